This is an optimization exercise on Yosys and OpenROAD, whose aim is small area, not a production implementation.
At most, simulation tests tie the RTL to the original design; equivalence was not proved.
Runs are listed by start time; runs that overlapped did not see each other's results, and the first one shown may already differ from the original design.
Not every run is shown, and edits may drop behaviour that the tests do not exercise.
No functional check of the RTL was part of runs 5 and 6.
Power figures rest on the tool's default switching activity, not on a simulated workload.

`design/flow/config.mk`:
```
export PLATFORM = sky130hd
export DESIGN_NAME = scd41_meas_decoder
export DESIGN_NICKNAME = scd41_meas_decoder
export VERILOG_FILES = /design/flow/design.v
export SDC_FILE = /design/flow/constraint.sdc
export NUM_CORES = 4
export LEC_CHECK = 0
export CAP_MARGIN = 20
export CORE_MARGIN = 2
export CORE_UTILIZATION = 40
export PLACE_DENSITY = 0.6
export SLEW_MARGIN = 20
```
`design/flow/run.sh`:
```
#!/bin/bash
# synth_recipe.tcl (not shown) runs the flow's synth.tcl, then flattens the netlist and writes it again
# the make line also repeats each setting of config.mk as NAME=value (left out here)
make -C /OpenROAD-flow-scripts/flow DESIGN_CONFIG=/design/flow/config.mk WORK_HOME=/design/flow/orfs CLKGATE_MAP_FILE= SYNTH_SCRIPT=/design/flow/synth_recipe.tcl finish
```
`design/flow/design.v`:
```
module scd41_fconv (
    input  wire               clk,
    input  wire               rst,
    input  wire               start,
    input  wire signed [24:0] num,
    output wire               done,
    output wire [31:0]        result
);
    localparam [16:0] DIVISOR = 17'd65535;
    reg        sign;
    reg [15:0] rem;       
    reg [43:0] dq;        
    reg [5:0]  count;     
    reg        busy;
    wire [23:0] mag = num[24] ? -num[23:0] : num[23:0];
    wire [16:0] trial = {rem, dq[43]};
    wire        qbit  = trial >= DIVISOR;
    wire [16:0] diff  = trial - DIVISOR;
    always @(posedge clk) begin
        if (rst) begin
            busy  <= 1'b0;
            count <= 6'd0;
        end else if (start) begin
            sign  <= num[24];
            rem   <= mag[23:8];
            dq    <= {mag[7:0], 36'd0};
            count <= 6'd44;
            busy  <= 1'b1;
        end else if (busy) begin
            rem   <= qbit ? diff[15:0] : trial[15:0];
            dq    <= {dq[42:0], qbit};
            count <= count - 6'd1;
            if (count == 6'd1)
                busy <= 1'b0;
        end
    end
    assign done = busy && (count == 6'd1);
    wire [43:0] q = {dq[42:0], qbit};
    wire        rem_nz = (qbit ? diff[15:0] : trial[15:0]) != 16'd0;
    reg [5:0] lz;
    integer   i;
    always @(*) begin
        lz = 6'd44;
        for (i = 0; i < 44; i = i + 1)
            if (q[i])
                lz = 6'd43 - i[5:0];
    end
    wire [43:0] norm   = q << lz;
    wire [22:0] mant   = norm[42:20];
    wire        guard  = norm[19];
    wire        sticky = (|norm[18:0]) | rem_nz;
    wire        rnd    = guard & (sticky | mant[0]);
    wire [23:0] mant_r = {1'b0, mant} + {23'd0, rnd};
    wire [7:0]  expo   = 8'd134 - {2'b00, lz} + {7'd0, mant_r[23]};
    assign result = (q == 44'd0) ? 32'd0 : {sign, expo, mant_r[22:0]};
endmodule
module scd41_meas_decoder (
    input  wire        clk,
    input  wire        rst,
    input  wire        in_valid,
    input  wire [7:0]  in_data,
    output wire        in_ready,
    output reg         out_valid,
    output reg  [15:0] co2,
    output reg  [15:0] raw_t,
    output reg  [15:0] raw_rh,
    output reg  [31:0] temp,
    output reg  [31:0] rh
);
    localparam S_RECV = 1'b0;
    localparam S_CONV = 1'b1;
    reg       state;
    reg [3:0] idx;
    reg [7:0] b0, b1, b3, b4, b6, b7;
    wire accept = in_valid && in_ready;
    wire last   = accept && (idx == 4'd8);
    assign in_ready = (state == S_RECV);
    wire [15:0]        t_word  = {b3, b4};
    wire [15:0]        rh_word = {b6, b7};
    wire signed [24:0] t_num   = $signed({9'd0, t_word}) * 25'sd175 - 25'sd2949075;
    wire signed [24:0] rh_num  = $signed({9'd0, rh_word}) * 25'sd100;
    wire        t_done, rh_done;
    wire [31:0] t_f32, rh_f32;
    scd41_fconv u_fconv_t (
        .clk(clk), .rst(rst), .start(last), .num(t_num),
        .done(t_done), .result(t_f32)
    );
    scd41_fconv u_fconv_rh (
        .clk(clk), .rst(rst), .start(last), .num(rh_num),
        .done(rh_done), .result(rh_f32)
    );
    always @(posedge clk) begin
        if (rst) begin
            state     <= S_RECV;
            idx       <= 4'd0;
            out_valid <= 1'b0;
        end else begin
            out_valid <= 1'b0;
            case (state)
                S_RECV: if (accept) begin
                    case (idx)
                        4'd0: b0 <= in_data;
                        4'd1: b1 <= in_data;
                        4'd3: b3 <= in_data;
                        4'd4: b4 <= in_data;
                        4'd6: b6 <= in_data;
                        4'd7: b7 <= in_data;
                        default: ;
                    endcase
                    if (last) begin
                        idx   <= 4'd0;
                        state <= S_CONV;
                    end else begin
                        idx <= idx + 4'd1;
                    end
                end
                S_CONV: if (t_done && rh_done) begin
                    co2       <= {b0, b1};
                    raw_t     <= t_word;
                    raw_rh    <= rh_word;
                    temp      <= t_f32;
                    rh        <= rh_f32;
                    out_valid <= 1'b1;
                    state     <= S_RECV;
                end
            endcase
        end
    end
endmodule
```
`design/flow/constraint.sdc`:
```
create_clock -name core_clock -period 10.0 [get_ports {clk}]
set_input_delay 2.0000 -clock core_clock [delete_from_list [all_inputs] [get_ports {clk}]]
set_output_delay 2.0000 -clock core_clock [all_outputs]
set_load 0.01 [all_outputs]
```
==> results of run 1 <==
-- per-layer routing --
layer	routed length [um]	part of all wire (%)	global-route usage, %	vias up
li1	-	-	-	10410
met1	36630	44	35.20	10650
met2	36630	44	39.50	993
met3	6236	7.6	4.378	172
met4	2829	3.4	8.538	0
met5	0	0	0	-
-- cells by family after synthesis --
group	count (synthesis)
flip-flops	300
AO/OA/AOI/OAI	748
XOR/XNOR	142
adder cells (fa/ha/maj)	202
multiplexers	80
other	1
AND/OR/NAND/NOR	949
buffers and inverters	371
-- sequential cells by signal, summed over array words and instances, names as in the netlist, 4 cells and up --
signal and cells:
u_fconv_rh.count 6, b4 8, u_fconv_t.dq 44, raw_rh 16, u_fconv_rh.dq 44, raw_t 16
b6 8, b7 8, u_fconv_rh.rem 16, b3 8, temp 32, idx 4
b1 8, u_fconv_t.count 6, co2 16, b0 8, rh 31, u_fconv_t.rem 16
-- critical path: stages, from the launching register on --
cell and delay [ns]:
edfxtp_1 0.56, fa_1 0.48, ha_1 0.28, inv_1 0.05, fa_1 0.46, fa_1 0.56
inv_1 0.04, ha_1 0.34, a211oi_1 0.30, o21ai_0 0.17, a221oi_1 0.45, o21ai_0 0.25
o41ai_1 0.41, o21ai_0 0.21, o41a_1 0.39, a21o_1 0.21, a21o_1 0.18, xnor2_1 0.12
buf_4 0.21, clkinv_1 0.27, and2_1 0.24, xnor2_1 0.15, a21oi_1 0.08
-- per-stage QoR --
| step | worst slack (ns) | instance area [um^2] |
|---|---|---|
| 2_1_floorplan | 2.768 | 25160 |
| 3_3_place_gp | 3.362 | 27160 |
| 3_5_place_dp | 3.295 | 27160 |
| 4_1_cts | 3.247 | 28440 |
| 5_1_grt | 2.663 | 28440 |
| 6_report | 3.258 | 28440 |
-- layout by cell type, fill, tap and decap left out, types with 11 or more instances in the layout --
master | netlist | layout
nand2b_1 | 18 | 18
nand2_1 | 249 | 248
xnor2_1 | 95 | 95
and3_1 | 19 | 19
edfxtp_1 | 280 | 280
a211oi_1 | 87 | 87
nand3_1 | 68 | 68
ha_1 | 133 | 133
and2_1 | 56 | 55
or4_1 | 14 | 14
a31oi_1 | 29 | 29
clkdlybuf4s50_1 | 0 | 123
xor2_1 | 47 | 47
a21o_1 | 25 | 25
buf_4 | 2 | 43
or2_2 | 14 | 14
or3_1 | 15 | 15
a21oi_1 | 197 | 196
nor2_1 | 270 | 268
inv_1 | 207 | 207
dfxtp_1 | 20 | 20
o31ai_1 | 12 | 12
fa_1 | 69 | 69
mux2_2 | 11 | 11
o22ai_1 | 20 | 20
nor4_1 | 42 | 40
mux2i_1 | 60 | 60
a2111oi_0 | 14 | 12
nor3_1 | 104 | 103
clkbuf_16 | 0 | 37
o21ai_0 | 132 | 132
o211ai_1 | 32 | 32
nor2b_1 | 12 | 12
o221ai_1 | 13 | 13
nand4_1 | 24 | 24
a221oi_1 | 21 | 21
a22oi_1 | 20 | 20
-- cell type report --
| class | count | area, um^2 | area share [%] |
|---|---|---|---|
| clock buffer | 44 | 952.2 | 3.347 |
| clock inverter | 22 | 334.1 | 1.174 |
| inverter | 211 | 797.0 | 2.802 |
| multi-input combinational | 2122 | 14950 | 52.56 |
| sequential | 300 | 8808 | 30.97 |
| tap | 837 | 1047 | 3.682 |
| timing repair buffer | 166 | 1554 | 5.463 |
-- worst paths after layout --
path	slack, ns	endpoint	start	cells past startpoint
worst max-delay path	3.26	u_fconv_t.rem[0]	b4[1]	22
worst min-delay path	0.42	co2[7]	b1[7]	0
worst max register to register	3.26	u_fconv_t.rem[0]	b4[1]	22
worst min register to register	0.42	co2[7]	b1[7]	0
-- cells in the mapped netlist, types with 11 or more instances --
cell       number
a2111oi_0      14
a211oi_1       87
a21o_1         25
a21oi_1       197
a221oi_1       21
a22oi_1        20
a31oi_1        29
and2_1         56
and3_1         19
buf_1          16
buf_2          33
clkbuf_1      103
dfxtp_1        20
edfxtp_1      280
fa_1           69
ha_1          133
inv_1         207
mux2_2         11
mux2i_1        60
nand2_1       249
nand2b_1       18
nand3_1        68
nand4_1        24
nor2_1        270
nor2b_1        12
nor3_1        104
nor4_1         42
o211ai_1       32
o21ai_0       132
o221ai_1       13
o22ai_1        20
o31ai_1        12
or2_2          14
or3_1          15
or4_1          14
xnor2_1        95
xor2_1         47
==> impl_metrics.json, run 1 <==
{
  "measured_slew_at_the_worst_slew_check_pin_ns": 1.228,
  "postCtsHoldBufs": 0,
  "cp_max_fo": 15,
  "globalplace.congestion": 0.9917,
  "grt_first_pass_wirelength_um": 127500,
  "globalRoute.totalOverflow": 0,
  "initial_utilization_pct": 40.61,
  "synth_enable_flop_cells": 280,
  "synth.cell_area_um2": 25150,
  "gates_resized_cts_repair": 0,
  "ys_top_cells_by_area": "edfxtp_1 33%, ha_1 6.6%, fa_1 5.5%",
  "synth_comb_area_leader": "compound AO/OA/AOI/OAI gates",
  "ys_types": 109,
  "placed_cells_incl_taps": 3636,
  "launching_element_type_of_the_critical_path": "flip-flop",
  "tritoncts_clock_tree": "done",
  "die-area_um2": 64900,
  "horizontal_die_dimension_um": 254.8,
  "drive_gt1_share_pct": 6.318,
  "seq_area_frac_synth_pct": 35.02,
  "synthMuxAreaShare_pct": 3.622,
  "firstDrtPassIters": 6,
  "timing.final.crit_period_ns": 6.742,
  "post_synth.cell_area_avg_um2": 9.005,
  "synth-xor-area-share_pct": 4.945,
  "layout.core_utilization_pct": 45.92,
  "drt_iter0_drc": 2420,
  "critical_path.endpoint_type": "flip-flop",
  "timing.final.hold_violations": 0,
  "worst_case_headroom_to_the_max_slew_limit_pct": 17.40,
  "synth_simple_gate_area_share_pct": 18.31,
  "pin_count": 125,
  "ctsRootBufferMaster": "clkbuf_16",
  "worstSkewPairLatency_ns": 0.59,
  "nFillCells": 6076,
  "yosys.area_share.adder_pct": 12.11,
  "cts_max_path_buffers": 3,
  "grt_antenna_before_repair": 0,
  "fp-row-count": 91,
  "port_buf_inserts": 123,
  "fmax_ghz": 0.1483,
  "synth_warnings": 2,
  "diodes": 0,
  "synth_compound_area_share_pct": 20.05,
  "postCtsSetupBuffers": 0,
  "synthCells": 2793,
  "max_h_tree_level": 2,
  "max_cap_viol_count": 0,
  "cts_inserted_buffers": 37,
  "wirelength_um": 82330,
  "synth_flop_cell": "edfxtp_1",
  "status": "complete, no violations",
  "timing.final.crit_share_pct": 67.42,
  "via_per_inst": 6.002,
  "wire_per_inst_um": 22.24,
  "yosys_register_bits": 300,
  "final.setup.tns_ns": 0,
  "synth_nets": 3006,
  "synth_largest_type_area_fraction_pct": 33.43,
  "area_growth_syn_to_layout_pct": 13.09,
  "synthDominantAreaCellType": "edfxtp_1",
  "hp-class": "flip-flop to flip-flop",
  "grt_start_max_net_pins": 105,
  "drt.antenna.violating_nets": 0,
  "dieHeight_um": 254.8,
  "finish.cell_count_without_fillers": 3702,
  "groute.usage.overall_pct": 25.22,
  "finalSetupViolations": 0,
  "nets": 3051,
  "postSynth.asyncResetShare_pct": 0,
  "rsz0062_at_grt": "no",
  "critical_path_arrival_ns": 7.03,
  "core_area_um2": 61940,
  "worst_clk_skew_ns": 0.02190,
  "detailed_place_hpwl_um": 61970,
  "finalHoldWorstSlack_ns": 0.4205,
  "vias": 22220,
  "cts_sinks": 300,
  "clock_pin_transition_on_the_worst_setup_and_hold_timing_paths_ns": 0.06,
  "remaining_drc_errors": 0,
  "required_arrival_time_at_the_worst_endpoint_ns": 10.28,
  "worst-setup-path-type": "flip-flop to flip-flop",
  "slew_viol_final": 0,
  "vias_in_the_first_global_route": 21540
}
Power of run 1 is not shown: the default activity estimate is doubtful for this run.
==> inputs of run 2 (changes only) <==
==> design/flow/design.v (replaced) <==
module scd41_meas_decoder (
    input  wire        clk,
    input  wire        rst,
    input  wire        in_valid,
    input  wire [7:0]  in_data,
    output wire        in_ready,
    output reg         out_valid,
    output reg  [15:0] co2,
    output reg  [15:0] raw_t,
    output reg  [15:0] raw_rh,
    output reg  [31:0] temp,
    output wire [31:0] rh
);
    localparam [2:0] C_IDLE = 3'd0, C_TEMP = 3'd1, C_WAIT = 3'd2,
                     C_RH = 3'd3, C_DONE = 3'd4;
    reg [4:0]  g;
    reg [3:0]  n;         
    reg        pending;   
    reg        f;         
    reg [2:0]  cst;
    reg [2:0]  sc;        
    reg [15:0] rc, rt, rr;
    reg [23:0] w;
    reg [31:0] rtf, rrf;
    reg        cy, ea, sign, found;
    reg [4:0]  u;
    reg [30:0] rh_q;
    assign rh = {1'b0, rh_q};
    wire is_data = (n != 4'd2) && (n != 4'd5) && (n != 4'd8);
    wire hi      = (n == 4'd0) || (n == 4'd3) || (n == 4'd6);
    wire acc     = (n == 4'd0) ? !pending :
                   (n == 4'd8) ? (cst == C_RH || cst == C_DONE) : 1'b1;
    wire wr      = in_valid && acc && is_data && (g[3] == hi);
    assign in_ready = acc && (!is_data || (g[3] == hi && g[2:0] == 3'd7 && f));
    wire take    = in_valid && in_ready;
    wire in_bit  = in_data[g[2:0]];
    wire wr_c = wr && (n == 4'd0 || n == 4'd1);
    wire wr_t = wr && (n == 4'd3 || n == 4'd4);
    wire wr_r = wr && (n == 4'd6 || n == 4'd7);
    wire ch    = (cst == C_RH);                      
    wire prod  = (cst == C_TEMP && sc <= 3'd3) || (cst == C_RH && sc <= 3'd2);
    wire first = prod && sc == 3'd0;
    wire pg    = (cst == C_TEMP && sc == 3'd4) || (cst == C_RH && sc == 3'd3);
    wire em    = (cst == C_TEMP && sc == 3'd5) || (cst == C_RH && sc == 3'd4);
    wire lo16  = !g[4];
    wire act   = !(g[4] && g[3]);                    
    reg       tap;
    reg [2:0] s;
    reg       neg;
    always @(*) begin
        neg = 1'b0;
        case ({ch, sc[1:0]})
            3'b000:  begin tap = rt[9];   s = 3'd7; end
            3'b001:  begin tap = rt[11];  s = 3'd5; end
            3'b010:  begin tap = rt[12];  s = 3'd4; end
            3'b011:  begin tap = rt[0];   s = 3'd0; neg = 1'b1; end
            3'b100:  begin tap = rr[10];  s = 3'd6; end
            3'b101:  begin tap = rr[11];  s = 3'd5; end
            default: begin tap = rr[14];  s = 3'd2; end
        endcase
    end
    localparam [7:0] K_Q   = 8'd211;    
    localparam [7:0] K_EXP = 8'd111;    
    wire op  = neg ^ (tap & (lo16 || (g[2:0] < s)));
    wire fa_a = first ? (!lo16 && !ch && K_Q[g[2:0]]) : (lo16 ? w[0] : w[16]);
    wire fa_c = (g == 5'd0) ? (!first && ea) : cy;
    wire fa_s = fa_a ^ op ^ fa_c;
    wire fa_o = (fa_a & op) | (fa_a & fa_c) | (op & fa_c);
    wire hc   = (g == 5'd0) ? ea : cy;
    wire hs   = w[0] ^ hc;
    wire ho   = w[0] & hc;
    wire sbit = (lo16 ? hs : w[16]) ^ sign;
    wire [5:0] gu   = {1'b0, g} + {1'b0, u};
    wire       qsel = gu >= 6'd40;
    wire       src  = qsel ? w[16 + u[2:0]] : w[{~u[3], u[2:0]}];
    wire       ebit = src ^ sign;
    wire [2:0] ei   = g[2:0];
    wire       ub   = (ei < 3'd5) ? u[ei] : 1'b0;
    wire       kb   = K_EXP[ei];
    reg        eout, ecy;
    always @(*) begin
        if (g == 5'd0) begin
            eout = sign;
            ecy  = ebit;
        end else if (act) begin
            eout = ebit ^ cy;
            ecy  = ebit & cy;
        end else begin
            eout = ub ^ kb ^ cy;
            ecy  = (ub & kb) | (ub & cy) | (kb & cy);
        end
        if (!found)
            eout = 1'b0;
    end
    always @(posedge clk) begin
        rc  <= {wr_c ? in_bit : rc[0], rc[15:1]};
        rt  <= {wr_t ? in_bit : rt[0], rt[15:1]};
        rr  <= {wr_r ? in_bit : rr[0], rr[15:1]};
        w[14:0]  <= w[15:1];
        w[15]    <= (prod && lo16) ? fa_s : (pg && lo16) ? hs : w[0];
        w[22:16] <= w[23:17];
        w[23]    <= (prod && !lo16 && act) ? fa_s : w[16];
        rtf <= {(em && !ch) ? eout : rtf[0], rtf[31:1]};
        rrf <= {(em &&  ch) ? eout : rrf[0], rrf[31:1]};
        if (prod && act)
            cy <= fa_o;
        else if (pg && lo16)
            cy <= ho;
        else if (em)
            cy <= ecy;
        if (prod && g == 5'd16)
            ea <= cy;
        if (prod && g == 5'd30)
            sign <= w[16] & w[17];
        if (pg && act) begin
            if (g == 5'd0) begin
                found <= sbit;
                u     <= 5'd0;
            end else if (sbit) begin
                found <= 1'b1;
                u     <= g;
            end
        end
        if (rst) begin
            g         <= 5'd0;
            n         <= 4'd0;
            pending   <= 1'b0;
            f         <= 1'b0;
            cst       <= C_IDLE;
            sc        <= 3'd0;
            out_valid <= 1'b0;
        end else begin
            g <= g + 5'd1;
            f <= (g[2:0] == 3'd0) ? wr : (f && wr);
            if (take) begin
                n <= (n == 4'd8) ? 4'd0 : n + 4'd1;
                if (n == 4'd8)
                    pending <= 1'b1;
            end
            out_valid <= 1'b0;
            if (g == 5'd31) begin
                case (cst)
                    C_IDLE: if (n >= 4'd5 && !pending) begin
                        cst <= C_TEMP;
                        sc  <= 3'd0;
                    end
                    C_TEMP: if (sc == 3'd5) begin
                        cst <= (n == 4'd8) ? C_RH : C_WAIT;
                        sc  <= 3'd0;
                    end else
                        sc <= sc + 3'd1;
                    C_WAIT: if (n == 4'd8) begin
                        cst <= C_RH;
                        sc  <= 3'd0;
                    end
                    C_RH: if (sc == 3'd4)
                        cst <= C_DONE;
                    else
                        sc <= sc + 3'd1;
                    default: ;
                endcase
            end
            if (cst == C_DONE && g == 5'd0 && pending) begin
                co2       <= rc;
                raw_t     <= rt;
                raw_rh    <= rr;
                temp      <= {rtf[0], rtf[31:24], rtf[23:1]};
                rh_q      <= {rrf[31:24], rrf[23:1]};
                out_valid <= 1'b1;
                pending   <= 1'b0;
                cst       <= C_IDLE;
            end
        end
    end
endmodule
==> impl_metrics.json, run 2 <==
{
  "sequential_cell_area_um2": 6686,
  "synthCells": 566,
  "final_common_cell": "dfxtp_1",
  "ys_types": 60,
  "p_switching_w": 0.0004145,
  "diodes": 0,
  "initial_utilization_pct": 40.35,
  "timing.final.hold_violations": 0,
  "synth_warnings": 1,
  "die-area_um2": 23010,
  "grt_antenna_before_repair": 0,
  "combinationalPowerShare_pct": 1.5,
  "worst_clk_skew_ns": 0.01255,
  "layout_setup_ws_ns": 5.185,
  "critPathTopFamily": "flip-flops",
  "horizontal_die_dimension_um": 151.7,
  "port_buf_inserts": 123,
  "synth_flop_cell": "dfxtp_1",
  "max_stage_delay_ns": 0.72,
  "dieHeight_um": 151.7,
  "slowest_stage_cell_crit_path": "dfxtp_1",
  "measured_slew_at_the_worst_slew_check_pin_ns": 0.9407,
  "share_seq_of_total_power_pct": 52.5,
  "ys_top_cells_by_count": "154 x dfxtp_1, 120 x edfxtp_1, 31 x nand2_1",
  "hp-class": "flip-flop to flip-flop",
  "finalHoldWorstSlack_ns": 0.3371,
  "area_growth_syn_to_layout_pct": 27.81,
  "synth_largest_type_area_fraction_pct": 41.30,
  "synth.cell_area_um2": 8725,
  "ys_top_cells_by_area": "edfxtp_1 41%, dfxtp_1 35%, ha_1 3.6%",
  "clock_pin_transition_on_the_worst_setup_and_hold_timing_paths_ns": 0.07,
  "firstDrtPassIters": 5,
  "timing.final.crit_share_pct": 48.15,
  "critical_path_arrival_ns": 2.81,
  "max_cap_viol_count": 0,
  "postSynth.asyncResetShare_pct": 0,
  "nFillCells": 1773,
  "detailed_place_hpwl_um": 10560,
  "rsz0062_at_grt": "no",
  "slew_viol_final": 0,
  "grt_use_met1_pct": 17.15,
  "wirelength_um": 15310,
  "status": "complete, no violations",
  "multiInputGateArea_um2": 1891,
  "vias_in_the_first_global_route": 4595,
  "globalplace.congestion": 0.8200,
  "drt_iter0_drc": 234,
  "grt_first_pass_wirelength_um": 23890,
  "mostFrequentLayoutCells": "154 x dfxtp_1, 123 x clkdlybuf4s50_1, 120 x edfxtp_1, 31 x nand2_1, 27 x clkbuf_16",
  "drt.antenna.violating_nets": 0,
  "finalSetupViolations": 0,
  "launching_element_type_of_the_critical_path": "flip-flop",
  "timing.final.crit_period_ns": 4.815,
  "postCtsSetupBuffers": 0,
  "cts_max_path_buffers": 3,
  "static-leakage-power_nw": 4.086,
  "worst-path-buf-inv": 1,
  "remaining_drc_errors": 0,
  "cts_inserted_buffers": 26,
  "worstSkewPairLatency_ns": 0.52,
  "core_area_um2": 21620,
  "required_arrival_time_at_the_worst_endpoint_ns": 8.00,
  "fp-row-count": 54,
  "critical_path.endpoint_type": "primary output",
  "place_worst_setup_slack_ns": 4.945,
  "grt_start_max_net_pins": 80,
  "layout.core_utilization_pct": 51.57,
  "pin_count": 125,
  "max_h_tree_level": 1,
  "seq_area_frac_synth_pct": 76.64,
  "wire_per_inst_um": 15.33,
  "ctsRootBufferMaster": "clkbuf_16",
  "vias": 4736,
  "globalRouteMet3Util_pct": 2.335,
  "vdd.ir_drop.worst_mv": 0.1147,
  "globalRoute.totalOverflow": 0,
  "met2_usage_pct": 22.66,
  "fmax_ghz": 0.2077,
  "finalPower_w": 0.002221,
  "yosys_register_bits": 274,
  "synth.most_common_cell": "dfxtp_1",
  "final.setup.tns_ns": 0,
  "synth_nets": 604,
  "synth_enable_flop_cells": 120,
  "p_int_w": 0.001806,
  "worst_case_headroom_to_the_max_slew_limit_pct": 36.81,
  "power_per_cell_area_nw_per_um2": 199.2,
  "nets": 737,
  "via_per_inst": 4.741,
  "largest_registers": "rrf x32, rtf x32, temp x32",
  "cell_chain_of_the_critical_path": "nand3b_1 -> a31oi_1 -> nor3_1 -> a21oi_2 -> clkdlybuf4s50_1",
  "grt-busiest-layer": "met2",
  "tritoncts_clock_tree": "done",
  "post_synth.cell_area_avg_um2": 15.41,
  "power.share.switching_pct": 18.66,
  "cp_max_fo": 20,
  "postCtsHoldBufs": 0,
  "synthDominantAreaCellType": "edfxtp_1",
  "p_clk_share_pct": 46.1,
  "drive_gt1_share_pct": 8.901,
  "gates_resized_cts_repair": 0,
  "worst-setup-path-type": "flip-flop to primary output",
  "cts_sinks": 274,
  "groute.usage.overall_pct": 13.18
}
[run 2: stage by stage]
| stage | cells | area (um^2) |
|---|---|---|
| floorplan | 566 | 8725 |
| global placement | 951 | 10230 |
| detailed placement | 951 | 10230 |
| CTS | 999 | 11150 |
| global route | 999 | 11150 |
| finish | 999 | 11150 |
[run 2: kinds of logic after synthesis]
kind of cell	after synthesis	share of synthesized area [%]
xor+xnor	8	0.8031
fa+ha+maj	27	4.044
other cells	1	0.04298
buf+inv	36	1.778
compound gates	80	5.765
simple gates	116	6.683
flops	274	76.64
mux	24	4.245
[run 2: final timing paths]
kind	start	end	slack [ns]	cells after the start
max	cst[1]	in_ready	5.19	5
max reg2reg	cst[1]	cy	6.20	13
min	w[3]	w[2]	0.34	0
min reg2reg	w[3]	w[2]	0.34	0
[run 2: final cells by class]
cell class	count	share of cell area, %
timing repair buffer	125	11.18
tap	280	3.142
multi-input combinational	256	16.95
clock buffer	30	6.250
clock inverter	18	1.975
sequential	274	59.96
inverter	16	0.5386
[run 2: power by group through the flow]
stage | logic (W) | registers, W | clock network (W)
floorplan | 0.0000232 | 0.00119 | 0
global placement | 0.0000317 | 0.00119 | 0
detailed placement | 0.0000324 | 0.00119 | 0
CTS | 0.0000327 | 0.00117 | 0.00105
global route | 0.0000359 | 0.00117 | 0.00109
finish | 0.0000323 | 0.00117 | 0.00102
[run 2: routing by layer]
metal | share of wire [%] | wire (um)
met5 | 0 | 0
met4 | 1.7 | 253
met2 | 50 | 7587
met3 | 5.2 | 800
met1 | 44 | 6669
==> inputs of run 3 (changes only) <==
==> design/flow/flow/run.sh (new file) <==
#!/bin/bash
# Standard ORFS layout with two changes: ports are buffered with buf_1
# instead of the flow's default buffer, and CTS uses clkbuf_2/clkbuf_4
# without dummy loads.
set -euo pipefail
bash standard.sh \
  'BUFFER_PORTS_ARGS=-buffer_cell sky130_fd_sc_hd__buf_1' \
  'CTS_ARGS=-sink_clustering_enable -repair_clock_nets -dont_use_dummy_load -buf_list {sky130_fd_sc_hd__clkbuf_2 sky130_fd_sc_hd__clkbuf_4}' \
  finish > standard_flow.log 2>&1
==> design/flow/standard.sh (new file) <==
#!/bin/bash
# synth_recipe.tcl (not shown) runs the flow's synth.tcl, then flattens the netlist and writes it again
# the make line also repeats each setting of config.mk as NAME=value (left out here)
make -C /OpenROAD-flow-scripts/flow DESIGN_CONFIG=/design/flow/config.mk WORK_HOME=/design/flow/orfs CLKGATE_MAP_FILE= SYNTH_SCRIPT=/design/flow/synth_recipe.tcl "${@:-finish}"
removed: design/flow/run.sh
==> impl_metrics.json, run 3 <==
{
  "status": "complete, no violations",
  "fmax_ghz": 0.2245,
  "clock_pin_transition_on_the_worst_setup_and_hold_timing_paths_ns": 0.06,
  "area_growth_syn_to_layout_pct": 14.15,
  "measured_slew_at_the_worst_slew_check_pin_ns": 1.024,
  "hold_path.startpoint": "rtf[30]",
  "grt_antenna_before_repair": 0,
  "critPathTopFamily": "flip-flops",
  "postSynth.asyncResetShare_pct": 0,
  "vias_in_the_first_global_route": 4925,
  "static-leakage-power_nw": 3.594,
  "drt_iter0_drc": 265,
  "synth_largest_type_area_fraction_pct": 41.30,
  "finalSetupViolations": 0,
  "drive_gt1_share_pct": 11.67,
  "combinationalPowerShare_pct": 1.6,
  "cp_max_fo": 20,
  "required_arrival_time_at_the_worst_endpoint_ns": 8.00,
  "worst-setup-path-type": "flip-flop to primary output",
  "critical_path_cell_count": 5,
  "groute.usage.overall_pct": 13.17,
  "postCtsHoldBufs": 0,
  "power_per_cell_area_nw_per_um2": 185.4,
  "timing.final.crit_period_ns": 4.454,
  "ys_types": 60,
  "final_common_cell": "dfxtp_1",
  "ys_top_cells_by_area": "edfxtp_1 41%, dfxtp_1 35%, ha_1 3.6%",
  "die-area_um2": 23010,
  "nets": 777,
  "reg2reg_from": "g[1]",
  "synthDominantAreaCellType": "edfxtp_1",
  "globalRoute.totalOverflow": 0,
  "initial_utilization_pct": 40.35,
  "cts_sinks": 274,
  "globalplace.congestion": 0.8088,
  "largest_registers": "rrf x32, rtf x32, temp x32",
  "worst-path-buf-inv": 1,
  "worst_clk_skew_ns": 0.06662,
  "post_synth.cell_area_avg_um2": 15.41,
  "synth.most_common_cell": "dfxtp_1",
  "slowest_stage_cell_crit_path": "dfxtp_1",
  "synth.cell_area_um2": 8725,
  "ys_top_cells_by_count": "154 x dfxtp_1, 120 x edfxtp_1, 31 x nand2_1",
  "worstRegToRegCells": 7,
  "p_int_w": 0.001480,
  "share_seq_of_total_power_pct": 63.2,
  "cell_chain_of_the_critical_path": "nand3b_1 -> a31oi_1 -> nor3_1 -> a21oi_2 -> buf_1",
  "cts_max_path_buffers": 3,
  "via_per_inst": 4.812,
  "diodes": 0,
  "yosys_register_bits": 274,
  "launching_element_type_of_the_critical_path": "flip-flop",
  "p_clk_share_pct": 35.2,
  "hp-class": "flip-flop to flip-flop",
  "dieHeight_um": 151.7,
  "synth_flop_cell": "dfxtp_1",
  "grt_first_pass_wirelength_um": 23540,
  "synth_enable_flop_cells": 120,
  "port_buf_inserts": 123,
  "vias": 4894,
  "tritoncts_clock_tree": "done",
  "final.setup.tns_ns": 0,
  "max_cap_viol_count": 0,
  "postCtsSetupBuffers": 0,
  "wire_per_inst_um": 14.79,
  "finalHoldWorstSlack_ns": 0.3077,
  "synth_warnings": 1,
  "fp-row-count": 54,
  "max_stage_delay_ns": 0.70,
  "core_area_um2": 21620,
  "horizontal_die_dimension_um": 151.7,
  "wirelength_um": 15040,
  "gates_resized_cts_repair": 0,
  "pin_count": 125,
  "vdd.ir_drop.worst_mv": 0.05452,
  "timing.final.hold_violations": 0,
  "critical_path.endpoint_type": "primary output",
  "power.share.switching_pct": 19.87,
  "worstHoldPathCells": 0,
  "mostFrequentLayoutCells": "154 x dfxtp_1, 123 x buf_1, 120 x edfxtp_1, 67 x clkbuf_4, 31 x nand2_1",
  "rsz0062_at_grt": "no",
  "slew_viol_final": 0,
  "detailed_place_hpwl_um": 10130,
  "timing.final.crit_share_pct": 44.54,
  "remaining_drc_errors": 0,
  "worstSkewPairLatency_ns": 0.64,
  "p_switching_w": 0.0003669,
  "ctsRootBufferMaster": "clkbuf_4",
  "seq_area_frac_synth_pct": 76.64,
  "critical_path_arrival_ns": 2.45,
  "synth_nets": 604,
  "drt.antenna.violating_nets": 0,
  "worst_case_headroom_to_the_max_slew_limit_pct": 31.24,
  "timing.critical_path.from": "cst[1]",
  "grt_start_max_net_pins": 80,
  "max_h_tree_level": 3,
  "synthCells": 566,
  "firstDrtPassIters": 4,
  "cts_inserted_buffers": 67
}
[run 3: cell families (layout without fill, tap and decap cells)]
kind of cell | after synthesis | in the layout | share of synthesized area, %
XOR/XNOR | 8 | 8 | 0.8031
AND/OR/NAND/NOR | 116 | 116 | 6.683
flip-flops | 274 | 274 | 76.64
other | 1 | 1 | 0.04298
multiplexers | 24 | 24 | 4.245
AO/OA/AOI/OAI | 80 | 80 | 5.765
buffers and inverters | 36 | 207 | 1.778
adder cells (fa/ha/maj) | 27 | 27 | 4.044
[run 3: per-stage QoR]
step / utilization, % / cell area (um^2) / std cells / power (W) / worst slack, ns
after floorplan: - / 8725 / 566 / 0.001210 / 2.579
after global placement: 43.74 / 9457 / 950 / 0.001218 / 5.552
after detailed placement: 43.74 / 9457 / 950 / 0.001219 / 5.436
after CTS: 46.06 / 9960 / 1017 / 0.001879 / 5.514
after global routing: 46.06 / 9960 / 1017 / 0.001933 / 5.253
final: 46.06 / 9960 / 1017 / 0.001847 / 5.546
[run 3: layout make-up]
cell class | instances | area [um^2]
clock buffer | 67 | 503.0
inverter | 16 | 60.06
multi-input combinational | 256 | 1891
timing repair buffer | 124 | 469.2
fill | 1948 | 11660
sequential | 274 | 6686
tap | 280 | 350.3
[run 3: worst paths after layout]
path	to	slack, ns
min	rtf[29]	0.31
max	in_ready	5.55
min reg2reg	rtf[29]	0.31
max reg2reg	co2[14]	5.86
[run 3: layer usage]
| layer | vias to the layer above | track usage, % | wire [um] |
|---|---|---|---|
| met5 | - | 0 | 0 |
| met4 | 0 | 7.176 | 399 |
| met3 | 34 | 3.922 | 953 |
| met2 | 144 | 21.44 | 7207 |
| met1 | 2329 | 15.72 | 6477 |
| li1 | 2387 | - | - |
[run 3: power by group through the flow]
| stage | clock network [W] | logic, W | registers (W) |
|---|---|---|---|
| floorplan | 0 | 0.0000232 | 0.00119 |
| global placement | 0 | 0.0000280 | 0.00119 |
| global route | 0.000734 | 0.0000331 | 0.00117 |
| finish | 0.000651 | 0.0000294 | 0.00117 |
| CTS | 0.000684 | 0.0000294 | 0.00117 |
| detailed placement | 0 | 0.0000291 | 0.00119 |
==> inputs of run 4 (changes only) <==
==> design/flow/run.sh (new file) <==
#!/bin/bash
# synth_recipe.tcl (not shown) runs the flow's synth.tcl, then flattens the netlist and writes it again
# the make line also repeats each setting of config.mk as NAME=value (left out here)
make -C /OpenROAD-flow-scripts/flow DESIGN_CONFIG=/design/flow/config.mk WORK_HOME=/design/flow/orfs CLKGATE_MAP_FILE= SYNTH_SCRIPT=/design/flow/synth_recipe.tcl finish
--- a/design/flow/config.mk
+++ b/design/flow/config.mk
@@ -8,5 +8,6 @@
 export CAP_MARGIN = 20
 export CORE_MARGIN = 2
 export CORE_UTILIZATION = 40
+export CTS_BUF_LIST = sky130_fd_sc_hd__clkbuf_2 sky130_fd_sc_hd__clkbuf_4
 export PLACE_DENSITY = 0.6
 export SLEW_MARGIN = 20
removed: design/flow/flow/run.sh
removed: design/flow/standard.sh
==> impl_metrics.json, run 4 <==
{
  "cts_max_path_buffers": 3,
  "synthDominantAreaCellType": "edfxtp_1",
  "critical_path.endpoint_type": "primary output",
  "timing.final.crit_share_pct": 49.16,
  "globalRoute.totalOverflow": 0,
  "cp_max_fo": 20,
  "synth_flop_cell": "dfxtp_1",
  "via_per_inst": 4.639,
  "globalplace.congestion": 0.8200,
  "gates_resized_cts_repair": 0,
  "core_area_um2": 21620,
  "synth_largest_type_area_fraction_pct": 41.30,
  "postCtsSetupBuffers": 0,
  "launching_element_type_of_the_critical_path": "flip-flop",
  "max_h_tree_level": 3,
  "cts_inserted_buffers": 67,
  "grt_antenna_before_repair": 0,
  "synth.most_common_cell": "dfxtp_1",
  "max_stage_delay_ns": 0.71,
  "worst_case_headroom_to_the_max_slew_limit_pct": 35.29,
  "drt.antenna.violating_nets": 0,
  "vias_in_the_first_global_route": 4928,
  "synth_enable_flop_cells": 120,
  "required_arrival_time_at_the_worst_endpoint_ns": 8.00,
  "drive_gt1_share_pct": 15.68,
  "mostFrequentLayoutCells": "154 x dfxtp_1, 123 x clkdlybuf4s50_1, 120 x edfxtp_1, 97 x clkbuf_4, 31 x nand2_1",
  "finalSetupViolations": 0,
  "vdd.ir_drop.worst_mv": 0.07356,
  "post_synth.cell_area_avg_um2": 15.41,
  "fp-row-count": 54,
  "static-leakage-power_nw": 4.128,
  "die-area_um2": 23010,
  "final.setup.tns_ns": 0,
  "horizontal_die_dimension_um": 151.7,
  "remaining_drc_errors": 0,
  "max_cap_viol_count": 0,
  "slew_viol_final": 0,
  "ys_top_cells_by_count": "154 x dfxtp_1, 120 x edfxtp_1, 31 x nand2_1",
  "measured_slew_at_the_worst_slew_check_pin_ns": 0.9706,
  "synth_nets": 604,
  "wire_per_inst_um": 14.74,
  "slowest_stage_cell_crit_path": "dfxtp_1",
  "fmax_ghz": 0.2034,
  "timing.final.crit_period_ns": 4.916,
  "tritoncts_clock_tree": "done",
  "rsz0062_at_grt": "no",
  "clock_pin_transition_on_the_worst_setup_and_hold_timing_paths_ns": 0.07,
  "yosys_register_bits": 274,
  "ctsRootBufferMaster": "clkbuf_4",
  "ys_types": 60,
  "grt_start_max_net_pins": 80,
  "status": "complete, no violations",
  "pin_count": 125,
  "vias": 4968,
  "dieHeight_um": 151.7,
  "initial_utilization_pct": 40.35,
  "firstDrtPassIters": 5,
  "nets": 778,
  "postSynth.asyncResetShare_pct": 0,
  "port_buf_inserts": 123,
  "timing.final.hold_violations": 0,
  "worst_clk_skew_ns": 0.01983,
  "worstSkewPairLatency_ns": 0.63,
  "drt_iter0_drc": 239,
  "finalHoldWorstSlack_ns": 0.3285,
  "worst-setup-path-type": "flip-flop to primary output",
  "synth_warnings": 1,
  "postCtsHoldBufs": 0,
  "critical_path_arrival_ns": 2.92,
  "largest_registers": "rrf x32, rtf x32, temp x32",
  "final_common_cell": "dfxtp_1",
  "groute.usage.overall_pct": 13.81,
  "synth.cell_area_um2": 8725,
  "detailed_place_hpwl_um": 10560,
  "diodes": 0,
  "ys_top_cells_by_area": "edfxtp_1 41%, dfxtp_1 35%, ha_1 3.6%",
  "area_growth_syn_to_layout_pct": 27.08,
  "grt_first_pass_wirelength_um": 24630,
  "synthCells": 566,
  "cell_chain_of_the_critical_path": "nand3b_1 -> a31oi_1 -> nor3_1 -> a21oi_2 -> clkdlybuf4s50_1",
  "hp-class": "flip-flop to flip-flop",
  "cts_sinks": 274,
  "seq_area_frac_synth_pct": 76.64,
  "wirelength_um": 15780,
  "power_per_cell_area_nw_per_um2": 188.7
}
==> run 4: worst max-delay path: cells and delay by family, from the launching register on <==
family                 cells  cell delay (ns)
and+or+nand+nor            2             0.45
AOI/OAI and AO/OA          2             0.52
buffers and inverters      1             0.61
DFF                        1             0.71
==> run 4: kinds of logic (layout without fill, tap and decap cells) <==
| kind of cell | after synthesis | in the layout | synth area share, % |
|---|---|---|---|
| compound gates | 80 | 80 | 5.765 |
| other cells | 1 | 1 | 0.04298 |
| fa+ha+maj | 27 | 27 | 4.044 |
| mux | 24 | 24 | 4.245 |
| xor+xnor | 8 | 8 | 0.8031 |
| simple gates | 116 | 116 | 6.683 |
| buf+inv | 36 | 261 | 1.778 |
| flops | 274 | 274 | 76.64 |
==> run 4: worst paths after layout <==
path | startpoint | to | slack (ns) | cells after the start
min | w[21] | w[20] | 0.33 | 0
max | cst[1] | in_ready | 5.08 | 5
min reg2reg | w[21] | w[20] | 0.33 | 0
max reg2reg | cst[1] | cy | 6.22 | 13
==> run 4: per-stage QoR <==
stage	cells	util (%)	setup slack, ns	cell area (um^2)	power, W
3_5_place_dp	951	47.33	4.945	10230	0.001223
5_1_grt	1071	51.28	4.799	11090	0.002194
3_3_place_gp	951	47.33	5.070	10230	0.001222
2_1_floorplan	566	-	2.579	8725	0.001210
4_1_cts	1071	51.28	5.026	11090	0.002130
6_report	1071	51.28	5.084	11090	0.002092
==> run 4: per-layer routing <==
metal  part of all wire (%)  GRT usage, %
met4                    1.6         4.954
met5                      0             0
met3                    7.1         5.180
met2                     48         22.79
met1                     43         16.60
==> run 4: layout make-up <==
cell class | count | area, um^2
Clock buffer | 97 | 728.2
Clock inverter | 23 | 125.1
Fill cell | 1826 | 10530
Inverter | 16 | 60.06
Multi-Input combinational cell | 256 | 1891
Sequential cell | 274 | 6686
Tap cell | 280 | 350.3
Timing Repair Buffer | 125 | 1246
==> run 4: power by group <==
group          switching (W)  total [W]  internal [W]
Sequential        0.00000486    0.00117       0.00116
Combinational      0.0000165  0.0000325     0.0000160
Clock               0.000419   0.000894      0.000475
Total               0.000440    0.00209       0.00165
==> inputs of run 5 (changes only) <==
==> design/flow/design.v (replaced) <==
module scd41_meas_decoder (
    input  wire        clk,
    input  wire        rst,
    input  wire        in_valid,
    input  wire [7:0]  in_data,
    output wire        in_ready,
    output reg         out_valid,
    output reg  [15:0] co2,
    output reg  [15:0] raw_t,
    output reg  [15:0] raw_rh,
    output wire [31:0] temp,
    output wire [31:0] rh
);
    reg [4:0]  g;
    reg [3:0]  n;         
    reg        f;         
    reg [3:0]  st;
    reg [15:0] rc, rt, rr;
    reg [23:0] w;
    reg [31:0] rtf, rrf;
    reg        cy, ea, sign;
    reg [4:0]  u;
    reg [30:0] rh_q;
    reg [28:0] temp_q;
    assign rh   = {1'b0, rh_q};
    assign temp = {temp_q[28:27], {3{~temp_q[27]}}, temp_q[26:0]};
    wire       ch = st[3];
    wire [2:0] sc = st[2:0];
    wire       g0  = (g == 5'd0);
    wire       g16 = (g == 5'd16);
    wire       g30 = (g == 5'd30);
    wire       g31 = (g == 5'd31);
    reg is_data, hi, n_ge5;
    always @(*) begin
        case (n)
            4'd0, 4'd3, 4'd6: begin is_data = 1'b1; hi = 1'b1; end
            4'd1, 4'd4, 4'd7: begin is_data = 1'b1; hi = 1'b0; end
            default:          begin is_data = 1'b0; hi = 1'b0; end
        endcase
        n_ge5 = (n == 4'd5) || (n == 4'd6) || (n == 4'd7) || (n == 4'd8);
    end
    wire n8 = (n == 4'd8);
    wire acc = n8 ? (ch && st != 4'b1111) : (n != 4'd9);
    wire wr  = in_valid && acc && is_data && (g[3] == hi);
    assign in_ready = acc && (!is_data || (g[3] == hi && g[2:0] == 3'd7 && f));
    wire take   = in_valid && in_ready;
    wire in_bit = in_data[g[2:0]];
    wire wr_c = wr && (n[3:1] == 3'd0);
    wire wr_t = wr && (n == 4'd3 || n == 4'd4);
    wire wr_r = wr && (n == 4'd6 || n == 4'd7);
    wire run   = (st[2:1] != 2'b11);                 
    wire prod  = run && !sc[2];
    wire first = run && sc == 3'd0;
    wire pg    = run && sc == 3'd4;
    wire em    = run && sc == 3'd5;
    wire lo16  = !g[4];
    wire act   = !(g[4] && g[3]);                    
    wire [2:0] i = g[2:0];
    reg tap, msk, neg;
    always @(*) begin
        case ({ch, sc[1:0]})
            3'b000:  begin tap = rt[9];  msk = (i != 3'd7);            neg = 1'b0; end  
            3'b001:  begin tap = rt[11]; msk = (i[2:1] != 2'b11) && (i != 3'd5); neg = 1'b0; end  
            3'b010:  begin tap = rt[12]; msk = !i[2];                  neg = 1'b0; end  
            3'b011:  begin tap = rt[0];  msk = 1'b0;                   neg = 1'b1; end  
            3'b100:  begin tap = rr[9];  msk = (i != 3'd7);            neg = 1'b0; end  
            3'b101:  begin tap = rr[11]; msk = (i[2:1] != 2'b11) && (i != 3'd5); neg = 1'b1; end  
            3'b110:  begin tap = rr[14]; msk = (i[2:1] == 2'b00);      neg = 1'b0; end  
            default: begin tap = 1'b0;   msk = 1'b0;                   neg = 1'b0; end
        endcase
    end
    localparam [7:0] K_Q   = 8'd211;    
    localparam [7:0] K_EXP = 8'd111;    
    wire op   = neg ^ (tap & (lo16 || msk));
    wire fa_a = first ? (!lo16 && !ch && K_Q[i]) : (lo16 ? w[0] : w[16]);
    wire fa_c = g0 ? (!first && ea) : cy;
    wire fa_s = fa_a ^ op ^ fa_c;
    wire fa_o = (fa_a & op) | (fa_a & fa_c) | (op & fa_c);
    wire hc   = g0 ? ea : cy;
    wire hs   = w[0] ^ hc;
    wire ho   = w[0] & hc;
    wire sbit = (lo16 ? hs : w[16]) ^ sign;
    wire found = |u;
    wire c3   = (g[2] & u[2]) | ((g[2] | u[2]) & ((g[1] & u[1]) | ((g[1] | u[1]) & g[0] & u[0])));
    wire qsel = u[4] && g[4] && !g[3] && c3;
    wire src  = qsel ? w[16 + u[2:0]] : w[{~u[3], u[2:0]}];
    wire ebit = src ^ sign;
    reg  ub;
    always @(*) begin
        case (i)
            3'd0: ub = u[0];
            3'd1: ub = u[1];
            3'd2: ub = u[2];
            3'd3: ub = u[3];
            3'd4: ub = u[4];
            default: ub = 1'b0;
        endcase
    end
    wire kb = K_EXP[i];
    reg  eout, ecy;
    always @(*) begin
        if (g0) begin
            eout = sign;
            ecy  = ebit;
        end else if (act) begin
            eout = ebit ^ cy;
            ecy  = ebit & cy;
        end else begin
            eout = ub ^ kb ^ cy;
            ecy  = (ub & kb) | (ub & cy) | (kb & cy);
        end
        if (!found)
            eout = 1'b0;
    end
    always @(posedge clk) begin
        rc  <= {wr_c ? in_bit : rc[0], rc[15:1]};
        rt  <= {wr_t ? in_bit : rt[0], rt[15:1]};
        rr  <= {wr_r ? in_bit : rr[0], rr[15:1]};
        w[14:0]  <= w[15:1];
        w[15]    <= (prod && lo16) ? fa_s : (pg && lo16) ? hs : w[0];
        w[22:16] <= w[23:17];
        w[23]    <= (prod && !lo16 && act) ? fa_s : w[16];
        rtf <= {(em && !ch) ? eout : rtf[0], rtf[31:1]};
        rrf <= {(em &&  ch) ? eout : rrf[0], rrf[31:1]};
        if (prod && act)
            cy <= fa_o;
        else if (pg && lo16)
            cy <= ho;
        else if (em)
            cy <= ecy;
        if (prod && g16)
            ea <= cy;
        if (prod && g30)
            sign <= w[16] & w[17];
        if (pg && act && (g0 || sbit))
            u <= sbit ? g : 5'd0;
        if (rst) begin
            g         <= 5'd0;
            n         <= 4'd0;
            f         <= 1'b0;
            st        <= 4'b1111;
            out_valid <= 1'b0;
        end else begin
            g <= g + 5'd1;
            f <= (g[2:0] == 3'd0) ? wr : (f && wr);
            if (take) begin
                n <= n + 4'd1;
            end
            out_valid <= 1'b0;
            if (g31) begin
                if (st == 4'b1111) begin
                    if (n_ge5)
                        st <= 4'b0000;
                end else if (st == 4'b0101) begin
                    if (n8)
                        st <= 4'b1000;
                end else if (st != 4'b1110)
                    st <= (st == 4'b1101) ? 4'b1110 : st + 4'd1;
            end
            if (st == 4'b1110 && g0 && n == 4'd9) begin
                co2       <= rc;
                raw_t     <= rt;
                raw_rh    <= rr;
                temp_q    <= {rtf[0], rtf[31], rtf[27:1]};
                rh_q      <= {rrf[31:24], rrf[23:1]};
                out_valid <= 1'b1;
                n         <= 4'd0;
                st        <= 4'b1111;
            end
        end
    end
endmodule
==> design/flow/flow/run.sh (new file) <==
#!/bin/bash
# Standard ORFS layout with these changes: synthesis skips the full-adder
# extraction (ADDER_MAP_FILE empty); ports are buffered with buf_1 instead
# of the flow's default buffer; CTS clusters sinks with small clock buffers
# and no dummy loads.
set -euo pipefail
bash standard.sh \
  'ADDER_MAP_FILE=' \
  'BUFFER_PORTS_ARGS=-buffer_cell sky130_fd_sc_hd__buf_1' \
  'CTS_ARGS=-sink_clustering_enable -repair_clock_nets -dont_use_dummy_load -sink_clustering_size 20 -sink_clustering_max_diameter 60 -buf_list {sky130_fd_sc_hd__clkbuf_8}' \
  finish > standard_flow.log 2>&1
==> design/flow/standard.sh (new file) <==
#!/bin/bash
# synth_recipe.tcl (not shown) runs the flow's synth.tcl, then flattens the netlist and writes it again
# the make line also repeats each setting of config.mk as NAME=value (left out here)
make -C /OpenROAD-flow-scripts/flow DESIGN_CONFIG=/design/flow/config.mk WORK_HOME=/design/flow/orfs CLKGATE_MAP_FILE= SYNTH_SCRIPT=/design/flow/synth_recipe.tcl "${@:-finish}"
==> design/flow/config.mk (replaced) <==
export PLATFORM = sky130hd
export DESIGN_NAME = scd41_meas_decoder
export DESIGN_NICKNAME = scd41_meas_decoder
export VERILOG_FILES = /design/flow/design.v
export SDC_FILE = /design/flow/constraint.sdc
export NUM_CORES = 4
export LEC_CHECK = 0
export ABC_AREA = 1
export CAP_MARGIN = 20
export CORE_MARGIN = 2
export CORE_UTILIZATION = 40
export PLACE_DENSITY = 0.6
export SLEW_MARGIN = 20
removed: design/flow/run.sh
==> impl_metrics.json, run 5 <==
{
  "nets": 743,
  "cts_inserted_buffers": 17,
  "core_area_um2": 20100,
  "yosys.area_share.adder_pct": 0,
  "fmax_ghz": 0.2320,
  "initial_utilization_pct": 40.38,
  "synth_compound_area_share_pct": 4.022,
  "cts_sinks": 267,
  "globalplace.congestion": 0.8896,
  "worst-path-buf-inv": 2,
  "groute.usage.overall_pct": 12.50,
  "required_arrival_time_at_the_worst_endpoint_ns": 8.00,
  "grt_first_pass_wirelength_um": 21930,
  "postSynth.asyncResetShare_pct": 0,
  "synth.cell_area_um2": 8119,
  "postCtsHoldBufs": 0,
  "ys_types": 41,
  "firstDrtPassIters": 7,
  "die-area_um2": 21450,
  "cts_max_path_buffers": 3,
  "remaining_drc_errors": 0,
  "cell_chain_of_the_critical_path": "inv_2 -> nor2_1 -> nand2_1 -> nand2_1 -> nand2_1 -> nand2_1 -> xor2_1 -> nor2_1 -> nand2_1 -> a21boi_1 -> buf_1",
  "synth.most_common_cell": "dfxtp_1",
  "cp_max_fo": 5,
  "detailed_place_hpwl_um": 9709,
  "seq_area_frac_synth_pct": 80.14,
  "area_growth_syn_to_layout_pct": 12.07,
  "finalSetupViolations": 0,
  "pin_count": 125,
  "power_per_cell_area_nw_per_um2": 175.8,
  "synth_nets": 612,
  "static-leakage-power_nw": 3.302,
  "post_synth.cell_area_avg_um2": 13.51,
  "grt_antenna_before_repair": 0,
  "synth_warnings": 1,
  "drt_iter0_drc": 304,
  "path_common_cell": "nand2_1",
  "vias_in_the_first_global_route": 4435,
  "synth_comb_area_leader": "simple AND/OR/NAND/NOR gates",
  "clock_pin_transition_on_the_worst_setup_and_hold_timing_paths_ns": 0.11,
  "final.setup.tns_ns": 0,
  "finalPower_w": 0.001600,
  "wirelength_um": 13820,
  "diodes": 0,
  "ys_top_cells_by_count": "151 x dfxtp_1, 116 x edfxtp_1, 88 x nand2_1",
  "max_h_tree_level": 1,
  "critical_path_arrival_ns": 2.31,
  "worst_clk_skew_ns": 0.03833,
  "max_cap_viol_count": 0,
  "globalRoute.totalOverflow": 0,
  "place_worst_setup_slack_ns": 5.935,
  "yosys_register_bits": 267,
  "grt_start_max_net_pins": 91,
  "synthDominantAreaCellType": "edfxtp_1",
  "ys_top_cells_by_area": "edfxtp_1 43%, dfxtp_1 37%, nand2_1 4.1%",
  "slowest_stage_cell_crit_path": "dfxtp_1",
  "vdd.ir_drop.worst_mv": 0.06637,
  "layout_setup_ws_ns": 5.690,
  "synth_largest_type_area_fraction_pct": 42.90,
  "ctsRootBufferMaster": "clkbuf_8",
  "slew_viol_final": 0,
  "synthCells": 601,
  "synthMuxAreaShare_pct": 0,
  "synth_flop_cell": "dfxtp_1",
  "port_buf_inserts": 123,
  "drt.antenna.violating_nets": 0,
  "final_common_cell": "dfxtp_1",
  "gates_resized_cts_repair": 0,
  "setup.reg_to_reg.worst_slack_ns": 7.14,
  "wire_per_inst_um": 13.82,
  "rsz0062_at_grt": "no",
  "synth_simple_gate_area_share_pct": 12.45,
  "horizontal_die_dimension_um": 146.5,
  "dieHeight_um": 146.5,
  "launching_element_type_of_the_critical_path": "flip-flop",
  "via_per_inst": 4.659,
  "critPathTopFamily": "simple AND/OR/NAND/NOR gates",
  "vias": 4659,
  "timing.final.crit_share_pct": 43.10,
  "timing.final.hold_violations": 0,
  "synth-xor-area-share_pct": 0.3236,
  "drive_gt1_share_pct": 6.164,
  "largest_registers": "rrf x32, rtf x32, rh_q x31",
  "worst-setup-path-type": "flip-flop to primary output",
  "critical_path.endpoint_type": "primary output",
  "measured_slew_at_the_worst_slew_check_pin_ns": 0.8269,
  "worst_case_headroom_to_the_max_slew_limit_pct": 44.87,
  "postCtsSetupBuffers": 0,
  "worstSkewPairLatency_ns": 0.50,
  "max_stage_delay_ns": 0.43,
  "mostFrequentLayoutCells": "151 x dfxtp_1, 123 x buf_1, 116 x edfxtp_1, 88 x nand2_1, 51 x nand3_1",
  "status": "complete, no violations",
  "timing.final.crit_period_ns": 4.310,
  "synth_enable_flop_cells": 116,
  "tritoncts_clock_tree": "done",
  "fp-row-count": 52,
  "hp-class": "flip-flop to flip-flop"
}
## run 5: cell types whose count changed in the layout (fill, tap and decap cells not counted), sizes merged, moves of 27 or more
| cell | change |
|---|---|
| buf | +122 |
| clkbuf | -80 |
| clkdlybuf4s50 | -123 |
| inv | +27 |
| nand2 | +61 |
| nand3 | +44 |
## run 5: logic make-up (layout without fill, tap and decap cells)
| kind of cell | count (synthesis) | count (layout) |
|---|---|---|
| AND/OR/NAND/NOR | 218 | 218 |
| buffers and inverters | 58 | 187 |
| AO/OA/AOI/OAI | 54 | 54 |
| other | 1 | 1 |
| flip-flops | 267 | 267 |
| XOR/XNOR | 3 | 3 |
## run 5: metrics by stage
step	hold WS [ns]	util (%)	std cells	area, um^2
2_1_floorplan	0.3096	-	601	8119
3_3_place_gp	0.3133	44.08	983	8861
3_5_place_dp	0.3165	44.08	983	8861
4_1_cts	0.3117	45.24	1000	9095
5_1_grt	0.3092	45.26	1000	9099
6_report	0.3166	45.26	1000	9099
## run 5: report_power, final
group | internal (W) | leakage (nW) | switching [W] | total [W]
clock | 0.000155 | 0.122 | 0.000289 | 0.000444
combinational | 0.00000813 | 0.881 | 0.0000172 | 0.0000253
sequential | 0.00113 | 2.30 | 0.00000215 | 0.00113
total | 0.00129 | 3.30 | 0.000308 | 0.00160
## run 5: layout make-up
class	instances	area, um^2
timing repair buffer	124	473.0
clock buffer	17	234.0
multi-input combinational	276	1375
tap	270	337.8
fill	1817	11010
sequential	267	6506
inverter	46	172.7
## run 5: per-layer routing
layer | up-vias | track usage, % | part of all wire, %
li1 | 2294 | - | -
met2 | 151 | 21.42 | 48
met5 | - | 0 | 0
met4 | 0 | 3.447 | 2.0
met3 | 25 | 2.344 | 5.4
met1 | 2189 | 16.39 | 45
## run 5: worst paths after layout
| path | startpoint | to | cells after the start |
|---|---|---|---|
| worst min-delay path | w[22] | w[21] | 0 |
| worst max-delay path | n[2] | in_ready | 11 |
| worst min register to register | w[22] | w[21] | 0 |
| worst max register to register | g[0] | raw_rh[12] | 8 |
## run 5: worst reg2reg max path, cell delays in order, from the launching register on
cell and delay [ns]:
dfxtp_1 0.40, nor2_4 0.20, inv_2 0.09, nor2_8 0.11, nand3_4 0.11, inv_1 0.14
nand3_1 0.20, nor2_4 0.49, buf_6 0.65
==> inputs of run 6 (changes only) <==
--- a/design/flow/flow/run.sh
+++ b/design/flow/flow/run.sh
@@ -7,5 +7,5 @@
 bash standard.sh \
   'ADDER_MAP_FILE=' \
   'BUFFER_PORTS_ARGS=-buffer_cell sky130_fd_sc_hd__buf_1' \
-  'CTS_ARGS=-sink_clustering_enable -repair_clock_nets -dont_use_dummy_load -sink_clustering_size 20 -sink_clustering_max_diameter 60 -buf_list {sky130_fd_sc_hd__clkbuf_8}' \
+  'CTS_ARGS=-sink_clustering_enable -repair_clock_nets -dont_use_dummy_load -sink_clustering_size 12 -sink_clustering_max_diameter 40 -buf_list {sky130_fd_sc_hd__clkbuf_4}' \
   finish > standard_flow.log 2>&1
==> impl_metrics.json, run 6 <==
{
  "status": "complete, no violations",
  "synth_simple_gate_area_share_pct": 12.45,
  "ys_top_cells_by_count": "151 x dfxtp_1, 116 x edfxtp_1, 88 x nand2_1",
  "measured_slew_at_the_worst_slew_check_pin_ns": 0.8019,
  "yosys_register_bits": 267,
  "groute.usage.overall_pct": 12.96,
  "timing.final.crit_period_ns": 4.362,
  "wire_per_inst_um": 13.69,
  "seq_area_frac_synth_pct": 80.14,
  "area_growth_syn_to_layout_pct": 12.42,
  "cell_chain_of_the_critical_path": "inv_2 -> nor2_1 -> nand2_1 -> nand2_1 -> nand2_1 -> nand2_1 -> xor2_1 -> nor2_1 -> nand2_1 -> a21boi_1 -> buf_1",
  "largest_registers": "rrf x32, rtf x32, rh_q x31",
  "place_area_um2": 8861,
  "synth_enable_flop_cells": 116,
  "synth-xor-area-share_pct": 0.3236,
  "gates_resized_cts_repair": 0,
  "synth_compound_area_share_pct": 4.022,
  "max_stage_delay_ns": 0.42,
  "horizontal_die_dimension_um": 146.5,
  "nFillCells": 1818,
  "timing.final.hold_violations": 0,
  "mostFrequentLayoutCells": "151 x dfxtp_1, 123 x buf_1, 116 x edfxtp_1, 88 x nand2_1, 51 x nand3_1",
  "via_per_inst": 4.637,
  "grt_start_max_net_pins": 91,
  "tritoncts_clock_tree": "done",
  "pin_count": 125,
  "worst_clk_skew_ns": 0.1146,
  "placed_cells_incl_taps": 983,
  "critPathTopFamily": "simple AND/OR/NAND/NOR gates",
  "post_synth.cell_area_avg_um2": 13.51,
  "slowest_stage_cell_crit_path": "dfxtp_1",
  "cts_inserted_buffers": 35,
  "timing.final.crit_share_pct": 43.62,
  "launching_element_type_of_the_critical_path": "flip-flop",
  "diodes": 0,
  "vias_in_the_first_global_route": 4587,
  "synth.cell_area_um2": 8119,
  "synth_largest_type_area_fraction_pct": 42.90,
  "worst-path-buf-inv": 2,
  "fin_area_um2": 9128,
  "path_common_cell": "nand2_1",
  "drive_gt1_share_pct": 8.422,
  "synth_nets": 612,
  "port_buf_inserts": 123,
  "detailed_place_hpwl_um": 9709,
  "fp-row-count": 52,
  "synthCells": 601,
  "globalRoute.totalOverflow": 0,
  "static-leakage-power_nw": 3.341,
  "synthMuxAreaShare_pct": 0,
  "hp-class": "flip-flop to flip-flop",
  "nets": 761,
  "dieHeight_um": 146.5,
  "postCtsHoldBufs": 0,
  "slew_viol_final": 0,
  "clock_pin_transition_on_the_worst_setup_and_hold_timing_paths_ns": 0.11,
  "synth_flop_cell": "dfxtp_1",
  "wirelength_um": 13940,
  "die-area_um2": 21450,
  "multiInputGateArea_um2": 1375,
  "worstSkewPairLatency_ns": 0.61,
  "ys_top_cells_by_area": "edfxtp_1 43%, dfxtp_1 37%, nand2_1 4.1%",
  "core_area_um2": 20100,
  "globalplace.congestion": 0.8896,
  "cts_sinks": 267,
  "setup.reg_to_reg.worst_slack_ns": 7.11,
  "synthDominantAreaCellType": "edfxtp_1",
  "final.setup.tns_ns": 0,
  "drt.antenna.violating_nets": 0,
  "vias": 4720,
  "worst-setup-path-type": "flip-flop to primary output",
  "ctsRootBufferMaster": "clkbuf_4",
  "postCtsSetupBuffers": 0,
  "power_per_cell_area_nw_per_um2": 177.7,
  "cts_max_path_buffers": 3,
  "firstDrtPassIters": 4,
  "ys_types": 41,
  "synth_warnings": 1,
  "synth_comb_area_leader": "simple AND/OR/NAND/NOR gates",
  "synth.most_common_cell": "dfxtp_1",
  "critical_path_arrival_ns": 2.36,
  "cp_max_fo": 5,
  "vdd.ir_drop.worst_mv": 0.06423,
  "final_common_cell": "dfxtp_1",
  "required_arrival_time_at_the_worst_endpoint_ns": 8.00,
  "rsz0062_at_grt": "no",
  "fmax_ghz": 0.2292,
  "finish.cell_count_without_fillers": 1018,
  "critical_path.endpoint_type": "primary output",
  "worst_case_headroom_to_the_max_slew_limit_pct": 46.54,
  "remaining_drc_errors": 0,
  "finalSetupViolations": 0,
  "max_h_tree_level": 2,
  "yosys.area_share.adder_pct": 0,
  "initial_utilization_pct": 40.38,
  "max_cap_viol_count": 0,
  "sequential_cell_area_um2": 6506,
  "grt_first_pass_wirelength_um": 22360,
  "postSynth.asyncResetShare_pct": 0,
  "drt_iter0_drc": 240,
  "grt_antenna_before_repair": 0
}
## run 6: cell type report
class                      count  area share, %
sequential                   267          71.28
clock buffer                  35          2.879
tap                          270          3.701
timing repair buffer         124          5.182
inverter                      46          1.892
multi-input combinational    276          15.07
## run 6: report_power, final
part	switching [W]	leakage, nW	internal [W]
sequential	0.00000213	2.30	0.00113
clock	0.000304	0.161	0.000162
combinational	0.0000173	0.881	0.00000813
total	0.000323	3.34	0.00130
## run 6: final timing paths
| path | end | start | depth (start not counted) |
|---|---|---|---|
| min reg2reg | rt[6] | rt[7] | 0 |
| min | rt[6] | rt[7] | 0 |
| max reg2reg | raw_rh[12] | g[0] | 8 |
| max | in_ready | n[2] | 11 |
## run 6: cells by family after synthesis
| family | count (synthesis) |
|---|---|
| other | 1 |
| buffers and inverters | 58 |
| DFF | 267 |
| AOI/OAI and AO/OA | 54 |
| xor gates and xnor gates | 3 |
| and+or+nand+nor | 218 |
## run 6: metal layers
layer / vias to the layer above / share of wire, % / track usage, %
li1: 2341 / - / -
met1: 2212 / 44 / 16.23
met2: 141 / 48 / 21.56
met3: 26 / 6.1 / 3.719
met4: 0 / 2.2 / 4.660
met5: - / 0 / 0
## run 6: metrics by stage
stage                     setup slack (ns)  hold slack [ns]  total power [W]  utilization, %
after floorplan                      2.956           0.3096         0.001174               -
after global placement               6.013           0.3133         0.001181           44.08
after detailed placement             5.935           0.3165         0.001181           44.08
after CTS                            5.642           0.2654         0.001648           45.38
after global routing                 5.386           0.2692         0.001695           45.40
final                                5.638           0.2832         0.001622           45.40
==> inputs of run 7 (changes only) <==
--- a/design/flow/design.v
+++ b/design/flow/design.v
@@ -20,9 +20,10 @@
     reg [31:0] rtf, rrf;
     reg        cy, ea, sign;
     reg [4:0]  u;
-    reg [30:0] rh_q;
+    reg [27:0] rh_q;
     reg [28:0] temp_q;
-    assign rh   = {1'b0, rh_q};
+    wire rh_e654 = !rh_q[27] && (rh_q[26:23] != 4'd0);
+    assign rh   = {1'b0, rh_q[27], {3{rh_e654}}, rh_q[26:0]};
     assign temp = {temp_q[28:27], {3{~temp_q[27]}}, temp_q[26:0]};
     wire       ch = st[3];
     wire [2:0] sc = st[2:0];
@@ -122,12 +123,7 @@
         w[23]    <= (prod && !lo16 && act) ? fa_s : w[16];
         rtf <= {(em && !ch) ? eout : rtf[0], rtf[31:1]};
         rrf <= {(em &&  ch) ? eout : rrf[0], rrf[31:1]};
-        if (prod && act)
-            cy <= fa_o;
-        else if (pg && lo16)
-            cy <= ho;
-        else if (em)
-            cy <= ecy;
+        cy <= (prod && act) ? fa_o : (pg && lo16) ? ho : ecy;
         if (prod && g16)
             ea <= cy;
         if (prod && g30)
@@ -162,7 +158,7 @@
                 raw_t     <= rt;
                 raw_rh    <= rr;
                 temp_q    <= {rtf[0], rtf[31], rtf[27:1]};
-                rh_q      <= {rrf[31:24], rrf[23:1]};
+                rh_q      <= {rrf[31], rrf[27:1]};
                 out_valid <= 1'b1;
                 n         <= 4'd0;
                 st        <= 4'b1111;
==> design/flow/flow/run.sh (replaced) <==
#!/bin/bash
# The standard ORFS layout (standard.sh) with these changes:
#  - synthesis is synth_recipe.tcl unchanged except that ABC maps for area
#    only (flow/abc_area.script: no buffering or sizing, no delay target),
#    and the full-adder extraction is skipped (ADDER_MAP_FILE empty);
#  - ports are buffered with buf_1 instead of the flow's default buffer;
#  - CTS clusters sinks with small clock buffers and no dummy loads.
set -euo pipefail
here=$(pwd)
{
  head -n 1 synth_recipe.tcl
  echo 'proc abc {args} {'
  echo '  set i [lsearch $args -script]'
  echo "  if {\$i >= 0} { lset args [expr {\$i + 1}] $here/flow/abc_area.script }"
  echo '  set j [lsearch $args -D]'
  echo '  if {$j >= 0} { set args [lreplace $args $j [expr {$j + 1}]] }'
  echo '  yosys abc {*}$args'
  echo '}'
  tail -n +2 synth_recipe.tcl
} > synth_area.tcl
bash standard.sh \
  "SYNTH_SCRIPT=$here/synth_area.tcl" \
  'ADDER_MAP_FILE=' \
  'BUFFER_PORTS_ARGS=-buffer_cell sky130_fd_sc_hd__buf_1' \
  'CTS_ARGS=-sink_clustering_enable -repair_clock_nets -dont_use_dummy_load -sink_clustering_size 20 -sink_clustering_max_diameter 60 -buf_list {sky130_fd_sc_hd__clkbuf_8}' \
  finish > standard_flow.log 2>&1
==> design/flow/flow/abc_area.script (new file) <==
strash; dch -f; amap; topo
==> impl_metrics.json, run 7 <==
{
  "status": "complete, no violations",
  "nFillCells": 1668,
  "cts_sinks": 264,
  "synth.most_common_cell": "dfxtp_1",
  "hp-class": "flip-flop to flip-flop",
  "power_per_cell_area_nw_per_um2": 184.1,
  "worst-setup-path-type": "flip-flop to primary output",
  "critical_path_arrival_ns": 2.37,
  "area_growth_syn_to_layout_pct": 12.69,
  "wire_per_inst_um": 15.20,
  "timing.final.crit_period_ns": 4.368,
  "timing.final.crit_share_pct": 43.68,
  "synthDominantAreaCellType": "edfxtp_1",
  "cts_max_path_buffers": 3,
  "port_buf_inserts": 123,
  "synth_enable_flop_cells": 112,
  "via_per_inst": 4.898,
  "globalRouteMet3Util_pct": 3.028,
  "wirelength_um": 13240,
  "final.setup.tns_ns": 0,
  "critical_path.endpoint_type": "primary output",
  "tritoncts_clock_tree": "done",
  "synthCells": 502,
  "drive_gt1_share_pct": 3.140,
  "finish.cell_count_without_fillers": 871,
  "core_area_um2": 18770,
  "vias_in_the_first_global_route": 4113,
  "launching_element_type_of_the_critical_path": "flip-flop",
  "mostFrequentLayoutCells": "152 x dfxtp_1, 123 x buf_1, 112 x edfxtp_1, 66 x nor2_1, 41 x clkinv_1",
  "drt_iter0_drc": 313,
  "seq_area_frac_synth_pct": 83.61,
  "finalSetupViolations": 0,
  "layout_setup_ws_ns": 5.632,
  "drt.antenna.violating_nets": 0,
  "max_cap_viol_count": 0,
  "dieHeight_um": 142.4,
  "ys_top_cells_by_area": "edfxtp_1 44%, dfxtp_1 40%, nor2_1 3.2%",
  "postSynth.asyncResetShare_pct": 0,
  "cts_inserted_buffers": 18,
  "postCtsHoldBufs": 0,
  "firstDrtPassIters": 5,
  "die-area_um2": 20280,
  "post_synth.cell_area_avg_um2": 15.26,
  "met2_usage_pct": 20.19,
  "synth_largest_type_area_fraction_pct": 43.89,
  "diodes": 0,
  "horizontal_die_dimension_um": 142.4,
  "worst_clk_skew_ns": 0.06824,
  "ctsRootBufferMaster": "clkbuf_8",
  "nets": 650,
  "grt_start_max_net_pins": 94,
  "finalHoldWorstSlack_ns": 0.2863,
  "grt_use_met1_pct": 17.50,
  "synth_flop_cell": "dfxtp_1",
  "largest_registers": "rrf x32, rtf x32, temp_q x29",
  "rsz0062_at_grt": "no",
  "fp-row-count": 50,
  "synth.cell_area_um2": 7662,
  "ys_types": 31,
  "final_common_cell": "dfxtp_1",
  "static-leakage-power_nw": 2.997,
  "ys_top_cells_by_count": "152 x dfxtp_1, 112 x edfxtp_1, 66 x nor2_1",
  "placed_cells_incl_taps": 853,
  "vdd.ir_drop.worst_mv": 0.06879,
  "vias": 4266,
  "globalRoute.totalOverflow": 0,
  "grt-busiest-layer": "met2",
  "slew_viol_final": 0,
  "max_h_tree_level": 1,
  "place_worst_setup_slack_ns": 5.903,
  "gates_resized_cts_repair": 0,
  "initial_utilization_pct": 40.83,
  "fmax_ghz": 0.2289,
  "grt_first_pass_wirelength_um": 20640,
  "remaining_drc_errors": 0,
  "worst_case_headroom_to_the_max_slew_limit_pct": 44.42,
  "synth_nets": 513,
  "globalplace.congestion": 0.8287,
  "grt_antenna_before_repair": 0,
  "cp_max_fo": 7,
  "detailed_place_hpwl_um": 9244,
  "worstSkewPairLatency_ns": 0.50,
  "timing.final.hold_violations": 0,
  "clock_pin_transition_on_the_worst_setup_and_hold_timing_paths_ns": 0.11,
  "required_arrival_time_at_the_worst_endpoint_ns": 8.00,
  "synth_warnings": 1,
  "measured_slew_at_the_worst_slew_check_pin_ns": 0.8336,
  "yosys_register_bits": 264,
  "postCtsSetupBuffers": 0,
  "pin_count": 125,
  "groute.usage.overall_pct": 12.65
}
==> run 7: cell types whose count changed after synthesis, moves of 6 or more <==
cell	change
clkinv_1	+41
a22o_1	+6
o21ai_1	-6
a211oi_1	+7
o22ai_1	+14
o21ai_0	-7
nand2_1	-75
nand4_1	-10
o221ai_1	+9
buf_2	-7
nor2_1	+21
inv_2	-9
nand3_1	-47
inv_1	-37
==> run 7: cells by family after synthesis <==
logic type,Yosys count,share of synthesized area (%)
simple gates,102,5.536
flops,264,83.61
other cells,1,0.04894
compound gates,87,8.165
buf+inv,48,2.645
==> run 7: final timing paths <==
path / depth (start not counted) / end / from / slack [ns]
max: 9 / in_ready / n[1] / 5.63
max reg2reg: 13 / u[3] / g[1] / 6.16
min: 0 / w[1] / w[2] / 0.29
min reg2reg: 0 / w[1] / w[2] / 0.29
==> run 7: final cells by class <==
class                   count  area [um^2]  area share [%]
clock buffers              18        247.7           2.869
multi-input cells         190         1061           12.29
repair buffers            124        473.0           5.477
inverters                  41        153.9           1.782
well taps                 234        292.8           3.391
flip-flops and latches    264         6406           74.19
==> run 7: metal layers <==
metal | part of all wire [%] | up-vias
li1 | - | 2081
met1 | 46 | 2000
met2 | 45 | 166
met3 | 7.6 | 19
met4 | 1.4 | 0
met5 | 0 | -
==> run 7: worst max-delay path: stages, from the launching register on <==
cell and delay [ns]:
dfxtp_1 0.44, clkinv_1 0.16, nor2_1 0.22, clkinv_1 0.13
o32ai_1 0.17, nor2_1 0.07, a21oi_1 0.22, a31oi_1 0.15
nor2_1 0.17, buf_1 0.18
==> run 7: through the flow <==
step                instance area [um^2]  utilization [%]  power, W
floorplan                           7662                -  0.001160
global placement                    8383            44.67  0.001166
detailed placement                  8383            44.67  0.001167
CTS                                 8631            45.99  0.001613
global route                        8635            46.01  0.001654
finish                              8635            46.01  0.001590
==> run 7: power by group <==
group / switching, W / internal, W / total [W] / leakage, nW
Sequential: 0.00000288 / 0.00112 / 0.00112 / 2.33
Combinational: 0.0000153 / 0.00000740 / 0.0000227 / 0.534
Clock: 0.000284 / 0.000163 / 0.000447 / 0.129
Total: 0.000302 / 0.00129 / 0.00159 / 3.00
==> inputs of run 8 (changes only) <==
--- a/design/flow/flow/run.sh
+++ b/design/flow/flow/run.sh
@@ -22,5 +22,5 @@
   "SYNTH_SCRIPT=$here/synth_area.tcl" \
   'ADDER_MAP_FILE=' \
   'BUFFER_PORTS_ARGS=-buffer_cell sky130_fd_sc_hd__buf_1' \
-  'CTS_ARGS=-sink_clustering_enable -repair_clock_nets -dont_use_dummy_load -sink_clustering_size 20 -sink_clustering_max_diameter 60 -buf_list {sky130_fd_sc_hd__clkbuf_8}' \
+  'CTS_ARGS=-sink_clustering_enable -repair_clock_nets -dont_use_dummy_load -sink_clustering_size 16 -sink_clustering_max_diameter 50 -buf_list {sky130_fd_sc_hd__clkbuf_4 sky130_fd_sc_hd__clkbuf_8}' \
   finish > standard_flow.log 2>&1
==> impl_metrics.json, run 8 <==
{
  "power_per_cell_area_nw_per_um2": 188.7,
  "synth_enable_flop_cells": 112,
  "tritoncts_clock_tree": "done",
  "grt_start_max_net_pins": 94,
  "yosys_register_bits": 264,
  "postCtsSetupBuffers": 0,
  "die-area_um2": 20280,
  "postSynth.asyncResetShare_pct": 0,
  "seq_area_frac_synth_pct": 83.61,
  "final.setup.tns_ns": 0,
  "static-leakage-power_nw": 3.033,
  "grt-busiest-layer": "met2",
  "drt.antenna.violating_nets": 0,
  "fp-row-count": 50,
  "synthCells": 502,
  "mostFrequentLayoutCells": "152 x dfxtp_1, 123 x buf_1, 112 x edfxtp_1, 66 x nor2_1, 41 x clkinv_1",
  "globalplace.congestion": 0.8287,
  "grt_use_met1_pct": 17.32,
  "vias": 4304,
  "required_arrival_time_at_the_worst_endpoint_ns": 8.00,
  "synth_nets": 513,
  "pin_count": 125,
  "ctsRootBufferMaster": "clkbuf_8",
  "critical_path_arrival_ns": 2.34,
  "cp_max_fo": 7,
  "drive_gt1_share_pct": 3.894,
  "cts_max_path_buffers": 3,
  "grt_antenna_before_repair": 0,
  "largest_registers": "rrf x32, rtf x32, temp_q x29",
  "worstRegToRegCells": 13,
  "clock_pin_transition_on_the_worst_setup_and_hold_timing_paths_ns": 0.09,
  "dieHeight_um": 142.4,
  "via_per_inst": 4.913,
  "ys_types": 31,
  "vdd.ir_drop.worst_mv": 0.05863,
  "firstDrtPassIters": 4,
  "status": "complete, no violations",
  "timing.final.crit_share_pct": 43.39,
  "place_worst_setup_slack_ns": 5.903,
  "reg2reg_from": "g[1]",
  "timing.critical_path.from": "n[1]",
  "finalSetupViolations": 0,
  "fmax_ghz": 0.2305,
  "layout_setup_ws_ns": 5.661,
  "setup.reg_to_reg.worst_slack_ns": 6.12,
  "horizontal_die_dimension_um": 142.4,
  "cts_sinks": 264,
  "detailed_place_hpwl_um": 9244,
  "nets": 655,
  "ys_top_cells_by_count": "152 x dfxtp_1, 112 x edfxtp_1, 66 x nor2_1",
  "synth_flop_cell": "dfxtp_1",
  "groute.usage.overall_pct": 12.63,
  "area_growth_syn_to_layout_pct": 13.59,
  "max_cap_viol_count": 0,
  "remaining_drc_errors": 0,
  "globalRoute.totalOverflow": 0,
  "diodes": 0,
  "grt_first_pass_wirelength_um": 20670,
  "worst-setup-path-type": "flip-flop to primary output",
  "post_synth.cell_area_avg_um2": 15.26,
  "timing.final.crit_period_ns": 4.339,
  "drt_iter0_drc": 300,
  "globalRouteMet3Util_pct": 2.860,
  "cts_inserted_buffers": 23,
  "wire_per_inst_um": 15.17,
  "worstHoldPathCells": 0,
  "worst_case_headroom_to_the_max_slew_limit_pct": 43.24,
  "core_area_um2": 18770,
  "max_h_tree_level": 1,
  "wirelength_um": 13290,
  "synth_largest_type_area_fraction_pct": 43.89,
  "timing.final.hold_violations": 0,
  "capture_point_of_the_worst_path": "in_ready",
  "worst_clk_skew_ns": 0.04943,
  "worstReg2RegEnd": "u[3]",
  "final_common_cell": "dfxtp_1",
  "rsz0062_at_grt": "no",
  "worstSkewPairLatency_ns": 0.52,
  "initial_utilization_pct": 40.83,
  "met2_usage_pct": 20.04,
  "critical_path.endpoint_type": "primary output",
  "synthDominantAreaCellType": "edfxtp_1",
  "ys_top_cells_by_area": "edfxtp_1 44%, dfxtp_1 40%, nor2_1 3.2%",
  "vias_in_the_first_global_route": 4112,
  "port_buf_inserts": 123,
  "hp-class": "flip-flop to flip-flop",
  "synth_warnings": 1,
  "launching_element_type_of_the_critical_path": "flip-flop",
  "postCtsHoldBufs": 0,
  "synth.most_common_cell": "dfxtp_1",
  "synth.cell_area_um2": 7662,
  "gates_resized_cts_repair": 0,
  "slew_viol_final": 0,
  "measured_slew_at_the_worst_slew_check_pin_ns": 0.8464
}
==> run 8: final cells by class <==
| type | count | area [um^2] |
|---|---|---|
| fill | 1664 | 10060 |
| sequential | 264 | 6406 |
| multi-input combinational | 190 | 1061 |
| timing repair buffer | 124 | 473.0 |
| clock buffer | 23 | 316.6 |
| tap | 234 | 292.8 |
| inverter | 41 | 153.9 |
==> run 8: worst max-delay path, stage by stage, from the launching register on <==
cell	delay [ns]
dfxtp_1	0.45
clkinv_1	0.16
nor2_1	0.20
clkinv_1	0.12
o32ai_1	0.17
nor2_1	0.07
a21oi_1	0.20
a31oi_1	0.12
nor2_1	0.16
buf_1	0.18
==> run 8: metrics by stage <==
stage / utilization (%) / total power (W) / cell area, um^2 / hold WS, ns / instances
4_1_cts: 46.35 / 0.001668 / 8700 / 0.3101 / 876
2_1_floorplan: - / 0.001160 / 7662 / 0.3096 / 502
3_5_place_dp: 44.67 / 0.001167 / 8383 / 0.3153 / 853
6_report: 46.37 / 0.001642 / 8703 / 0.3065 / 876
3_3_place_gp: 44.67 / 0.001166 / 8383 / 0.3120 / 853
5_1_grt: 46.37 / 0.001708 / 8703 / 0.3132 / 876
==> run 8: how the worst min path moves through the flow <==
stage | startpoint | to | slack (ns)
after floorplan | rrf[28] | rrf[27] | 0.31
after global placement | rtf[30] | rtf[29] | 0.31
after detailed placement | rtf[29] | rtf[28] | 0.32
after CTS | rtf[30] | rtf[29] | 0.31
after global routing | rtf[30] | rtf[29] | 0.31
final | rtf[30] | rtf[29] | 0.31
==> run 8: cell families after synthesis <==
group / Yosys count / synth area share, %
AOI/OAI and AO/OA: 87 / 8.165
buffers and inverters: 48 / 2.645
DFF: 264 / 83.61
other: 1 / 0.04894
and+or+nand+nor: 102 / 5.536
==> run 8: routing by layer <==
metal	vias to the layer above	wire, um
li1	2090	-
met1	2021	6083
met2	170	5942
met3	23	1015
met4	0	244
met5	-	0
==> run 8: power by group <==
part           internal [W]  switching [W]   total, W
combinational    0.00000741      0.0000154  0.0000228
sequential          0.00112     0.00000298    0.00112
clock              0.000205       0.000293   0.000499
==> inputs of run 9 (changes only) <==
--- a/design/flow/flow/run.sh
+++ b/design/flow/flow/run.sh
@@ -22,5 +22,5 @@
   "SYNTH_SCRIPT=$here/synth_area.tcl" \
   'ADDER_MAP_FILE=' \
   'BUFFER_PORTS_ARGS=-buffer_cell sky130_fd_sc_hd__buf_1' \
-  'CTS_ARGS=-sink_clustering_enable -repair_clock_nets -dont_use_dummy_load -sink_clustering_size 16 -sink_clustering_max_diameter 50 -buf_list {sky130_fd_sc_hd__clkbuf_4 sky130_fd_sc_hd__clkbuf_8}' \
+  'CTS_ARGS=-sink_clustering_enable -repair_clock_nets -dont_use_dummy_load -sink_clustering_size 20 -sink_clustering_max_diameter 50 -buf_list {sky130_fd_sc_hd__clkbuf_8}' \
   finish > standard_flow.log 2>&1
--- a/design/flow/config.mk
+++ b/design/flow/config.mk
@@ -8,6 +8,6 @@
 export ABC_AREA = 1
 export CAP_MARGIN = 20
 export CORE_MARGIN = 2
-export CORE_UTILIZATION = 40
-export PLACE_DENSITY = 0.6
+export CORE_UTILIZATION = 50
+export PLACE_DENSITY = 0.7
 export SLEW_MARGIN = 20
==> impl_metrics.json, run 9 <==
{
  "status": "complete, no violations",
  "remaining_drc_errors": 0,
  "globalplace.congestion": 0.9010,
  "globalRoute.totalOverflow": 0,
  "layout_setup_ws_ns": 5.636,
  "worst_clk_skew_ns": 0.04157,
  "timing.final.crit_period_ns": 4.364,
  "groute.usage.overall_pct": 14.79,
  "ys_types": 31,
  "synth_simple_gate_area_share_pct": 5.536,
  "cp_max_fo": 7,
  "rsz0062_at_grt": "no",
  "postSynth.asyncResetShare_pct": 0,
  "reg2reg_from": "g[1]",
  "gates_resized_cts_repair": 0,
  "finalSetupViolations": 0,
  "initial_utilization_pct": 50.78,
  "fp-row-count": 45,
  "dieHeight_um": 127.8,
  "horizontal_die_dimension_um": 127.8,
  "max_cap_viol_count": 0,
  "vias_in_the_first_global_route": 3982,
  "synth_nets": 513,
  "core_area_um2": 15090,
  "cts_max_path_buffers": 3,
  "cts_sinks": 264,
  "ys_top_cells_by_count": "152 x dfxtp_1, 112 x edfxtp_1, 66 x nor2_1",
  "pin_count": 125,
  "die-area_um2": 16330,
  "detailed_place_hpwl_um": 8615,
  "grt_first_pass_wirelength_um": 19350,
  "combinationalPowerShare_pct": 1.4,
  "synth_compound_area_share_pct": 8.165,
  "p_int_w": 0.001296,
  "slowest_stage_cell_crit_path": "dfxtp_1",
  "critical_path_arrival_ns": 2.36,
  "drive_gt1_share_pct": 3.292,
  "ys_top_cells_by_area": "edfxtp_1 44%, dfxtp_1 40%, nor2_1 3.2%",
  "synth.cell_area_um2": 7662,
  "power_per_cell_area_nw_per_um2": 186.7,
  "vdd.ir_drop.worst_mv": 0.09601,
  "yosys.area_share.adder_pct": 0,
  "synthMuxAreaShare_pct": 0,
  "share_seq_of_total_power_pct": 69.9,
  "port_buf_inserts": 123,
  "synth_enable_flop_cells": 112,
  "layout.core_utilization_pct": 56.91,
  "timing.final.crit_share_pct": 43.64,
  "synthCells": 502,
  "power.share.switching_pct": 19.15,
  "worstSkewPairLatency_ns": 0.51,
  "fin_area_um2": 8587,
  "cell_chain_of_the_critical_path": "clkinv_1 -> nor2_1 -> clkinv_1 -> o32ai_1 -> nor2_1 -> a21oi_1 -> a31oi_1 -> nor2_1 -> buf_1",
  "synth_warnings": 1,
  "synth_largest_type_area_fraction_pct": 43.89,
  "postCtsSetupBuffers": 0,
  "largest_registers": "rrf x32, rtf x32, temp_q x29",
  "wire_per_inst_um": 15.21,
  "synth_flop_cell": "dfxtp_1",
  "finalPower_w": 0.001603,
  "clock_pin_transition_on_the_worst_setup_and_hold_timing_paths_ns": 0.11,
  "drt_iter0_drc": 379,
  "seq_area_frac_synth_pct": 83.61,
  "synthDominantAreaCellType": "edfxtp_1",
  "slew_viol_final": 0,
  "path_common_cell": "nor2_1",
  "post_synth.cell_area_avg_um2": 15.26,
  "p_switching_w": 0.0003069,
  "measured_slew_at_the_worst_slew_check_pin_ns": 1.041,
  "wirelength_um": 12570,
  "vias": 4255,
  "synth.most_common_cell": "dfxtp_1",
  "postCtsHoldBufs": 0,
  "tritoncts_clock_tree": "done",
  "nets": 651,
  "place_area_um2": 8325,
  "ctsRootBufferMaster": "clkbuf_8",
  "required_arrival_time_at_the_worst_endpoint_ns": 8.00,
  "p_clk_share_pct": 28.7,
  "area_growth_syn_to_layout_pct": 12.07,
  "critical_path.endpoint_type": "primary output",
  "cts_inserted_buffers": 19,
  "hold_path.startpoint": "rc[7]",
  "launching_element_type_of_the_critical_path": "flip-flop",
  "max_h_tree_level": 1,
  "yosys_register_bits": 264,
  "grt_start_max_net_pins": 88,
  "fmax_ghz": 0.2291,
  "timing.critical_path.from": "n[1]",
  "worst-setup-path-type": "flip-flop to primary output",
  "synth-xor-area-share_pct": 0,
  "max_stage_delay_ns": 0.44,
  "static-leakage-power_nw": 3.004,
  "grt_antenna_before_repair": 0,
  "hp-class": "flip-flop to flip-flop",
  "firstDrtPassIters": 5,
  "place_worst_setup_slack_ns": 5.903,
  "mostFrequentLayoutCells": "152 x dfxtp_1, 123 x buf_1, 112 x edfxtp_1, 66 x nor2_1, 41 x clkinv_1",
  "timing.final.hold_violations": 0,
  "drt.antenna.violating_nets": 0,
  "diodes": 0,
  "final.setup.tns_ns": 0,
  "synth_comb_area_leader": "compound AO/OA/AOI/OAI gates",
  "worst_case_headroom_to_the_max_slew_limit_pct": 30.60,
  "via_per_inst": 5.151,
  "final_common_cell": "dfxtp_1"
}
run 9: changes by cell type in the layout (fill, tap and decap cells not counted), sizes merged:
cell    delta
clkbuf     -4
run 9: layout make-up:
type	instances	area (um^2)
Sequential cell	264	6406
Tap cell	188	235.2
Multi-Input combinational cell	190	1061
Clock buffer	19	261.5
Fill cell	1205	6502
Inverter	41	153.9
Timing Repair Buffer	124	469.2
run 9: worst paths after layout:
kind                              endpoint  slack (ns)  depth (start not counted)
worst max-delay path              in_ready        5.64                          9
worst max register to register  temp_q[26]        5.97                          9
worst min register to register       rc[6]        0.33                          0
worst min-delay path                 rc[6]        0.33                          0
run 9: power by group through the flow:
stage / logic [W] / registers [W] / clock network (W)
after floorplan: 0.0000159 / 0.00114 / 0
after global placement: 0.0000212 / 0.00114 / 0
after CTS: 0.0000220 / 0.00112 / 0.000475
final: 0.0000223 / 0.00112 / 0.000461
after global routing: 0.0000254 / 0.00112 / 0.000517
after detailed placement: 0.0000219 / 0.00114 / 0
run 9: kinds of logic after synthesis:
family,Yosys count
DFF,264
and+or+nand+nor,102
AOI/OAI and AO/OA,87
other,1
buffers and inverters,48
run 9: metal layers:
metal	global-route usage, %	part of all wire (%)	up-vias
met3	3.673	7.9	13
met1	21.05	47	1987
li1	-	-	2074
met4	3.620	0.99	0
met2	23.15	44	181
met5	0	0	-
run 9: critical path: cells and delay by family (launching register included):
kind                   cells  cell delay [ns]
buffers and inverters      3             0.47
AO/OA/AOI/OAI              3             0.54
AND/OR/NAND/NOR            3             0.43
flip-flops                 1             0.44
run 9: through the flow:
step,cells,hold WS (ns)
detailed placement,807,0.3135
floorplan,502,0.3096
finish,826,0.3287
global placement,807,0.3124
global route,826,0.3306
CTS,826,0.3309
==> inputs of run 10 (changes only) <==
--- a/design/flow/flow/run.sh
+++ b/design/flow/flow/run.sh
@@ -22,5 +22,5 @@
   "SYNTH_SCRIPT=$here/synth_area.tcl" \
   'ADDER_MAP_FILE=' \
   'BUFFER_PORTS_ARGS=-buffer_cell sky130_fd_sc_hd__buf_1' \
-  'CTS_ARGS=-sink_clustering_enable -repair_clock_nets -dont_use_dummy_load -sink_clustering_size 20 -sink_clustering_max_diameter 50 -buf_list {sky130_fd_sc_hd__clkbuf_8}' \
+  'CTS_ARGS=-sink_clustering_enable -repair_clock_nets -dont_use_dummy_load -sink_clustering_size 30 -sink_clustering_max_diameter 50 -buf_list {sky130_fd_sc_hd__clkbuf_16}' \
   finish > standard_flow.log 2>&1
--- a/design/flow/config.mk
+++ b/design/flow/config.mk
@@ -8,6 +8,6 @@
 export ABC_AREA = 1
 export CAP_MARGIN = 20
 export CORE_MARGIN = 2
-export CORE_UTILIZATION = 50
-export PLACE_DENSITY = 0.7
+export CORE_UTILIZATION = 40
+export PLACE_DENSITY = 0.6
 export SLEW_MARGIN = 20
==> impl_metrics.json, run 10 <==
{
  "synth_comb_area_leader": "compound AO/OA/AOI/OAI gates",
  "max_cap_viol_count": 0,
  "synth_enable_flop_cells": 112,
  "grt-busiest-layer": "met2",
  "drt.antenna.violating_nets": 0,
  "timing.final.hold_violations": 0,
  "area_growth_syn_to_layout_pct": 15.66,
  "dieHeight_um": 142.4,
  "vias_in_the_first_global_route": 4087,
  "pin_count": 125,
  "timing.final.crit_period_ns": 4.257,
  "sequential_cell_area_um2": 6406,
  "mostFrequentLayoutCells": "152 x dfxtp_1, 123 x buf_1, 112 x edfxtp_1, 66 x nor2_1, 41 x clkinv_1",
  "vias": 4250,
  "fp-row-count": 50,
  "worstReg2RegEnd": "u[4]",
  "worst_case_headroom_to_the_max_slew_limit_pct": 43.43,
  "tritoncts_clock_tree": "done",
  "yosys_register_bits": 264,
  "fin_area_um2": 8862,
  "cts_sinks": 264,
  "synth_warnings": 1,
  "place_area_um2": 8383,
  "core_area_um2": 18770,
  "firstDrtPassIters": 5,
  "diodes": 0,
  "initial_utilization_pct": 40.83,
  "measured_slew_at_the_worst_slew_check_pin_ns": 0.8434,
  "rsz0062_at_grt": "no",
  "synth.cell_area_um2": 7662,
  "cts_inserted_buffers": 19,
  "die-area_um2": 20280,
  "met2_usage_pct": 20.19,
  "setup.reg_to_reg.worst_slack_ns": 6.06,
  "max_h_tree_level": 1,
  "path_common_cell": "nor2_1",
  "drive_gt1_share_pct": 3.292,
  "slew_viol_final": 0,
  "timing.critical_path.from": "n[1]",
  "finish.cell_count_without_fillers": 872,
  "gates_resized_cts_repair": 0,
  "hp-class": "flip-flop to flip-flop",
  "post_synth.cell_area_avg_um2": 15.26,
  "globalplace.congestion": 0.8287,
  "capture_point_of_the_worst_path": "in_ready",
  "synth.most_common_cell": "dfxtp_1",
  "multiInputGateArea_um2": 1061,
  "ys_types": 31,
  "grt_use_met1_pct": 17.63,
  "critical_path_arrival_ns": 2.26,
  "placed_cells_incl_taps": 853,
  "fmax_ghz": 0.2349,
  "max_stage_delay_ns": 0.44,
  "via_per_inst": 4.874,
  "cp_max_fo": 7,
  "ctsRootBufferMaster": "clkbuf_16",
  "synthDominantAreaCellType": "edfxtp_1",
  "static-leakage-power_nw": 3.102,
  "ys_top_cells_by_count": "152 x dfxtp_1, 112 x edfxtp_1, 66 x nor2_1",
  "power_per_cell_area_nw_per_um2": 202.0,
  "status": "complete, no violations",
  "cell_chain_of_the_critical_path": "clkinv_1 -> nor2_1 -> clkinv_1 -> o32ai_1 -> nor2_1 -> a21oi_1 -> a31oi_1 -> nor2_1 -> buf_1",
  "worst-setup-path-type": "flip-flop to primary output",
  "reg2reg_from": "g[1]",
  "grt_antenna_before_repair": 0,
  "timing.final.crit_share_pct": 42.57,
  "worstSkewPairLatency_ns": 0.50,
  "globalRouteMet3Util_pct": 2.961,
  "horizontal_die_dimension_um": 142.4,
  "postCtsSetupBuffers": 0,
  "yosys.area_share.adder_pct": 0,
  "synth_simple_gate_area_share_pct": 5.536,
  "final.setup.tns_ns": 0,
  "detailed_place_hpwl_um": 9244,
  "globalRoute.totalOverflow": 0,
  "wire_per_inst_um": 15.21,
  "port_buf_inserts": 123,
  "clock_pin_transition_on_the_worst_setup_and_hold_timing_paths_ns": 0.09,
  "postSynth.asyncResetShare_pct": 0,
  "synth_nets": 513,
  "synthCells": 502,
  "synthMuxAreaShare_pct": 0,
  "seq_area_frac_synth_pct": 83.61,
  "worst_clk_skew_ns": 0.05568,
  "synth_largest_type_area_fraction_pct": 43.89,
  "cts_max_path_buffers": 3,
  "grt_start_max_net_pins": 94,
  "launching_element_type_of_the_critical_path": "flip-flop",
  "vdd.ir_drop.worst_mv": 0.09135,
  "nets": 651,
  "synth-xor-area-share_pct": 0,
  "layout.core_utilization_pct": 47.22,
  "ys_top_cells_by_area": "edfxtp_1 44%, dfxtp_1 40%, nor2_1 3.2%",
  "remaining_drc_errors": 0,
  "synth_compound_area_share_pct": 8.165,
  "required_arrival_time_at_the_worst_endpoint_ns": 8.00,
  "wirelength_um": 13260,
  "synth_flop_cell": "dfxtp_1",
  "postCtsHoldBufs": 0,
  "finalSetupViolations": 0,
  "largest_registers": "rrf x32, rtf x32, temp_q x29",
  "drt_iter0_drc": 266,
  "final_common_cell": "dfxtp_1",
  "worstRegToRegCells": 13,
  "nFillCells": 1640,
  "critical_path.endpoint_type": "primary output",
  "groute.usage.overall_pct": 12.70,
  "grt_first_pass_wirelength_um": 20800,
  "slowest_stage_cell_crit_path": "dfxtp_1"
}
[run 10: power by group]
group          switching, W   total, W  internal [W]
Combinational     0.0000156  0.0000230    0.00000740
Sequential       0.00000292    0.00112       0.00112
Clock              0.000311   0.000647      0.000336
[run 10: final cells by class]
type	instances	share of cell area, %
clock buffers	19	5.365
flip-flops and latches	264	72.29
multi-input cells	190	11.97
well taps	234	3.304
repair buffers	124	5.337
inverters	41	1.737
[run 10: metal layers]
layer  vias up  wire length (um)
met4         0               226
met2       161              5889
met1      1984              6115
met3        21              1029
met5         -                 0
li1       2084                 -
[run 10: worst min-delay path by stage]
stage                       start  endpoint  slack [ns]  cells after the start
after CTS                   rc[9]     rc[8]        0.30                      0
after floorplan           rrf[28]   rrf[27]        0.31                      0
after global placement    rtf[30]   rtf[29]        0.31                      0
after detailed placement  rtf[29]   rtf[28]        0.32                      0
after global routing        rc[9]     rc[8]        0.29                      0
final                       rc[9]     rc[8]        0.29                      0
[run 10: critical path: cells and delay by family, from the launching register on]
family / cells / cell delay, ns
buffers and inverters: 3 / 0.46
flip-flops: 1 / 0.44
AND/OR/NAND/NOR: 3 / 0.43
AO/OA/AOI/OAI: 3 / 0.47
[run 10: logic make-up (layout without fill, tap and decap cells)]
logic type / after synthesis / count (layout)
AOI/OAI and AO/OA: 87 / 87
buffers and inverters: 48 / 184
DFF: 264 / 264
other: 1 / 1
and+or+nand+nor: 102 / 102
[run 10: per-stage QoR]
step / hold WS [ns] / worst slack, ns / total power, W
after floorplan: 0.3096 / 2.718 / 0.001160
after global placement: 0.3120 / 5.994 / 0.001166
after detailed placement: 0.3153 / 5.903 / 0.001167
after CTS: 0.2960 / 5.727 / 0.001811
after global routing: 0.2908 / 5.527 / 0.001854
final: 0.2928 / 5.743 / 0.001791
==> inputs of run 11 (changes only) <==
--- a/design/flow/flow/run.sh
+++ b/design/flow/flow/run.sh
@@ -22,5 +22,5 @@
   "SYNTH_SCRIPT=$here/synth_area.tcl" \
   'ADDER_MAP_FILE=' \
   'BUFFER_PORTS_ARGS=-buffer_cell sky130_fd_sc_hd__buf_1' \
-  'CTS_ARGS=-sink_clustering_enable -repair_clock_nets -dont_use_dummy_load -sink_clustering_size 30 -sink_clustering_max_diameter 50 -buf_list {sky130_fd_sc_hd__clkbuf_16}' \
+  'CTS_ARGS=-sink_clustering_enable -repair_clock_nets -dont_use_dummy_load -distance_between_buffers 200 -sink_clustering_size 20 -sink_clustering_max_diameter 60 -buf_list {sky130_fd_sc_hd__clkbuf_8}' \
   finish > standard_flow.log 2>&1
==> impl_metrics.json, run 11 <==
{
  "worstRegToRegCells": 13,
  "synth_warnings": 1,
  "yosys_register_bits": 264,
  "synth.most_common_cell": "dfxtp_1",
  "initial_utilization_pct": 40.83,
  "worst_clk_skew_ns": 0.06824,
  "required_arrival_time_at_the_worst_endpoint_ns": 8.00,
  "critical_path.endpoint_type": "primary output",
  "slew_viol_final": 0,
  "vias_in_the_first_global_route": 4113,
  "max_cap_viol_count": 0,
  "worstSkewPairLatency_ns": 0.50,
  "synth_flop_cell": "dfxtp_1",
  "grt_start_max_net_pins": 94,
  "clock_pin_transition_on_the_worst_setup_and_hold_timing_paths_ns": 0.11,
  "finalHoldWorstSlack_ns": 0.2863,
  "fp-row-count": 50,
  "layout.core_utilization_pct": 46.01,
  "drive_gt1_share_pct": 3.140,
  "groute.usage.overall_pct": 12.65,
  "ctsRootBufferMaster": "clkbuf_8",
  "synth.cell_area_um2": 7662,
  "cp_max_fo": 7,
  "globalplace.congestion": 0.8287,
  "drt_iter0_drc": 313,
  "mostFrequentLayoutCells": "152 x dfxtp_1, 123 x buf_1, 112 x edfxtp_1, 66 x nor2_1, 41 x clkinv_1",
  "max_h_tree_level": 1,
  "synth_enable_flop_cells": 112,
  "final.setup.tns_ns": 0,
  "vias": 4266,
  "drt.antenna.violating_nets": 0,
  "reg2reg_from": "g[1]",
  "synthCells": 502,
  "postCtsHoldBufs": 0,
  "status": "complete, no violations",
  "port_buf_inserts": 123,
  "globalRoute.totalOverflow": 0,
  "timing.final.crit_share_pct": 43.68,
  "post_synth.cell_area_avg_um2": 15.26,
  "firstDrtPassIters": 5,
  "gates_resized_cts_repair": 0,
  "grt_antenna_before_repair": 0,
  "seq_area_frac_synth_pct": 83.61,
  "postCtsSetupBuffers": 0,
  "final_common_cell": "dfxtp_1",
  "diodes": 0,
  "largest_registers": "rrf x32, rtf x32, temp_q x29",
  "placed_cells_incl_taps": 853,
  "rsz0062_at_grt": "no",
  "die-area_um2": 20280,
  "fmax_ghz": 0.2289,
  "remaining_drc_errors": 0,
  "nFillCells": 1668,
  "ys_types": 31,
  "cts_sinks": 264,
  "ys_top_cells_by_area": "edfxtp_1 44%, dfxtp_1 40%, nor2_1 3.2%",
  "timing.final.hold_violations": 0,
  "horizontal_die_dimension_um": 142.4,
  "setup.reg_to_reg.worst_slack_ns": 6.16,
  "nets": 650,
  "critical_path_arrival_ns": 2.37,
  "ys_top_cells_by_count": "152 x dfxtp_1, 112 x edfxtp_1, 66 x nor2_1",
  "finish.cell_count_without_fillers": 871,
  "dieHeight_um": 142.4,
  "static-leakage-power_nw": 2.997,
  "core_area_um2": 18770,
  "cts_max_path_buffers": 3,
  "finalSetupViolations": 0,
  "timing.final.crit_period_ns": 4.368,
  "worst-setup-path-type": "flip-flop to primary output",
  "tritoncts_clock_tree": "done",
  "launching_element_type_of_the_critical_path": "flip-flop",
  "synth_largest_type_area_fraction_pct": 43.89,
  "worst_case_headroom_to_the_max_slew_limit_pct": 44.42,
  "wire_per_inst_um": 15.20,
  "measured_slew_at_the_worst_slew_check_pin_ns": 0.8336,
  "fin_area_um2": 8635,
  "power_per_cell_area_nw_per_um2": 184.1,
  "cts_inserted_buffers": 18,
  "vdd.ir_drop.worst_mv": 0.06879,
  "grt_first_pass_wirelength_um": 20640,
  "area_growth_syn_to_layout_pct": 12.69,
  "place_area_um2": 8383,
  "capture_point_of_the_worst_path": "in_ready",
  "wirelength_um": 13240,
  "worstReg2RegEnd": "u[3]",
  "postSynth.asyncResetShare_pct": 0,
  "hp-class": "flip-flop to flip-flop",
  "synth_nets": 513,
  "via_per_inst": 4.898,
  "pin_count": 125,
  "detailed_place_hpwl_um": 9244,
  "synthDominantAreaCellType": "edfxtp_1",
  "timing.critical_path.from": "n[1]"
}
## run 11: cell counts after synthesis
No cell type changed its count.
## run 11: metal layers
layer	track usage, %	share of wire, %
met1	17.50	46
met2	20.19	45
met5	0	0
met3	3.028	7.6
met4	3.283	1.4
## run 11: stage by stage
stage	setup slack, ns	power, W
2_1_floorplan	2.718	0.001160
3_3_place_gp	5.994	0.001166
3_5_place_dp	5.903	0.001167
4_1_cts	5.628	0.001613
5_1_grt	5.353	0.001654
6_report	5.632	0.001590
## run 11: cell type report
type / instances / area (um^2) / area share, %
timing repair buffer: 124 / 473.0 / 5.477
tap: 234 / 292.8 / 3.391
inverter: 41 / 153.9 / 1.782
clock buffer: 18 / 247.7 / 2.869
sequential: 264 / 6406 / 74.19
multi-input combinational: 190 / 1061 / 12.29
## run 11: where the power goes
group          internal [W]  leakage [nW]  switching (W)
Combinational    0.00000740         0.534      0.0000153
Clock              0.000163         0.129       0.000284
Sequential          0.00112          2.33     0.00000288
## run 11: worst min path at each step
stage / to / slack, ns / from / depth (start not counted)
6_report: w[1] / 0.29 / w[2] / 0
5_1_grt: w[7] / 0.28 / w[8] / 0
4_1_cts: w[7] / 0.28 / w[8] / 0
3_5_place_dp: rtf[28] / 0.32 / rtf[29] / 0
3_3_place_gp: rtf[29] / 0.31 / rtf[30] / 0
2_1_floorplan: rrf[27] / 0.31 / rrf[28] / 0
## run 11: critical path, cell delays in order, from the launching register on
cell      delay [ns]
dfxtp_1         0.44
clkinv_1        0.16
nor2_1          0.22
clkinv_1        0.13
o32ai_1         0.17
nor2_1          0.07
a21oi_1         0.22
a31oi_1         0.15
nor2_1          0.17
buf_1           0.18
## run 11: logic make-up (layout without fill, tap and decap cells)
| family | count (synthesis) | count (layout) | share of synthesized area (%) |
|---|---|---|---|
| and+or+nand+nor | 102 | 102 | 5.536 |
| other | 1 | 1 | 0.04894 |
| AOI/OAI and AO/OA | 87 | 87 | 8.165 |
| DFF | 264 | 264 | 83.61 |
| buffers and inverters | 48 | 183 | 2.645 |
==> inputs of run 12 (changes only) <==
--- a/design/flow/flow/run.sh
+++ b/design/flow/flow/run.sh
@@ -22,5 +22,5 @@
   "SYNTH_SCRIPT=$here/synth_area.tcl" \
   'ADDER_MAP_FILE=' \
   'BUFFER_PORTS_ARGS=-buffer_cell sky130_fd_sc_hd__buf_1' \
-  'CTS_ARGS=-sink_clustering_enable -repair_clock_nets -dont_use_dummy_load -distance_between_buffers 200 -sink_clustering_size 20 -sink_clustering_max_diameter 60 -buf_list {sky130_fd_sc_hd__clkbuf_8}' \
+  'CTS_ARGS=-sink_clustering_enable -repair_clock_nets -dont_use_dummy_load -sink_clustering_size 22 -sink_clustering_max_diameter 45 -buf_list {sky130_fd_sc_hd__clkbuf_8}' \
   finish > standard_flow.log 2>&1
--- a/design/flow/config.mk
+++ b/design/flow/config.mk
@@ -8,6 +8,6 @@
 export ABC_AREA = 1
 export CAP_MARGIN = 20
 export CORE_MARGIN = 2
-export CORE_UTILIZATION = 40
-export PLACE_DENSITY = 0.6
+export CORE_UTILIZATION = 50
+export PLACE_DENSITY = 0.7
 export SLEW_MARGIN = 20
==> impl_metrics.json, run 12 <==
{
  "status": "complete, no violations",
  "postCtsSetupBuffers": 0,
  "synthDominantAreaCellType": "edfxtp_1",
  "critical_path_arrival_ns": 2.36,
  "rsz0062_at_grt": "no",
  "initial_utilization_pct": 50.78,
  "horizontal_die_dimension_um": 127.8,
  "mostFrequentLayoutCells": "152 x dfxtp_1, 123 x buf_1, 112 x edfxtp_1, 66 x nor2_1, 41 x clkinv_1",
  "globalplace.congestion": 0.9010,
  "worstReg2RegEnd": "co2[14]",
  "timing.final.hold_violations": 0,
  "synth_flop_cell": "dfxtp_1",
  "pin_count": 125,
  "clock_pin_transition_on_the_worst_setup_and_hold_timing_paths_ns": 0.09,
  "finalSetupViolations": 0,
  "max_h_tree_level": 1,
  "core_area_um2": 15090,
  "ys_top_cells_by_count": "152 x dfxtp_1, 112 x edfxtp_1, 66 x nor2_1",
  "largest_registers": "rrf x32, rtf x32, temp_q x29",
  "hp-class": "flip-flop to flip-flop",
  "worst_clk_skew_ns": 0.07193,
  "ys_top_cells_by_area": "edfxtp_1 44%, dfxtp_1 40%, nor2_1 3.2%",
  "worstSkewPairLatency_ns": 0.52,
  "required_arrival_time_at_the_worst_endpoint_ns": 8.00,
  "fmax_ghz": 0.2293,
  "synth_largest_type_area_fraction_pct": 43.89,
  "ys_types": 31,
  "yosys_register_bits": 264,
  "cell_chain_of_the_critical_path": "clkinv_1 -> nor2_1 -> clkinv_1 -> o32ai_1 -> nor2_1 -> a21oi_1 -> a31oi_1 -> nor2_1 -> buf_1",
  "fp-row-count": 45,
  "hold_path.startpoint": "rc[12]",
  "path_common_cell": "nor2_1",
  "finish.cell_count_without_fillers": 828,
  "post_synth.cell_area_avg_um2": 15.26,
  "p_clk_share_pct": 29.4,
  "cts_inserted_buffers": 21,
  "placed_cells_incl_taps": 807,
  "slowest_stage_cell_crit_path": "dfxtp_1",
  "static-leakage-power_nw": 3.018,
  "via_per_inst": 5.146,
  "vias": 4261,
  "port_buf_inserts": 123,
  "cp_max_fo": 7,
  "worstHoldPathCells": 0,
  "synthCells": 502,
  "firstDrtPassIters": 4,
  "p_int_w": 0.001313,
  "critical_path.endpoint_type": "primary output",
  "cts_sinks": 264,
  "nFillCells": 1197,
  "postSynth.asyncResetShare_pct": 0,
  "wire_per_inst_um": 14.99,
  "worstRegToRegCells": 9,
  "setup.reg_to_reg.worst_slack_ns": 5.94,
  "grt_first_pass_wirelength_um": 19250,
  "vdd.ir_drop.worst_mv": 0.08022,
  "nets": 653,
  "power.share.switching_pct": 18.81,
  "drive_gt1_share_pct": 3.594,
  "p_switching_w": 0.0003043,
  "ctsRootBufferMaster": "clkbuf_8",
  "drt.antenna.violating_nets": 0,
  "gates_resized_cts_repair": 0,
  "vias_in_the_first_global_route": 3998,
  "detailed_place_hpwl_um": 8615,
  "cts_max_path_buffers": 3,
  "measured_slew_at_the_worst_slew_check_pin_ns": 1.050,
  "diodes": 0,
  "die-area_um2": 16330,
  "share_seq_of_total_power_pct": 69.3,
  "timing.final.crit_share_pct": 43.62,
  "grt_antenna_before_repair": 0,
  "worst-setup-path-type": "flip-flop to primary output",
  "tritoncts_clock_tree": "done",
  "launching_element_type_of_the_critical_path": "flip-flop",
  "hold_end": "rc[11]",
  "synth.cell_area_um2": 7662,
  "synth_enable_flop_cells": 112,
  "max_cap_viol_count": 0,
  "remaining_drc_errors": 0,
  "globalRoute.totalOverflow": 0,
  "max_stage_delay_ns": 0.44,
  "timing.final.crit_period_ns": 4.362,
  "reg2reg_from": "g[1]",
  "grt_start_max_net_pins": 88,
  "area_growth_syn_to_layout_pct": 12.43,
  "drt_iter0_drc": 390,
  "slew_viol_final": 0,
  "groute.usage.overall_pct": 14.70,
  "power_per_cell_area_nw_per_um2": 187.8,
  "seq_area_frac_synth_pct": 83.61,
  "wirelength_um": 12410,
  "final_common_cell": "dfxtp_1",
  "synth_warnings": 1,
  "combinationalPowerShare_pct": 1.4,
  "synth_nets": 513,
  "worst_case_headroom_to_the_max_slew_limit_pct": 29.98,
  "postCtsHoldBufs": 0,
  "dieHeight_um": 127.8,
  "synth.most_common_cell": "dfxtp_1",
  "final.setup.tns_ns": 0
}
[run 12: cell counts after synthesis]
No cell type changed its count.
[run 12: cell families after synthesis]
kind of cell | after synthesis | synth area share (%)
buf+inv | 48 | 2.645
flops | 264 | 83.61
other cells | 1 | 0.04894
simple gates | 102 | 5.536
compound gates | 87 | 8.165
[run 12: worst max path at each step]
stage | start | endpoint | slack (ns) | cells after the start
global placement | rst | temp_q[26] | 5.96 | 3
finish | n[1] | in_ready | 5.64 | 9
global route | n[1] | in_ready | 5.39 | 9
floorplan | rst | co2[0] | 2.72 | 1
detailed placement | rst | temp_q[15] | 5.90 | 3
CTS | n[1] | in_ready | 5.63 | 9
[run 12: per-stage QoR]
step | power, W | cell area, um^2 | setup WS [ns] | hold slack (ns) | utilization, %
floorplan | 0.001160 | 7662 | 2.718 | 0.3096 | -
global placement | 0.001166 | 8325 | 5.962 | 0.3124 | 55.17
detailed placement | 0.001167 | 8325 | 5.903 | 0.3135 | 55.17
CTS | 0.001636 | 8615 | 5.632 | 0.2977 | 57.09
global route | 0.001681 | 8615 | 5.385 | 0.2939 | 57.09
finish | 0.001618 | 8615 | 5.638 | 0.3028 | 57.09
[run 12: final cells by class]
type	instances	area (um^2)	share of cell area [%]
timing repair buffer	124	469.2	5.447
tap	188	235.2	2.731
clock buffer	21	289.0	3.355
sequential	264	6406	74.36
inverter	41	153.9	1.786
multi-input combinational	190	1061	12.32
[run 12: critical path: cells and delay by family, from the launching register on]
kind            cells  cell delay [ns]
simple gates        3             0.43
compound gates      3             0.54
buf+inv             3             0.47
flops               1             0.44
[run 12: routing by layer]
layer	share of wire (%)	wire (um)	GRT usage [%]	vias up
met4	1.4	170	3.943	0
met5	0	0	0	-
met1	47	5774	20.65	1995
met3	7.9	982	3.506	18
met2	44	5486	23.25	172
li1	-	-	-	2076
[run 12: power by group through the flow]
stage,Sequential [W],Clock [W],Combinational (W)
6_report,0.00112,0.000475,0.0000222
5_1_grt,0.00112,0.000534,0.0000254
4_1_cts,0.00112,0.000493,0.0000220
3_5_place_dp,0.00114,0,0.0000219
3_3_place_gp,0.00114,0,0.0000212
2_1_floorplan,0.00114,0,0.0000159
==> inputs of run 13 (changes only) <==
--- a/design/flow/design.v
+++ b/design/flow/design.v
@@ -17,8 +17,10 @@
     reg [3:0]  st;
     reg [15:0] rc, rt, rr;
     reg [23:0] w;
-    reg [31:0] rtf, rrf;
-    reg        cy, ea, sign;
+    reg [31:0] rtf;
+    reg [15:0] rm16;
+    reg [7:0]  rm8;
+    reg        cy, sign;
     reg [4:0]  u;
     reg [27:0] rh_q;
     reg [28:0] temp_q;
@@ -31,6 +33,7 @@
     wire       g16 = (g == 5'd16);
     wire       g30 = (g == 5'd30);
     wire       g31 = (g == 5'd31);
+    wire       ea  = rm16[0];      
     reg is_data, hi, n_ge5;
     always @(*) begin
         case (n)
@@ -120,12 +123,11 @@
         w[14:0]  <= w[15:1];
         w[15]    <= (prod && lo16) ? fa_s : (pg && lo16) ? hs : w[0];
         w[22:16] <= w[23:17];
-        w[23]    <= (prod && !lo16 && act) ? fa_s : w[16];
-        rtf <= {(em && !ch) ? eout : rtf[0], rtf[31:1]};
-        rrf <= {(em &&  ch) ? eout : rrf[0], rrf[31:1]};
+        w[23]    <= (prod && !lo16 && act) ? fa_s : (em && ch && !act) ? eout : w[16];
+        rtf  <= {(em && !ch) ? eout : rtf[0], rtf[31:1]};
+        rm16 <= {(em && ch && lo16 && !g0) ? eout : (prod && g16) ? cy : rm16[0], rm16[15:1]};
+        rm8  <= {(em && ch && !lo16 && act) ? eout : rm8[0], rm8[7:1]};
         cy <= (prod && act) ? fa_o : (pg && lo16) ? ho : ecy;
-        if (prod && g16)
-            ea <= cy;
         if (prod && g30)
             sign <= w[16] & w[17];
         if (pg && act && (g0 || sbit))
@@ -158,7 +160,7 @@
                 raw_t     <= rt;
                 raw_rh    <= rr;
                 temp_q    <= {rtf[0], rtf[31], rtf[27:1]};
-                rh_q      <= {rrf[31], rrf[27:1]};
+                rh_q      <= {w[23], w[19:16], rm8, rm16[15:1]};
                 out_valid <= 1'b1;
                 n         <= 4'd0;
                 st        <= 4'b1111;
--- a/design/flow/flow/run.sh
+++ b/design/flow/flow/run.sh
@@ -22,5 +22,5 @@
   "SYNTH_SCRIPT=$here/synth_area.tcl" \
   'ADDER_MAP_FILE=' \
   'BUFFER_PORTS_ARGS=-buffer_cell sky130_fd_sc_hd__buf_1' \
-  'CTS_ARGS=-sink_clustering_enable -repair_clock_nets -dont_use_dummy_load -sink_clustering_size 22 -sink_clustering_max_diameter 45 -buf_list {sky130_fd_sc_hd__clkbuf_8}' \
+  'CTS_ARGS=-sink_clustering_enable -repair_clock_nets -dont_use_dummy_load -sink_clustering_size 20 -sink_clustering_max_diameter 60 -buf_list {sky130_fd_sc_hd__clkbuf_8}' \
   finish > standard_flow.log 2>&1
==> design/flow/flow/abc_area.script (replaced) <==
strash; dch -f; amap; mfs2; strash; dch -f; amap; topo
--- a/design/flow/config.mk
+++ b/design/flow/config.mk
@@ -8,6 +8,6 @@
 export ABC_AREA = 1
 export CAP_MARGIN = 20
 export CORE_MARGIN = 2
-export CORE_UTILIZATION = 50
-export PLACE_DENSITY = 0.7
+export CORE_UTILIZATION = 40
+export PLACE_DENSITY = 0.6
 export SLEW_MARGIN = 20
==> impl_metrics.json, run 13 <==
{
  "cts_max_path_buffers": 3,
  "final.setup.tns_ns": 0,
  "hold_path.startpoint": "rtf[30]",
  "cp_max_fo": 6,
  "synth.cell_area_um2": 7467,
  "capture_point_of_the_worst_path": "in_ready",
  "static-leakage-power_nw": 2.830,
  "ctsRootBufferMaster": "clkbuf_8",
  "synthMuxAreaShare_pct": 0,
  "setup.reg_to_reg.worst_slack_ns": 6.00,
  "synth_largest_type_area_fraction_pct": 44.64,
  "combinationalPowerShare_pct": 1.6,
  "mostFrequentLayoutCells": "144 x dfxtp_1, 123 x buf_1, 111 x edfxtp_1, 55 x nor2_1, 35 x clkinv_1",
  "critical_path_arrival_ns": 2.53,
  "measured_slew_at_the_worst_slew_check_pin_ns": 0.8866,
  "p_switching_w": 0.0002940,
  "vias": 4229,
  "synth.most_common_cell": "dfxtp_1",
  "drt_iter0_drc": 359,
  "cts_sinks": 255,
  "synth_simple_gate_area_share_pct": 6.200,
  "diodes": 0,
  "power.share.switching_pct": 19.02,
  "share_seq_of_total_power_pct": 70.2,
  "seq_area_frac_synth_pct": 83.24,
  "critical_path.endpoint_type": "primary output",
  "remaining_drc_errors": 0,
  "area_growth_syn_to_layout_pct": 12.95,
  "timing.final.hold_violations": 0,
  "tritoncts_clock_tree": "done",
  "fmax_ghz": 0.2208,
  "largest_registers": "rtf x32, temp_q x29, rh_q x28",
  "ys_top_cells_by_area": "edfxtp_1 45%, dfxtp_1 39%, nor2_1 2.8%",
  "gates_resized_cts_repair": 0,
  "max_stage_delay_ns": 0.41,
  "rsz0062_at_grt": "no",
  "ys_top_cells_by_count": "144 x dfxtp_1, 111 x edfxtp_1, 55 x nor2_1",
  "ys_types": 37,
  "synth_nets": 508,
  "horizontal_die_dimension_um": 140.6,
  "largest_register_ffs": 32,
  "worstRegToRegCells": 13,
  "hp-class": "flip-flop to flip-flop",
  "yosys_register_bits": 255,
  "wire_per_inst_um": 14.69,
  "vias_in_the_first_global_route": 4007,
  "fp-row-count": 49,
  "timing.final.crit_share_pct": 45.30,
  "worst_case_headroom_to_the_max_slew_limit_pct": 40.89,
  "synthDominantAreaCellType": "edfxtp_1",
  "worstReg2RegEnd": "u[1]",
  "detailed_place_hpwl_um": 8832,
  "die-area_um2": 19780,
  "wirelength_um": 12670,
  "grt_start_max_net_pins": 74,
  "vdd.ir_drop.worst_mv": 0.07612,
  "core_area_um2": 18150,
  "grt_first_pass_wirelength_um": 20080,
  "dieHeight_um": 140.6,
  "nFillCells": 1618,
  "finalSetupViolations": 0,
  "power_per_cell_area_nw_per_um2": 183.3,
  "drt.antenna.violating_nets": 0,
  "reg2reg_from": "g[0]",
  "globalplace.congestion": 0.9104,
  "synth_flop_cell": "dfxtp_1",
  "grt_antenna_before_repair": 0,
  "yosys.area_share.adder_pct": 0,
  "clock_pin_transition_on_the_worst_setup_and_hold_timing_paths_ns": 0.11,
  "drive_gt1_share_pct": 3.318,
  "pin_count": 125,
  "via_per_inst": 4.906,
  "launching_element_type_of_the_critical_path": "flip-flop",
  "port_buf_inserts": 123,
  "post_synth.cell_area_avg_um2": 15.02,
  "cts_inserted_buffers": 18,
  "postCtsHoldBufs": 0,
  "synth_compound_area_share_pct": 7.976,
  "globalRoute.totalOverflow": 0,
  "max_h_tree_level": 1,
  "synthCells": 497,
  "layout.core_utilization_pct": 46.48,
  "groute.usage.overall_pct": 12.52,
  "layout_setup_ws_ns": 5.470,
  "fin_area_um2": 8434,
  "p_int_w": 0.001252,
  "timing.critical_path.from": "g[1]",
  "cell_chain_of_the_critical_path": "clkinv_1 -> nor2_1 -> clkinv_1 -> nor2_1 -> a31oi_1 -> nor3_1 -> buf_1",
  "initial_utilization_pct": 41.15,
  "worst-setup-path-type": "flip-flop to primary output",
  "postCtsSetupBuffers": 0,
  "final_common_cell": "dfxtp_1",
  "max_flop_register": "rtf",
  "slowest_stage_cell_crit_path": "dfxtp_1",
  "worstHoldPathCells": 0,
  "timing.final.crit_period_ns": 4.530,
  "synth_enable_flop_cells": 111,
  "p_clk_share_pct": 28.3,
  "synth_comb_area_leader": "compound AO/OA/AOI/OAI gates",
  "synth_warnings": 1,
  "synth-xor-area-share_pct": 0.1173,
  "nets": 646,
  "slew_viol_final": 0,
  "required_arrival_time_at_the_worst_endpoint_ns": 8.00,
  "postSynth.asyncResetShare_pct": 0,
  "finalHoldWorstSlack_ns": 0.3008,
  "status": "complete, no violations",
  "max_cap_viol_count": 0,
  "place_worst_setup_slack_ns": 5.994,
  "place_area_um2": 8187,
  "worstSkewPairLatency_ns": 0.52,
  "worst_clk_skew_ns": 0.09049,
  "firstDrtPassIters": 5
}
==> run 13: metrics by stage <==
step           instances  power, W
2_1_floorplan        497  0.001125
3_3_place_gp         844  0.001132
3_5_place_dp         844  0.001132
4_1_cts              862  0.001570
5_1_grt              862  0.001611
6_report             862  0.001546
==> run 13: final cells by class <==
class	count	area [um^2]	share of cell area [%]
Inverter	35	131.4	1.558
Timing Repair Buffer	125	476.7	5.652
Multi-Input combinational cell	200	1076	12.76
Tap cell	229	286.5	3.397
Sequential cell	255	6216	73.70
Clock buffer	18	247.7	2.937
==> run 13: logic make-up after synthesis <==
group,count (synthesis)
AO/OA/AOI/OAI,89
XOR/XNOR,1
buffers and inverters,42
flip-flops,255
other,1
AND/OR/NAND/NOR,109
==> run 13: per-layer routing <==
metal  track usage (%)  vias up  share of wire, %
li1                  -     2065                 -
met1             16.64     1977                45
met2             20.21      165                46
met3             3.159       22               7.0
met4             4.263        0               2.2
met5                 0        -                 0
==> run 13: critical path: cells and delay by family (launching register included) <==
kind	cells	cell delay, ns
simple gates	3	0.95
flops	1	0.41
compound gates	1	0.15
buf+inv	3	0.53
==> run 13: worst min path at each step <==
stage / end / slack, ns
2_1_floorplan: rtf[27] / 0.31
3_3_place_gp: rtf[29] / 0.31
3_5_place_dp: rtf[28] / 0.31
4_1_cts: rm16[13] / 0.30
5_1_grt: rtf[29] / 0.31
6_report: rtf[29] / 0.30
==> run 13: power by group through the flow <==
| stage | clock network, W | registers, W | logic (W) |
|---|---|---|---|
| floorplan | 0 | 0.00111 | 0.0000175 |
| global placement | 0 | 0.00111 | 0.0000236 |
| detailed placement | 0 | 0.00111 | 0.0000239 |
| CTS | 0.000461 | 0.00108 | 0.0000240 |
| global route | 0.000498 | 0.00109 | 0.0000274 |
| finish | 0.000437 | 0.00108 | 0.0000242 |
==> inputs of run 14 (changes only) <==
--- a/design/flow/design.v
+++ b/design/flow/design.v
@@ -12,7 +12,7 @@
     output wire [31:0] rh
 );
     reg [4:0]  g;
-    reg [3:0]  n;         
+    reg [3:0]  n;
     reg        f;         
     reg [3:0]  st;
     reg [15:0] rc, rt, rr;
@@ -34,24 +34,19 @@
     wire       g30 = (g == 5'd30);
     wire       g31 = (g == 5'd31);
     wire       ea  = rm16[0];      
-    reg is_data, hi, n_ge5;
-    always @(*) begin
-        case (n)
-            4'd0, 4'd3, 4'd6: begin is_data = 1'b1; hi = 1'b1; end
-            4'd1, 4'd4, 4'd7: begin is_data = 1'b1; hi = 1'b0; end
-            default:          begin is_data = 1'b0; hi = 1'b0; end
-        endcase
-        n_ge5 = (n == 4'd5) || (n == 4'd6) || (n == 4'd7) || (n == 4'd8);
-    end
-    wire n8 = (n == 4'd8);
-    wire acc = n8 ? (ch && st != 4'b1111) : (n != 4'd9);
+    wire is_data = !n[1];
+    wire hi      = !n[1] && !n[0];
+    wire n_ge5   = n[3] || (n[2] && n[1]);        
+    wire n8      = (n == 4'b1010);                 
+    wire n9      = n[3] && n[2];
+    wire acc = n8 ? (ch && st != 4'b1111) : !n9;
     wire wr  = in_valid && acc && is_data && (g[3] == hi);
     assign in_ready = acc && (!is_data || (g[3] == hi && g[2:0] == 3'd7 && f));
     wire take   = in_valid && in_ready;
     wire in_bit = in_data[g[2:0]];
-    wire wr_c = wr && (n[3:1] == 3'd0);
-    wire wr_t = wr && (n == 4'd3 || n == 4'd4);
-    wire wr_r = wr && (n == 4'd6 || n == 4'd7);
+    wire wr_c = wr && n[3:2] == 2'd0;
+    wire wr_t = wr && n[3:2] == 2'd1;
+    wire wr_r = wr && n[3:2] == 2'd2;
     wire run   = (st[2:1] != 2'b11);                 
     wire prod  = run && !sc[2];
     wire first = run && sc == 3'd0;
@@ -142,7 +137,7 @@
             g <= g + 5'd1;
             f <= (g[2:0] == 3'd0) ? wr : (f && wr);
             if (take) begin
-                n <= n + 4'd1;
+                n <= n[1] ? {n[3:2] + 2'd1, 2'd0} : {n[3:2], n[1:0] + 2'd1};
             end
             out_valid <= 1'b0;
             if (g31) begin
@@ -155,7 +150,7 @@
                 end else if (st != 4'b1110)
                     st <= (st == 4'b1101) ? 4'b1110 : st + 4'd1;
             end
-            if (st == 4'b1110 && g0 && n == 4'd9) begin
+            if (st == 4'b1110 && g0 && n9) begin
                 co2       <= rc;
                 raw_t     <= rt;
                 raw_rh    <= rr;
==> impl_metrics.json, run 14 <==
{
  "setup.reg_to_reg.worst_slack_ns": 5.84,
  "launching_element_type_of_the_critical_path": "flip-flop",
  "placed_cells_incl_taps": 841,
  "slew_viol_final": 0,
  "synth_nets": 505,
  "synth.most_common_cell": "dfxtp_1",
  "postSynth.asyncResetShare_pct": 0,
  "power_per_cell_area_nw_per_um2": 183.3,
  "synth_enable_flop_cells": 111,
  "drt.antenna.violating_nets": 0,
  "multiInputGateArea_um2": 1065,
  "horizontal_die_dimension_um": 140.4,
  "worst-path-buf-inv": 3,
  "pin_count": 125,
  "worst_clk_skew_ns": 0.06061,
  "tritoncts_clock_tree": "done",
  "area_growth_syn_to_layout_pct": 12.81,
  "synthCells": 494,
  "critical_path.endpoint_type": "primary output",
  "timing.final.crit_period_ns": 4.319,
  "postCtsSetupBuffers": 0,
  "ctsRootBufferMaster": "clkbuf_8",
  "ys_top_cells_by_area": "edfxtp_1 45%, dfxtp_1 39%, nor2_1 3.0%",
  "die-area_um2": 19720,
  "vias": 4204,
  "yosys_register_bits": 255,
  "ys_top_cells_by_count": "144 x dfxtp_1, 111 x edfxtp_1, 59 x nor2_1",
  "max_h_tree_level": 1,
  "cp_max_fo": 6,
  "timing.final.crit_share_pct": 43.19,
  "cts_max_path_buffers": 3,
  "cts_inserted_buffers": 17,
  "grt_first_pass_wirelength_um": 20290,
  "wire_per_inst_um": 15.16,
  "synth.cell_area_um2": 7445,
  "max_cap_viol_count": 0,
  "worst_case_headroom_to_the_max_slew_limit_pct": 46.30,
  "status": "complete, no violations",
  "path_common_cell": "nor2_1",
  "ys_types": 33,
  "slowest_stage_cell_crit_path": "dfxtp_1",
  "fin_area_um2": 8398,
  "seq_area_frac_synth_pct": 83.50,
  "initial_utilization_pct": 41.16,
  "static-leakage-power_nw": 2.797,
  "finalSetupViolations": 0,
  "layout_setup_ws_ns": 5.681,
  "groute.usage.overall_pct": 12.76,
  "fmax_ghz": 0.2315,
  "nets": 642,
  "vias_in_the_first_global_route": 4000,
  "nFillCells": 1604,
  "worst-setup-path-type": "flip-flop to primary output",
  "port_buf_inserts": 123,
  "drive_gt1_share_pct": 3.180,
  "fp-row-count": 49,
  "max_flop_register": "rtf",
  "dieHeight_um": 140.4,
  "largest_registers": "rtf x32, temp_q x29, rh_q x28",
  "hp-class": "flip-flop to flip-flop",
  "grt_start_max_net_pins": 66,
  "measured_slew_at_the_worst_slew_check_pin_ns": 0.8054,
  "post_synth.cell_area_avg_um2": 15.07,
  "required_arrival_time_at_the_worst_endpoint_ns": 8.00,
  "postCtsHoldBufs": 0,
  "cell_chain_of_the_critical_path": "clkinv_1 -> nor2_1 -> clkinv_1 -> nor2_1 -> nand2_1 -> nor2_1 -> o21a_1 -> buf_1",
  "sequential_cell_area_um2": 6216,
  "largest_register_ffs": 32,
  "finish.cell_count_without_fillers": 858,
  "synth_flop_cell": "dfxtp_1",
  "diodes": 0,
  "mostFrequentLayoutCells": "144 x dfxtp_1, 123 x buf_1, 111 x edfxtp_1, 59 x nor2_1, 32 x clkinv_1",
  "final_common_cell": "dfxtp_1",
  "finalPower_w": 0.001539,
  "globalplace.congestion": 0.9224,
  "synthDominantAreaCellType": "edfxtp_1",
  "place_area_um2": 8164,
  "drt_iter0_drc": 388,
  "gates_resized_cts_repair": 0,
  "synth_warnings": 1,
  "critical_path_arrival_ns": 2.32,
  "vdd.ir_drop.worst_mv": 0.06798,
  "detailed_place_hpwl_um": 8969,
  "rsz0062_at_grt": "no",
  "place_worst_setup_slack_ns": 5.935,
  "critPathTopFamily": "simple AND/OR/NAND/NOR gates",
  "timing.final.hold_violations": 0,
  "remaining_drc_errors": 0,
  "grt_antenna_before_repair": 0,
  "worstSkewPairLatency_ns": 0.52,
  "synth_largest_type_area_fraction_pct": 44.77,
  "final.setup.tns_ns": 0,
  "via_per_inst": 4.900,
  "wirelength_um": 13010,
  "clock_pin_transition_on_the_worst_setup_and_hold_timing_paths_ns": 0.11,
  "core_area_um2": 18090,
  "firstDrtPassIters": 7,
  "globalRoute.totalOverflow": 0,
  "max_stage_delay_ns": 0.38,
  "cts_sinks": 255
}
[run 14: final timing paths]
path | from | end | cells after the start
worst min-delay path | rr[12] | rr[11] | 0
worst max-delay path | g[1] | in_ready | 8
worst max register to register | g[0] | u[3] | 13
worst min register to register | rr[12] | rr[11] | 0
[run 14: power by group]
group          switching (W)  internal (W)
clock network       0.000280      0.000154
registers         0.00000221       0.00108
logic              0.0000161    0.00000732
[run 14: per-stage QoR]
stage | util [%] | hold WS [ns]
after detailed placement | 45.14 | 0.3136
final | 46.43 | 0.3110
after CTS | 46.43 | 0.3140
after floorplan | - | 0.3096
after global routing | 46.43 | 0.3156
after global placement | 45.14 | 0.3113
[run 14: logic make-up (layout without fill, tap and decap cells)]
| kind of cell | count (synthesis) | count (layout) | share of synthesized area, % |
|---|---|---|---|
| AOI/OAI and AO/OA | 88 | 88 | 7.815 |
| xor gates and xnor gates | 1 | 1 | 0.1177 |
| buffers and inverters | 39 | 174 | 2.269 |
| DFF | 255 | 255 | 83.50 |
| other | 1 | 1 | 0.05037 |
| and+or+nand+nor | 110 | 110 | 6.252 |
[run 14: area by class of cell]
cell class | instances | area share [%]
sequential | 255 | 74.02
multi-input combinational | 200 | 12.68
timing repair buffer | 125 | 5.676
tap | 229 | 3.412
clock buffer | 17 | 2.786
inverter | 32 | 1.430
[run 14: worst reg2reg max path: cells and delay by family (launching register included)]
| kind | cells | cell delay (ns) |
|---|---|---|
| and+or+nand+nor | 6 | 1.47 |
| DFF | 1 | 0.35 |
| AOI/OAI and AO/OA | 4 | 1.29 |
| buffers and inverters | 3 | 0.70 |
[run 14: routing by layer]
metal  routed length (um)  track usage [%]
met1                 5974            17.54
met2                 5643            19.84
met3                 1036            3.248
met4                  353            4.359
met5                    0                0
==> inputs of run 15 (changes only) <==
--- a/design/flow/design.v
+++ b/design/flow/design.v
@@ -55,30 +55,22 @@
     wire lo16  = !g[4];
     wire act   = !(g[4] && g[3]);                    
     wire [2:0] i = g[2:0];
+    localparam [7:0] K_Q   = 8'd210;    
+    localparam [7:0] K_EXP = 8'd111;    
     reg tap, msk, neg;
     always @(*) begin
         case ({ch, sc[1:0]})
             3'b000:  begin tap = rt[9];  msk = (i != 3'd7);            neg = 1'b0; end  
             3'b001:  begin tap = rt[11]; msk = (i[2:1] != 2'b11) && (i != 3'd5); neg = 1'b0; end  
             3'b010:  begin tap = rt[12]; msk = !i[2];                  neg = 1'b0; end  
-            3'b011:  begin tap = rt[0];  msk = 1'b0;                   neg = 1'b1; end  
+            3'b011:  begin tap = rt[0];  msk = 1'b0;                   neg = lo16 || K_Q[i]; end  
             3'b100:  begin tap = rr[9];  msk = (i != 3'd7);            neg = 1'b0; end  
             3'b101:  begin tap = rr[11]; msk = (i[2:1] != 2'b11) && (i != 3'd5); neg = 1'b1; end  
             3'b110:  begin tap = rr[14]; msk = (i[2:1] == 2'b00);      neg = 1'b0; end  
             default: begin tap = 1'b0;   msk = 1'b0;                   neg = 1'b0; end
         endcase
     end
-    localparam [7:0] K_Q   = 8'd211;    
-    localparam [7:0] K_EXP = 8'd111;    
     wire op   = neg ^ (tap & (lo16 || msk));
-    wire fa_a = first ? (!lo16 && !ch && K_Q[i]) : (lo16 ? w[0] : w[16]);
-    wire fa_c = g0 ? (!first && ea) : cy;
-    wire fa_s = fa_a ^ op ^ fa_c;
-    wire fa_o = (fa_a & op) | (fa_a & fa_c) | (op & fa_c);
-    wire hc   = g0 ? ea : cy;
-    wire hs   = w[0] ^ hc;
-    wire ho   = w[0] & hc;
-    wire sbit = (lo16 ? hs : w[16]) ^ sign;
     wire found = |u;
     wire c3   = (g[2] & u[2]) | ((g[2] | u[2]) & ((g[1] & u[1]) | ((g[1] | u[1]) & g[0] & u[0])));
     wire qsel = u[4] && g[4] && !g[3] && c3;
@@ -96,46 +88,37 @@
         endcase
     end
     wire kb = K_EXP[i];
-    reg  eout, ecy;
-    always @(*) begin
-        if (g0) begin
-            eout = sign;
-            ecy  = ebit;
-        end else if (act) begin
-            eout = ebit ^ cy;
-            ecy  = ebit & cy;
-        end else begin
-            eout = ub ^ kb ^ cy;
-            ecy  = (ub & kb) | (ub & cy) | (kb & cy);
-        end
-        if (!found)
-            eout = 1'b0;
-    end
+    wire ad_a = em ? (act ? ebit : ub) : (!first && (lo16 ? w[0] : w[16]));
+    wire ad_b = prod ? op : (em && (g0 || (!act && kb && found)));
+    wire ad_c = g0 ? (!em && !first && ea) : cy;
+    wire ad_s = ad_a ^ ad_b ^ ad_c;
+    wire ad_o = (ad_a & ad_b) | (ad_a & ad_c) | (ad_b & ad_c);
+    wire eout = g0 ? sign : ad_s;
+    wire sbit = ad_s ^ sign;           
     always @(posedge clk) begin
         rc  <= {wr_c ? in_bit : rc[0], rc[15:1]};
         rt  <= {wr_t ? in_bit : rt[0], rt[15:1]};
         rr  <= {wr_r ? in_bit : rr[0], rr[15:1]};
         w[14:0]  <= w[15:1];
-        w[15]    <= (prod && lo16) ? fa_s : (pg && lo16) ? hs : w[0];
+        w[15]    <= ((prod || pg) && lo16) ? ad_s : w[0];
         w[22:16] <= w[23:17];
-        w[23]    <= (prod && !lo16 && act) ? fa_s : (em && ch && !act) ? eout : w[16];
+        w[23]    <= (!lo16 && (act ? (prod || pg) : (em && ch))) ? ad_s : w[16];
         rtf  <= {(em && !ch) ? eout : rtf[0], rtf[31:1]};
-        rm16 <= {(em && ch && lo16 && !g0) ? eout : (prod && g16) ? cy : rm16[0], rm16[15:1]};
-        rm8  <= {(em && ch && !lo16 && act) ? eout : rm8[0], rm8[7:1]};
-        cy <= (prod && act) ? fa_o : (pg && lo16) ? ho : ecy;
+        rm16 <= {(em && ch && lo16 && !g0) ? ad_s : (prod && g16) ? cy : rm16[0], rm16[15:1]};
+        rm8  <= {(em && ch && !lo16 && act) ? ad_s : rm8[0], rm8[7:1]};
+        cy <= ad_o;
         if (prod && g30)
             sign <= w[16] & w[17];
         if (pg && act && (g0 || sbit))
             u <= sbit ? g : 5'd0;
+        f <= (g[2:0] == 3'd0) ? wr : (f && wr);
         if (rst) begin
             g         <= 5'd0;
             n         <= 4'd0;
-            f         <= 1'b0;
             st        <= 4'b1111;
             out_valid <= 1'b0;
         end else begin
             g <= g + 5'd1;
-            f <= (g[2:0] == 3'd0) ? wr : (f && wr);
             if (take) begin
                 n <= n[1] ? {n[3:2] + 2'd1, 2'd0} : {n[3:2], n[1:0] + 2'd1};
             end
==> impl_metrics.json, run 15 <==
{
  "measured_slew_at_the_worst_slew_check_pin_ns": 0.9645,
  "core_area_um2": 17960,
  "mostFrequentLayoutCells": "144 x dfxtp_1, 123 x buf_1, 111 x edfxtp_1, 55 x nor2_1, 29 x clkinv_1",
  "worst-setup-path-type": "flip-flop to flip-flop",
  "final.setup.tns_ns": 0,
  "initial_utilization_pct": 40.89,
  "finalHoldWorstSlack_ns": 0.2877,
  "placed_cells_incl_taps": 819,
  "drt.antenna.violating_nets": 0,
  "horizontal_die_dimension_um": 139.5,
  "via_per_inst": 4.819,
  "remaining_drc_errors": 0,
  "synthCells": 472,
  "firstDrtPassIters": 4,
  "required_arrival_time_at_the_worst_endpoint_ns": 10.19,
  "port_buf_inserts": 123,
  "gates_resized_cts_repair": 0,
  "synth_flop_cell": "dfxtp_1",
  "grt_start_max_net_pins": 77,
  "globalplace.congestion": 0.9095,
  "post_synth.cell_area_avg_um2": 15.56,
  "tritoncts_clock_tree": "done",
  "max_cap_viol_count": 0,
  "yosys_register_bits": 255,
  "fp-row-count": 49,
  "drt_iter0_drc": 426,
  "max_stage_delay_ns": 0.60,
  "hold_path.startpoint": "rt[3]",
  "launching_element_type_of_the_critical_path": "flip-flop",
  "grt_antenna_before_repair": 0,
  "pin_count": 125,
  "synthDominantAreaCellType": "edfxtp_1",
  "area_growth_syn_to_layout_pct": 13.01,
  "synth_nets": 483,
  "grt_first_pass_wirelength_um": 19710,
  "finalPower_w": 0.001529,
  "synth_warnings": 1,
  "cts_max_path_buffers": 3,
  "worstHoldPathCells": 0,
  "postCtsHoldBufs": 0,
  "cts_sinks": 255,
  "cts_inserted_buffers": 17,
  "dieHeight_um": 139.5,
  "slew_viol_final": 0,
  "critical_path_arrival_ns": 5.00,
  "worstRegToRegCells": 15,
  "finalSetupViolations": 0,
  "timing.final.crit_share_pct": 48.10,
  "critical_path_cell_count": 15,
  "status": "complete, no violations",
  "power_per_cell_area_nw_per_um2": 184.2,
  "worst_clk_skew_ns": 0.05210,
  "globalRoute.totalOverflow": 0,
  "critical_path.endpoint_type": "flip-flop",
  "worst_case_headroom_to_the_max_slew_limit_pct": 35.70,
  "wire_per_inst_um": 14.60,
  "timing.final.crit_period_ns": 4.810,
  "diodes": 0,
  "ys_top_cells_by_count": "144 x dfxtp_1, 111 x edfxtp_1, 56 x nor2_1",
  "critPathTopFamily": "compound AO/OA/AOI/OAI gates",
  "vias_in_the_first_global_route": 3889,
  "worst-path-buf-inv": 2,
  "detailed_place_hpwl_um": 8512,
  "ys_types": 36,
  "synth_enable_flop_cells": 111,
  "synth.most_common_cell": "dfxtp_1",
  "hp-class": "flip-flop to flip-flop",
  "postSynth.asyncResetShare_pct": 0,
  "postCtsSetupBuffers": 0,
  "seq_area_frac_synth_pct": 84.62,
  "cell_chain_of_the_critical_path": "clkinv_1 -> a211oi_1 -> a221oi_1 -> a2111oi_0 -> nand3_1 -> o31ai_1 -> o21ai_0 -> a221oi_1 -> o21a_1 -> or2_0 -> nor2_1 -> a21oi_1 -> xor2_1 -> a2111oi_0 -> buf_4",
  "synth_largest_type_area_fraction_pct": 45.38,
  "largest_registers": "rtf x32, temp_q x29, rh_q x28",
  "rsz0062_at_grt": "no",
  "static-leakage-power_nw": 2.772,
  "final_common_cell": "dfxtp_1",
  "clock_pin_transition_on_the_worst_setup_and_hold_timing_paths_ns": 0.12,
  "timing.critical_path.from": "u[0]",
  "vdd.ir_drop.worst_mv": 0.09172,
  "synth.cell_area_um2": 7346,
  "fmax_ghz": 0.2079,
  "finish.cell_count_without_fillers": 836,
  "vias": 4029,
  "largest_register_ffs": 32,
  "max_flop_register": "rtf",
  "slowest_stage_cell_crit_path": "edfxtp_1",
  "reg2reg_from": "u[0]",
  "cp_max_fo": 13,
  "layout.core_utilization_pct": 46.21,
  "worstSkewPairLatency_ns": 0.50,
  "timing.final.hold_violations": 0,
  "groute.usage.overall_pct": 12.36,
  "die-area_um2": 19460,
  "max_h_tree_level": 1,
  "wirelength_um": 12210,
  "drive_gt1_share_pct": 3.295,
  "ctsRootBufferMaster": "clkbuf_8",
  "ys_top_cells_by_area": "edfxtp_1 45%, dfxtp_1 39%, nor2_1 2.9%",
  "nets": 620
}
-- run 15: cell type report --
cell class              instances  area, um^2
fillers                      1616        9662
clock buffers                  17       234.0
repair buffers                125       476.7
well taps                     229       286.5
multi-input cells             181       979.7
flip-flops and latches        255        6216
inverters                      29       108.9
-- run 15: cells by family after synthesis --
logic type	share of synthesized area [%]
AOI/OAI and AO/OA	7.188
other	0.05105
DFF	84.62
xor gates and xnor gates	0.1193
buffers and inverters	2.146
and+or+nand+nor	5.876
-- run 15: path summary, 6_finish.rpt --
check                           slack (ns)     to
worst max-delay path                  5.19   u[0]
worst min-delay path                  0.29  rt[2]
worst max register to register        5.19   u[0]
worst min register to register        0.29  rt[2]
-- run 15: per-stage QoR --
step	instance area (um^2)	setup slack, ns
2_1_floorplan	7346	3.058
3_3_place_gp	8068	5.626
3_5_place_dp	8068	5.298
4_1_cts	8302	5.246
5_1_grt	8302	4.623
6_report	8302	5.190
-- run 15: metal layers --
metal  track usage (%)  wire length [um]
met5                 0                 0
met4             3.190               155
met3             2.650               827
met2             19.17              5448
met1             17.85              5775
-- run 15: worst register-to-register path, stage by stage, from the launching register on --
cell and delay (ns):
edfxtp_1 0.60, clkinv_1 0.41, a211oi_1 0.32, a221oi_1 0.07
a2111oi_0 0.57, nand3_1 0.13, o31ai_1 0.12, o21ai_0 0.14
a221oi_1 0.38, o21a_1 0.18, or2_0 0.14, nor2_1 0.05
a21oi_1 0.42, xor2_1 0.27, a2111oi_0 0.52, buf_4 0.23
-- run 15: report_power, final --
group,internal (W),switching (W)
logic,0.00000627,0.0000142
clock network,0.000154,0.000273
registers,0.00108,0.00000203
total,0.00124,0.000289
==> inputs of run 16 (changes only) <==
--- a/design/flow/flow/run.sh
+++ b/design/flow/flow/run.sh
@@ -22,5 +22,5 @@
   "SYNTH_SCRIPT=$here/synth_area.tcl" \
   'ADDER_MAP_FILE=' \
   'BUFFER_PORTS_ARGS=-buffer_cell sky130_fd_sc_hd__buf_1' \
-  'CTS_ARGS=-sink_clustering_enable -repair_clock_nets -dont_use_dummy_load -sink_clustering_size 20 -sink_clustering_max_diameter 60 -buf_list {sky130_fd_sc_hd__clkbuf_8}' \
+  'CTS_ARGS=-sink_clustering_enable -repair_clock_nets -dont_use_dummy_load -sink_clustering_size 11 -sink_clustering_max_diameter 40 -buf_list {sky130_fd_sc_hd__clkbuf_4} -root_buf sky130_fd_sc_hd__clkbuf_8 -tree_buf {sky130_fd_sc_hd__clkbuf_8}' \
   finish > standard_flow.log 2>&1
==> impl_metrics.json, run 16 <==
{
  "area_growth_syn_to_layout_pct": 13.05,
  "worstSkewPairLatency_ns": 0.52,
  "max_h_tree_level": 1,
  "synth_largest_type_area_fraction_pct": 45.38,
  "ys_top_cells_by_count": "144 x dfxtp_1, 111 x edfxtp_1, 56 x nor2_1",
  "combinationalPowerShare_pct": 1.3,
  "clock_pin_transition_on_the_worst_setup_and_hold_timing_paths_ns": 0.09,
  "post_synth.cell_area_avg_um2": 15.56,
  "share_seq_of_total_power_pct": 70.5,
  "max_cap_viol_count": 0,
  "power_per_cell_area_nw_per_um2": 184.7,
  "horizontal_die_dimension_um": 139.5,
  "timing.final.crit_period_ns": 4.910,
  "finalSetupViolations": 0,
  "grt_antenna_before_repair": 0,
  "p_int_w": 0.001233,
  "required_arrival_time_at_the_worst_endpoint_ns": 10.21,
  "vias_in_the_first_global_route": 3966,
  "worstReg2RegEnd": "u[2]",
  "initial_utilization_pct": 40.89,
  "synth_nets": 483,
  "hp-class": "flip-flop to flip-flop",
  "nets": 632,
  "synth.cell_area_um2": 7346,
  "detailed_place_hpwl_um": 8512,
  "finish.cell_count_without_fillers": 848,
  "fp-row-count": 49,
  "critical_path_arrival_ns": 5.12,
  "worst_clk_skew_ns": 0.03841,
  "ctsRootBufferMaster": "clkbuf_8",
  "vdd.ir_drop.worst_mv": 0.07695,
  "setup.reg_to_reg.worst_slack_ns": 5.09,
  "timing.final.crit_share_pct": 49.10,
  "tritoncts_clock_tree": "done",
  "wirelength_um": 12320,
  "vias": 4099,
  "port_buf_inserts": 123,
  "ys_types": 36,
  "final.setup.tns_ns": 0,
  "wire_per_inst_um": 14.53,
  "via_per_inst": 4.834,
  "ys_top_cells_by_area": "edfxtp_1 45%, dfxtp_1 39%, nor2_1 2.9%",
  "die-area_um2": 19460,
  "measured_slew_at_the_worst_slew_check_pin_ns": 0.9330,
  "drt_iter0_drc": 360,
  "mostFrequentLayoutCells": "144 x dfxtp_1, 123 x buf_1, 111 x edfxtp_1, 55 x nor2_1, 29 x clkinv_1",
  "static-leakage-power_nw": 2.791,
  "remaining_drc_errors": 0,
  "cts_sinks": 255,
  "dieHeight_um": 139.5,
  "grt_first_pass_wirelength_um": 20010,
  "pin_count": 125,
  "largest_register_ffs": 32,
  "cp_max_fo": 13,
  "worst_case_headroom_to_the_max_slew_limit_pct": 37.80,
  "synthCells": 472,
  "timing.critical_path.from": "u[0]",
  "nFillCells": 1625,
  "synth_warnings": 1,
  "yosys_register_bits": 255,
  "seq_area_frac_synth_pct": 84.62,
  "gates_resized_cts_repair": 0,
  "postCtsSetupBuffers": 0,
  "worst-setup-path-type": "flip-flop to flip-flop",
  "worstRegToRegCells": 15,
  "power.share.switching_pct": 19.59,
  "core_area_um2": 17960,
  "groute.usage.overall_pct": 12.52,
  "drive_gt1_share_pct": 5.170,
  "postSynth.asyncResetShare_pct": 0,
  "postCtsHoldBufs": 0,
  "final_common_cell": "dfxtp_1",
  "diodes": 0,
  "max_flop_register": "rtf",
  "sequential_cell_area_um2": 6216,
  "p_clk_share_pct": 28.2,
  "slew_viol_final": 0,
  "rsz0062_at_grt": "no",
  "firstDrtPassIters": 5,
  "capture_point_of_the_worst_path": "u[2]",
  "p_switching_w": 0.0003004,
  "globalRoute.totalOverflow": 0,
  "synth_enable_flop_cells": 111,
  "launching_element_type_of_the_critical_path": "flip-flop",
  "synthDominantAreaCellType": "edfxtp_1",
  "reg2reg_from": "u[0]",
  "timing.final.hold_violations": 0,
  "synth_flop_cell": "dfxtp_1",
  "synth.most_common_cell": "dfxtp_1",
  "cts_max_path_buffers": 3,
  "globalplace.congestion": 0.9095,
  "cts_inserted_buffers": 29,
  "placed_cells_incl_taps": 819,
  "status": "complete, no violations",
  "multiInputGateArea_um2": 979.7,
  "largest_registers": "rtf x32, temp_q x29, rh_q x28",
  "fmax_ghz": 0.2037,
  "critical_path.endpoint_type": "flip-flop",
  "drt.antenna.violating_nets": 0,
  "grt_start_max_net_pins": 77
}
run 16: changes by cell type in the layout (fill, tap and decap cells not counted), sizes merged:
cell	before	now
clkbuf	17	29
run 16: final cells by class:
class / instances / area share (%)
clock buffer: 29 / 2.848
inverter: 29 / 1.311
multi-input combinational: 181 / 11.80
sequential: 255 / 74.85
tap: 229 / 3.450
timing repair buffer: 125 / 5.741
run 16: how the worst min path moves through the flow:
stage	depth (start not counted)	to	slack, ns	startpoint
2_1_floorplan	0	rtf[27]	0.31	rtf[28]
3_3_place_gp	0	rtf[27]	0.31	rtf[28]
3_5_place_dp	0	rtf[28]	0.31	rtf[29]
4_1_cts	0	rtf[28]	0.33	rtf[29]
5_1_grt	0	rtf[30]	0.33	rtf[31]
6_report	0	rtf[30]	0.33	rtf[31]
run 16: cell families (layout without fill, tap and decap cells):
| family | Yosys count | in the layout | share of synthesized area [%] |
|---|---|---|---|
| flip-flops | 255 | 255 | 84.62 |
| other | 1 | 1 | 0.05105 |
| buffers and inverters | 36 | 183 | 2.146 |
| AND/OR/NAND/NOR | 101 | 101 | 5.876 |
| XOR/XNOR | 1 | 1 | 0.1193 |
| AO/OA/AOI/OAI | 78 | 78 | 7.188 |
run 16: power groups by stage:
stage	sequential (W)	combinational [W]	clock (W)
final	0.00108	0.0000204	0.000432
after CTS	0.00108	0.0000203	0.000457
after global routing	0.00108	0.0000226	0.000496
after floorplan	0.00110	0.0000135	0
after global placement	0.00110	0.0000198	0
after detailed placement	0.00110	0.0000202	0
run 16: per-stage QoR:
step	setup slack (ns)	cell area [um^2]	utilization, %	power [W]	hold WS (ns)
final	5.090	8304	46.23	0.001534	0.3294
after global routing	4.585	8304	46.23	0.001600	0.3309
after CTS	5.210	8304	46.23	0.001558	0.3328
after detailed placement	5.298	8068	44.91	0.001125	0.3143
after global placement	5.626	8068	44.91	0.001125	0.3108
after floorplan	3.058	7346	-	0.001118	0.3096
run 16: per-layer routing:
metal / track usage (%) / wire, um / vias to the layer above
met1: 17.85 / 5640 / 1921
met2: 19.17 / 5493 / 157
met4: 3.934 / 247 / 0
met5: 0 / 0 / -
met3: 2.925 / 940 / 26
li1: - / - / 1995
run 16: critical path: stages (launching register included):
cell and delay [ns]:
edfxtp_1 0.60, clkinv_1 0.41, a211oi_1 0.32, a221oi_1 0.07, a2111oi_0 0.57, nand3_1 0.13
o31ai_1 0.12, o21ai_0 0.14, a221oi_1 0.38, o21a_1 0.18, or2_0 0.14, nor2_1 0.05
a21oi_1 0.42, xor2_1 0.27, a2111oi_0 0.57, buf_4 0.24
==> inputs of run 17 (changes only) <==
==> design/flow/design.v (replaced) <==
module scd41_meas_decoder (
    input  wire        clk,
    input  wire        rst,
    input  wire        in_valid,
    input  wire [7:0]  in_data,
    output wire        in_ready,
    output reg         out_valid,
    output reg  [15:0] co2,
    output reg  [15:0] raw_t,
    output reg  [15:0] raw_rh,
    output wire [31:0] temp,
    output wire [31:0] rh
);
    reg [4:0]  g;
    reg [3:0]  n;
    reg        f;         
    reg [3:0]  st;
    reg [15:0] rc, rt, rr;
    reg [23:0] w;
    reg [31:0] rtf;
    reg [7:0]  rm8;
    reg        cy, sign;
    reg [4:0]  u;
    reg [27:0] rh_q;
    reg [28:0] temp_q;
    wire rh_e654 = !rh_q[27] && (rh_q[26:23] != 4'd0);
    assign rh   = {1'b0, rh_q[27], {3{rh_e654}}, rh_q[26:0]};
    assign temp = {temp_q[28:27], {3{~temp_q[27]}}, temp_q[26:0]};
    wire       ch   = st[3];
    wire [2:0] sc   = st[2:0];
    wire       idle = (st == 4'b1011);
    wire       g0  = (g == 5'd0);
    wire       g16 = (g == 5'd16);
    wire       g30 = (g == 5'd30);
    wire       g31 = (g == 5'd31);
    wire       ea  = rm8[0];       
    wire is_data = !n[1];
    wire hi      = !n[1] && !n[0];
    wire n7      = (n == 4'b1001);                 
    wire n8      = (n == 4'b1010);                 
    wire n9      = n[3] && n[2];
    wire start   = (n == 4'b0110) || (n == 4'b1000) || n7;
    wire acc = n8 ? ch : n7 ? !idle : !n9;
    wire wr  = in_valid && acc && is_data && (g[3] == hi);
    assign in_ready = acc && (!is_data || (g[3] == hi && g[2:0] == 3'd7 && f));
    wire take   = in_valid && in_ready;
    wire in_bit = in_data[g[2:0]];
    wire wr_c = wr && n[3:2] == 2'd0;
    wire wr_t = wr && n[3:2] == 2'd1;
    wire wr_r = wr && n[3:2] == 2'd2;
    wire prod  = !idle && !sc[2];
    wire first = !idle && sc == 3'd0;
    wire pg    = sc == 3'd4;
    wire rota  = sc == 3'd5;
    wire rotb  = sc == 3'd6;
    wire em    = sc == 3'd7;
    wire lo16  = !g[4];
    wire act   = !(g[4] && g[3]);                    
    wire [2:0] i = g[2:0];
    localparam [7:0] K_Q   = 8'd210;    
    localparam [7:0] K_EXP = 8'd111;    
    reg tap, msk, neg;
    always @(*) begin
        case ({ch, sc[1:0]})
            3'b000:  begin tap = rt[9];  msk = (i != 3'd7);            neg = 1'b0; end  
            3'b001:  begin tap = rt[11]; msk = (i[2:1] != 2'b11) && (i != 3'd5); neg = 1'b0; end  
            3'b010:  begin tap = rt[12]; msk = !i[2];                  neg = 1'b0; end  
            3'b011:  begin tap = rt[0];  msk = 1'b0;                   neg = lo16 || K_Q[i]; end  
            3'b100:  begin tap = rr[9];  msk = (i != 3'd7);            neg = 1'b0; end  
            3'b101:  begin tap = rr[11]; msk = (i[2:1] != 2'b11) && (i != 3'd5); neg = 1'b1; end  
            default: begin tap = rr[14]; msk = (i[2:1] == 2'b00);      neg = 1'b0; end  
        endcase
    end
    wire op   = neg ^ (tap & (lo16 || msk));
    wire [3:0] d  = 4'd8 - u[3:0];
    wire       la = rota && (d[2:0] != 3'd0) && (lo16 || (!g[3] && i < d[2:0]));   
    wire       lb = rotb && d[3] && act;
    wire       loop = la || lb;
    wire       rm_tap = rm8[~d[2:0] + 3'd1];                   
    wire found = |u;
    wire c3   = (g[2] & u[2]) | ((g[2] | u[2]) & ((g[1] & u[1]) | ((g[1] | u[1]) & g[0] & u[0])));
    wire qsel = u[4] && g[4] && !g[3] && c3;
    wire src  = qsel ? w[16 + u[2:0]] : w[0];
    wire ebit = src ^ sign;
    reg  ub;
    always @(*) begin
        case (i)
            3'd0: ub = u[0];
            3'd1: ub = u[1];
            3'd2: ub = u[2];
            3'd3: ub = u[3];
            3'd4: ub = u[4];
            default: ub = 1'b0;
        endcase
    end
    wire kb = K_EXP[i];
    wire ad_a = em ? (act ? ebit : ub) : (!first && (lo16 ? w[0] : w[16]));
    wire ad_b = prod ? op : (em && (g0 || (!act && kb && found)));
    wire ad_c = g0 ? (!em && !first && ea) : cy;
    wire ad_s = ad_a ^ ad_b ^ ad_c;
    wire ad_o = (ad_a & ad_b) | (ad_a & ad_c) | (ad_b & ad_c);
    wire eout = g0 ? sign : ad_s;
    wire sbit = ad_s ^ sign;           
    wire em_rh = em && ch;
    wire w15_ad = ((prod || pg) && lo16) || (em_rh && act && (g[4] || g[3]));
    wire rm_ad  = em_rh && !g[4] && !g[3] && !g0;
    always @(posedge clk) begin
        rc  <= {wr_c ? in_bit : rc[0], rc[15:1]};
        rt  <= {wr_t ? in_bit : rt[0], rt[15:1]};
        rr  <= {wr_r ? in_bit : rr[0], rr[15:1]};
        w[14:0]  <= w[15:1];
        w[15]    <= w15_ad ? ad_s : la ? rm_tap : lb ? rm8[0] : w[0];
        w[22:16] <= w[23:17];
        w[23]    <= (!lo16 && (act ? (prod || pg) : em_rh)) ? ad_s : w[16];
        rtf <= {(em && !ch) ? eout : rtf[0], rtf[31:1]};
        rm8 <= {rm_ad ? ad_s : loop ? w[0] : (prod && g16) ? cy : rm8[0], rm8[7:1]};
        cy <= ad_o;
        if (prod && g30)
            sign <= w[16] & w[17];
        if (pg && act && (g0 || sbit))
            u <= sbit ? g : 5'd0;
        f <= (g[2:0] == 3'd0) ? wr : (f && wr);
        if (rst) begin
            g         <= 5'd0;
            n         <= 4'd0;
            st        <= 4'b1011;
            out_valid <= 1'b0;
        end else begin
            g <= g + 5'd1;
            if (take) begin
                n <= n[1] ? {n[3:2] + 2'd1, 2'd0} : {n[3:2], n[1:0] + 2'd1};
            end
            out_valid <= 1'b0;
            if (g31) begin
                if (idle) begin
                    if (start)
                        st <= 4'b0000;
                end else if (st == 4'b0111) begin
                    if (n8)
                        st <= 4'b1000;
                end else if (st == 4'b1010)
                    st <= 4'b1100;
                else if (st == 4'b1111)
                    st <= 4'b1011;
                else
                    st <= st + 4'd1;
            end
            if (idle && g0 && n9) begin
                co2       <= rc;
                raw_t     <= rt;
                raw_rh    <= rr;
                temp_q    <= {rtf[0], rtf[31], rtf[27:1]};
                rh_q      <= {w[23], w[19:16], w[7:0], w[15:8], rm8[7:1]};
                out_valid <= 1'b1;
                n         <= 4'd0;
            end
        end
    end
endmodule
==> impl_metrics.json, run 17 <==
{
  "timing.final.crit_share_pct": 46.09,
  "static-leakage-power_nw": 2.667,
  "worstRegToRegCells": 13,
  "launching_element_type_of_the_critical_path": "flip-flop",
  "synth_warnings": 1,
  "via_per_inst": 4.802,
  "nFillCells": 1579,
  "max_flop_register": "rtf",
  "drive_gt1_share_pct": 5.008,
  "cts_inserted_buffers": 29,
  "dieHeight_um": 137.2,
  "pin_count": 125,
  "combinationalPowerShare_pct": 1.9,
  "die-area_um2": 18830,
  "synth_nets": 484,
  "hp-class": "flip-flop to flip-flop",
  "ys_top_cells_by_count": "128 x dfxtp_1, 111 x edfxtp_1, 63 x nor2_1",
  "firstDrtPassIters": 5,
  "postSynth.asyncResetShare_pct": 0,
  "mostFrequentLayoutCells": "128 x dfxtp_1, 123 x buf_1, 111 x edfxtp_1, 62 x nor2_1, 39 x clkinv_1",
  "fp-row-count": 48,
  "groute.usage.overall_pct": 13.22,
  "postCtsHoldBufs": 0,
  "synth_enable_flop_cells": 111,
  "largest_registers": "rtf x32, temp_q x29, rh_q x28",
  "synthCells": 473,
  "worst-setup-path-type": "flip-flop to primary output",
  "drt.antenna.violating_nets": 0,
  "timing.final.hold_violations": 0,
  "gates_resized_cts_repair": 0,
  "rsz0062_at_grt": "no",
  "cts_max_path_buffers": 3,
  "ys_types": 31,
  "critical_path_arrival_ns": 2.61,
  "vias_in_the_first_global_route": 3928,
  "max_h_tree_level": 1,
  "worst_clk_skew_ns": 0.08527,
  "wirelength_um": 12490,
  "port_buf_inserts": 123,
  "core_area_um2": 17300,
  "layout.core_utilization_pct": 46.51,
  "fmax_ghz": 0.2169,
  "grt_first_pass_wirelength_um": 19550,
  "synth_flop_cell": "dfxtp_1",
  "remaining_drc_errors": 0,
  "largest_register_ffs": 32,
  "worstSkewPairLatency_ns": 0.52,
  "wire_per_inst_um": 14.80,
  "tritoncts_clock_tree": "done",
  "seq_area_frac_synth_pct": 83.05,
  "share_seq_of_total_power_pct": 70.0,
  "diodes": 0,
  "timing.final.crit_period_ns": 4.609,
  "nets": 632,
  "yosys_register_bits": 239,
  "p_clk_share_pct": 28.1,
  "ctsRootBufferMaster": "clkbuf_8",
  "p_switching_w": 0.0002876,
  "final.setup.tns_ns": 0,
  "globalRoute.totalOverflow": 0,
  "synth_largest_type_area_fraction_pct": 46.95,
  "cts_sinks": 239,
  "grt_start_max_net_pins": 80,
  "globalplace.congestion": 0.8845,
  "area_growth_syn_to_layout_pct": 13.32,
  "clock_pin_transition_on_the_worst_setup_and_hold_timing_paths_ns": 0.12,
  "capture_point_of_the_worst_path": "in_ready",
  "p_int_w": 0.001176,
  "final_common_cell": "dfxtp_1",
  "status": "complete, no violations",
  "worstReg2RegEnd": "u[4]",
  "detailed_place_hpwl_um": 8870,
  "vias": 4053,
  "drt_iter0_drc": 341,
  "timing.critical_path.from": "st[1]",
  "power.share.switching_pct": 19.64,
  "vdd.ir_drop.worst_mv": 0.06708,
  "horizontal_die_dimension_um": 137.2,
  "slew_viol_final": 0,
  "post_synth.cell_area_avg_um2": 15.01,
  "synthDominantAreaCellType": "edfxtp_1",
  "reg2reg_from": "g[1]",
  "max_cap_viol_count": 0,
  "critical_path.endpoint_type": "primary output",
  "ys_top_cells_by_area": "edfxtp_1 47%, dfxtp_1 36%, nor2_1 3.3%",
  "postCtsSetupBuffers": 0,
  "synth.cell_area_um2": 7099,
  "finalSetupViolations": 0,
  "synth.most_common_cell": "dfxtp_1",
  "setup.reg_to_reg.worst_slack_ns": 5.54,
  "measured_slew_at_the_worst_slew_check_pin_ns": 0.9533,
  "grt_antenna_before_repair": 0,
  "cp_max_fo": 8,
  "worst_case_headroom_to_the_max_slew_limit_pct": 36.45,
  "power_per_cell_area_nw_per_um2": 182.0,
  "required_arrival_time_at_the_worst_endpoint_ns": 8.00,
  "initial_utilization_pct": 41.04
}
-- run 17: area by class of cell --
cell class | count | area, um^2 | area share (%)
Clock buffer | 29 | 236.5 | 2.939
Inverter | 39 | 146.4 | 1.820
Multi-Input combinational cell | 188 | 1016 | 12.63
Sequential cell | 239 | 5896 | 73.28
Tap cell | 225 | 281.5 | 3.499
Timing Repair Buffer | 124 | 469.2 | 5.832
-- run 17: cells by family after synthesis --
kind of cell | synth area share (%)
AO/OA/AOI/OAI | 8.354
other | 0.05282
buffers and inverters | 2.749
flip-flops | 83.05
AND/OR/NAND/NOR | 5.798
-- run 17: per-stage QoR --
step	instances	power [W]	instance area (um^2)	hold WS [ns]	setup WS, ns
detailed placement	815	0.001074	7809	0.3121	5.646
global route	844	0.001528	8045	0.3012	5.090
finish	844	0.001464	8045	0.3128	5.391
CTS	844	0.001489	8045	0.3032	5.428
floorplan	473	0.001065	7099	0.3096	3.058
global placement	815	0.001073	7809	0.3126	5.767
-- run 17: worst min-delay path by stage --
stage	start	cells after the start	slack [ns]	end
after floorplan	rtf[28]	0	0.31	rtf[27]
after global placement	rtf[28]	0	0.31	rtf[27]
after detailed placement	rtf[28]	0	0.31	rtf[27]
after CTS	rm8[7]	0	0.30	rm8[6]
after global routing	rm8[7]	0	0.30	rm8[6]
final	rtf[31]	0	0.31	rtf[30]
-- run 17: power by group through the flow --
| stage | sequential [W] | combinational [W] | clock (W) |
|---|---|---|---|
| 6_report | 0.00102 | 0.0000281 | 0.000412 |
| 5_1_grt | 0.00103 | 0.0000310 | 0.000472 |
| 4_1_cts | 0.00102 | 0.0000278 | 0.000437 |
| 3_5_place_dp | 0.00105 | 0.0000277 | 0 |
| 3_3_place_gp | 0.00105 | 0.0000271 | 0 |
| 2_1_floorplan | 0.00104 | 0.0000198 | 0 |
-- run 17: routing by layer --
metal	vias to the layer above	GRT usage, %	part of all wire [%]
met5	-	0	0
met4	0	5.097	1.8
met3	19	2.796	6.7
met2	151	21.25	46
met1	1874	17.65	46
li1	2009	-	-
-- run 17: worst max-delay path, cell delays in order (launching register included) --
cell      delay [ns]
dfxtp_1         0.48
clkinv_1        0.18
nor2_1          0.29
clkinv_1        0.19
nor3_1          0.45
a221oi_1        0.21
o21a_1          0.16
buf_1           0.13
==> inputs of run 18 (changes only) <==
--- a/design/flow/flow/run.sh
+++ b/design/flow/flow/run.sh
@@ -22,5 +22,5 @@
   "SYNTH_SCRIPT=$here/synth_area.tcl" \
   'ADDER_MAP_FILE=' \
   'BUFFER_PORTS_ARGS=-buffer_cell sky130_fd_sc_hd__buf_1' \
-  'CTS_ARGS=-sink_clustering_enable -repair_clock_nets -dont_use_dummy_load -sink_clustering_size 11 -sink_clustering_max_diameter 40 -buf_list {sky130_fd_sc_hd__clkbuf_4} -root_buf sky130_fd_sc_hd__clkbuf_8 -tree_buf {sky130_fd_sc_hd__clkbuf_8}' \
+  'CTS_ARGS=-sink_clustering_enable -repair_clock_nets -dont_use_dummy_load -sink_clustering_size 20 -sink_clustering_max_diameter 60 -buf_list {sky130_fd_sc_hd__clkbuf_8}' \
   finish > standard_flow.log 2>&1
==> impl_metrics.json, run 18 <==
{
  "status": "complete, no violations",
  "post_synth.cell_area_avg_um2": 15.01,
  "largest_registers": "rtf x32, temp_q x29, rh_q x28",
  "remaining_drc_errors": 0,
  "hp-class": "flip-flop to flip-flop",
  "place_worst_setup_slack_ns": 5.646,
  "synth_comb_area_leader": "compound AO/OA/AOI/OAI gates",
  "cts_max_path_buffers": 3,
  "clock_pin_transition_on_the_worst_setup_and_hold_timing_paths_ns": 0.11,
  "measured_slew_at_the_worst_slew_check_pin_ns": 0.9545,
  "drive_gt1_share_pct": 3.130,
  "synth_flop_cell": "dfxtp_1",
  "port_buf_inserts": 123,
  "area_growth_syn_to_layout_pct": 13.29,
  "reg2reg_from": "g[1]",
  "die-area_um2": 18830,
  "largest_register_ffs": 32,
  "synth_largest_type_area_fraction_pct": 46.95,
  "worst_clk_skew_ns": 0.07461,
  "drt.antenna.violating_nets": 0,
  "worstHoldPathCells": 0,
  "finalSetupViolations": 0,
  "final.setup.tns_ns": 0,
  "horizontal_die_dimension_um": 137.2,
  "synth.most_common_cell": "dfxtp_1",
  "max_cap_viol_count": 0,
  "critical_path_arrival_ns": 2.55,
  "vias_in_the_first_global_route": 3818,
  "nFillCells": 1574,
  "timing.final.crit_share_pct": 45.49,
  "critical_path.endpoint_type": "primary output",
  "worstRegToRegCells": 14,
  "multiInputGateArea_um2": 1016,
  "postCtsSetupBuffers": 0,
  "yosys_register_bits": 239,
  "synth_warnings": 1,
  "place_area_um2": 7809,
  "nets": 620,
  "tritoncts_clock_tree": "done",
  "setup.reg_to_reg.worst_slack_ns": 5.54,
  "vias": 3993,
  "max_flop_register": "rtf",
  "synth_enable_flop_cells": 111,
  "cts_inserted_buffers": 17,
  "layout.core_utilization_pct": 46.50,
  "sequential_cell_area_um2": 5896,
  "core_area_um2": 17300,
  "synth_simple_gate_area_share_pct": 5.798,
  "wirelength_um": 12420,
  "diodes": 0,
  "seq_area_frac_synth_pct": 83.05,
  "grt_antenna_before_repair": 0,
  "mostFrequentLayoutCells": "128 x dfxtp_1, 123 x buf_1, 111 x edfxtp_1, 62 x nor2_1, 39 x clkinv_1",
  "synthMuxAreaShare_pct": 0,
  "wire_per_inst_um": 14.92,
  "hold_path.startpoint": "rtf[28]",
  "ys_top_cells_by_count": "128 x dfxtp_1, 111 x edfxtp_1, 63 x nor2_1",
  "ctsRootBufferMaster": "clkbuf_8",
  "firstDrtPassIters": 5,
  "synth.cell_area_um2": 7099,
  "via_per_inst": 4.799,
  "worst_case_headroom_to_the_max_slew_limit_pct": 36.37,
  "pin_count": 125,
  "gates_resized_cts_repair": 0,
  "synthCells": 473,
  "grt_start_max_net_pins": 80,
  "yosys.area_share.adder_pct": 0,
  "layout_setup_ws_ns": 5.451,
  "vdd.ir_drop.worst_mv": 0.08289,
  "detailed_place_hpwl_um": 8870,
  "slew_viol_final": 0,
  "synth-xor-area-share_pct": 0,
  "fmax_ghz": 0.2198,
  "cts_sinks": 239,
  "launching_element_type_of_the_critical_path": "flip-flop",
  "synth_compound_area_share_pct": 8.354,
  "timing.final.hold_violations": 0,
  "globalRoute.totalOverflow": 0,
  "postCtsHoldBufs": 0,
  "fp-row-count": 48,
  "grt_first_pass_wirelength_um": 19240,
  "synth_nets": 484,
  "static-leakage-power_nw": 2.648,
  "groute.usage.overall_pct": 13.01,
  "cp_max_fo": 6,
  "initial_utilization_pct": 41.04,
  "worstSkewPairLatency_ns": 0.52,
  "worst-setup-path-type": "flip-flop to primary output",
  "drt_iter0_drc": 360,
  "hold_end": "rtf[27]",
  "synthDominantAreaCellType": "edfxtp_1",
  "ys_types": 31,
  "globalplace.congestion": 0.8845,
  "required_arrival_time_at_the_worst_endpoint_ns": 8.00,
  "worstReg2RegEnd": "u[0]",
  "dieHeight_um": 137.2,
  "rsz0062_at_grt": "no",
  "postSynth.asyncResetShare_pct": 0,
  "final_common_cell": "dfxtp_1",
  "fin_area_um2": 8043,
  "ys_top_cells_by_area": "edfxtp_1 47%, dfxtp_1 36%, nor2_1 3.3%",
  "timing.final.crit_period_ns": 4.549,
  "power_per_cell_area_nw_per_um2": 182.5,
  "max_h_tree_level": 1
}
[run 18: kinds of logic after synthesis]
family / Yosys count
compound gates: 86
buf+inv: 46
flops: 239
other cells: 1
simple gates: 101
[run 18: metrics by stage]
step / std cells / hold slack, ns / total power, W
floorplan: 473 / 0.3096 / 0.001065
global placement: 815 / 0.3126 / 0.001073
detailed placement: 815 / 0.3121 / 0.001074
CTS: 832 / 0.3130 / 0.001490
global route: 832 / 0.3238 / 0.001522
finish: 832 / 0.3183 / 0.001468
[run 18: how the worst max path moves through the flow]
stage / start / endpoint / slack [ns] / cells past startpoint
4_1_cts: st[3] / in_ready / 5.43 / 7
2_1_floorplan: rst / co2[0] / 3.06 / 1
6_report: st[3] / in_ready / 5.45 / 7
3_5_place_dp: g[1] / u[0] / 5.65 / 14
5_1_grt: st[3] / in_ready / 5.10 / 7
3_3_place_gp: st[3] / u[0] / 5.77 / 14
[run 18: report_power, final]
group          internal [W]  leakage (nW)  switching [W]  total [W]
Sequential          0.00102          2.05     0.00000479    0.00102
Combinational    0.00000936         0.473      0.0000185  0.0000279
Clock              0.000154         0.122       0.000262   0.000415
Total               0.00118          2.65       0.000285    0.00147
[run 18: final cells by class]
class                           instances  share of cell area (%)
Clock buffer                           17                   2.909
Tap cell                              225                   3.500
Timing Repair Buffer                  124                   5.834
Multi-Input combinational cell        188                   12.63
Sequential cell                       239                   73.30
Inverter                               39                   1.820
[run 18: worst max-delay path: stages (launching register included)]
cell and delay, ns:
dfxtp_1 0.45, clkinv_1 0.24, nor2_1 0.28, clkinv_1 0.18
nor3_1 0.41, a221oi_1 0.20, o21a_1 0.16, buf_1 0.13
[run 18: metal layers]
| layer | routed length (um) | vias to the layer above | global-route usage [%] |
|---|---|---|---|
| li1 | - | 1967 | - |
| met5 | 0 | - | 0 |
| met3 | 755 | 25 | 2.428 |
| met1 | 5751 | 1873 | 17.63 |
| met4 | 274 | 0 | 4.696 |
| met2 | 5633 | 128 | 21.03 |
==> inputs of run 19 (changes only) <==
--- a/design/flow/flow/run.sh
+++ b/design/flow/flow/run.sh
@@ -22,5 +22,5 @@
   "SYNTH_SCRIPT=$here/synth_area.tcl" \
   'ADDER_MAP_FILE=' \
   'BUFFER_PORTS_ARGS=-buffer_cell sky130_fd_sc_hd__buf_1' \
-  'CTS_ARGS=-sink_clustering_enable -repair_clock_nets -dont_use_dummy_load -sink_clustering_size 20 -sink_clustering_max_diameter 60 -buf_list {sky130_fd_sc_hd__clkbuf_8}' \
+  'CTS_ARGS=-sink_clustering_enable -repair_clock_nets -dont_use_dummy_load -sink_clustering_size 30 -sink_clustering_max_diameter 100 -buf_list {sky130_fd_sc_hd__clkbuf_16} -root_buf sky130_fd_sc_hd__clkbuf_8 -tree_buf {sky130_fd_sc_hd__clkbuf_8}' \
   finish > standard_flow.log 2>&1
==> design/flow/flow/abc_area.script (replaced) <==
strash; &get -n; &deepsyn -T 20; &put; dch -f; amap; topo
==> impl_metrics.json, run 19 <==
{
  "worst_case_headroom_to_the_max_slew_limit_pct": 51.04,
  "wirelength_um": 12740,
  "via_per_inst": 4.805,
  "cts_sinks": 239,
  "fin_area_um2": 8004,
  "cts_max_path_buffers": 3,
  "synthDominantAreaCellType": "edfxtp_1",
  "synth.cell_area_um2": 7046,
  "detailed_place_hpwl_um": 8919,
  "largest_registers": "rtf x32, temp_q x29, rh_q x28",
  "mostFrequentLayoutCells": "128 x dfxtp_1, 123 x buf_1, 111 x edfxtp_1, 59 x nor2_1, 35 x clkinv_1",
  "finalSetupViolations": 0,
  "wire_per_inst_um": 15.46,
  "synth_enable_flop_cells": 111,
  "grt_antenna_before_repair": 0,
  "nFillCells": 1580,
  "power_per_cell_area_nw_per_um2": 183.0,
  "grt_first_pass_wirelength_um": 20070,
  "firstDrtPassIters": 4,
  "vias": 3959,
  "measured_slew_at_the_worst_slew_check_pin_ns": 0.7300,
  "timing.final.crit_share_pct": 43.98,
  "cts_inserted_buffers": 11,
  "horizontal_die_dimension_um": 136.7,
  "area_growth_syn_to_layout_pct": 13.60,
  "remaining_drc_errors": 0,
  "tritoncts_clock_tree": "done",
  "core_area_um2": 17240,
  "launching_element_type_of_the_critical_path": "flip-flop",
  "hp-class": "flip-flop to flip-flop",
  "required_arrival_time_at_the_worst_endpoint_ns": 8.00,
  "status": "complete, no violations",
  "final.setup.tns_ns": 0,
  "critical_path_arrival_ns": 2.40,
  "cp_max_fo": 6,
  "fmax_ghz": 0.2274,
  "timing.final.crit_period_ns": 4.398,
  "ctsRootBufferMaster": "clkbuf_8",
  "nets": 612,
  "vdd.ir_drop.worst_mv": 0.1025,
  "postSynth.asyncResetShare_pct": 0,
  "globalplace.congestion": 0.8836,
  "worst-setup-path-type": "flip-flop to primary output",
  "timing.final.hold_violations": 0,
  "slew_viol_final": 0,
  "post_synth.cell_area_avg_um2": 14.99,
  "max_h_tree_level": 1,
  "seq_area_frac_synth_pct": 83.68,
  "largest_register_ffs": 32,
  "vias_in_the_first_global_route": 3850,
  "yosys_register_bits": 239,
  "drt_iter0_drc": 254,
  "finalPower_w": 0.001465,
  "max_flop_register": "rtf",
  "die-area_um2": 18690,
  "ys_types": 34,
  "synth_largest_type_area_fraction_pct": 47.31,
  "static-leakage-power_nw": 2.658,
  "synth_flop_cell": "dfxtp_1",
  "groute.usage.overall_pct": 13.57,
  "diodes": 0,
  "port_buf_inserts": 123,
  "clock_pin_transition_on_the_worst_setup_and_hold_timing_paths_ns": 0.11,
  "dieHeight_um": 136.7,
  "synth.most_common_cell": "dfxtp_1",
  "grt_start_max_net_pins": 58,
  "ys_top_cells_by_area": "edfxtp_1 47%, dfxtp_1 36%, nor2_1 3.2%",
  "synth_nets": 481,
  "critical_path.endpoint_type": "primary output",
  "drt.antenna.violating_nets": 0,
  "rsz0062_at_grt": "no",
  "pin_count": 125,
  "synth_warnings": 1,
  "place_area_um2": 7762,
  "postCtsSetupBuffers": 0,
  "worstSkewPairLatency_ns": 0.48,
  "ys_top_cells_by_count": "128 x dfxtp_1, 111 x edfxtp_1, 60 x nor2_1",
  "globalRoute.totalOverflow": 0,
  "initial_utilization_pct": 40.88,
  "worst_clk_skew_ns": 0.01631,
  "synthCells": 470,
  "final_common_cell": "dfxtp_1",
  "postCtsHoldBufs": 0,
  "drive_gt1_share_pct": 2.337,
  "gates_resized_cts_repair": 0,
  "max_cap_viol_count": 0,
  "fp-row-count": 48
}
run 19: changes by cell type after synthesis, sizes merged, moves of 4 or more:
cell    previous run  this run
nand3              1         8
a31oi              3         8
nand2             20        25
a21oi             19        15
a222oi             5         1
clkinv            39        35
o22a               4         0
run 19: per-stage QoR:
stage	std cells	worst slack, ns	hold slack, ns	util, %
floorplan	470	3.058	0.3096	-
CTS	824	5.613	0.3396	46.44
finish	824	5.602	0.3379	46.44
global placement	813	6.202	0.3107	45.03
global route	824	5.414	0.3469	46.44
detailed placement	813	6.148	0.3143	45.03
run 19: layout make-up:
type | instances | area (um^2) | area share [%]
flip-flops and latches | 239 | 5896 | 73.66
multi-input cells | 189 | 977.2 | 12.21
repair buffers | 125 | 476.7 | 5.956
well taps | 225 | 281.5 | 3.517
clock buffers | 11 | 241.5 | 3.017
inverters | 35 | 131.4 | 1.641
run 19: worst paths after layout:
kind,start,cells after the start,slack (ns),to
setup / recovery,st[3],7,5.60,in_ready
hold / removal,rtf[29],0,0.34,rtf[28]
setup reg to reg,u[0],14,6.28,u[3]
hold reg to reg,rtf[29],0,0.34,rtf[28]
run 19: report_power, final:
group	internal [W]	leakage [nW]	switching (W)
sequential	0.00102	2.05	0.00000199
clock	0.000173	0.120	0.000258
combinational	0.00000489	0.489	0.0000118
run 19: cell families (layout without fill, tap and decap cells):
logic type / Yosys count / in the layout / synth area share, %
flops: 239 / 239 / 83.68
simple gates: 116 / 116 / 6.997
compound gates: 72 / 72 / 6.713
buf+inv: 42 / 171 / 2.557
other cells: 1 / 1 / 0.05323
run 19: per-layer routing:
layer / vias to the layer above / global-route usage, % / share of wire [%]
met5: - / 0 / 0
met4: 0 / 3.472 / 1.7
met3: 17 / 2.222 / 5.2
met2: 118 / 22.28 / 46
met1: 1898 / 18.87 / 47
li1: 1926 / - / -
run 19: critical path: stages (launching register included):
cell	delay, ns
dfxtp_1	0.45
clkinv_1	0.22
nor2_1	0.34
nand3_1	0.17
or3_1	0.34
a31oi_1	0.19
nor2_1	0.06
buf_1	0.14
==> inputs of run 20 (changes only) <==
--- a/design/flow/design.v
+++ b/design/flow/design.v
@@ -33,6 +33,7 @@
     wire       g16 = (g == 5'd16);
     wire       g30 = (g == 5'd30);
     wire       g31 = (g == 5'd31);
+    wire       c3  = (g[2] & u[2]) | ((g[2] | u[2]) & ((g[1] & u[1]) | ((g[1] | u[1]) & g[0] & u[0])));
     wire       ea  = rm8[0];       
     wire is_data = !n[1];
     wire hi      = !n[1] && !n[0];
@@ -72,15 +73,14 @@
         endcase
     end
     wire op   = neg ^ (tap & (lo16 || msk));
-    wire [3:0] d  = 4'd8 - u[3:0];
-    wire       la = rota && (d[2:0] != 3'd0) && (lo16 || (!g[3] && i < d[2:0]));   
-    wire       lb = rotb && d[3] && act;
+    wire       u_lo0 = (u[2:0] == 3'd0);
+    wire       la = rota && (act || (!u_lo0 && !c3));
+    wire       lb = rotb && !(u[3] ^ u_lo0) && act;
     wire       loop = la || lb;
-    wire       rm_tap = rm8[~d[2:0] + 3'd1];                   
+    wire       rm_tap = u_lo0 ? w[0] : rm8[u[2:0]];
     wire found = |u;
-    wire c3   = (g[2] & u[2]) | ((g[2] | u[2]) & ((g[1] & u[1]) | ((g[1] | u[1]) & g[0] & u[0])));
     wire qsel = u[4] && g[4] && !g[3] && c3;
-    wire src  = qsel ? w[16 + u[2:0]] : w[0];
+    wire src  = qsel ? w[16] : w[0];
     wire ebit = src ^ sign;
     reg  ub;
     always @(*) begin
@@ -109,9 +109,9 @@
         rt  <= {wr_t ? in_bit : rt[0], rt[15:1]};
         rr  <= {wr_r ? in_bit : rr[0], rr[15:1]};
         w[14:0]  <= w[15:1];
-        w[15]    <= w15_ad ? ad_s : la ? rm_tap : lb ? rm8[0] : w[0];
+        w[15]    <= w15_ad ? ad_s : la ? w[16] : lb ? rm8[0] : w[0];
         w[22:16] <= w[23:17];
-        w[23]    <= (!lo16 && (act ? (prod || pg) : em_rh)) ? ad_s : w[16];
+        w[23]    <= (!lo16 && (act ? (prod || pg) : em_rh)) ? ad_s : la ? rm_tap : w[16];
         rtf <= {(em && !ch) ? eout : rtf[0], rtf[31:1]};
         rm8 <= {rm_ad ? ad_s : loop ? w[0] : (prod && g16) ? cy : rm8[0], rm8[7:1]};
         cy <= ad_o;
==> impl_metrics.json, run 20 <==
{
  "worst-setup-path-type": "flip-flop to primary output",
  "share_seq_of_total_power_pct": 69.2,
  "grt_antenna_before_repair": 0,
  "synth.most_common_cell": "dfxtp_1",
  "timing.final.crit_share_pct": 44.48,
  "worstReg2RegEnd": "u[2]",
  "ys_types": 37,
  "ys_top_cells_by_count": "128 x dfxtp_1, 111 x edfxtp_1, 61 x nor2_1",
  "final_common_cell": "dfxtp_1",
  "status": "complete, no violations",
  "max_cap_viol_count": 0,
  "wire_per_inst_um": 14.58,
  "mostFrequentLayoutCells": "128 x dfxtp_1, 123 x buf_1, 111 x edfxtp_1, 61 x nor2_1, 37 x clkinv_1",
  "worstSkewPairLatency_ns": 0.49,
  "firstDrtPassIters": 4,
  "cp_max_fo": 7,
  "synthCells": 466,
  "nets": 609,
  "worstRegToRegCells": 18,
  "required_arrival_time_at_the_worst_endpoint_ns": 8.00,
  "largest_register_ffs": 32,
  "finalSetupViolations": 0,
  "diodes": 0,
  "globalRoute.totalOverflow": 0,
  "ys_top_cells_by_area": "edfxtp_1 47%, dfxtp_1 36%, nor2_1 3.3%",
  "clock_pin_transition_on_the_worst_setup_and_hold_timing_paths_ns": 0.11,
  "cts_inserted_buffers": 11,
  "reg2reg_from": "u[1]",
  "max_flop_register": "rtf",
  "final.setup.tns_ns": 0,
  "postCtsHoldBufs": 0,
  "timing.final.crit_period_ns": 4.448,
  "ctsRootBufferMaster": "clkbuf_8",
  "largest_registers": "rtf x32, temp_q x29, rh_q x28",
  "gates_resized_cts_repair": 0,
  "power_per_cell_area_nw_per_um2": 184.2,
  "synth_nets": 477,
  "core_area_um2": 17240,
  "synth_warnings": 1,
  "timing.critical_path.from": "g[1]",
  "worst_clk_skew_ns": 0.02528,
  "rsz0062_at_grt": "no",
  "place_area_um2": 7751,
  "max_h_tree_level": 1,
  "drt.antenna.violating_nets": 0,
  "fin_area_um2": 7993,
  "grt_first_pass_wirelength_um": 18480,
  "p_clk_share_pct": 29.3,
  "grt_use_met1_pct": 17.37,
  "slew_viol_final": 0,
  "slowest_stage_cell_crit_path": "dfxtp_1",
  "initial_utilization_pct": 40.78,
  "cell_chain_of_the_critical_path": "clkinv_1 -> nor2_1 -> clkinv_1 -> nor2_1 -> clkinv_1 -> nor3_1 -> o21a_1 -> buf_1",
  "vias_in_the_first_global_route": 3651,
  "synth.cell_area_um2": 7029,
  "drive_gt1_share_pct": 2.517,
  "globalplace.congestion": 0.8732,
  "grt_start_max_net_pins": 60,
  "die-area_um2": 18650,
  "combinationalPowerShare_pct": 1.4,
  "via_per_inst": 4.731,
  "remaining_drc_errors": 0,
  "synth_enable_flop_cells": 111,
  "hp-class": "flip-flop to flip-flop",
  "vias": 3884,
  "detailed_place_hpwl_um": 8317,
  "yosys_register_bits": 239,
  "measured_slew_at_the_worst_slew_check_pin_ns": 0.7917,
  "drt_iter0_drc": 201,
  "pin_count": 125,
  "postSynth.asyncResetShare_pct": 0,
  "static-leakage-power_nw": 2.658,
  "synth_largest_type_area_fraction_pct": 47.42,
  "p_int_w": 0.001195,
  "wirelength_um": 11970,
  "dieHeight_um": 136.6,
  "max_stage_delay_ns": 0.45,
  "capture_point_of_the_worst_path": "in_ready",
  "path_common_cell": "clkinv_1",
  "met2_usage_pct": 20.28,
  "timing.final.hold_violations": 0,
  "postCtsSetupBuffers": 0,
  "critical_path.endpoint_type": "primary output",
  "globalRouteMet3Util_pct": 2.444,
  "seq_area_frac_synth_pct": 83.87,
  "area_growth_syn_to_layout_pct": 13.71,
  "vdd.ir_drop.worst_mv": 0.1356,
  "p_switching_w": 0.0002767,
  "post_synth.cell_area_avg_um2": 15.08,
  "horizontal_die_dimension_um": 136.6,
  "tritoncts_clock_tree": "done",
  "synthDominantAreaCellType": "edfxtp_1",
  "cts_sinks": 239,
  "fmax_ghz": 0.2248,
  "groute.usage.overall_pct": 12.50,
  "synth_flop_cell": "dfxtp_1",
  "power.share.switching_pct": 18.80,
  "worstHoldPathCells": 0,
  "grt-busiest-layer": "met2",
  "launching_element_type_of_the_critical_path": "flip-flop",
  "cts_max_path_buffers": 3,
  "fp-row-count": 48,
  "setup.reg_to_reg.worst_slack_ns": 6.10,
  "port_buf_inserts": 123,
  "worst_case_headroom_to_the_max_slew_limit_pct": 47.22,
  "critical_path_arrival_ns": 2.45
}
run 20: cell count changes after synthesis, sizes merged, moves of 4 or more:
cell | before | now
nor3 | 10 | 14
o32ai | 5 | 1
nand3 | 8 | 4
nand2 | 25 | 18
run 20: logic make-up after synthesis:
family / after synthesis / synth area share (%)
buffers and inverters: 44 / 2.670
AND/OR/NAND/NOR: 108 / 6.497
AO/OA/AOI/OAI: 74 / 6.907
flip-flops: 239 / 83.87
other: 1 / 0.05335
run 20: worst min path at each step:
stage	start	to	slack, ns
after floorplan	rtf[28]	rtf[27]	0.31
after global placement	rtf[28]	rtf[27]	0.31
after detailed placement	rtf[28]	rtf[27]	0.31
after CTS	rtf[28]	rtf[27]	0.33
after global routing	rtf[28]	rtf[27]	0.34
final	rtf[28]	rtf[27]	0.33
run 20: area by class of cell:
type,instances,area [um^2]
fillers,1561,9244
repair buffers,126,484.2
clock buffers,11,241.5
inverters,37,138.9
multi-input cells,183,950.9
flip-flops and latches,239,5896
well taps,225,281.5
run 20: stage by stage:
step / hold slack, ns / utilization, % / total power, W / setup WS (ns) / instances
after CTS: 0.3299 / 46.37 / 0.001494 / 5.517 / 821
after detailed placement: 0.3121 / 44.97 / 0.001062 / 6.094 / 810
after global routing: 0.3375 / 46.37 / 0.001531 / 5.262 / 821
after floorplan: 0.3096 / - / 0.001055 / 0.1635 / 466
final: 0.3272 / 46.37 / 0.001472 / 5.552 / 821
after global placement: 0.3127 / 44.97 / 0.001062 / 6.139 / 810
run 20: power by group through the flow:
| stage | clock network [W] | registers [W] | logic (W) |
|---|---|---|---|
| final | 0.000432 | 0.00102 | 0.0000209 |
| after global routing | 0.000488 | 0.00102 | 0.0000235 |
| after CTS | 0.000454 | 0.00102 | 0.0000208 |
| after detailed placement | 0 | 0.00104 | 0.0000207 |
| after global placement | 0 | 0.00104 | 0.0000205 |
| after floorplan | 0 | 0.00104 | 0.0000143 |
run 20: metal layers:
metal / part of all wire [%] / routed length (um)
met5: 0 / 0
met4: 1.9 / 229
met3: 6.1 / 725
met2: 45 / 5397
met1: 47 / 5616
run 20: critical path: cells and delay by family (launching register included):
| kind | cells | cell delay (ns) |
|---|---|---|
| buffers and inverters | 4 | 0.73 |
| AOI/OAI and AO/OA | 1 | 0.14 |
| and+or+nand+nor | 3 | 0.63 |
| DFF | 1 | 0.45 |
==> inputs of run 21 (changes only) <==
==> design/flow/flow/abc_area.script (replaced) <==
strash; dch -f; amap; mfs2; strash; dch -f; amap; topo
==> impl_metrics.json, run 21 <==
{
  "status": "complete, no violations",
  "setup.reg_to_reg.worst_slack_ns": 5.91,
  "synth_comb_area_leader": "compound AO/OA/AOI/OAI gates",
  "timing.final.hold_violations": 0,
  "fp-row-count": 48,
  "launching_element_type_of_the_critical_path": "flip-flop",
  "required_arrival_time_at_the_worst_endpoint_ns": 8.00,
  "diodes": 0,
  "synth_simple_gate_area_share_pct": 6.037,
  "synth_compound_area_share_pct": 7.320,
  "synthCells": 461,
  "post_synth.cell_area_avg_um2": 15.24,
  "rsz0062_at_grt": "no",
  "wirelength_um": 11840,
  "drt-met1-wl_um": 5533,
  "nFillCells": 1551,
  "yosys.area_share.adder_pct": 0,
  "timing.final.crit_share_pct": 43.29,
  "synth_enable_flop_cells": 111,
  "hp-class": "flip-flop to flip-flop",
  "cp_max_fo": 5,
  "gates_resized_cts_repair": 0,
  "synth.cell_area_um2": 7025,
  "firstDrtPassIters": 4,
  "slew_viol_final": 0,
  "cts_inserted_buffers": 11,
  "multiInputGateArea_um2": 949.7,
  "largest_register_ffs": 32,
  "cts_sinks": 239,
  "vdd.ir_drop.worst_mv": 0.1196,
  "horizontal_die_dimension_um": 136.5,
  "postCtsHoldBufs": 0,
  "detailroute.wirelength.met3_um": 713,
  "die-area_um2": 18640,
  "timing.critical_path.from": "g[1]",
  "static-leakage-power_nw": 2.608,
  "worstReg2RegEnd": "u[2]",
  "max_flop_register": "rtf",
  "synthDominantAreaCellType": "edfxtp_1",
  "measured_slew_at_the_worst_slew_check_pin_ns": 0.9621,
  "worstSkewPairLatency_ns": 0.49,
  "worstRegToRegCells": 15,
  "vias": 3815,
  "timing.final.crit_period_ns": 4.329,
  "area_growth_syn_to_layout_pct": 13.54,
  "via_per_inst": 4.687,
  "grt_antenna_before_repair": 0,
  "grt_first_pass_wirelength_um": 18480,
  "vias_in_the_first_global_route": 3590,
  "final.setup.tns_ns": 0,
  "ys_top_cells_by_count": "128 x dfxtp_1, 111 x edfxtp_1, 62 x nor2_1",
  "fmax_ghz": 0.2310,
  "remaining_drc_errors": 0,
  "seq_area_frac_synth_pct": 83.92,
  "detailed_place_hpwl_um": 8277,
  "ctsRootBufferMaster": "clkbuf_8",
  "mostFrequentLayoutCells": "128 x dfxtp_1, 123 x buf_1, 111 x edfxtp_1, 61 x nor2_1, 37 x clkinv_1",
  "globalplace.congestion": 0.8827,
  "groute.usage.overall_pct": 12.43,
  "drive_gt1_share_pct": 2.207,
  "ys_top_cells_by_area": "edfxtp_1 47%, dfxtp_1 36%, nor2_1 3.3%",
  "core_area_um2": 17240,
  "synth_flop_cell": "dfxtp_1",
  "critical_path.endpoint_type": "primary output",
  "drt.antenna.violating_nets": 0,
  "globalRoute.totalOverflow": 0,
  "clock_pin_transition_on_the_worst_setup_and_hold_timing_paths_ns": 0.11,
  "synth_nets": 472,
  "worstHoldPathCells": 0,
  "synth.most_common_cell": "dfxtp_1",
  "synth_warnings": 1,
  "grt_start_max_net_pins": 79,
  "dieHeight_um": 136.5,
  "pin_count": 125,
  "synth_largest_type_area_fraction_pct": 47.44,
  "route.top_layer_used": "met4",
  "worst_clk_skew_ns": 0.02691,
  "postCtsSetupBuffers": 0,
  "postSynth.asyncResetShare_pct": 0,
  "port_buf_inserts": 123,
  "cts_max_path_buffers": 3,
  "layout.core_utilization_pct": 46.28,
  "finalSetupViolations": 0,
  "synthMuxAreaShare_pct": 0,
  "hold_path.startpoint": "rtf[28]",
  "tritoncts_clock_tree": "done",
  "final_common_cell": "dfxtp_1",
  "max_cap_viol_count": 0,
  "hold_end": "rtf[27]",
  "yosys_register_bits": 239,
  "nets": 602,
  "power_per_cell_area_nw_per_um2": 186.0,
  "worst-setup-path-type": "flip-flop to primary output",
  "synth-xor-area-share_pct": 0,
  "drt_iter0_drc": 292,
  "met2_length_um": 5380,
  "largest_registers": "rtf x32, temp_q x29, rh_q x28",
  "wire_per_inst_um": 14.54,
  "ys_types": 35,
  "max_h_tree_level": 1,
  "initial_utilization_pct": 40.76,
  "worst_case_headroom_to_the_max_slew_limit_pct": 35.86,
  "sequential_cell_area_um2": 5896,
  "reg2reg_from": "g[1]",
  "critical_path_arrival_ns": 2.33
}
-- run 21: worst max-delay path by stage --
| stage | to | depth (start not counted) |
|---|---|---|
| 3_3_place_gp | rh_q[7] | 3 |
| 3_5_place_dp | rh_q[25] | 3 |
| 4_1_cts | in_ready | 7 |
| 6_report | in_ready | 8 |
| 2_1_floorplan | co2[0] | 1 |
| 5_1_grt | in_ready | 8 |
-- run 21: cell families after synthesis --
kind of cell           count (synthesis)
buffers and inverters                 44
AND/OR/NAND/NOR                      103
AO/OA/AOI/OAI                         74
flip-flops                           239
other                                  1
-- run 21: area by class of cell --
| class | count | share of cell area [%] |
|---|---|---|
| clock buffers | 11 | 3.027 |
| well taps | 225 | 3.529 |
| repair buffers | 124 | 5.882 |
| flip-flops and latches | 239 | 73.91 |
| multi-input cells | 178 | 11.91 |
| inverters | 37 | 1.741 |
-- run 21: through the flow --
step	power, W	cells	area [um^2]	hold slack, ns	setup slack (ns)
CTS	0.001504	814	7976	0.3444	5.655
finish	0.001484	814	7976	0.3362	5.671
global placement	0.001074	803	7735	0.3153	5.780
detailed placement	0.001074	803	7735	0.3161	5.726
floorplan	0.001065	461	7025	0.3096	3.058
global route	0.001537	814	7976	0.3503	5.424
-- run 21: worst max-delay path, stage by stage (launching register included) --
cell,delay (ns)
dfxtp_1,0.43
clkinv_1,0.19
nor2_1,0.32
clkinv_1,0.14
nor2_1,0.27
nand2_1,0.11
nor2_1,0.09
o21a_1,0.13
buf_1,0.16
-- run 21: where the power goes --
part	internal [W]	switching (W)	total (W)
clock	0.000172	0.000258	0.000431
combinational	0.00000941	0.0000193	0.0000287
sequential	0.00102	0.00000438	0.00102
total	0.00120	0.000282	0.00148
-- run 21: per-layer routing --
layer | vias up | global-route usage [%]
met2 | 110 | 20.50
li1 | 1900 | -
met4 | 0 | 3.067
met1 | 1792 | 17.04
met5 | - | 0
met3 | 13 | 2.370
==> inputs of run 22 (changes only) <==
--- a/design/flow/config.mk
+++ b/design/flow/config.mk
@@ -8,6 +8,6 @@
 export ABC_AREA = 1
 export CAP_MARGIN = 20
 export CORE_MARGIN = 2
-export CORE_UTILIZATION = 40
-export PLACE_DENSITY = 0.6
+export CORE_UTILIZATION = 50
+export PLACE_DENSITY = 0.7
 export SLEW_MARGIN = 20
==> impl_metrics.json, run 22 <==
{
  "fp-row-count": 43,
  "setup.reg_to_reg.worst_slack_ns": 6.08,
  "cts_sinks": 239,
  "hp-class": "flip-flop to flip-flop",
  "yosys_register_bits": 239,
  "power_per_cell_area_nw_per_um2": 186.8,
  "synth_nets": 472,
  "gates_resized_cts_repair": 0,
  "area_growth_syn_to_layout_pct": 12.73,
  "mostFrequentLayoutCells": "128 x dfxtp_1, 123 x buf_1, 111 x edfxtp_1, 61 x nor2_1, 37 x clkinv_1",
  "worst_clk_skew_ns": 0.01667,
  "finalPower_w": 0.001480,
  "synth.cell_area_um2": 7025,
  "worstHoldPathCells": 0,
  "p_switching_w": 0.0002780,
  "detailed_place_hpwl_um": 8028,
  "worst-path-buf-inv": 2,
  "globalRoute.totalOverflow": 0,
  "largest_register_ffs": 32,
  "cts_inserted_buffers": 11,
  "critical_path_arrival_ns": 2.33,
  "p_clk_share_pct": 28.9,
  "remaining_drc_errors": 0,
  "postCtsSetupBuffers": 0,
  "synthDominantAreaCellType": "edfxtp_1",
  "worstRegToRegCells": 15,
  "cp_max_fo": 7,
  "initial_utilization_pct": 50.81,
  "finalHoldWorstSlack_ns": 0.3354,
  "ys_top_cells_by_count": "128 x dfxtp_1, 111 x edfxtp_1, 62 x nor2_1",
  "synth_warnings": 1,
  "timing.final.crit_share_pct": 43.29,
  "ys_top_cells_by_area": "edfxtp_1 47%, dfxtp_1 36%, nor2_1 3.3%",
  "place_worst_setup_slack_ns": 5.817,
  "critical_path.endpoint_type": "primary output",
  "max_h_tree_level": 1,
  "critPathTopFamily": "simple AND/OR/NAND/NOR gates",
  "slowest_stage_cell_crit_path": "dfxtp_1",
  "required_arrival_time_at_the_worst_endpoint_ns": 8.00,
  "cts_max_path_buffers": 3,
  "timing.final.hold_violations": 0,
  "fmax_ghz": 0.2310,
  "hold_path.startpoint": "rtf[28]",
  "nets": 602,
  "diodes": 0,
  "path_common_cell": "nor2_1",
  "synth_largest_type_area_fraction_pct": 47.44,
  "wirelength_um": 11450,
  "max_cap_viol_count": 0,
  "vias_in_the_first_global_route": 3501,
  "finish.cell_count_without_fillers": 769,
  "post_synth.cell_area_avg_um2": 15.24,
  "synth.most_common_cell": "dfxtp_1",
  "postSynth.asyncResetShare_pct": 0,
  "power.share.switching_pct": 18.79,
  "seq_area_frac_synth_pct": 83.92,
  "clock_pin_transition_on_the_worst_setup_and_hold_timing_paths_ns": 0.10,
  "final_common_cell": "dfxtp_1",
  "synth_flop_cell": "dfxtp_1",
  "drt.antenna.violating_nets": 0,
  "grt_start_max_net_pins": 83,
  "placed_cells_incl_taps": 758,
  "dieHeight_um": 122.5,
  "postCtsHoldBufs": 0,
  "drive_gt1_share_pct": 2.207,
  "final.setup.tns_ns": 0,
  "worstReg2RegEnd": "u[0]",
  "hold_end": "rtf[27]",
  "reg2reg_from": "g[1]",
  "port_buf_inserts": 123,
  "globalplace.congestion": 0.9181,
  "tritoncts_clock_tree": "done",
  "pin_count": 125,
  "core_area_um2": 13830,
  "status": "complete, no violations",
  "grt_antenna_before_repair": 0,
  "via_per_inst": 5.035,
  "worstSkewPairLatency_ns": 0.48,
  "max_stage_delay_ns": 0.47,
  "vias": 3872,
  "ctsRootBufferMaster": "clkbuf_8",
  "cell_chain_of_the_critical_path": "clkinv_1 -> nor2_1 -> nand2_1 -> nor2_1 -> a221oi_1 -> o21a_1 -> buf_1",
  "worst_case_headroom_to_the_max_slew_limit_pct": 32.41,
  "timing.final.crit_period_ns": 4.329,
  "static-leakage-power_nw": 2.608,
  "die-area_um2": 15010,
  "vdd.ir_drop.worst_mv": 0.1046,
  "wire_per_inst_um": 14.89,
  "grt_first_pass_wirelength_um": 17590,
  "combinationalPowerShare_pct": 1.9,
  "largest_registers": "rtf x32, temp_q x29, rh_q x28",
  "slew_viol_final": 0,
  "finalSetupViolations": 0,
  "ys_types": 35,
  "firstDrtPassIters": 5,
  "worst-setup-path-type": "flip-flop to primary output",
  "max_flop_register": "rtf",
  "p_int_w": 0.001202,
  "drt_iter0_drc": 297,
  "share_seq_of_total_power_pct": 69.2,
  "horizontal_die_dimension_um": 122.5,
  "synthCells": 461,
  "synth_enable_flop_cells": 111,
  "measured_slew_at_the_worst_slew_check_pin_ns": 1.014,
  "rsz0062_at_grt": "no",
  "layout_setup_ws_ns": 5.671,
  "groute.usage.overall_pct": 14.92,
  "launching_element_type_of_the_critical_path": "flip-flop"
}
-- run 22: worst max-delay path by stage --
stage	from	slack [ns]	to	cells past startpoint
after floorplan	rst	3.06	co2[0]	1
after global placement	rst	5.87	rh_q[25]	3
after detailed placement	rst	5.82	rh_q[22]	3
after CTS	st[1]	5.68	in_ready	7
after global routing	st[1]	5.45	in_ready	7
final	st[1]	5.67	in_ready	7
-- run 22: kinds of logic after synthesis --
logic type | Yosys count | synth area share, %
DFF | 239 | 83.92
and+or+nand+nor | 103 | 6.037
AOI/OAI and AO/OA | 74 | 7.320
buffers and inverters | 44 | 2.671
other | 1 | 0.05338
-- run 22: metal layers --
layer / wire, um / part of all wire (%) / global-route usage (%)
met5: 0 / 0 / 0
met4: 180 / 1.6 / 3.951
met3: 721 / 6.3 / 2.509
met2: 5081 / 44 / 23.06
met1: 5470 / 48 / 22.13
-- run 22: stage by stage --
| stage | utilization (%) | area [um^2] |
|---|---|---|
| 2_1_floorplan | - | 7025 |
| 3_3_place_gp | 55.53 | 7679 |
| 3_5_place_dp | 55.53 | 7679 |
| 4_1_cts | 57.28 | 7920 |
| 5_1_grt | 57.28 | 7920 |
| 6_report | 57.28 | 7920 |
-- run 22: cell type report --
cell class | count | area (um^2)
Fill cell | 1119 | 5907
Sequential cell | 239 | 5896
Multi-Input combinational cell | 178 | 949.7
Timing Repair Buffer | 124 | 469.2
Clock buffer | 11 | 241.5
Tap cell | 180 | 225.2
Inverter | 37 | 138.9
-- run 22: power groups by stage --
stage                     registers [W]  clock network, W  logic (W)
final                           0.00102          0.000427  0.0000285
after floorplan                 0.00104                 0  0.0000206
after global placement          0.00105                 0  0.0000281
after global routing            0.00103          0.000475  0.0000324
after CTS                       0.00102          0.000440  0.0000284
after detailed placement        0.00105                 0  0.0000282
==> inputs of run 23 (changes only) <==
--- a/design/flow/flow/run.sh
+++ b/design/flow/flow/run.sh
@@ -22,5 +22,5 @@
   "SYNTH_SCRIPT=$here/synth_area.tcl" \
   'ADDER_MAP_FILE=' \
   'BUFFER_PORTS_ARGS=-buffer_cell sky130_fd_sc_hd__buf_1' \
-  'CTS_ARGS=-sink_clustering_enable -repair_clock_nets -dont_use_dummy_load -sink_clustering_size 30 -sink_clustering_max_diameter 100 -buf_list {sky130_fd_sc_hd__clkbuf_16} -root_buf sky130_fd_sc_hd__clkbuf_8 -tree_buf {sky130_fd_sc_hd__clkbuf_8}' \
+  'CTS_ARGS=-sink_clustering_enable -repair_clock_nets -dont_use_dummy_load -sink_clustering_size 22 -sink_clustering_max_diameter 55 -buf_list {sky130_fd_sc_hd__clkbuf_8}' \
   finish > standard_flow.log 2>&1
--- a/design/flow/config.mk
+++ b/design/flow/config.mk
@@ -8,6 +8,6 @@
 export ABC_AREA = 1
 export CAP_MARGIN = 20
 export CORE_MARGIN = 2
-export CORE_UTILIZATION = 50
-export PLACE_DENSITY = 0.7
+export CORE_UTILIZATION = 40
+export PLACE_DENSITY = 0.6
 export SLEW_MARGIN = 20
==> impl_metrics.json, run 23 <==
{
  "max_flop_register": "rtf",
  "ys_top_cells_by_area": "edfxtp_1 47%, dfxtp_1 36%, nor2_1 3.3%",
  "synth_warnings": 1,
  "cp_max_fo": 7,
  "final_common_cell": "dfxtp_1",
  "cts_sinks": 239,
  "vias": 3869,
  "drive_gt1_share_pct": 3.030,
  "nFillCells": 1550,
  "initial_utilization_pct": 40.76,
  "postCtsHoldBufs": 0,
  "detailed_place_hpwl_um": 8277,
  "drt.antenna.violating_nets": 0,
  "largest_registers": "rtf x32, temp_q x29, rh_q x28",
  "horizontal_die_dimension_um": 136.5,
  "synth.cell_area_um2": 7025,
  "vias_in_the_first_global_route": 3631,
  "worstSkewPairLatency_ns": 0.51,
  "tritoncts_clock_tree": "done",
  "worst-setup-path-type": "flip-flop to primary output",
  "diodes": 0,
  "timing.final.crit_period_ns": 4.309,
  "critical_path_arrival_ns": 2.31,
  "largest_register_ffs": 32,
  "wire_per_inst_um": 14.41,
  "final.setup.tns_ns": 0,
  "die-area_um2": 18640,
  "grt_antenna_before_repair": 0,
  "clock_pin_transition_on_the_worst_setup_and_hold_timing_paths_ns": 0.12,
  "cts_inserted_buffers": 16,
  "place_area_um2": 7735,
  "globalplace.congestion": 0.8827,
  "post_synth.cell_area_avg_um2": 15.24,
  "synth_nets": 472,
  "port_buf_inserts": 123,
  "fin_area_um2": 7955,
  "multiInputGateArea_um2": 949.7,
  "remaining_drc_errors": 0,
  "core_area_um2": 17240,
  "grt_first_pass_wirelength_um": 18510,
  "postSynth.asyncResetShare_pct": 0,
  "firstDrtPassIters": 5,
  "seq_area_frac_synth_pct": 83.92,
  "mostFrequentLayoutCells": "128 x dfxtp_1, 123 x buf_1, 111 x edfxtp_1, 61 x nor2_1, 37 x clkinv_1",
  "timing.final.hold_violations": 0,
  "ys_top_cells_by_count": "128 x dfxtp_1, 111 x edfxtp_1, 62 x nor2_1",
  "cts_max_path_buffers": 3,
  "power_per_cell_area_nw_per_um2": 182.8,
  "dieHeight_um": 136.5,
  "nets": 607,
  "drt_iter0_drc": 266,
  "area_growth_syn_to_layout_pct": 13.23,
  "static-leakage-power_nw": 2.603,
  "groute.usage.overall_pct": 12.56,
  "max_h_tree_level": 1,
  "synth_largest_type_area_fraction_pct": 47.44,
  "grt_start_max_net_pins": 79,
  "pin_count": 125,
  "ctsRootBufferMaster": "clkbuf_8",
  "synth_enable_flop_cells": 111,
  "launching_element_type_of_the_critical_path": "flip-flop",
  "globalRoute.totalOverflow": 0,
  "synth.most_common_cell": "dfxtp_1",
  "postCtsSetupBuffers": 0,
  "synth_flop_cell": "dfxtp_1",
  "slew_viol_final": 0,
  "finalSetupViolations": 0,
  "synthDominantAreaCellType": "edfxtp_1",
  "sequential_cell_area_um2": 5896,
  "fp-row-count": 48,
  "wirelength_um": 11800,
  "via_per_inst": 4.724,
  "worst_clk_skew_ns": 0.06367,
  "gates_resized_cts_repair": 0,
  "measured_slew_at_the_worst_slew_check_pin_ns": 0.9465,
  "yosys_register_bits": 239,
  "vdd.ir_drop.worst_mv": 0.08345,
  "hp-class": "flip-flop to flip-flop",
  "synthCells": 461,
  "timing.final.crit_share_pct": 43.09,
  "setup.reg_to_reg.worst_slack_ns": 5.93,
  "status": "complete, no violations",
  "max_cap_viol_count": 0,
  "rsz0062_at_grt": "no",
  "ys_types": 35,
  "worst_case_headroom_to_the_max_slew_limit_pct": 36.90,
  "critical_path.endpoint_type": "primary output",
  "required_arrival_time_at_the_worst_endpoint_ns": 8.00,
  "fmax_ghz": 0.2321
}
run 23: power breakdown:
group / internal (W) / switching [W]
Clock: 0.000145 / 0.000256
Sequential: 0.00102 / 0.00000430
Combinational: 0.00000941 / 0.0000193
Total: 0.00117 / 0.000280
run 23: worst paths after layout:
check / cells after the start / from / end
worst max-delay path: 7 / st[1] / in_ready
worst min-delay path: 0 / rtf[28] / rtf[27]
worst min register to register: 0 / rtf[28] / rtf[27]
worst max register to register: 15 / g[1] / u[3]
run 23: worst max-delay path: stages (launching register included):
cell and delay [ns]:
dfxtp_1 0.46, clkinv_1 0.25, nor2_1 0.34, nand2_1 0.12, nor2_1 0.22, a221oi_1 0.16
o21a_1 0.14, buf_1 0.13
run 23: cells by family after synthesis:
logic type             Yosys count  synth area share, %
and+or+nand+nor                103                6.037
buffers and inverters           44                2.671
other                            1              0.05338
AOI/OAI and AO/OA               74                7.320
DFF                            239                83.92
run 23: metal layers:
| layer | track usage [%] | routed length [um] |
|---|---|---|
| met5 | 0 | 0 |
| met4 | 4.109 | 242 |
| met3 | 2.593 | 829 |
| met2 | 20.44 | 5349 |
| met1 | 16.90 | 5379 |
run 23: through the flow:
| step | setup slack [ns] | instances | util (%) | hold WS (ns) | total power, W |
|---|---|---|---|---|---|
| 4_1_cts | 5.660 | 819 | 46.15 | 0.2900 | 0.001476 |
| 3_3_place_gp | 5.780 | 803 | 44.88 | 0.3153 | 0.001074 |
| 3_5_place_dp | 5.726 | 803 | 44.88 | 0.3161 | 0.001074 |
| 5_1_grt | 5.462 | 819 | 46.15 | 0.2850 | 0.001513 |
| 6_report | 5.691 | 819 | 46.15 | 0.2882 | 0.001454 |
| 2_1_floorplan | 3.058 | 461 | - | 0.3096 | 0.001065 |
run 23: final cells by class:
cell class | count | area share, %
Tap cell | 225 | 3.539
Clock buffer | 16 | 2.768
Multi-Input combinational cell | 178 | 11.94
Sequential cell | 239 | 74.11
Inverter | 37 | 1.746
Timing Repair Buffer | 124 | 5.898
==> inputs of run 24 (changes only) <==
--- a/design/flow/flow/run.sh
+++ b/design/flow/flow/run.sh
@@ -22,5 +22,5 @@
   "SYNTH_SCRIPT=$here/synth_area.tcl" \
   'ADDER_MAP_FILE=' \
   'BUFFER_PORTS_ARGS=-buffer_cell sky130_fd_sc_hd__buf_1' \
-  'CTS_ARGS=-sink_clustering_enable -repair_clock_nets -dont_use_dummy_load -sink_clustering_size 22 -sink_clustering_max_diameter 55 -buf_list {sky130_fd_sc_hd__clkbuf_8}' \
+  'CTS_ARGS=-sink_clustering_enable -repair_clock_nets -dont_use_dummy_load -sink_clustering_size 12 -sink_clustering_max_diameter 45 -buf_list {sky130_fd_sc_hd__clkbuf_4} -root_buf sky130_fd_sc_hd__clkbuf_8 -tree_buf {sky130_fd_sc_hd__clkbuf_8}' \
   finish > standard_flow.log 2>&1
==> impl_metrics.json, run 24 <==
{
  "synthDominantAreaCellType": "edfxtp_1",
  "pin_count": 125,
  "layout.core_utilization_pct": 46.07,
  "critical_path_arrival_ns": 2.29,
  "power_per_cell_area_nw_per_um2": 181.3,
  "synth_enable_flop_cells": 111,
  "timing.final.crit_period_ns": 4.293,
  "synth_nets": 472,
  "drt_iter0_drc": 287,
  "yosys_register_bits": 239,
  "synthCells": 461,
  "horizontal_die_dimension_um": 136.5,
  "postCtsSetupBuffers": 0,
  "nFillCells": 1564,
  "static-leakage-power_nw": 2.611,
  "ctsRootBufferMaster": "clkbuf_8",
  "timing.final.crit_share_pct": 42.93,
  "tritoncts_clock_tree": "done",
  "route.top_layer_used": "met4",
  "worst_case_headroom_to_the_max_slew_limit_pct": 36.39,
  "slowest_stage_cell_crit_path": "dfxtp_1",
  "synth_largest_type_area_fraction_pct": 47.44,
  "slew_viol_final": 0,
  "globalplace.congestion": 0.8827,
  "finalSetupViolations": 0,
  "final.setup.tns_ns": 0,
  "worst-setup-path-type": "flip-flop to primary output",
  "gates_resized_cts_repair": 0,
  "cell_chain_of_the_critical_path": "clkinv_1 -> nor2_1 -> clkinv_1 -> nor2_1 -> nand2_1 -> nor2_1 -> o21a_1 -> buf_1",
  "measured_slew_at_the_worst_slew_check_pin_ns": 0.9542,
  "vdd.ir_drop.worst_mv": 0.06775,
  "grt_start_max_net_pins": 79,
  "launching_element_type_of_the_critical_path": "flip-flop",
  "ys_types": 35,
  "postCtsHoldBufs": 0,
  "required_arrival_time_at_the_worst_endpoint_ns": 8.00,
  "critPathTopFamily": "simple AND/OR/NAND/NOR gates",
  "grt_antenna_before_repair": 0,
  "status": "complete, no violations",
  "postSynth.asyncResetShare_pct": 0,
  "drive_gt1_share_pct": 4.478,
  "via_per_inst": 4.723,
  "initial_utilization_pct": 40.76,
  "vias": 3911,
  "largest_registers": "rtf x32, temp_q x29, rh_q x28",
  "clock_pin_transition_on_the_worst_setup_and_hold_timing_paths_ns": 0.11,
  "final_common_cell": "dfxtp_1",
  "dieHeight_um": 136.5,
  "critical_path.endpoint_type": "primary output",
  "max_flop_register": "rtf",
  "largest_register_ffs": 32,
  "wirelength_um": 11850,
  "grt_first_pass_wirelength_um": 18710,
  "cts_sinks": 239,
  "max_h_tree_level": 1,
  "max_cap_viol_count": 0,
  "vias_in_the_first_global_route": 3731,
  "worst_clk_skew_ns": 0.04101,
  "rsz0062_at_grt": "no",
  "drt.antenna.violating_nets": 0,
  "drt-met1-wl_um": 5480,
  "synth.most_common_cell": "dfxtp_1",
  "synth_flop_cell": "dfxtp_1",
  "fp-row-count": 48,
  "port_buf_inserts": 123,
  "timing.final.hold_violations": 0,
  "nets": 616,
  "mostFrequentLayoutCells": "128 x dfxtp_1, 123 x buf_1, 111 x edfxtp_1, 61 x nor2_1, 37 x clkinv_1",
  "seq_area_frac_synth_pct": 83.92,
  "post_synth.cell_area_avg_um2": 15.24,
  "cts_max_path_buffers": 3,
  "max_stage_delay_ns": 0.42,
  "fmax_ghz": 0.2329,
  "core_area_um2": 17240,
  "groute.usage.overall_pct": 12.62,
  "wire_per_inst_um": 14.31,
  "synth.cell_area_um2": 7025,
  "fin_area_um2": 7941,
  "ys_top_cells_by_area": "edfxtp_1 47%, dfxtp_1 36%, nor2_1 3.3%",
  "detailed_place_hpwl_um": 8277,
  "cp_max_fo": 5,
  "remaining_drc_errors": 0,
  "place_area_um2": 7735,
  "worst-path-buf-inv": 3,
  "path_common_cell": "nor2_1",
  "globalRoute.totalOverflow": 0,
  "cts_inserted_buffers": 25,
  "die-area_um2": 18640,
  "ys_top_cells_by_count": "128 x dfxtp_1, 111 x edfxtp_1, 62 x nor2_1",
  "area_growth_syn_to_layout_pct": 13.04,
  "synth_warnings": 1,
  "firstDrtPassIters": 4,
  "met2_length_um": 5503,
  "hp-class": "flip-flop to flip-flop",
  "worstSkewPairLatency_ns": 0.51,
  "detailroute.wirelength.met3_um": 696,
  "diodes": 0
}
[run 24: cell counts after synthesis]
Identical to the previous run, type by type.
[run 24: layer usage]
metal  vias to the layer above  GRT usage (%)
met5                         -              0
met4                         0          4.109
met3                        14          2.741
met2                       124          20.58
met1                      1840          16.88
li1                       1933              -
[run 24: cells by family after synthesis]
kind of cell | after synthesis | share of synthesized area (%)
compound gates | 74 | 7.320
buf+inv | 44 | 2.671
flops | 239 | 83.92
other cells | 1 | 0.05338
simple gates | 103 | 6.037
[run 24: path summary, 6_finish.rpt]
path / startpoint / end / slack, ns / cells after the start
hold reg to reg: rt[3] / rt[2] / 0.32 / 0
setup reg to reg: g[1] / u[0] / 5.90 / 15
hold / removal: rt[3] / rt[2] / 0.32 / 0
setup / recovery: g[1] / in_ready / 5.71 / 8
[run 24: final cells by class]
class	count	area (um^2)	share of cell area, %
Sequential cell	239	5896	74.24
Multi-Input combinational cell	178	949.7	11.96
Timing Repair Buffer	124	469.2	5.908
Tap cell	225	281.5	3.545
Clock buffer	25	206.4	2.600
Inverter	37	138.9	1.749
[run 24: power breakdown]
| group | internal, W | switching (W) | total [W] |
|---|---|---|---|
| registers | 0.00102 | 0.00000434 | 0.00102 |
| logic | 0.00000942 | 0.0000193 | 0.0000287 |
| clock network | 0.000130 | 0.000257 | 0.000387 |
[run 24: per-stage QoR]
| step | setup WS, ns | instances | total power (W) | hold slack [ns] |
|---|---|---|---|---|
| final | 5.707 | 828 | 0.001440 | 0.3172 |
| after global routing | 5.416 | 828 | 0.001505 | 0.3237 |
| after CTS | 5.665 | 828 | 0.001465 | 0.3193 |
| after detailed placement | 5.726 | 803 | 0.001074 | 0.3161 |
| after global placement | 5.780 | 803 | 0.001074 | 0.3153 |
| after floorplan | 3.058 | 461 | 0.001065 | 0.3096 |
==> inputs of run 25 (changes only) <==
--- a/design/flow/flow/run.sh
+++ b/design/flow/flow/run.sh
@@ -22,5 +22,5 @@
   "SYNTH_SCRIPT=$here/synth_area.tcl" \
   'ADDER_MAP_FILE=' \
   'BUFFER_PORTS_ARGS=-buffer_cell sky130_fd_sc_hd__buf_1' \
-  'CTS_ARGS=-sink_clustering_enable -repair_clock_nets -dont_use_dummy_load -sink_clustering_size 12 -sink_clustering_max_diameter 45 -buf_list {sky130_fd_sc_hd__clkbuf_4} -root_buf sky130_fd_sc_hd__clkbuf_8 -tree_buf {sky130_fd_sc_hd__clkbuf_8}' \
+  'CTS_ARGS=-sink_clustering_enable -repair_clock_nets -dont_use_dummy_load -sink_clustering_size 13 -sink_clustering_max_diameter 45 -buf_list {sky130_fd_sc_hd__clkbuf_4} -root_buf sky130_fd_sc_hd__clkbuf_8 -tree_buf {sky130_fd_sc_hd__clkbuf_8}' \
   finish > standard_flow.log 2>&1
==> impl_metrics.json, run 25 <==
{
  "placed_cells_incl_taps": 803,
  "drt_iter0_drc": 337,
  "firstDrtPassIters": 5,
  "setup.reg_to_reg.worst_slack_ns": 5.92,
  "core_area_um2": 17240,
  "cp_max_fo": 5,
  "synthCells": 461,
  "final.setup.tns_ns": 0,
  "vias": 3953,
  "share_seq_of_total_power_pct": 71.4,
  "multiInputGateArea_um2": 949.7,
  "sequential_cell_area_um2": 5896,
  "wirelength_um": 11850,
  "port_buf_inserts": 123,
  "horizontal_die_dimension_um": 136.5,
  "seq_area_frac_synth_pct": 83.92,
  "finalPower_w": 0.001435,
  "hold_end": "rtf[30]",
  "ctsRootBufferMaster": "clkbuf_8",
  "worstRegToRegCells": 15,
  "gates_resized_cts_repair": 0,
  "fin_area_um2": 7934,
  "power.share.switching_pct": 19.53,
  "combinationalPowerShare_pct": 2.0,
  "postSynth.asyncResetShare_pct": 0,
  "place_area_um2": 7735,
  "timing.final.crit_period_ns": 4.300,
  "rsz0062_at_grt": "no",
  "diodes": 0,
  "worstSkewPairLatency_ns": 0.52,
  "finalSetupViolations": 0,
  "initial_utilization_pct": 40.76,
  "p_clk_share_pct": 26.6,
  "globalplace.congestion": 0.8827,
  "reg2reg_from": "g[1]",
  "measured_slew_at_the_worst_slew_check_pin_ns": 0.9565,
  "mostFrequentLayoutCells": "128 x dfxtp_1, 123 x buf_1, 111 x edfxtp_1, 61 x nor2_1, 37 x clkinv_1",
  "worst_case_headroom_to_the_max_slew_limit_pct": 36.23,
  "pin_count": 125,
  "p_switching_w": 0.0002802,
  "max_flop_register": "rtf",
  "grt_first_pass_wirelength_um": 18760,
  "worstReg2RegEnd": "u[0]",
  "final_common_cell": "dfxtp_1",
  "yosys_register_bits": 239,
  "ys_types": 35,
  "cts_inserted_buffers": 24,
  "timing.final.crit_share_pct": 43.00,
  "largest_registers": "rtf x32, temp_q x29, rh_q x28",
  "required_arrival_time_at_the_worst_endpoint_ns": 8.00,
  "fp-row-count": 48,
  "synth_largest_type_area_fraction_pct": 47.44,
  "drive_gt1_share_pct": 4.319,
  "critical_path_arrival_ns": 2.30,
  "timing.final.hold_violations": 0,
  "ys_top_cells_by_count": "128 x dfxtp_1, 111 x edfxtp_1, 62 x nor2_1",
  "grt_start_max_net_pins": 79,
  "groute.usage.overall_pct": 12.68,
  "hp-class": "flip-flop to flip-flop",
  "tritoncts_clock_tree": "done",
  "postCtsSetupBuffers": 0,
  "synthDominantAreaCellType": "edfxtp_1",
  "place_worst_setup_slack_ns": 5.726,
  "layout_setup_ws_ns": 5.700,
  "max_h_tree_level": 1,
  "hold_path.startpoint": "rtf[31]",
  "ys_top_cells_by_area": "edfxtp_1 47%, dfxtp_1 36%, nor2_1 3.3%",
  "critical_path.endpoint_type": "primary output",
  "power_per_cell_area_nw_per_um2": 180.8,
  "worst_clk_skew_ns": 0.06450,
  "grt_antenna_before_repair": 0,
  "slew_viol_final": 0,
  "detailed_place_hpwl_um": 8277,
  "nets": 615,
  "vdd.ir_drop.worst_mv": 0.05973,
  "status": "complete, no violations",
  "dieHeight_um": 136.5,
  "remaining_drc_errors": 0,
  "synth_nets": 472,
  "launching_element_type_of_the_critical_path": "flip-flop",
  "cts_sinks": 239,
  "cts_max_path_buffers": 3,
  "die-area_um2": 18640,
  "clock_pin_transition_on_the_worst_setup_and_hold_timing_paths_ns": 0.12,
  "worstHoldPathCells": 0,
  "area_growth_syn_to_layout_pct": 12.93,
  "postCtsHoldBufs": 0,
  "post_synth.cell_area_avg_um2": 15.24,
  "fmax_ghz": 0.2326,
  "globalRoute.totalOverflow": 0,
  "nFillCells": 1564,
  "synth.most_common_cell": "dfxtp_1",
  "finish.cell_count_without_fillers": 827,
  "p_int_w": 0.001154,
  "worst-setup-path-type": "flip-flop to primary output",
  "synth_enable_flop_cells": 111,
  "synth_warnings": 1,
  "drt.antenna.violating_nets": 0,
  "vias_in_the_first_global_route": 3723,
  "largest_register_ffs": 32,
  "max_cap_viol_count": 0,
  "synth_flop_cell": "dfxtp_1",
  "static-leakage-power_nw": 2.606,
  "synth.cell_area_um2": 7025,
  "wire_per_inst_um": 14.33,
  "via_per_inst": 4.780
}
run 25: per-stage QoR:
step                hold slack [ns]  util (%)
global placement             0.3153     44.88
global route                 0.3019     46.03
finish                       0.2965     46.03
floorplan                    0.3096         -
CTS                          0.2956     46.03
detailed placement           0.3161     44.88
run 25: final cells by class:
| class | count | area share (%) |
|---|---|---|
| sequential | 239 | 74.31 |
| tap | 225 | 3.548 |
| inverter | 37 | 1.751 |
| multi-input combinational | 178 | 11.97 |
| timing repair buffer | 124 | 5.914 |
| clock buffer | 24 | 2.507 |
run 25: power groups by stage:
stage | logic [W] | clock network [W] | registers [W]
finish | 0.0000288 | 0.000382 | 0.00102
CTS | 0.0000283 | 0.000408 | 0.00102
global route | 0.0000323 | 0.000443 | 0.00103
global placement | 0.0000277 | 0 | 0.00105
detailed placement | 0.0000280 | 0 | 0.00105
floorplan | 0.0000206 | 0 | 0.00104
run 25: cell families (layout without fill, tap and decap cells):
kind of cell | Yosys count | after routing | share of synthesized area [%]
flip-flops | 239 | 239 | 83.92
AND/OR/NAND/NOR | 103 | 103 | 6.037
AO/OA/AOI/OAI | 74 | 74 | 7.320
buffers and inverters | 44 | 185 | 2.671
other | 1 | 1 | 0.05338
run 25: metal layers:
layer	routed length (um)	up-vias	track usage (%)
met5	0	-	0
met4	225	0	4.514
met3	745	23	2.519
met2	5496	151	20.42
met1	5383	1850	17.19
li1	-	1929	-
run 25: worst max-delay path by stage:
stage	start	to	slack, ns	cells after the start
floorplan	rst	co2[0]	3.06	1
global placement	rst	rh_q[7]	5.78	3
detailed placement	rst	rh_q[25]	5.73	3
CTS	st[1]	in_ready	5.67	7
global route	g[1]	in_ready	5.43	8
finish	g[1]	in_ready	5.70	8
run 25: critical path, cell delays in order, from the launching register on:
cell	delay [ns]
dfxtp_1	0.42
clkinv_1	0.19
nor2_1	0.33
clkinv_1	0.14
nor2_1	0.27
nand2_1	0.11
nor2_1	0.09
o21a_1	0.13
buf_1	0.16
==> inputs of run 26 (changes only) <==
--- a/design/flow/flow/run.sh
+++ b/design/flow/flow/run.sh
@@ -22,5 +22,5 @@
   "SYNTH_SCRIPT=$here/synth_area.tcl" \
   'ADDER_MAP_FILE=' \
   'BUFFER_PORTS_ARGS=-buffer_cell sky130_fd_sc_hd__buf_1' \
-  'CTS_ARGS=-sink_clustering_enable -repair_clock_nets -dont_use_dummy_load -sink_clustering_size 13 -sink_clustering_max_diameter 45 -buf_list {sky130_fd_sc_hd__clkbuf_4} -root_buf sky130_fd_sc_hd__clkbuf_8 -tree_buf {sky130_fd_sc_hd__clkbuf_8}' \
+  'CTS_ARGS=-sink_clustering_enable -repair_clock_nets -dont_use_dummy_load -sink_clustering_size 12 -sink_clustering_max_diameter 45 -buf_list {sky130_fd_sc_hd__clkbuf_4} -root_buf sky130_fd_sc_hd__clkbuf_8 -tree_buf {sky130_fd_sc_hd__clkbuf_8}' \
   finish > standard_flow.log 2>&1
--- a/design/flow/config.mk
+++ b/design/flow/config.mk
@@ -8,6 +8,6 @@
 export ABC_AREA = 1
 export CAP_MARGIN = 20
 export CORE_MARGIN = 2
-export CORE_UTILIZATION = 40
-export PLACE_DENSITY = 0.6
+export CORE_UTILIZATION = 55
+export PLACE_DENSITY = 0.75
 export SLEW_MARGIN = 20
==> impl_metrics.json, run 26 <==
{
  "synth.most_common_cell": "dfxtp_1",
  "worst-setup-path-type": "flip-flop to primary output",
  "nets": 617,
  "post_synth.cell_area_avg_um2": 15.24,
  "synth_nets": 472,
  "synth_largest_type_area_fraction_pct": 47.44,
  "detailed_place_hpwl_um": 8145,
  "finalSetupViolations": 0,
  "globalplace.congestion": 0.9364,
  "nFillCells": 954,
  "status": "complete, no violations",
  "synthDominantAreaCellType": "edfxtp_1",
  "critical_path_arrival_ns": 2.36,
  "gates_resized_cts_repair": 0,
  "postCtsHoldBufs": 0,
  "vias_in_the_first_global_route": 3590,
  "grt_start_max_net_pins": 83,
  "grt_first_pass_wirelength_um": 17880,
  "fp-row-count": 41,
  "final_common_cell": "dfxtp_1",
  "launching_element_type_of_the_critical_path": "flip-flop",
  "fmax_ghz": 0.2293,
  "place_worst_setup_slack_ns": 5.830,
  "required_arrival_time_at_the_worst_endpoint_ns": 8.00,
  "cell_chain_of_the_critical_path": "clkinv_1 -> nor2_1 -> nand2_1 -> nor2_1 -> a221oi_1 -> o21a_1 -> buf_1",
  "synth_enable_flop_cells": 111,
  "hp-class": "flip-flop to flip-flop",
  "dieHeight_um": 117.0,
  "met2_usage_pct": 26.05,
  "postCtsSetupBuffers": 0,
  "slowest_stage_cell_crit_path": "dfxtp_1",
  "groute.usage.overall_pct": 16.78,
  "max_stage_delay_ns": 0.46,
  "cts_inserted_buffers": 26,
  "mostFrequentLayoutCells": "128 x dfxtp_1, 123 x buf_1, 111 x edfxtp_1, 61 x nor2_1, 37 x clkinv_1",
  "via_per_inst": 5.107,
  "power_per_cell_area_nw_per_um2": 183.2,
  "grt_use_met1_pct": 23.98,
  "seq_area_frac_synth_pct": 83.92,
  "timing.final.crit_period_ns": 4.361,
  "grt_antenna_before_repair": 0,
  "grt-busiest-layer": "met2",
  "slew_viol_final": 0,
  "horizontal_die_dimension_um": 117.0,
  "worst_case_headroom_to_the_max_slew_limit_pct": 32.87,
  "max_h_tree_level": 1,
  "layout_setup_ws_ns": 5.639,
  "largest_register_ffs": 32,
  "max_flop_register": "rtf",
  "static-leakage-power_nw": 2.615,
  "pin_count": 125,
  "max_cap_viol_count": 0,
  "worstHoldPathCells": 0,
  "ctsRootBufferMaster": "clkbuf_8",
  "place_area_um2": 7669,
  "critical_path.endpoint_type": "primary output",
  "synth_flop_cell": "dfxtp_1",
  "cts_sinks": 239,
  "wirelength_um": 11540,
  "rsz0062_at_grt": "no",
  "globalRouteMet3Util_pct": 3.811,
  "final.setup.tns_ns": 0,
  "cp_max_fo": 7,
  "fin_area_um2": 7883,
  "vdd.ir_drop.worst_mv": 0.09979,
  "layout.core_utilization_pct": 62.72,
  "synth_warnings": 1,
  "clock_pin_transition_on_the_worst_setup_and_hold_timing_paths_ns": 0.10,
  "timing.final.crit_share_pct": 43.61,
  "postSynth.asyncResetShare_pct": 0,
  "core_area_um2": 12570,
  "drt_iter0_drc": 350,
  "drive_gt1_share_pct": 4.636,
  "largest_registers": "rtf x32, temp_q x29, rh_q x28",
  "drt.antenna.violating_nets": 0,
  "timing.final.hold_violations": 0,
  "ys_types": 35,
  "remaining_drc_errors": 0,
  "synthCells": 461,
  "globalRoute.totalOverflow": 0,
  "yosys_register_bits": 239,
  "worstSkewPairLatency_ns": 0.51,
  "cts_max_path_buffers": 3,
  "vias": 3963,
  "measured_slew_at_the_worst_slew_check_pin_ns": 1.007,
  "worstRegToRegCells": 15,
  "port_buf_inserts": 123,
  "tritoncts_clock_tree": "done",
  "path_common_cell": "nor2_1",
  "synth.cell_area_um2": 7025,
  "worst_clk_skew_ns": 0.07221,
  "area_growth_syn_to_layout_pct": 12.20,
  "die-area_um2": 13690,
  "initial_utilization_pct": 55.90,
  "diodes": 0,
  "ys_top_cells_by_count": "128 x dfxtp_1, 111 x edfxtp_1, 62 x nor2_1",
  "wire_per_inst_um": 14.88,
  "firstDrtPassIters": 5,
  "ys_top_cells_by_area": "edfxtp_1 47%, dfxtp_1 36%, nor2_1 3.3%"
}
[run 26: cell counts after synthesis]
Identical to the previous run, type by type.
[run 26: layer usage]
| metal | wire (um) | share of wire (%) |
|---|---|---|
| met4 | 183 | 1.6 |
| met2 | 5260 | 46 |
| met1 | 5203 | 45 |
| met3 | 896 | 7.8 |
| met5 | 0 | 0 |
[run 26: worst paths after layout]
path | startpoint | slack, ns | end
max | st[1] | 5.64 | in_ready
min | rtf[31] | 0.31 | rtf[30]
min reg2reg | rtf[31] | 0.31 | rtf[30]
max reg2reg | g[1] | 6.02 | u[3]
[run 26: cell type report]
| class | count | area (um^2) | area share [%] |
|---|---|---|---|
| clock buffer | 26 | 214.0 | 2.714 |
| inverter | 37 | 138.9 | 1.762 |
| multi-input combinational | 178 | 949.7 | 12.05 |
| sequential | 239 | 5896 | 74.79 |
| tap | 172 | 215.2 | 2.730 |
| timing repair buffer | 124 | 469.2 | 5.952 |
[run 26: kinds of logic after synthesis]
family                 after synthesis  synth area share (%)
and+or+nand+nor                    103                 6.037
AOI/OAI and AO/OA                   74                 7.320
buffers and inverters               44                 2.671
other                                1               0.05338
DFF                                239                 83.92
[run 26: power by group]
group,total [W],switching [W],leakage (nW),internal [W]
Combinational,0.0000286,0.0000192,0.443,0.00000942
Clock,0.000391,0.000257,0.127,0.000134
Sequential,0.00102,0.00000428,2.05,0.00102
[run 26: critical path, delay by kind of cell, from the launching register on]
kind                   cells  cell delay (ns)
AND/OR/NAND/NOR            3             0.72
flip-flops                 1             0.46
buffers and inverters      2             0.36
AO/OA/AOI/OAI              2             0.32
[run 26: through the flow]
stage               hold slack [ns]  power (W)  std cells
floorplan                    0.3096   0.001065        461
global placement             0.3147   0.001074        750
detailed placement           0.3150   0.001074        750
CTS                          0.3105   0.001461        776
global route                 0.3176   0.001505        776
finish                       0.3084   0.001444        776
==> inputs of run 27 (changes only) <==
==> design/flow/flow/abc_area.script (replaced) <==
strash; dch -f; amap; mfs2; strash; dch -f; amap; mfs2; strash; dch -f; amap; mfs2; strash; dch -f; amap; topo
--- a/design/flow/config.mk
+++ b/design/flow/config.mk
@@ -8,6 +8,6 @@
 export ABC_AREA = 1
 export CAP_MARGIN = 20
 export CORE_MARGIN = 2
-export CORE_UTILIZATION = 55
-export PLACE_DENSITY = 0.75
+export CORE_UTILIZATION = 40
+export PLACE_DENSITY = 0.6
 export SLEW_MARGIN = 20
==> impl_metrics.json, run 27 <==
{
  "synth.most_common_cell": "dfxtp_1",
  "rsz0062_at_grt": "no",
  "max_cap_viol_count": 0,
  "fin_area_um2": 7939,
  "synthCells": 465,
  "launching_element_type_of_the_critical_path": "flip-flop",
  "max_h_tree_level": 1,
  "synth-xor-area-share_pct": 0,
  "hp-class": "flip-flop to flip-flop",
  "globalplace.congestion": 0.8982,
  "cts_max_path_buffers": 3,
  "vias_in_the_first_global_route": 3833,
  "final_common_cell": "dfxtp_1",
  "reg2reg_from": "g[1]",
  "timing.final.crit_share_pct": 42.98,
  "die-area_um2": 18630,
  "pin_count": 125,
  "drt_iter0_drc": 308,
  "post_synth.cell_area_avg_um2": 15.10,
  "grt_first_pass_wirelength_um": 19100,
  "synth_comb_area_leader": "compound AO/OA/AOI/OAI gates",
  "postCtsSetupBuffers": 0,
  "setup.reg_to_reg.worst_slack_ns": 5.97,
  "synth_warnings": 1,
  "critical_path.endpoint_type": "primary output",
  "synth_enable_flop_cells": 111,
  "tritoncts_clock_tree": "done",
  "place_area_um2": 7732,
  "critical_path_cell_count": 8,
  "drt.antenna.violating_nets": 0,
  "critPathTopFamily": "simple AND/OR/NAND/NOR gates",
  "synth_nets": 476,
  "area_growth_syn_to_layout_pct": 13.04,
  "final.setup.tns_ns": 0,
  "drive_gt1_share_pct": 4.448,
  "required_arrival_time_at_the_worst_endpoint_ns": 8.00,
  "critical_path_arrival_ns": 2.30,
  "worstReg2RegEnd": "u[0]",
  "capture_point_of_the_worst_path": "in_ready",
  "nets": 620,
  "cts_sinks": 239,
  "status": "complete, no violations",
  "timing.critical_path.from": "g[1]",
  "layout_setup_ws_ns": 5.702,
  "yosys.area_share.adder_pct": 0,
  "finish.cell_count_without_fillers": 832,
  "largest_registers": "rtf x32, temp_q x29, rh_q x28",
  "fmax_ghz": 0.2327,
  "diodes": 0,
  "mostFrequentLayoutCells": "128 x dfxtp_1, 123 x buf_1, 111 x edfxtp_1, 59 x nor2_1, 38 x clkinv_1",
  "ys_top_cells_by_count": "128 x dfxtp_1, 111 x edfxtp_1, 60 x nor2_1",
  "groute.usage.overall_pct": 12.90,
  "worstHoldPathCells": 0,
  "clock_pin_transition_on_the_worst_setup_and_hold_timing_paths_ns": 0.10,
  "slew_viol_final": 0,
  "wirelength_um": 12190,
  "worst_case_headroom_to_the_max_slew_limit_pct": 31.54,
  "vias": 3947,
  "postCtsHoldBufs": 0,
  "placed_cells_incl_taps": 807,
  "via_per_inst": 4.744,
  "ctsRootBufferMaster": "clkbuf_8",
  "seq_area_frac_synth_pct": 83.95,
  "place_worst_setup_slack_ns": 5.799,
  "path_common_cell": "nor2_1",
  "ys_types": 33,
  "port_buf_inserts": 123,
  "measured_slew_at_the_worst_slew_check_pin_ns": 1.027,
  "ys_top_cells_by_area": "edfxtp_1 47%, dfxtp_1 36%, nor2_1 3.2%",
  "core_area_um2": 17240,
  "horizontal_die_dimension_um": 136.5,
  "worstSkewPairLatency_ns": 0.50,
  "vdd.ir_drop.worst_mv": 0.06702,
  "worst-setup-path-type": "flip-flop to primary output",
  "max_flop_register": "rtf",
  "synth_flop_cell": "dfxtp_1",
  "timing.final.crit_period_ns": 4.298,
  "grt_start_max_net_pins": 85,
  "finalSetupViolations": 0,
  "largest_register_ffs": 32,
  "synthMuxAreaShare_pct": 0,
  "worst_clk_skew_ns": 0.04956,
  "nFillCells": 1533,
  "firstDrtPassIters": 5,
  "power_per_cell_area_nw_per_um2": 182.0,
  "remaining_drc_errors": 0,
  "cell_chain_of_the_critical_path": "clkinv_1 -> nor2_1 -> clkinv_1 -> nor2_1 -> nand2_1 -> nor2_1 -> o21a_1 -> buf_1",
  "dieHeight_um": 136.5,
  "synthDominantAreaCellType": "edfxtp_1",
  "slowest_stage_cell_crit_path": "dfxtp_1",
  "synth_compound_area_share_pct": 7.198,
  "synth_largest_type_area_fraction_pct": 47.46,
  "hold_path.startpoint": "rr[15]",
  "cp_max_fo": 6,
  "static-leakage-power_nw": 2.616,
  "synth_simple_gate_area_share_pct": 6.075,
  "max_stage_delay_ns": 0.44,
  "cts_inserted_buffers": 25,
  "worst-path-buf-inv": 3,
  "globalRoute.totalOverflow": 0,
  "grt_antenna_before_repair": 0,
  "yosys_register_bits": 239,
  "worstRegToRegCells": 15,
  "wire_per_inst_um": 14.65,
  "fp-row-count": 48,
  "gates_resized_cts_repair": 0,
  "postSynth.asyncResetShare_pct": 0,
  "timing.final.hold_violations": 0,
  "synth.cell_area_um2": 7023,
  "initial_utilization_pct": 40.74,
  "detailed_place_hpwl_um": 8447
}
run 27: layout make-up:
class	instances	area [um^2]	area share, %
flip-flops and latches	239	5896	74.26
multi-input cells	181	943.4	11.88
repair buffers	124	469.2	5.910
well taps	225	281.5	3.546
clock buffers	25	206.4	2.600
inverters	38	142.6	1.797
run 27: power by group:
| part | switching (W) | internal (W) | total, W |
|---|---|---|---|
| Clock | 0.000261 | 0.000130 | 0.000391 |
| Combinational | 0.0000191 | 0.00000992 | 0.0000291 |
| Sequential | 0.00000486 | 0.00102 | 0.00102 |
| Total | 0.000285 | 0.00116 | 0.00145 |
run 27: how the worst min path moves through the flow:
stage	end
3_3_place_gp	rtf[27]
5_1_grt	rr[14]
3_5_place_dp	w[20]
6_report	rr[14]
4_1_cts	rr[14]
2_1_floorplan	rtf[27]
run 27: through the flow:
stage	util [%]	hold WS [ns]	total power (W)
floorplan	-	0.3096	0.001066
global placement	44.86	0.3144	0.001074
detailed placement	44.86	0.3132	0.001075
CTS	46.06	0.3215	0.001465
global route	46.06	0.3223	0.001507
finish	46.06	0.3178	0.001445
run 27: cells by family after synthesis:
family | after synthesis
flops | 239
simple gates | 104
compound gates | 76
buf+inv | 45
other cells | 1
run 27: layer usage:
layer	up-vias	global-route usage, %	wire length (um)
met4	0	4.514	206
met5	-	0	0
met3	19	2.852	935
met2	172	21.31	5779
li1	1932	-	-
met1	1824	16.84	5266
==> inputs of run 28 (changes only) <==
==> design/flow/flow/abc_area.script (replaced) <==
strash; &get -n; &deepsyn -T 20; &put; dch -f; amap; topo
==> impl_metrics.json, run 28 <==
{
  "power_per_cell_area_nw_per_um2": 181.8,
  "tritoncts_clock_tree": "done",
  "timing.critical_path.from": "g[1]",
  "setup.reg_to_reg.worst_slack_ns": 6.12,
  "detailed_place_hpwl_um": 8317,
  "critical_path.endpoint_type": "primary output",
  "reg2reg_from": "u[1]",
  "vias_in_the_first_global_route": 3807,
  "max_h_tree_level": 1,
  "hold_path.startpoint": "w[21]",
  "launching_element_type_of_the_critical_path": "flip-flop",
  "finalSetupViolations": 0,
  "synth_largest_type_area_fraction_pct": 47.42,
  "initial_utilization_pct": 40.78,
  "critPathTopFamily": "buffers and inverters",
  "postSynth.asyncResetShare_pct": 0,
  "synth_flop_cell": "dfxtp_1",
  "cts_sinks": 239,
  "largest_register_ffs": 32,
  "measured_slew_at_the_worst_slew_check_pin_ns": 0.7910,
  "largest_registers": "rtf x32, temp_q x29, rh_q x28",
  "hp-class": "flip-flop to flip-flop",
  "max_cap_viol_count": 0,
  "die-area_um2": 18650,
  "synth_nets": 477,
  "worstSkewPairLatency_ns": 0.53,
  "fin_area_um2": 7980,
  "pin_count": 125,
  "max_flop_register": "rtf",
  "yosys_register_bits": 239,
  "grt_antenna_before_repair": 0,
  "grt_start_max_net_pins": 60,
  "required_arrival_time_at_the_worst_endpoint_ns": 8.00,
  "via_per_inst": 4.732,
  "ys_types": 37,
  "timing.final.hold_violations": 0,
  "vias": 3965,
  "timing.final.crit_period_ns": 4.404,
  "final_common_cell": "dfxtp_1",
  "max_stage_delay_ns": 0.43,
  "critical_path_arrival_ns": 2.40,
  "groute.usage.overall_pct": 12.71,
  "globalRoute.totalOverflow": 0,
  "fp-row-count": 48,
  "drive_gt1_share_pct": 5.220,
  "ctsRootBufferMaster": "clkbuf_8",
  "firstDrtPassIters": 4,
  "worst_case_headroom_to_the_max_slew_limit_pct": 47.27,
  "synth.cell_area_um2": 7029,
  "ys_top_cells_by_count": "128 x dfxtp_1, 111 x edfxtp_1, 61 x nor2_1",
  "final.setup.tns_ns": 0,
  "ys_top_cells_by_area": "edfxtp_1 47%, dfxtp_1 36%, nor2_1 3.3%",
  "nFillCells": 1577,
  "remaining_drc_errors": 0,
  "horizontal_die_dimension_um": 136.6,
  "globalplace.congestion": 0.8732,
  "cts_inserted_buffers": 28,
  "drt.antenna.violating_nets": 0,
  "multiInputGateArea_um2": 950.9,
  "place_area_um2": 7751,
  "nets": 626,
  "diodes": 0,
  "cp_max_fo": 7,
  "synthCells": 466,
  "status": "complete, no violations",
  "mostFrequentLayoutCells": "128 x dfxtp_1, 123 x buf_1, 111 x edfxtp_1, 61 x nor2_1, 37 x clkinv_1",
  "synth_enable_flop_cells": 111,
  "timing.final.crit_share_pct": 44.04,
  "core_area_um2": 17240,
  "cell_chain_of_the_critical_path": "clkinv_1 -> nor2_1 -> clkinv_1 -> nor2_1 -> clkinv_1 -> nor3_1 -> o21a_1 -> buf_1",
  "post_synth.cell_area_avg_um2": 15.08,
  "grt_first_pass_wirelength_um": 18720,
  "gates_resized_cts_repair": 0,
  "postCtsHoldBufs": 0,
  "slowest_stage_cell_crit_path": "dfxtp_1",
  "wire_per_inst_um": 14.38,
  "cts_max_path_buffers": 3,
  "postCtsSetupBuffers": 0,
  "synth_warnings": 1,
  "dieHeight_um": 136.6,
  "wirelength_um": 12050,
  "area_growth_syn_to_layout_pct": 13.53,
  "synth.most_common_cell": "dfxtp_1",
  "worst_clk_skew_ns": 0.06341,
  "seq_area_frac_synth_pct": 83.87,
  "worst-setup-path-type": "flip-flop to primary output",
  "sequential_cell_area_um2": 5896,
  "worst-path-buf-inv": 4,
  "synthDominantAreaCellType": "edfxtp_1",
  "rsz0062_at_grt": "no",
  "fmax_ghz": 0.2271,
  "clock_pin_transition_on_the_worst_setup_and_hold_timing_paths_ns": 0.11,
  "vdd.ir_drop.worst_mv": 0.07938,
  "static-leakage-power_nw": 2.675,
  "path_common_cell": "clkinv_1",
  "slew_viol_final": 0,
  "port_buf_inserts": 123,
  "drt_iter0_drc": 207
}
[run 28: layer usage]
metal	vias up	track usage, %	share of wire (%)
met5	-	0	0
met4	0	4.282	1.9
met3	27	3.037	7.6
met2	146	20.47	45
met1	1840	16.95	46
li1	1952	-	-
[run 28: final timing paths]
check / to / cells after the start
worst min register to register: w[20] / 0
worst max register to register: u[1] / 17
worst max-delay path: in_ready / 8
worst min-delay path: w[20] / 0
[run 28: where the power goes]
group          switching [W]  internal (W)  total (W)  leakage [nW]
registers         0.00000254       0.00102    0.00102          2.04
clock network       0.000267      0.000143   0.000410         0.137
logic              0.0000147    0.00000614  0.0000209         0.498
total               0.000284       0.00117    0.00145          2.67
[run 28: cells by family after synthesis]
logic type             Yosys count  share of synthesized area [%]
DFF                            239                          83.87
and+or+nand+nor                108                          6.497
AOI/OAI and AO/OA               74                          6.907
buffers and inverters           44                          2.670
other                            1                        0.05335
[run 28: per-stage QoR]
| step | total power, W | hold slack (ns) | cells | utilization [%] | worst slack, ns |
|---|---|---|---|---|---|
| global placement | 0.001062 | 0.3127 | 810 | 44.97 | 6.139 |
| CTS | 0.001476 | 0.2972 | 838 | 46.30 | 5.553 |
| floorplan | 0.001055 | 0.3096 | 466 | - | 0.1635 |
| finish | 0.001451 | 0.2900 | 838 | 46.30 | 5.596 |
| global route | 0.001515 | 0.2954 | 838 | 46.30 | 5.307 |
| detailed placement | 0.001062 | 0.3121 | 810 | 44.97 | 6.094 |
[run 28: final cells by class]
cell class	count	share of cell area, %
multi-input cells	183	11.92
repair buffers	126	6.068
inverters	37	1.740
flip-flops and latches	239	73.88
clock buffers	28	2.869
well taps	225	3.528
==> inputs of run 29 (changes only) <==
--- a/design/flow/flow/run.sh
+++ b/design/flow/flow/run.sh
@@ -22,5 +22,5 @@
   "SYNTH_SCRIPT=$here/synth_area.tcl" \
   'ADDER_MAP_FILE=' \
   'BUFFER_PORTS_ARGS=-buffer_cell sky130_fd_sc_hd__buf_1' \
-  'CTS_ARGS=-sink_clustering_enable -repair_clock_nets -dont_use_dummy_load -sink_clustering_size 12 -sink_clustering_max_diameter 45 -buf_list {sky130_fd_sc_hd__clkbuf_4} -root_buf sky130_fd_sc_hd__clkbuf_8 -tree_buf {sky130_fd_sc_hd__clkbuf_8}' \
+  'CTS_ARGS=-sink_clustering_enable -repair_clock_nets -dont_use_dummy_load -sink_clustering_size 12 -sink_clustering_max_diameter 45 -buf_list {sky130_fd_sc_hd__clkbuf_4} -root_buf sky130_fd_sc_hd__clkbuf_8 -tree_buf {sky130_fd_sc_hd__clkbuf_4}' \
   finish > standard_flow.log 2>&1
==> design/flow/flow/abc_area.script (replaced) <==
strash; dch -f; amap; mfs2; strash; dch -f; amap; topo
==> impl_metrics.json, run 29 <==
{
  "timing.final.crit_share_pct": 42.93,
  "grt_first_pass_wirelength_um": 18710,
  "vias": 3911,
  "seq_area_frac_synth_pct": 83.92,
  "synth_enable_flop_cells": 111,
  "timing.final.crit_period_ns": 4.293,
  "max_flop_register": "rtf",
  "pin_count": 125,
  "largest_registers": "rtf x32, temp_q x29, rh_q x28",
  "wirelength_um": 11850,
  "gates_resized_cts_repair": 0,
  "synthDominantAreaCellType": "edfxtp_1",
  "drt.antenna.violating_nets": 0,
  "cp_max_fo": 5,
  "max_cap_viol_count": 0,
  "mostFrequentLayoutCells": "128 x dfxtp_1, 123 x buf_1, 111 x edfxtp_1, 61 x nor2_1, 37 x clkinv_1",
  "postCtsSetupBuffers": 0,
  "launching_element_type_of_the_critical_path": "flip-flop",
  "globalplace.congestion": 0.8827,
  "via_per_inst": 4.723,
  "slew_viol_final": 0,
  "synth_nets": 472,
  "drive_gt1_share_pct": 4.478,
  "yosys_register_bits": 239,
  "finalSetupViolations": 0,
  "p_switching_w": 0.0002809,
  "synth.most_common_cell": "dfxtp_1",
  "cts_inserted_buffers": 25,
  "vdd.ir_drop.worst_mv": 0.06775,
  "power_per_cell_area_nw_per_um2": 181.3,
  "clock_pin_transition_on_the_worst_setup_and_hold_timing_paths_ns": 0.11,
  "rsz0062_at_grt": "no",
  "groute.usage.overall_pct": 12.62,
  "drt_iter0_drc": 287,
  "horizontal_die_dimension_um": 136.5,
  "postCtsHoldBufs": 0,
  "tritoncts_clock_tree": "done",
  "vias_in_the_first_global_route": 3731,
  "finish.cell_count_without_fillers": 828,
  "finalPower_w": 0.001440,
  "wire_per_inst_um": 14.31,
  "final.setup.tns_ns": 0,
  "combinationalPowerShare_pct": 2.0,
  "dieHeight_um": 136.5,
  "grt_start_max_net_pins": 79,
  "fmax_ghz": 0.2329,
  "cts_sinks": 239,
  "diodes": 0,
  "post_synth.cell_area_avg_um2": 15.24,
  "critical_path.endpoint_type": "primary output",
  "finalHoldWorstSlack_ns": 0.3172,
  "ys_types": 35,
  "die-area_um2": 18640,
  "grt_antenna_before_repair": 0,
  "worst_clk_skew_ns": 0.04101,
  "p_int_w": 0.001159,
  "ys_top_cells_by_area": "edfxtp_1 47%, dfxtp_1 36%, nor2_1 3.3%",
  "measured_slew_at_the_worst_slew_check_pin_ns": 0.9542,
  "worst_case_headroom_to_the_max_slew_limit_pct": 36.39,
  "worst-setup-path-type": "flip-flop to primary output",
  "p_clk_share_pct": 26.9,
  "static-leakage-power_nw": 2.611,
  "synth.cell_area_um2": 7025,
  "share_seq_of_total_power_pct": 71.1,
  "detailed_place_hpwl_um": 8277,
  "globalRoute.totalOverflow": 0,
  "max_h_tree_level": 1,
  "timing.final.hold_violations": 0,
  "worstSkewPairLatency_ns": 0.51,
  "largest_register_ffs": 32,
  "hp-class": "flip-flop to flip-flop",
  "synth_largest_type_area_fraction_pct": 47.44,
  "synth_flop_cell": "dfxtp_1",
  "ctsRootBufferMaster": "clkbuf_8",
  "synthCells": 461,
  "initial_utilization_pct": 40.76,
  "status": "complete, no violations",
  "remaining_drc_errors": 0,
  "firstDrtPassIters": 4,
  "cts_max_path_buffers": 3,
  "final_common_cell": "dfxtp_1",
  "postSynth.asyncResetShare_pct": 0,
  "critical_path_arrival_ns": 2.29,
  "required_arrival_time_at_the_worst_endpoint_ns": 8.00,
  "power.share.switching_pct": 19.51,
  "ys_top_cells_by_count": "128 x dfxtp_1, 111 x edfxtp_1, 62 x nor2_1",
  "area_growth_syn_to_layout_pct": 13.04,
  "core_area_um2": 17240,
  "port_buf_inserts": 123,
  "fp-row-count": 48,
  "placed_cells_incl_taps": 803,
  "nets": 616,
  "synth_warnings": 1
}
==> run 29: cell count changes after synthesis, sizes merged, moves of 3 or more <==
cell | before | now
a211oi | 2 | 6
a21oi | 14 | 18
a31oi | 6 | 2
a32o | 0 | 3
nand2 | 18 | 21
nand4 | 0 | 3
nor3 | 14 | 9
o21ai | 15 | 8
o22ai | 11 | 8
==> run 29: cells by family (layout without fill, tap and decap cells) <==
| family | count (synthesis) | in the layout | share of synthesized area (%) |
|---|---|---|---|
| flip-flops | 239 | 239 | 83.92 |
| buffers and inverters | 44 | 186 | 2.671 |
| other | 1 | 1 | 0.05338 |
| AND/OR/NAND/NOR | 103 | 103 | 6.037 |
| AO/OA/AOI/OAI | 74 | 74 | 7.320 |
==> run 29: final timing paths <==
check	slack, ns	start	cells past startpoint	end
max	5.71	g[1]	8	in_ready
min	0.32	rt[3]	0	rt[2]
max reg2reg	5.90	g[1]	15	u[0]
min reg2reg	0.32	rt[3]	0	rt[2]
==> run 29: per-layer routing <==
metal,global-route usage [%],vias to the layer above,share of wire [%]
met5,0,-,0
met4,4.109,0,1.4
met3,2.741,14,5.9
met2,20.58,124,46
met1,16.88,1840,46
li1,-,1933,-
==> run 29: critical path: stages (launching register included) <==
cell      delay [ns]
dfxtp_1         0.42
clkinv_1        0.18
nor2_1          0.32
clkinv_1        0.14
nor2_1          0.27
nand2_1         0.11
nor2_1          0.09
o21a_1          0.13
buf_1           0.16
==> run 29: cell type report <==
cell class / instances / area, um^2
multi-input cells: 178 / 949.7
repair buffers: 124 / 469.2
inverters: 37 / 138.9
clock buffers: 25 / 206.4
flip-flops and latches: 239 / 5896
well taps: 225 / 281.5
fillers: 1564 / 9295
==> run 29: power by group through the flow <==
| stage | clock [W] | combinational [W] | sequential [W] |
|---|---|---|---|
| CTS | 0.000412 | 0.0000283 | 0.00102 |
| global placement | 0 | 0.0000277 | 0.00105 |
| detailed placement | 0 | 0.0000280 | 0.00105 |
| floorplan | 0 | 0.0000206 | 0.00104 |
| finish | 0.000387 | 0.0000287 | 0.00102 |
| global route | 0.000448 | 0.0000323 | 0.00103 |
==> run 29: through the flow <==
stage | worst slack (ns) | utilization, % | area, um^2
after floorplan | 3.058 | - | 7025
after global placement | 5.780 | 44.88 | 7735
after detailed placement | 5.726 | 44.88 | 7735
after CTS | 5.665 | 46.07 | 7941
after global routing | 5.416 | 46.07 | 7941
final | 5.707 | 46.07 | 7941
==> inputs of run 30 (changes only) <==
--- a/design/flow/flow/run.sh
+++ b/design/flow/flow/run.sh
@@ -22,5 +22,5 @@
   "SYNTH_SCRIPT=$here/synth_area.tcl" \
   'ADDER_MAP_FILE=' \
   'BUFFER_PORTS_ARGS=-buffer_cell sky130_fd_sc_hd__buf_1' \
-  'CTS_ARGS=-sink_clustering_enable -repair_clock_nets -dont_use_dummy_load -sink_clustering_size 12 -sink_clustering_max_diameter 45 -buf_list {sky130_fd_sc_hd__clkbuf_4} -root_buf sky130_fd_sc_hd__clkbuf_8 -tree_buf {sky130_fd_sc_hd__clkbuf_4}' \
+  'CTS_ARGS=-sink_clustering_enable -repair_clock_nets -dont_use_dummy_load -sink_clustering_size 12 -sink_clustering_max_diameter 45 -buf_list {sky130_fd_sc_hd__clkbuf_4} -root_buf sky130_fd_sc_hd__clkbuf_4 -tree_buf {sky130_fd_sc_hd__clkbuf_4}' \
   finish > standard_flow.log 2>&1
==> impl_metrics.json, run 30 <==
{
  "tritoncts_clock_tree": "done",
  "vias": 3928,
  "finalPower_w": 0.001424,
  "largest_register_ffs": 32,
  "initial_utilization_pct": 40.76,
  "drive_gt1_share_pct": 4.478,
  "detailed_place_hpwl_um": 8277,
  "worst-setup-path-type": "flip-flop to primary output",
  "cts_max_path_buffers": 3,
  "max_h_tree_level": 1,
  "die-area_um2": 18640,
  "cts_sinks": 239,
  "worst_case_headroom_to_the_max_slew_limit_pct": 37.07,
  "timing.final.hold_violations": 0,
  "timing.final.crit_share_pct": 43.80,
  "measured_slew_at_the_worst_slew_check_pin_ns": 0.9439,
  "remaining_drc_errors": 0,
  "synth_flop_cell": "dfxtp_1",
  "ys_types": 35,
  "largest_registers": "rtf x32, temp_q x29, rh_q x28",
  "yosys_register_bits": 239,
  "drt.antenna.violating_nets": 0,
  "static-leakage-power_nw": 2.603,
  "postSynth.asyncResetShare_pct": 0,
  "mostFrequentLayoutCells": "128 x dfxtp_1, 123 x buf_1, 111 x edfxtp_1, 61 x nor2_1, 37 x clkinv_1",
  "postCtsSetupBuffers": 0,
  "synth_warnings": 1,
  "groute.usage.overall_pct": 12.65,
  "vdd.ir_drop.worst_mv": 0.06770,
  "synthCells": 461,
  "drt_iter0_drc": 299,
  "synth_largest_type_area_fraction_pct": 47.44,
  "required_arrival_time_at_the_worst_endpoint_ns": 8.00,
  "synth.most_common_cell": "dfxtp_1",
  "worstSkewPairLatency_ns": 0.61,
  "p_clk_share_pct": 26.1,
  "max_cap_viol_count": 0,
  "layout_setup_ws_ns": 5.620,
  "finalSetupViolations": 0,
  "share_seq_of_total_power_pct": 71.9,
  "timing.final.crit_period_ns": 4.380,
  "grt_use_met1_pct": 16.88,
  "setup.reg_to_reg.worst_slack_ns": 5.90,
  "dieHeight_um": 136.5,
  "reg2reg_from": "g[1]",
  "place_worst_setup_slack_ns": 5.726,
  "firstDrtPassIters": 4,
  "area_growth_syn_to_layout_pct": 12.80,
  "grt-busiest-layer": "met2",
  "cts_inserted_buffers": 25,
  "critical_path_arrival_ns": 2.38,
  "timing.critical_path.from": "g[1]",
  "ys_top_cells_by_area": "edfxtp_1 47%, dfxtp_1 36%, nor2_1 3.3%",
  "via_per_inst": 4.738,
  "final.setup.tns_ns": 0,
  "grt_antenna_before_repair": 1,
  "nets": 616,
  "power.share.switching_pct": 19.60,
  "core_area_um2": 17240,
  "layout.core_utilization_pct": 45.98,
  "synth_nets": 472,
  "wire_per_inst_um": 14.28,
  "seq_area_frac_synth_pct": 83.92,
  "horizontal_die_dimension_um": 136.5,
  "postCtsHoldBufs": 0,
  "worstReg2RegEnd": "u[0]",
  "post_synth.cell_area_avg_um2": 15.24,
  "globalRoute.totalOverflow": 0,
  "max_flop_register": "rtf",
  "synth_enable_flop_cells": 111,
  "grt_start_max_net_pins": 79,
  "grt_first_pass_wirelength_um": 18710,
  "status": "complete, no violations",
  "globalplace.congestion": 0.8827,
  "worst_clk_skew_ns": 0.05248,
  "fmax_ghz": 0.2283,
  "rsz0062_at_grt": "no",
  "ctsRootBufferMaster": "clkbuf_4",
  "globalRouteMet3Util_pct": 2.852,
  "combinationalPowerShare_pct": 2.0,
  "met2_usage_pct": 20.58,
  "p_int_w": 0.001145,
  "critical_path.endpoint_type": "primary output",
  "capture_point_of_the_worst_path": "in_ready",
  "slew_viol_final": 0,
  "fp-row-count": 48,
  "hp-class": "flip-flop to flip-flop",
  "ys_top_cells_by_count": "128 x dfxtp_1, 111 x edfxtp_1, 62 x nor2_1",
  "pin_count": 125,
  "port_buf_inserts": 123,
  "gates_resized_cts_repair": 0,
  "clock_pin_transition_on_the_worst_setup_and_hold_timing_paths_ns": 0.11,
  "synthDominantAreaCellType": "edfxtp_1",
  "synth.cell_area_um2": 7025,
  "power_per_cell_area_nw_per_um2": 179.7,
  "cp_max_fo": 5,
  "worstRegToRegCells": 15,
  "vias_in_the_first_global_route": 3727,
  "launching_element_type_of_the_critical_path": "flip-flop",
  "p_switching_w": 0.0002790,
  "wirelength_um": 11830,
  "final_common_cell": "dfxtp_1"
}
run 30: cell type report:
type,instances,area [um^2]
flip-flops and latches,239,5896
fillers,1567,9311
well taps,225,281.5
repair buffers,124,469.2
inverters,37,138.9
clock buffers,25,187.7
diodes,1,2.502
multi-input cells,178,949.7
run 30: kinds of logic (layout without fill, tap and decap cells):
logic type | count (synthesis) | count (layout) | share of synthesized area (%)
AO/OA/AOI/OAI | 74 | 74 | 7.320
buffers and inverters | 44 | 186 | 2.671
flip-flops | 239 | 239 | 83.92
other | 1 | 2 | 0.05338
AND/OR/NAND/NOR | 103 | 103 | 6.037
run 30: power groups by stage:
stage / sequential, W / combinational, W / clock (W)
after floorplan: 0.00104 / 0.0000206 / 0
after detailed placement: 0.00105 / 0.0000280 / 0
after CTS: 0.00102 / 0.0000283 / 0.000397
after global routing: 0.00103 / 0.0000323 / 0.000432
final: 0.00102 / 0.0000287 / 0.000371
after global placement: 0.00105 / 0.0000277 / 0
run 30: how the worst min path moves through the flow:
stage,from,endpoint,slack (ns),depth (start not counted)
floorplan,rtf[28],rtf[27],0.31,0
finish,rt[3],rt[2],0.32,0
global placement,rtf[28],rtf[27],0.32,0
CTS,rt[3],rt[2],0.32,0
detailed placement,rtf[28],rtf[27],0.32,0
global route,rr[8],rr[7],0.32,0
run 30: per-layer routing:
metal,up-vias,part of all wire [%]
met1,1850,46
met4,0,1.6
met5,-,0
li1,1936,-
met3,15,6.3
met2,127,46
run 30: worst max-delay path, cell delays in order, from the launching register on:
cell	delay, ns
dfxtp_1	0.42
clkinv_1	0.18
nor2_1	0.32
clkinv_1	0.14
nor2_1	0.27
nand2_1	0.11
nor2_1	0.09
o21a_1	0.13
buf_1	0.16
run 30: through the flow:
stage,hold WS (ns),std cells,instance area (um^2)
global placement,0.3153,803,7735
CTS,0.3195,828,7923
global route,0.3241,829,7925
floorplan,0.3096,461,7025
detailed placement,0.3161,803,7735
finish,0.3175,829,7925
==> inputs of run 31 (changes only) <==
--- a/design/flow/flow/run.sh
+++ b/design/flow/flow/run.sh
@@ -22,5 +22,5 @@
   "SYNTH_SCRIPT=$here/synth_area.tcl" \
   'ADDER_MAP_FILE=' \
   'BUFFER_PORTS_ARGS=-buffer_cell sky130_fd_sc_hd__buf_1' \
-  'CTS_ARGS=-sink_clustering_enable -repair_clock_nets -dont_use_dummy_load -sink_clustering_size 12 -sink_clustering_max_diameter 45 -buf_list {sky130_fd_sc_hd__clkbuf_4} -root_buf sky130_fd_sc_hd__clkbuf_4 -tree_buf {sky130_fd_sc_hd__clkbuf_4}' \
+  'CTS_ARGS=-sink_clustering_enable -repair_clock_nets -dont_use_dummy_load -sink_clustering_size 12 -sink_clustering_max_diameter 50 -buf_list {sky130_fd_sc_hd__clkbuf_4} -root_buf sky130_fd_sc_hd__clkbuf_2 -tree_buf {sky130_fd_sc_hd__clkbuf_4}' \
   finish > standard_flow.log 2>&1
==> impl_metrics.json, run 31 <==
{
  "status": "complete, no violations",
  "fin_area_um2": 7910,
  "yosys_register_bits": 239,
  "remaining_drc_errors": 0,
  "sequential_cell_area_um2": 5896,
  "dieHeight_um": 136.5,
  "vias_in_the_first_global_route": 3714,
  "ys_types": 35,
  "area_growth_syn_to_layout_pct": 12.59,
  "groute.usage.overall_pct": 12.64,
  "timing.final.crit_share_pct": 44.98,
  "drt_iter0_drc": 314,
  "worst_case_headroom_to_the_max_slew_limit_pct": 37.07,
  "globalplace.congestion": 0.8827,
  "fp-row-count": 48,
  "port_buf_inserts": 123,
  "max_h_tree_level": 1,
  "static-leakage-power_nw": 2.597,
  "postSynth.asyncResetShare_pct": 0,
  "rsz0062_at_grt": "no",
  "tritoncts_clock_tree": "done",
  "vias": 3921,
  "grt_first_pass_wirelength_um": 18630,
  "mostFrequentLayoutCells": "128 x dfxtp_1, 123 x buf_1, 111 x edfxtp_1, 61 x nor2_1, 37 x clkinv_1",
  "ys_top_cells_by_area": "edfxtp_1 47%, dfxtp_1 36%, nor2_1 3.3%",
  "hp-class": "flip-flop to flip-flop",
  "worst-setup-path-type": "flip-flop to primary output",
  "nets": 615,
  "critical_path.endpoint_type": "primary output",
  "initial_utilization_pct": 40.76,
  "required_arrival_time_at_the_worst_endpoint_ns": 8.00,
  "horizontal_die_dimension_um": 136.5,
  "vdd.ir_drop.worst_mv": 0.07085,
  "multiInputGateArea_um2": 949.7,
  "drive_gt1_share_pct": 4.319,
  "slew_viol_final": 0,
  "grt_start_max_net_pins": 79,
  "final.setup.tns_ns": 0,
  "synth_compound_area_share_pct": 7.320,
  "synth.cell_area_um2": 7025,
  "synth_flop_cell": "dfxtp_1",
  "drt.antenna.violating_nets": 0,
  "launching_element_type_of_the_critical_path": "flip-flop",
  "clock_pin_transition_on_the_worst_setup_and_hold_timing_paths_ns": 0.11,
  "worstSkewPairLatency_ns": 0.70,
  "largest_register_ffs": 32,
  "largest_registers": "rtf x32, temp_q x29, rh_q x28",
  "synth_enable_flop_cells": 111,
  "ys_top_cells_by_count": "128 x dfxtp_1, 111 x edfxtp_1, 62 x nor2_1",
  "synthMuxAreaShare_pct": 0,
  "measured_slew_at_the_worst_slew_check_pin_ns": 0.9202,
  "yosys.area_share.adder_pct": 0,
  "layout_setup_ws_ns": 5.502,
  "synth_simple_gate_area_share_pct": 6.037,
  "wirelength_um": 11850,
  "synthDominantAreaCellType": "edfxtp_1",
  "cts_inserted_buffers": 24,
  "worst_clk_skew_ns": 0.07238,
  "gates_resized_cts_repair": 0,
  "timing.final.hold_violations": 0,
  "timing.final.crit_period_ns": 4.498,
  "nFillCells": 1568,
  "die-area_um2": 18640,
  "synth_largest_type_area_fraction_pct": 47.44,
  "postCtsHoldBufs": 0,
  "cp_max_fo": 7,
  "max_flop_register": "rtf",
  "synthCells": 461,
  "synth-xor-area-share_pct": 0,
  "post_synth.cell_area_avg_um2": 15.24,
  "grt_antenna_before_repair": 1,
  "fmax_ghz": 0.2223,
  "final_common_cell": "dfxtp_1",
  "synth_warnings": 1,
  "cts_sinks": 239,
  "power_per_cell_area_nw_per_um2": 178.6,
  "synth_nets": 472,
  "max_cap_viol_count": 0,
  "finalSetupViolations": 0,
  "postCtsSetupBuffers": 0,
  "cts_max_path_buffers": 3,
  "wire_per_inst_um": 14.31,
  "firstDrtPassIters": 4,
  "via_per_inst": 4.736,
  "ctsRootBufferMaster": "clkbuf_2",
  "critical_path_arrival_ns": 2.50,
  "synth_comb_area_leader": "compound AO/OA/AOI/OAI gates",
  "pin_count": 125,
  "detailed_place_hpwl_um": 8277,
  "place_area_um2": 7735,
  "synth.most_common_cell": "dfxtp_1",
  "seq_area_frac_synth_pct": 83.92,
  "place_worst_setup_slack_ns": 5.726,
  "globalRoute.totalOverflow": 0,
  "core_area_um2": 17240
}
[run 31: worst max-delay path: stages (launching register included)]
cell and delay (ns):
dfxtp_1 0.46, clkinv_1 0.25, nor2_1 0.34, nand2_1 0.12
nor2_1 0.22, a221oi_1 0.16, o21a_1 0.14, buf_1 0.13
[run 31: worst paths after layout]
| kind | from | end | slack (ns) | depth (start not counted) |
|---|---|---|---|---|
| max | st[1] | in_ready | 5.50 | 7 |
| min reg2reg | rtf[15] | rtf[14] | 0.31 | 0 |
| min | rtf[15] | rtf[14] | 0.31 | 0 |
| max reg2reg | g[1] | u[0] | 5.96 | 15 |
[run 31: final cells by class]
type | instances | area share [%]
inverters | 37 | 1.756
flip-flops and latches | 239 | 74.53
multi-input cells | 178 | 12.01
well taps | 225 | 3.559
repair buffers | 124 | 5.932
diodes | 1 | 0.03164
clock buffers | 24 | 2.183
[run 31: layer usage]
metal,track usage (%),vias up,wire length [um]
met5,0,-,0
met4,4.572,0,203
met2,20.53,143,5420
met3,2.704,16,805
li1,-,1935,-
met1,16.80,1827,5420
[run 31: logic make-up (layout without fill, tap and decap cells)]
| group | after synthesis | after routing |
|---|---|---|
| other | 1 | 2 |
| AND/OR/NAND/NOR | 103 | 103 |
| AO/OA/AOI/OAI | 74 | 74 |
| buffers and inverters | 44 | 185 |
| flip-flops | 239 | 239 |
[run 31: through the flow]
stage / power [W] / utilization [%] / instances / hold WS [ns]
3_5_place_dp: 0.001074 / 44.88 / 803 / 0.3161
3_3_place_gp: 0.001074 / 44.88 / 803 / 0.3153
6_report: 0.001413 / 45.89 / 828 / 0.3122
2_1_floorplan: 0.001065 / - / 461 / 0.3096
5_1_grt: 0.001475 / 45.89 / 828 / 0.3316
4_1_cts: 0.001438 / 45.88 / 827 / 0.3156
[run 31: power breakdown]
part	internal, W	switching [W]
registers	0.00102	0.00000434
logic	0.00000942	0.0000192
clock network	0.000104	0.000257
total	0.00113	0.000280
==> inputs of run 32 (changes only) <==
--- a/design/flow/flow/run.sh
+++ b/design/flow/flow/run.sh
@@ -22,5 +22,5 @@
   "SYNTH_SCRIPT=$here/synth_area.tcl" \
   'ADDER_MAP_FILE=' \
   'BUFFER_PORTS_ARGS=-buffer_cell sky130_fd_sc_hd__buf_1' \
-  'CTS_ARGS=-sink_clustering_enable -repair_clock_nets -dont_use_dummy_load -sink_clustering_size 12 -sink_clustering_max_diameter 50 -buf_list {sky130_fd_sc_hd__clkbuf_4} -root_buf sky130_fd_sc_hd__clkbuf_2 -tree_buf {sky130_fd_sc_hd__clkbuf_4}' \
+  'CTS_ARGS=-sink_clustering_enable -repair_clock_nets -dont_use_dummy_load -sink_clustering_size 13 -sink_clustering_max_diameter 45 -buf_list {sky130_fd_sc_hd__clkbuf_4} -root_buf sky130_fd_sc_hd__clkbuf_4 -tree_buf {sky130_fd_sc_hd__clkbuf_4}' \
   finish > standard_flow.log 2>&1
==> impl_metrics.json, run 32 <==
{
  "status": "complete, no violations",
  "required_arrival_time_at_the_worst_endpoint_ns": 8.00,
  "critical_path_arrival_ns": 2.41,
  "cts_sinks": 239,
  "grt_first_pass_wirelength_um": 18770,
  "remaining_drc_errors": 0,
  "ys_types": 35,
  "wire_per_inst_um": 14.35,
  "critical_path.endpoint_type": "primary output",
  "hp-class": "flip-flop to flip-flop",
  "ctsRootBufferMaster": "clkbuf_4",
  "slowest_stage_cell_crit_path": "dfxtp_1",
  "die-area_um2": 18640,
  "launching_element_type_of_the_critical_path": "flip-flop",
  "hold_path.startpoint": "rtf[28]",
  "finalHoldWorstSlack_ns": 0.2678,
  "power_per_cell_area_nw_per_um2": 179.5,
  "synth_nets": 472,
  "groute.usage.overall_pct": 12.74,
  "place_worst_setup_slack_ns": 5.726,
  "reg2reg_from": "g[1]",
  "cts_max_path_buffers": 3,
  "core_area_um2": 17240,
  "p_switching_w": 0.0002813,
  "postSynth.asyncResetShare_pct": 0,
  "max_flop_register": "rtf",
  "final_common_cell": "dfxtp_1",
  "cp_max_fo": 7,
  "synth.cell_area_um2": 7025,
  "synth_largest_type_area_fraction_pct": 47.44,
  "worst-path-buf-inv": 2,
  "setup.reg_to_reg.worst_slack_ns": 5.92,
  "finalPower_w": 0.001421,
  "synth.most_common_cell": "dfxtp_1",
  "wirelength_um": 11880,
  "worst_clk_skew_ns": 0.09860,
  "worstSkewPairLatency_ns": 0.64,
  "multiInputGateArea_um2": 949.7,
  "port_buf_inserts": 123,
  "synthMuxAreaShare_pct": 0,
  "synth_comb_area_leader": "compound AO/OA/AOI/OAI gates",
  "seq_area_frac_synth_pct": 83.92,
  "globalplace.congestion": 0.8827,
  "mostFrequentLayoutCells": "128 x dfxtp_1, 123 x buf_1, 111 x edfxtp_1, 61 x nor2_1, 37 x clkinv_1",
  "fmax_ghz": 0.2268,
  "gates_resized_cts_repair": 0,
  "max_h_tree_level": 1,
  "drive_gt1_share_pct": 4.319,
  "post_synth.cell_area_avg_um2": 15.24,
  "nFillCells": 1570,
  "synthCells": 461,
  "drt_iter0_drc": 332,
  "drt.antenna.violating_nets": 0,
  "vias": 3926,
  "static-leakage-power_nw": 2.598,
  "power.share.switching_pct": 19.79,
  "area_growth_syn_to_layout_pct": 12.70,
  "timing.final.crit_share_pct": 44.10,
  "synth-xor-area-share_pct": 0,
  "postCtsHoldBufs": 0,
  "max_cap_viol_count": 0,
  "synthDominantAreaCellType": "edfxtp_1",
  "initial_utilization_pct": 40.76,
  "ys_top_cells_by_count": "128 x dfxtp_1, 111 x edfxtp_1, 62 x nor2_1",
  "max_stage_delay_ns": 0.45,
  "tritoncts_clock_tree": "done",
  "timing.final.hold_violations": 0,
  "clock_pin_transition_on_the_worst_setup_and_hold_timing_paths_ns": 0.11,
  "p_clk_share_pct": 25.9,
  "globalRoute.totalOverflow": 0,
  "synth_compound_area_share_pct": 7.320,
  "p_int_w": 0.001140,
  "synth_flop_cell": "dfxtp_1",
  "measured_slew_at_the_worst_slew_check_pin_ns": 0.9550,
  "cts_inserted_buffers": 24,
  "largest_registers": "rtf x32, temp_q x29, rh_q x28",
  "vias_in_the_first_global_route": 3721,
  "synth_warnings": 1,
  "dieHeight_um": 136.5,
  "critPathTopFamily": "simple AND/OR/NAND/NOR gates",
  "layout_setup_ws_ns": 5.590,
  "nets": 615,
  "ys_top_cells_by_area": "edfxtp_1 47%, dfxtp_1 36%, nor2_1 3.3%",
  "combinationalPowerShare_pct": 2.0,
  "slew_viol_final": 0,
  "grt_antenna_before_repair": 1,
  "path_common_cell": "nor2_1",
  "detailed_place_hpwl_um": 8277,
  "firstDrtPassIters": 5,
  "final.setup.tns_ns": 0,
  "largest_register_ffs": 32,
  "postCtsSetupBuffers": 0,
  "sequential_cell_area_um2": 5896,
  "timing.critical_path.from": "st[1]",
  "vdd.ir_drop.worst_mv": 0.07084,
  "timing.final.crit_period_ns": 4.410,
  "worst_case_headroom_to_the_max_slew_limit_pct": 36.33,
  "rsz0062_at_grt": "no",
  "synth_enable_flop_cells": 111,
  "synth_simple_gate_area_share_pct": 6.037,
  "cell_chain_of_the_critical_path": "clkinv_1 -> nor2_1 -> nand2_1 -> nor2_1 -> a221oi_1 -> o21a_1 -> buf_1",
  "yosys.area_share.adder_pct": 0,
  "fp-row-count": 48,
  "worst-setup-path-type": "flip-flop to primary output",
  "finalSetupViolations": 0,
  "pin_count": 125,
  "share_seq_of_total_power_pct": 72.1,
  "yosys_register_bits": 239,
  "via_per_inst": 4.742,
  "horizontal_die_dimension_um": 136.5,
  "grt_start_max_net_pins": 79
}
[run 32: cell types whose count changed in the layout (fill, tap and decap cells not counted)]
cell,change
clkbuf_2,-3
clkbuf_4,+3
[run 32: routing by layer]
metal / wire, um / track usage (%) / part of all wire, % / vias to the layer above
met2: 5438 / 20.42 / 46 / 145
met5: 0 / 0 / 0 / -
met1: 5417 / 17.19 / 46 / 1828
met3: 791 / 2.889 / 6.7 / 23
met4: 231 / 4.340 / 1.9 / 0
li1: - / - / - / 1930
[run 32: layout make-up]
cell class / count / area share, %
multi-input combinational: 178 / 11.99
inverter: 37 / 1.754
antenna: 1 / 0.03161
tap: 225 / 3.556
clock buffer: 24 / 2.276
sequential: 239 / 74.46
timing repair buffer: 124 / 5.926
[run 32: power by group through the flow]
stage	Sequential, W	Clock, W	Combinational (W)
after floorplan	0.00104	0	0.0000206
after global placement	0.00105	0	0.0000277
after detailed placement	0.00105	0	0.0000280
after CTS	0.00102	0.000393	0.0000283
after global routing	0.00103	0.000430	0.0000323
final	0.00102	0.000369	0.0000288
[run 32: through the flow]
| stage | utilization (%) | cells | area, um^2 |
|---|---|---|---|
| after detailed placement | 44.88 | 803 | 7735 |
| final | 45.93 | 828 | 7918 |
| after floorplan | - | 461 | 7025 |
| after CTS | 45.92 | 827 | 7915 |
| after global placement | 44.88 | 803 | 7735 |
| after global routing | 45.93 | 828 | 7918 |
[run 32: worst reg2reg max path: cells and delay by family, from the launching register on]
kind                   cells  cell delay, ns
AND/OR/NAND/NOR            6            1.01
buffers and inverters      2            0.32
flip-flops                 1            0.42
AO/OA/AOI/OAI              7            1.97
[run 32: worst paths after layout]
| path | to | cells past startpoint |
|---|---|---|
| max reg2reg | u[0] | 15 |
| max | in_ready | 7 |
| min reg2reg | rtf[27] | 0 |
| min | rtf[27] | 0 |
[run 32: logic make-up after synthesis]
| group | Yosys count |
|---|---|
| flip-flops | 239 |
| AND/OR/NAND/NOR | 103 |
| AO/OA/AOI/OAI | 74 |
| buffers and inverters | 44 |
| other | 1 |

what the ideal ports hide:
In the flow no input, the clock included, has a driving cell. The finished layouts below were timed again as built, in two steps.
Step 1 assumes that a clkbuf_16 drives the clock port and a buf_2 every other input.
Step 2, shift: input delay + t, output delay - t, t = (earliest + latest rising clock arrival at the registers) / 2. This alone moves slack from input paths to output paths.
a / b / c = ideal ports / drivers / drivers and shift; a / b = the first two.
run | t, ns | slack for setup (ns) | worst data-port slew with drivers (ns) | pins driven straight from the clock port
run 1 | 0.639 | 3.258 / 3.258 / 3.258 | 0.03 | 1
run 2 | 0.554 | 5.185 / 5.142 / 5.031 | 0.04 | 1
run 3 | 0.642 | 5.546 / 5.510 / 5.449 | 0.05 | 1
run 4 | 0.657 | 5.084 / 5.048 / 5.011 | 0.04 | 1
run 5 | 0.517 | 5.690 / 5.652 / 6.169 | 0.07 | 1
run 6 | 0.591 | 5.638 / 5.602 / 6.158 | 0.07 | 1
run 7 | 0.506 | 5.632 / 5.596 / 6.102 | 0.03 | 1
run 8 | 0.534 | 5.661 / 5.625 / 6.121 | 0.03 | 1
run 9 | 0.518 | 5.636 / 5.601 / 5.914 | 0.03 | 1
run 10 | 0.506 | 5.743 / 5.704 / 6.060 | 0.03 | 1
run 11 | 0.506 | 5.632 / 5.596 / 6.102 | 0.03 | 1
run 12 | 0.521 | 5.638 / 5.603 / 5.867 | 0.03 | 1
run 13 | 0.511 | 5.470 / 5.434 / 5.945 | 0.04 | 1
run 14 | 0.525 | 5.681 / 5.642 / 5.837 | 0.03 | 1
run 15 | 0.512 | 5.190 / 5.190 / 5.190 | 0.03 | 1
run 16 | 0.536 | 5.090 / 5.090 / 5.090 | 0.03 | 1
run 17 | 0.518 | 5.391 / 5.355 / 5.539 | 0.03 | 1
run 18 | 0.520 | 5.451 / 5.413 / 5.542 | 0.03 | 1
run 19 | 0.507 | 5.602 / 5.565 / 6.072 | 0.04 | 1
run 20 | 0.513 | 5.552 / 5.517 / 6.030 | 0.06 | 1
run 21 | 0.514 | 5.671 / 5.635 / 5.750 | 0.04 | 1
run 22 | 0.502 | 5.671 / 5.635 / 5.841 | 0.04 | 1
run 23 | 0.511 | 5.691 / 5.655 / 5.729 | 0.04 | 1
run 24 | 0.524 | 5.707 / 5.672 / 5.737 | 0.04 | 1
run 25 | 0.526 | 5.700 / 5.665 / 5.745 | 0.04 | 1
run 26 | 0.507 | 5.639 / 5.604 / 5.829 | 0.04 | 1
run 27 | 0.510 | 5.702 / 5.666 / 5.826 | 0.03 | 1
run 28 | 0.533 | 5.596 / 5.560 / 6.093 | 0.06 | 1
run 29 | 0.524 | 5.707 / 5.672 / 5.737 | 0.04 | 1
run 30 | 0.615 | 5.620 / 5.585 / 5.754 | 0.04 | 1
run 31 | 0.700 | 5.502 / 5.467 / 5.737 | 0.04 | 1
run 32 | 0.629 | 5.590 / 5.556 / 5.728 | 0.04 | 1
After both steps setup and hold are still met in every run listed. The setup slack of run 2, which loses most, moves by -0.043 ns with the drivers and by -0.154 ns with both steps.
